Source: an optimization exercise on an open RTL-to-GDS flow (aim: small area, a short achievable clock period and few clock cycles per item). Production flows keep margins and buffers that such runs may drop.
At most, simulation tests tie the RTL to the original design; equivalence was not proved.
Order is by start time. A run may have started before the one above it ended, and the first run may already hold edits.
The series may have gaps, and a smaller design here may also do less where the tests do not look.
For runs 8, 9, 12, 15 to 17 and 21, only the layout was checked, not whether the RTL still works.
Power and IR drop assume default switching activity.

`flow/config.mk`:
```
export PLATFORM = sky130hd
export DESIGN_NAME = pfs_softdec
export DESIGN_NICKNAME = pfs_softdec
export VERILOG_FILES = /design/flow/design.v
export SDC_FILE = /design/flow/constraint.sdc
export NUM_CORES = 4
export LEC_CHECK = 0
export CAP_MARGIN = 20
export CORE_MARGIN = 2
export CORE_UTILIZATION = 40
export SLEW_MARGIN = 20
```
`flow/run.sh`:
```
#!/bin/bash
# synth_recipe.tcl (not shown) runs the flow's synth.tcl, then flattens the netlist and writes it again
# the make line also repeats each setting of config.mk as NAME=value (left out here)
make -C /OpenROAD-flow-scripts/flow DESIGN_CONFIG=/design/flow/config.mk WORK_HOME=/design/flow/orfs CLKGATE_MAP_FILE= SYNTH_SCRIPT=/design/flow/synth_recipe.tcl finish
```
`flow/design.v`:
```
module pfs_ham_enc_byte (
  input  wire [7:0]  d,
  output wire [13:0] code
);
  function [6:0] enc7(input [3:0] n);
    enc7 = {n, n[1]^n[2]^n[3], n[0]^n[2]^n[3], n[0]^n[1]^n[3]};
  endfunction
  assign code = {enc7(d[7:4]), enc7(d[3:0])};
endmodule
module psd_ham_dec_byte (
  input  wire [13:0] code,
  output wire [7:0]  d
);
  function [3:0] dec7(input [6:0] r);
    reg [3:0] n;
    reg [2:0] s;
    begin
      n = r[6:3];
      s[0] = r[0] ^ n[0] ^ n[1] ^ n[3];
      s[1] = r[1] ^ n[0] ^ n[2] ^ n[3];
      s[2] = r[2] ^ n[1] ^ n[2] ^ n[3];
      case (s)
        3'd3: n[0] = ~n[0];
        3'd5: n[1] = ~n[1];
        3'd6: n[2] = ~n[2];
        3'd7: n[3] = ~n[3];
        default: ;
      endcase
      dec7 = n;
    end
  endfunction
  assign d = {dec7(code[13:7]), dec7(code[6:0])};
endmodule
module psd_key_unit (
  input  wire        clk,
  input  wire        clear,
  input  wire        upd,
  input  wire [7:0]  b,
  input  wire [2:0]  ed,
  output reg  [31:0] key       
);
  reg [7:0]  sum8;
  reg [7:0]  crc8;
  reg [15:0] crc16;
  reg [23:0] crc24;
  reg [31:0] crc32;
  function [7:0] crc8_step(input [7:0] c, input [7:0] x);
    integer i;
    reg [7:0] r;
    begin
      r = c ^ x;
      for (i = 0; i < 8; i = i + 1)
        r = r[7] ? ((r << 1) ^ 8'h07) : (r << 1);
      crc8_step = r;
    end
  endfunction
  function [15:0] crc16_step(input [15:0] c, input [7:0] x);
    integer i;
    reg [15:0] r;
    begin
      r = c ^ {x, 8'h00};
      for (i = 0; i < 8; i = i + 1)
        r = r[15] ? ((r << 1) ^ 16'h1021) : (r << 1);
      crc16_step = r;
    end
  endfunction
  function [23:0] crc24_step(input [23:0] c, input [7:0] x);
    integer i;
    reg [23:0] r;
    begin
      r = c ^ {x, 16'h0000};
      for (i = 0; i < 8; i = i + 1)
        r = r[23] ? ((r << 1) ^ 24'h864CFB) : (r << 1);
      crc24_step = r;
    end
  endfunction
  function [31:0] crc32_step(input [31:0] c, input [7:0] x);
    integer i;
    reg [31:0] r;
    begin
      r = c ^ {x, 24'h000000};
      for (i = 0; i < 8; i = i + 1)
        r = r[31] ? ((r << 1) ^ 32'h04C11DB7) : (r << 1);
      crc32_step = r;
    end
  endfunction
  always @(posedge clk) begin
    if (clear) begin
      sum8  <= 8'h00;
      crc8  <= 8'h00;
      crc16 <= 16'hFFFF;
      crc24 <= 24'hB704CE;
      crc32 <= 32'hFFFFFFFF;
    end else if (upd) begin
      sum8  <= sum8 + b;
      crc8  <= crc8_step(crc8, b);
      crc16 <= crc16_step(crc16, b);
      crc24 <= crc24_step(crc24, b);
      crc32 <= crc32_step(crc32, b);
    end
  end
  always @(*) begin
    case (ed)
      3'd2:    key = {24'h0, 8'h00 - sum8};
      3'd3:    key = {24'h0, crc8};
      3'd4:    key = {16'h0, crc16};
      3'd5:    key = {8'h0, crc24};
      3'd6:    key = ~crc32;
      default: key = 32'h0;
    endcase
  end
endmodule
module psd_fec_dec (
  input  wire        clk,
  input  wire        rst,
  input  wire        start,
  input  wire        en,
  input  wire [19:0] n,        
  input  wire        in_valid,
  output wire        in_ready,
  input  wire [7:0]  in_data,
  output reg         out_valid,
  input  wire        out_ready,
  output reg  [7:0]  out_data,
  output reg         busy
);
  reg        en_r;
  reg [19:0] n_r;
  reg [19:0] nin_r;
  reg [19:0] icnt;
  reg [19:0] ocnt;
  reg [21:0] bits;
  reg [4:0]  cnt;
  wire [4:0]  need     = en_r ? 5'd14 : 5'd8;
  wire        can_load = !out_valid || out_ready;
  wire        emit     = busy && (ocnt != n_r) && (cnt >= need) && can_load;
  wire [4:0]  cnt_after = emit ? cnt - need : cnt;
  assign      in_ready = busy && (icnt != nin_r) && (cnt_after < need);
  wire        take     = in_valid && in_ready;
  wire [21:0] word = bits >> (cnt - need);
  wire [7:0]  dec_byte;
  psd_ham_dec_byte u_dec (.code(word[13:0]), .d(dec_byte));
  always @(posedge clk) begin
    if (rst) begin
      busy      <= 1'b0;
      out_valid <= 1'b0;
      cnt       <= 5'd0;
    end else if (start) begin
      busy      <= 1'b1;
      out_valid <= 1'b0;
      cnt       <= 5'd0;
      icnt      <= 20'd0;
      ocnt      <= 20'd0;
      en_r      <= en;
      n_r       <= n;
      nin_r     <= en ? ((n * 20'd7 + 20'd3) >> 2) : n;
    end else if (busy) begin
      if (emit) begin
        out_valid <= 1'b1;
        out_data  <= en_r ? dec_byte : word[7:0];
        ocnt      <= ocnt + 20'd1;
      end else if (out_ready) begin
        out_valid <= 1'b0;
      end
      if (take) begin
        icnt <= icnt + 20'd1;
        bits <= (bits << 8) | {14'h0000, in_data};
        cnt  <= cnt_after + 5'd8;
      end else begin
        cnt <= cnt_after;
      end
      if (icnt == nin_r && ocnt == n_r && !out_valid)
        busy <= 1'b0;
    end else if (out_ready) begin
      out_valid <= 1'b0;
    end
  end
endmodule
module psd_key_chk (
  input  wire        clk,
  input  wire        rst,
  input  wire        start,
  input  wire [2:0]  ed,
  input  wire [2:0]  klen,
  input  wire [15:0] n,
  input  wire        in_valid,
  output wire        in_ready,
  input  wire [7:0]  in_data,
  output reg         out_valid,
  input  wire        out_ready,
  output reg  [7:0]  out_data,
  output reg         busy,
  output reg         ok
);
  reg [2:0]  ed_r;
  reg [2:0]  klen_r;
  reg [15:0] n_r;
  reg [15:0] icnt;
  reg [2:0]  kcnt;
  wire        can_load = !out_valid || out_ready;
  wire        msg_done = (icnt == n_r);
  wire        key_done = msg_done && (kcnt == klen_r);
  assign      in_ready = busy && !key_done && (msg_done || can_load);
  wire        take     = in_valid && in_ready;
  wire [31:0] key;
  psd_key_unit u_key (
    .clk(clk), .clear(start), .upd(take && !msg_done), .b(in_data), .ed(ed_r), .key(key)
  );
  wire [2:0]  kidx   = klen_r - kcnt - 3'd1;
  wire [31:0] key_sh = key >> {kidx, 3'b000};
  always @(posedge clk) begin
    if (rst) begin
      busy      <= 1'b0;
      out_valid <= 1'b0;
    end else if (start) begin
      busy      <= 1'b1;
      out_valid <= 1'b0;
      ok        <= 1'b1;
      icnt      <= 16'd0;
      kcnt      <= 3'd0;
      ed_r      <= ed;
      klen_r    <= klen;
      n_r       <= n;
    end else if (busy) begin
      if (take && !msg_done) begin
        out_valid <= 1'b1;
        out_data  <= in_data;
        icnt      <= icnt + 16'd1;
      end else if (out_ready) begin
        out_valid <= 1'b0;
      end
      if (take && msg_done) begin
        kcnt <= kcnt + 3'd1;
        if (in_data != key_sh[7:0])
          ok <= 1'b0;
      end
      if (key_done && !out_valid)
        busy <= 1'b0;
    end else if (out_ready) begin
      out_valid <= 1'b0;
    end
  end
endmodule
module psd_soft_dec (
  input  wire        clk,
  input  wire        rst,
  input  wire        start,
  input  wire        en,
  input  wire [19:0] n,
  input  wire        in_valid,
  output wire        in_ready,
  input  wire [7:0]  in_data,
  output reg         out_valid,
  input  wire        out_ready,
  output reg  [7:0]  out_data,
  output reg         busy
);
  reg        en_r;
  reg [19:0] n_r;
  reg [19:0] ocnt;
  reg [22:0] nin_r;
  reg [22:0] icnt;
  reg [7:0]  sv [0:6];      
  reg [3:0]  cnt;
  reg [7:0]  sbyte;         
  reg        half;          
  reg [3:0]  hi_nib;
  function [6:0] enc7(input [3:0] d);
    enc7 = {d, d[1]^d[2]^d[3], d[0]^d[2]^d[3], d[0]^d[1]^d[3]};
  endfunction
  reg [10:0] metric [0:15];
  reg [10:0] v1 [0:7];
  reg [3:0]  n1 [0:7];
  reg [10:0] v2 [0:3];
  reg [3:0]  n2 [0:3];
  reg [10:0] v3 [0:1];
  reg [3:0]  n3 [0:1];
  reg [3:0]  ml_nib;
  reg [6:0]  cw;
  integer d, k;
  always @(*) begin
    for (d = 0; d < 16; d = d + 1) begin
      cw = enc7(d[3:0]);
      metric[d] = 11'd0;
      for (k = 0; k < 7; k = k + 1)
        metric[d] = metric[d] + (cw[6 - k] ? {3'b000, sv[k]} : {3'b000, ~sv[k]});
    end
    for (d = 0; d < 8; d = d + 1)
      if (metric[2*d+1] > metric[2*d]) begin
        v1[d] = metric[2*d+1]; n1[d] = {d[2:0], 1'b1};
      end else begin
        v1[d] = metric[2*d];   n1[d] = {d[2:0], 1'b0};
      end
    for (d = 0; d < 4; d = d + 1)
      if (v1[2*d+1] > v1[2*d]) begin
        v2[d] = v1[2*d+1]; n2[d] = n1[2*d+1];
      end else begin
        v2[d] = v1[2*d];   n2[d] = n1[2*d];
      end
    for (d = 0; d < 2; d = d + 1)
      if (v2[2*d+1] > v2[2*d]) begin
        v3[d] = v2[2*d+1]; n3[d] = n2[2*d+1];
      end else begin
        v3[d] = v2[2*d];   n3[d] = n2[2*d];
      end
    ml_nib = (v3[1] > v3[0]) ? n3[1] : n3[0];
  end
  wire can_load = !out_valid || out_ready;
  wire more_out = (ocnt != n_r);
  wire h_dec  = busy && en_r && more_out && (cnt == 4'd7) && (!half || can_load);
  wire s_emit = busy && !en_r && (cnt == 4'd8) && can_load;
  wire freed  = h_dec || s_emit;
  wire full   = en_r ? (cnt == 4'd7) : (cnt == 4'd8);
  assign in_ready = busy && (icnt != nin_r) && (!full || freed);
  wire take   = in_valid && in_ready;
  always @(posedge clk) begin
    if (rst) begin
      busy      <= 1'b0;
      out_valid <= 1'b0;
    end else if (start) begin
      busy      <= 1'b1;
      out_valid <= 1'b0;
      en_r      <= en;
      n_r       <= n;
      ocnt      <= 20'd0;
      icnt      <= 23'd0;
      cnt       <= 4'd0;
      half      <= 1'b0;
      nin_r     <= en ? {((n * 20'd7 + 20'd3) >> 2), 3'b000} : {n, 3'b000};
    end else if (busy) begin
      if (take)
        icnt <= icnt + 23'd1;
      if (h_dec && half) begin
        out_valid <= 1'b1;
        out_data  <= {hi_nib, ml_nib};
        ocnt      <= ocnt + 20'd1;
      end else if (s_emit) begin
        out_valid <= 1'b1;
        out_data  <= sbyte;
        ocnt      <= ocnt + 20'd1;
      end else if (out_ready) begin
        out_valid <= 1'b0;
      end
      if (h_dec) begin
        half <= !half;
        if (!half)
          hi_nib <= ml_nib;
      end
      if (freed) begin
        if (take) begin
          sv[0] <= in_data;
          sbyte <= {7'd0, in_data[7]};
          cnt   <= 4'd1;
        end else begin
          cnt   <= 4'd0;
        end
      end else if (take) begin
        sv[cnt[2:0]] <= in_data;
        sbyte <= {sbyte[6:0], in_data[7]};
        cnt   <= cnt + 4'd1;
      end
      if (icnt == nin_r && ocnt == n_r && !out_valid)
        busy <= 1'b0;
    end
  end
endmodule
module pfs_softdec (
  input  wire        clk,
  input  wire        rst,
  input  wire        cmd_valid,
  output wire        cmd_ready,
  input  wire [15:0] cmd_len,
  input  wire [2:0]  cmd_ed,
  input  wire [1:0]  cmd_inner,
  input  wire [1:0]  cmd_outer,
  input  wire        in_valid,
  output wire        in_ready,
  input  wire [7:0]  in_data,
  output wire        out_valid,
  input  wire        out_ready,
  output wire [7:0]  out_data,
  output reg         res_valid,
  output reg         res_ok
);
  localparam S_IDLE = 2'd0, S_START = 2'd1, S_RUN = 2'd2, S_RES = 2'd3;
  localparam FEC_HAMMING = 2'd2;
  reg [1:0]  state;
  reg [15:0] len_r;
  reg [2:0]  ed_r;
  reg [2:0]  klen_r;
  reg        inner_h, outer_h;
  wire [19:0] l1 = {4'd0, len_r} + {17'd0, klen_r};
  wire [19:0] l2 = inner_h ? ((l1 * 20'd7 + 20'd3) >> 2) : l1;
  function [2:0] key_len(input [2:0] ed);
    case (ed)
      3'd2, 3'd3: key_len = 3'd1;
      3'd4:       key_len = 3'd2;
      3'd5:       key_len = 3'd3;
      3'd6:       key_len = 3'd4;
      default:    key_len = 3'd0;
    endcase
  endfunction
  assign cmd_ready = (state == S_IDLE);
  wire   start     = (state == S_START);
  wire       sd_ov, sd_busy;  wire [7:0] sd_od;
  wire       sd_in_ready, sd_out_ready;
  wire       hd_in_ready, hd_ov, hd_busy;  wire [7:0] hd_od;
  wire       kc_in_ready, kc_ov, kc_busy, kc_ok;  wire [7:0] kc_od;
  psd_soft_dec u_sd (
    .clk(clk), .rst(rst), .start(start), .en(outer_h ? 1'b1 : inner_h),
    .n(outer_h ? l2 : l1),
    .in_valid(in_valid), .in_ready(sd_in_ready), .in_data(in_data),
    .out_valid(sd_ov), .out_ready(sd_out_ready), .out_data(sd_od), .busy(sd_busy)
  );
  assign sd_out_ready = outer_h ? hd_in_ready : kc_in_ready;
  psd_fec_dec u_hd (
    .clk(clk), .rst(rst), .start(start && outer_h), .en(inner_h), .n(l1),
    .in_valid(sd_ov && outer_h), .in_ready(hd_in_ready), .in_data(sd_od),
    .out_valid(hd_ov), .out_ready(kc_in_ready), .out_data(hd_od), .busy(hd_busy)
  );
  psd_key_chk u_kc (
    .clk(clk), .rst(rst), .start(start), .ed(ed_r), .klen(klen_r), .n(len_r),
    .in_valid(outer_h ? hd_ov : sd_ov), .in_ready(kc_in_ready),
    .in_data(outer_h ? hd_od : sd_od),
    .out_valid(kc_ov), .out_ready(out_ready), .out_data(kc_od), .busy(kc_busy),
    .ok(kc_ok)
  );
  wire running = (state == S_RUN);
  assign in_ready  = running && sd_in_ready;
  assign out_valid = running && kc_ov;
  assign out_data  = kc_od;
  wire all_idle = !(sd_busy || hd_busy || kc_busy);
  always @(posedge clk) begin
    if (rst) begin
      state     <= S_IDLE;
      res_valid <= 1'b0;
      res_ok    <= 1'b0;
    end else begin
      res_valid <= 1'b0;
      case (state)
        S_IDLE: if (cmd_valid) begin
          len_r   <= cmd_len;
          ed_r    <= cmd_ed;
          klen_r  <= key_len(cmd_ed);
          inner_h <= (cmd_inner == FEC_HAMMING);
          outer_h <= (cmd_outer == FEC_HAMMING);
          state   <= S_START;
        end
        S_START: state <= S_RUN;
        S_RUN: if (all_idle) begin
          res_valid <= 1'b1;
          res_ok    <= kc_ok;
          state     <= S_RES;
        end
        default: state <= S_IDLE;
      endcase
    end
  end
endmodule
```
`flow/constraint.sdc`:
```
create_clock -name core_clock -period 14.0 [get_ports {clk}]
set_input_delay 2.8000 -clock core_clock [delete_from_list [all_inputs] [get_ports {clk}]]
set_output_delay 2.8000 -clock core_clock [all_outputs]
set_load 0.01 [all_outputs]
```
==> results of run 1 <==
==> synth_stat cells (10+ instances only) <==
master	n
inv_1	832
ha_1	588
fa_1	419
xnor2_1	369
edfxtp_1	341
nor2_1	341
a21oi_1	288
nand2_1	252
xor2_1	229
mux2i_1	147
o21ai_0	106
dfxtp_1	102
nor3_1	90
clkbuf_1	85
nand3_1	84
a21o_1	80
o211ai_1	73
o21bai_1	63
nor2b_1	57
nand4_1	55
mux2_2	53
and3_1	51
o21a_1	48
a211oi_1	30
or3_1	30
and2_1	29
nor4_1	23
o22ai_1	22
a2111oi_0	18
buf_1	18
nand2b_1	18
nor3b_1	16
a31oi_1	13
o41ai_1	12
o31ai_1	11
a211o_1	10
and4_1	10
mux4_2	10
or2_2	10
==> logic make-up (layout without fill, tap and decap cells) <==
group,Yosys count,after routing
AOI/OAI and AO/OA,884,884
xor gates and xnor gates,619,619
adders and majority gates,1007,1007
buffers and inverters,950,1081
DFF,443,443
muxes,216,216
and+or+nand+nor,1088,1088
==> final cells by class <==
class | count | area, um2
clock buffer | 59 | 1350
clock inverter | 39 | 479
fill | 12075 | 70100
inverter | 837 | 3150
multi-input combinational | 3814 | 35100
sequential | 443 | 12300
tap | 1650 | 2060
timing repair buffer | 146 | 1220
==> routing by layer <==
layer	global-route usage	vias to the layer above
li1	-	17866
met1	0.333	18435
met2	0.339	1006
met3	0.0439	145
met4	0.0475	0
met5	0	-
==> worst max-delay path: cells and delay by family (launching register included) <==
kind                       cells  cell delay (ns)
adders and majority gates     11             4.20
buffers and inverters          5             0.52
DFF                            1             0.43
xor gates and xnor gates       3             1.02
and+or+nand+nor               10             1.53
muxes                          3             0.88
AOI/OAI and AO/OA             21             4.42
==> metrics by stage <==
step | hold WS (ns) | cell area (um2)
floorplan | 0.400 | 50700
global placement | 0.406 | 53500
detailed placement | 0.411 | 53500
CTS | 0.426 | 55400
global route | 0.427 | 55600
finish | 0.424 | 55600
==> registers in the layout, summed over array words and instances (netlist names), 18 cells and up <==
register	cells
u_sd.n_r	18
u_hd.ocnt	20
u_hd.icnt	20
u_sd.icnt	23
u_hd.bits	22
u_sd.sv	56
u_hd.nin_r	18
u_sd.ocnt	20
u_kc.u_key.crc32	32
u_kc.u_key.crc24	24
u_sd.nin_r	18
==> worst paths after layout <==
kind	start	endpoint	cells after the start
max	u_sd.sv[1][0]	u_sd.out_data[0]	53
min	ed_r[0]	u_kc.ed_r[0]	0
max reg2reg	u_sd.sv[1][0]	u_sd.out_data[0]	53
min reg2reg	ed_r[0]	u_kc.ed_r[0]	0
==> repair_timing <==
action / CTS / global route
setup endpoints to repair: 0 / 8
gates resized for setup: 0 / 46
setup buffers: 0 / 12
==> results_dict.tcl, run 1 <==
set metrics [dict create \
    maxCapViolCount 0 \
    yosys.cell_types.count 92 \
    syn_nets 6250 \
    antenna_found_initial 4 \
    hold_viol 0 \
    cts_made_buffers 52 \
    crit_arrival_ns 13.69 \
    dr_wl_met3_mm 10.3 \
    met1_length_mm 70.6 \
    drc 0 \
    drt-vias-per-instance 5.36 \
    slew_headroom 0.294 \
    setup-violations-final 0 \
    htreeDepth 2 \
    synthTopCellsByArea "edfxtp_1 20%, fa_1 17%, ha_1 15%, xnor2_1 6.4%, inv_1 6.2%" \
    root_buffer "clkbuf_16" \
    routabilityCongestion 0.934 \
    synth_compound_area_frac 0.115 \
    tritoncts "built" \
    ys_async_sr_fraction 0 \
    layout_commonest_cell "inv_1" \
    worstMarginPinSlew_ns 1.06 \
    drive_gt1_frac 0.0639 \
    finClkSkew_ns 0.0241 \
    wl_per_cell_um 21.0 \
    start_util 0.404 \
    nNetsFinal 6337 \
    fin_util 0.443 \
    status "no timing/DRC/antenna violations" \
    netlist_area_mm2 0.0507 \
    synth-xor-area-share 0.112 \
    die_h_um 360 \
    layout_common_cells "830 x inv_1, 586 x ha_1, 418 x fa_1" \
    crit_required_ns 14.40 \
    endpoint_kind "flop" \
    max_stage_delay_ns 0.60 \
    numPlacedInstances 6878 \
    hpwl_mm 121 \
    fin_crit_ns 13.29 \
    syn_avg_cell_area_um2 9.74 \
    clk_pin_slew_worst_paths_ns 0.06 \
    core_mm2 0.126 \
    ys.warnings.count 13 \
    grt_overflow_total 0 \
    cts.sinks 443 \
    syn-instance-count 5207 \
    synth-simple-area-share 0.103 \
    antenna_left 0 \
    setup_slack_ns 0.709 \
    die_w_um 360 \
    portBuffers 48 \
    yosys_most_used_dff "edfxtp_1" \
    rows 130 \
    synthAdderAreaFrac 0.310 \
    antennaDiodeCount 0 \
    synth_comb_area_leader "adder cells" \
    wl_met2_mm 62.5 \
    drt_wl_total_mm 147 \
    ctsHoldBuffers 0 \
    critPathSlowestCell "fa_1" \
    insertion_delay_ns 0.66 \
    drt_first_pass_iters 7 \
    grtUsageTotal 0.225 \
    cp-start-kind "flop" \
    synth_edf_count 341 \
    cp_max_fo 10 \
    instances_no_fill 6988 \
    r2r_setup_slack_ns 0.71 \
    crit_top_cell "ha_1" \
    final.setup.tns_ns 0 \
    hold_path.class "reg2reg" \
    vias 37452 \
    grt_pass1_vias 36671 \
    dieArea_mm2 0.130 \
    fmax_mhz 75.2 \
    grt_max_degree 112 \
    first_iter_violations 3086 \
    min_period_over_period 0.949 \
    pre_cts_slack_ns 0.147 \
    clock_path_buffers 3 \
    syn_to_final_growth_pct 9.67 \
    seq_area_frac_synth 0.242 \
    critPathKind "reg2reg" \
    synth_top_area_frac 0.202 \
    ys_seq_elements 443 \
    yosysTopAreaCell "edfxtp_1" \
    report.final.slew_viol_count 0 \
    boundaryPins 49 \
    grt_pass1_wl_mm 225 \
    maxUsedRoutingLayer "met4" \
    synth.mux.area_fraction 0.0475 \
]
Testbench counts, summed over its fixed seeds: cycles 80,090, items 4,540.
Power of run 1 is not shown: the default activity estimate is doubtful for this run.
==> inputs of run 2 (changes only) <==
==> flow/design.v (replaced) <==
module pfs_softdec (
  input  wire        clk,
  input  wire        rst,
  input  wire        cmd_valid,
  output wire        cmd_ready,
  input  wire [15:0] cmd_len,
  input  wire [2:0]  cmd_ed,
  input  wire [1:0]  cmd_inner,
  input  wire [1:0]  cmd_outer,
  input  wire        in_valid,
  output wire        in_ready,
  input  wire [7:0]  in_data,
  output reg         out_valid,
  input  wire        out_ready,
  output wire [7:0]  out_data,
  output reg         res_valid,
  output reg         res_ok
);
  reg        busy;
  reg [2:0]  ed_r;
  reg        inner_h, outer_h;
  wire       mlm = inner_h | outer_h;      
  wire       hdm = inner_h & outer_h;      
  assign cmd_ready = ~busy;
  wire   cmd_take  = cmd_valid & ~busy;
  reg        in_ready_r;
  assign in_ready = in_ready_r;
  wire   take = in_valid & in_ready_r;
  reg [7:0]  ir;
  reg        iv;
  reg [3:0]  q;
  reg [2:0]  q_cnt;
  wire       q_has = (q_cnt != 3'd0);
  wire       q_out = q[q_cnt[1:0] - 2'd1];
  wire       q_deq;
  reg [2:0]  k;           
  reg        cmp;         
  reg [10:0] acc [0:7];
  wire       q_free = (q_cnt == 3'd0) | ((q_cnt == 3'd1) & q_deq);
  wire       nib_wr = cmp & q_free;
  wire       ml_go  = iv & (~cmp | q_free);
  function [2:0] xcol(input [2:0] kk);
    case (kk)
      3'd0: xcol = 3'b111;
      3'd1: xcol = 3'b110;
      3'd2: xcol = 3'b101;
      3'd3: xcol = 3'b011;
      3'd4: xcol = 3'b100;
      3'd5: xcol = 3'b010;
      default: xcol = 3'b001;
    endcase
  endfunction
  wire [2:0]  xk = xcol(k);
  wire [10:0] ue = {{4{~ir[7]}}, ~ir[7], ir[6:0]};    
  integer a;
  reg [10:0] acc_n [0:7];
  always @(*) begin
    for (a = 0; a < 8; a = a + 1) begin : accn
      reg s;
      reg [10:0] base;
      s    = ^(a[2:0] & xk);
      base = (k == 3'd0) ? ((a == 0) ? 11'd3 : 11'h7FF) : acc[a];
      acc_n[a] = base + (s ? ~ue : ue) + {10'd0, s};
    end
  end
  reg [9:0]  lm [0:7];
  reg [3:0]  ld [0:7];
  reg [9:0]  m1 [0:3];
  reg [3:0]  d1 [0:3];
  reg [9:0]  m2 [0:1];
  reg [3:0]  d2 [0:1];
  reg [3:0]  nib;
  integer b;
  always @(*) begin
    for (b = 0; b < 8; b = b + 1) begin : leaf
      reg sg;
      reg [3:0] dd;
      sg    = acc[b][10];
      lm[b] = acc[b][9:0] ^ {10{sg}};
      dd    = {^(b[2:0] & 3'b111), ^(b[2:0] & 3'b110), ^(b[2:0] & 3'b101), ^(b[2:0] & 3'b011)};
      ld[b] = sg ? dd : ~dd;
    end
    for (b = 0; b < 4; b = b + 1)
      if ({lm[2*b+1], ~ld[2*b+1]} > {lm[2*b], ~ld[2*b]}) begin
        m1[b] = lm[2*b+1]; d1[b] = ld[2*b+1];
      end else begin
        m1[b] = lm[2*b];   d1[b] = ld[2*b];
      end
    for (b = 0; b < 2; b = b + 1)
      if ({m1[2*b+1], ~d1[2*b+1]} > {m1[2*b], ~d1[2*b]}) begin
        m2[b] = m1[2*b+1]; d2[b] = d1[2*b+1];
      end else begin
        m2[b] = m1[2*b];   d2[b] = d1[2*b];
      end
    nib = ({m2[1], ~d2[1]} > {m2[0], ~d2[0]}) ? d2[1] : d2[0];
  end
  reg [2:0]  j;
  reg [3:0]  hd;
  reg [2:0]  syn;
  reg [3:0]  q2;
  reg [2:0]  q2_cnt;
  wire       q2_deq;
  wire       q2_free = (q2_cnt == 3'd0) | ((q2_cnt == 3'd1) & q2_deq);
  wire       hd_go   = hdm & q_has & ((j != 3'd6) | q2_free);
  wire [2:0] xj      = xcol(j);
  wire [2:0] syn_n   = syn ^ (q_out ? xj : 3'b000);
  reg  [3:0] hd_fix;
  always @(*) begin
    case (syn_n)
      3'b011:  hd_fix = hd ^ 4'b0001;
      3'b101:  hd_fix = hd ^ 4'b0010;
      3'b110:  hd_fix = hd ^ 4'b0100;
      3'b111:  hd_fix = hd ^ 4'b1000;
      default: hd_fix = hd;
    endcase
  end
  reg [7:0]  sreg;
  reg [2:0]  bitcnt;
  reg [15:0] bc;
  reg        kph;
  reg        done;
  reg [31:0] crc;
  reg        ok;
  reg [2:0]  vpos;
  reg        cwpar;
  assign out_data = sreg;
  wire       fb_v    = hdm ? (q2_cnt != 3'd0) : q_has;
  wire       fb_b    = hdm ? q2[3] : q_out;
  wire       faccept = done | ~out_valid | out_ready;
  wire       fgo     = fb_v & faccept;
  wire       fuse    = fgo & ~done;
  assign q2_deq = hdm & fgo;
  assign q_deq  = hdm ? hd_go : fgo;
  wire       ed_chk  = (ed_r == 3'd2);
  wire       ed_crc  = ed_r[2] | (ed_r == 3'd3);
  wire       inv     = kph & (ed_r == 3'd6);
  wire       fbk     = crc[31] ^ fb_b ^ inv;
  reg [31:0] poly;
  always @(*) begin
    case (ed_r)
      3'd3:    poly = 32'h07000000;
      3'd4:    poly = 32'h10210000;
      3'd5:    poly = 32'h864CFB00;
      default: poly = 32'h04C11DB7;
    endcase
  end
  wire [31:0] crc_step = {crc[30:0], 1'b0} ^ (fbk ? poly : 32'h0);
  wire [7:0]  byte_now = {sreg[6:0], fb_b};
  wire        byte_end = fuse & (bitcnt == 3'd7);
  wire        bc_last  = (bc == 16'd1);
  function [2:0] key_len(input [2:0] e);
    case (e)
      3'd2, 3'd3: key_len = 3'd1;
      3'd4:       key_len = 3'd2;
      3'd5:       key_len = 3'd3;
      3'd6:       key_len = 3'd4;
      default:    key_len = 3'd0;
    endcase
  endfunction
  function [31:0] crc_init(input [2:0] e);
    case (e)
      3'd4:    crc_init = 32'hFFFF0000;
      3'd5:    crc_init = 32'hB704CE00;
      3'd6:    crc_init = 32'hFFFFFFFF;
      default: crc_init = 32'h00000000;
    endcase
  endfunction
  wire in_done = ~mlm | ((vpos == 3'd0) & ~cwpar);
  wire finish  = busy & done & in_done & ~out_valid;
  wire       busy_n = cmd_take | (busy & ~finish);
  wire       iv_n   = ~cmd_take & ((take & mlm) | (iv & ~ml_go));
  wire       cmp_n  = ~cmd_take & ((ml_go & (k == 3'd6)) | (cmp & ~nib_wr));
  reg  [2:0] q_cnt_n;
  always @(*) begin
    if (cmd_take)          q_cnt_n = 3'd0;
    else if (nib_wr)       q_cnt_n = 3'd4;
    else if (take & ~mlm)  q_cnt_n = q_cnt + {2'b00, ~q_deq};
    else                   q_cnt_n = q_cnt - {2'b00, q_deq};
  end
  wire mlm_n = cmd_take ? ((cmd_inner == 2'd2) | (cmd_outer == 2'd2)) : mlm;
  wire in_ready_n = busy_n & (mlm_n ? (~iv_n | ~cmp_n | (q_cnt_n == 3'd0))
                                    : (q_cnt_n != 3'd4));
  always @(posedge clk) begin
    if (take) ir <= in_data;
    if (rst) begin
      busy       <= 1'b0;
      in_ready_r <= 1'b0;
      out_valid  <= 1'b0;
      res_valid  <= 1'b0;
      iv         <= 1'b0;
      cmp        <= 1'b0;
      q_cnt      <= 3'd0;
      q2_cnt     <= 3'd0;
      done       <= 1'b1;
    end else begin
      busy       <= busy_n;
      in_ready_r <= in_ready_n;
      iv         <= iv_n;
      cmp        <= cmp_n;
      q_cnt      <= q_cnt_n;
      res_valid  <= finish;
      if (finish)
        res_ok <= ed_chk ? (crc[31:24] == 8'h00) : ok;
      if (byte_end & ~kph)
        out_valid <= 1'b1;
      else if (out_ready)
        out_valid <= 1'b0;
      if (cmd_take) begin
        ed_r    <= cmd_ed;
        inner_h <= (cmd_inner == 2'd2);
        outer_h <= (cmd_outer == 2'd2);
        k       <= 3'd0;
        j       <= 3'd0;
        syn     <= 3'd0;
        q2_cnt  <= 3'd0;
        bitcnt  <= 3'd0;
        bc      <= cmd_len;
        kph     <= 1'b0;
        done    <= 1'b0;
        crc     <= crc_init(cmd_ed);
        ok      <= 1'b1;
        vpos    <= 3'd0;
        cwpar   <= 1'b0;
      end else begin
        if (take) vpos <= vpos + 3'd1;
        if (ml_go) begin
          for (a = 0; a < 8; a = a + 1) acc[a] <= acc_n[a];
          k <= (k == 3'd6) ? 3'd0 : k + 3'd1;
          if (k == 3'd6) cwpar <= ~cwpar;
        end
        if (nib_wr)
          q <= nib;
        else if (take & ~mlm)
          q <= {q[2:0], in_data[7]};
        if (hd_go) begin
          if (j[2] == 1'b0) hd <= {hd[2:0], q_out};
          if (j == 3'd6) begin
            j   <= 3'd0;
            syn <= 3'd0;
            q2  <= hd_fix;
          end else begin
            j   <= j + 3'd1;
            syn <= syn_n;
          end
        end
        if (hd_go & (j == 3'd6))
          q2_cnt <= 3'd4;
        else if (q2_deq) begin
          q2_cnt <= q2_cnt - 3'd1;
          q2     <= {q2[2:0], 1'b0};
        end
        if (fuse) begin
          sreg   <= byte_now;
          bitcnt <= bitcnt + 3'd1;
          if (ed_crc) crc <= crc_step;
          if (kph & ed_crc & fbk) ok <= 1'b0;
          if (byte_end) begin
            if (ed_chk) crc[31:24] <= crc[31:24] + byte_now;
            if (bc_last) begin
              if (~kph & (key_len(ed_r) != 3'd0)) begin
                kph <= 1'b1;
                bc  <= {13'd0, key_len(ed_r)};
              end else
                done <= 1'b1;
            end else
              bc <= bc - 16'd1;
          end
        end
      end
    end
  end
endmodule
==> run 2 against run 1 <==
Critical path depth shrank 30. Final cell count shrank 66%. Clock skew shrank 0.0061 ns. Global-route usage shrank 3.9 points. Flip-flop and latch count shrank 242. Final area shrank 66%. Routed wire length shrank 72%. Maximum frequency grew 93%. Non-clock buffer count shrank 82. Via count shrank 65%. Still clean.
==> results_dict.tcl, run 2 <==
set metrics [dict create \
    status "no timing/DRC/antenna violations" \
    r2r_setup_slack_ns 7.10 \
    min_period_over_period 0.493 \
    slew_headroom 0.288 \
    antennaDiodeCount 0 \
    yosys.cell_types.count 90 \
    cp_max_fo 22 \
    grt_pass1_wl_mm 66.8 \
    top_regs "acc: 88 flops, crc: 32 flops, bc: 16 flops" \
    powerDensity_mw_per_mm2 112 \
    worstMarginPinSlew_ns 1.06 \
    grt_pass1_vias 13122 \
    yosysTopAreaCell "edfxtp_1" \
    hold_end "hd[1]" \
    boundaryPins 49 \
    root_buffer "clkbuf_16" \
    ys_async_sr_fraction 0 \
    maxCapViolCount 0 \
    layout_common_cells "192 x ha_1, 188 x edfxtp_1, 164 x xnor2_1" \
    hold_depth 0 \
    syn-instance-count 1791 \
    hold_path.class "reg2reg" \
    synth_common_cells "192 x ha_1, 188 x edfxtp_1, 164 x xnor2_1" \
    final.fill_count 4073 \
    clock_path_buffers 3 \
    endpoint_kind "flop" \
    syn_to_final_growth_pct 11.3 \
    top_register "acc" \
    yosys_most_used_dff "edfxtp_1" \
    whs_ns 0.472 \
    grtUsageTotal 0.186 \
    seq_area_frac_synth 0.345 \
    grt_overflow_total 0 \
    cts_setup_buffers 0 \
    p_leak_nw 7.29 \
    fmax_mhz 145 \
    synthTopCellsByArea "edfxtp_1 33%, ha_1 14%, xnor2_1 8.4%, xor2_1 4.7%, a21oi_1 3.7%" \
    setup-violations-final 0 \
    nNetsFinal 2042 \
    core_mm2 0.0420 \
    portBuffers 48 \
    p_total_mw 2.14 \
    rows 75 \
    drt-vias-per-instance 5.52 \
    report.final.slew_viol_count 0 \
    rsz0062_at_grt "no" \
    hold_viol 0 \
    ys_seq_elements 201 \
    cts_made_buffers 25 \
    ctsHoldBuffers 0 \
    layout_commonest_cell "ha_1" \
    routabilityCongestion 0.913 \
    antenna_found_initial 0 \
    cts.sinks 201 \
    fin_crit_ns 6.90 \
    numPlacedInstances 2316 \
    first_iter_violations 722 \
    synth.most_common_cell "ha_1" \
    reg2reg_depth 23 \
    grt_max_degree 79 \
    vias 13034 \
    hpwl_mm 29.8 \
    largest_register_ffs 88 \
    syn_avg_cell_area_um2 9.55 \
    insertion_delay_ns 0.57 \
    finClkSkew_ns 0.0180 \
    fin_util 0.453 \
    synth_top_area_frac 0.330 \
    ir_drop_mv 0.0826 \
    drc 0 \
    instances_no_fill 2362 \
    netlist_area_mm2 0.0171 \
    antenna_left 0 \
    cp-start-kind "flop" \
    wl_per_cell_um 17.4 \
    tritoncts "built" \
    drive_gt1_frac 0.0631 \
    start_util 0.407 \
    final.setup.tns_ns 0 \
    drt_first_pass_iters 7 \
    r2r_start "acc[5][10]" \
    clk_pin_slew_worst_paths_ns 0.06 \
    startpoint "acc[5][10]" \
    critPathKind "reg2reg" \
    drt_wl_total_mm 41.0 \
    crit_required_ns 14.38 \
    rr_endpoint "q[2]" \
    dieArea_mm2 0.0444 \
    htreeDepth 1 \
    min_from "hd[0]" \
    ys.warnings.count 9 \
    die_h_um 211 \
    syn_nets 2029 \
    die_w_um 211 \
    crit_arrival_ns 7.28 \
    synth_edf_count 188 \
    ctsResizeCount 0 \
]
run 2: worst max-delay path: stages (launching register included):
cell and delay (ns):
edfxtp_1 0.74, xor2_1 0.26, ha_1 0.28, a211o_1 0.27, or3_1 0.33, a211oi_2 0.51
o21ai_0 0.32, o31ai_1 0.20, ha_1 0.24, o21ai_0 0.07, o21ai_0 0.14, o211ai_1 0.11
o2111ai_1 0.26, and2_0 0.84, nor2_1 0.11, a21o_1 0.19, ha_1 0.30, a211o_1 0.26
o211ai_1 0.09, a21oi_1 0.09, o31a_1 0.29, o31ai_1 0.40, a211oi_1 0.11, o21ai_0 0.27
run 2: layer usage:
layer  global-route usage  wire [um]  vias to the layer above
li1                     -          -                     6528
met1                0.239      18500                     6183
met2                0.325      19700                      261
met3               0.0262       1700                       62
met4               0.0544       1160                        0
met5                    0          0                        -
run 2: cell type report:
type                            instances  area (um2)  share of cell area
Clock buffer                           29         641              0.0337
Tap cell                              539         674              0.0354
Clock inverter                         17         267              0.0140
Timing Repair Buffer                   64         601              0.0315
Inverter                               71         267              0.0140
Multi-Input combinational cell       1441       10700               0.561
Sequential cell                       201        5910               0.310
run 2: worst max-delay path by stage:
stage	to	slack (ns)
floorplan	acc[0][0]	6.29
global placement	q[3]	7.11
detailed placement	q[0]	6.97
CTS	q[0]	6.92
global route	q[0]	6.47
finish	q[2]	7.10
run 2: power by group:
part / total (mW) / switching, mW / internal [mW]
combinational: 0.653 / 0.368 / 0.286
clock: 0.725 / 0.283 / 0.443
sequential: 0.758 / 0.0327 / 0.726
run 2: stage by stage:
step	cell area (um2)	setup WS, ns
4_1_cts	19000	6.92
6_report	19000	7.10
5_1_grt	19000	6.47
3_5_place_dp	18100	6.97
3_3_place_gp	18100	7.11
2_1_floorplan	17100	6.29
run 2: cells by family after synthesis:
logic type / share of synthesized area
AO/OA/AOI/OAI: 0.176
XOR/XNOR: 0.133
adder cells (fa/ha/maj): 0.152
buffers and inverters: 0.0337
flip-flops: 0.345
multiplexers: 0.00878
AND/OR/NAND/NOR: 0.150
Testbench counts for the RTL of run 2, summed over its fixed seeds: cycles 79,725, items 4,540.
==> inputs of run 3 (changes only) <==
--- a/flow/design.v
+++ b/flow/design.v
@@ -37,6 +37,8 @@
   reg        cmp;         
+  reg        cmp2;        
   reg [10:0] acc [0:7];
-  wire       q_free = (q_cnt == 3'd0) | ((q_cnt == 3'd1) & q_deq);
-  wire       nib_wr = cmp & q_free;
-  wire       ml_go  = iv & (~cmp | q_free);
+  reg [13:0] fin [0:1];   
+  wire       fire_a = cmp & ~cmp2 & (q_cnt == 3'd0);
+  wire       nib_wr = cmp2;
+  wire       ml_go  = iv & (~cmp | fire_a);
   function [2:0] xcol(input [2:0] kk);
@@ -54,2 +56,13 @@
   wire [10:0] ue = {{4{~ir[7]}}, ~ir[7], ir[6:0]};    
+  function [10:0] radd(input [10:0] x, input [10:0] y);
+    integer i;
+    reg c;
+    begin
+      c = 1'b0;
+      for (i = 0; i < 11; i = i + 1) begin
+        radd[i] = x[i] ^ y[i] ^ c;
+        c = (x[i] & y[i]) | (x[i] & c) | (y[i] & c);
+      end
+    end
+  endfunction
   integer a;
@@ -61,4 +74,4 @@
       s    = ^(a[2:0] & xk);
-      base = (k == 3'd0) ? ((a == 0) ? 11'd3 : 11'h7FF) : acc[a];
-      acc_n[a] = base + (s ? ~ue : ue) + {10'd0, s};
+      base = (ml_go & (k == 3'd0)) ? 11'd3 : acc[a];
+      acc_n[a] = radd(base, (s ? ~ue : ue) & {11{ml_go}});
     end
@@ -71,3 +84,2 @@
   reg [3:0]  d2 [0:1];
-  reg [3:0]  nib;
   integer b;
@@ -94,4 +106,5 @@
       end
-    nib = ({m2[1], ~d2[1]} > {m2[0], ~d2[0]}) ? d2[1] : d2[0];
-  end
+  end
+  wire [3:0] nib = ({fin[1][13:4], ~fin[1][3:0]} > {fin[0][13:4], ~fin[0][3:0]})
+                   ? fin[1][3:0] : fin[0][3:0];
   reg [2:0]  j;
@@ -102,4 +115,3 @@
   wire       q2_deq;
-  wire       q2_free = (q2_cnt == 3'd0) | ((q2_cnt == 3'd1) & q2_deq);
-  wire       hd_go   = hdm & q_has & ((j != 3'd6) | q2_free);
+  wire       hd_go   = hdm & q_has & ((j != 3'd6) | (q2_cnt == 3'd0));
   wire [2:0] xj      = xcol(j);
@@ -171,3 +183,4 @@
   wire       iv_n   = ~cmd_take & ((take & mlm) | (iv & ~ml_go));
-  wire       cmp_n  = ~cmd_take & ((ml_go & (k == 3'd6)) | (cmp & ~nib_wr));
+  wire       cmp_n  = ~cmd_take & ((ml_go & (k == 3'd6)) | (cmp & ~fire_a));
+  wire       cmp2_n = ~cmd_take & fire_a;
   reg  [2:0] q_cnt_n;
@@ -180,3 +193,3 @@
   wire mlm_n = cmd_take ? ((cmd_inner == 2'd2) | (cmd_outer == 2'd2)) : mlm;
-  wire in_ready_n = busy_n & (mlm_n ? (~iv_n | ~cmp_n | (q_cnt_n == 3'd0))
+  wire in_ready_n = busy_n & (mlm_n ? (~iv_n | ~cmp_n | ((q_cnt_n == 3'd0) & ~cmp2_n))
                                     : (q_cnt_n != 3'd4));
@@ -184,2 +197,4 @@
     if (take) ir <= in_data;
+    fin[0] <= {m2[0], d2[0]};
+    fin[1] <= {m2[1], d2[1]};
     if (rst) begin
@@ -191,2 +206,3 @@
       cmp        <= 1'b0;
+      cmp2       <= 1'b0;
       q_cnt      <= 3'd0;
@@ -199,2 +215,3 @@
       cmp        <= cmp_n;
+      cmp2       <= cmp2_n;
       q_cnt      <= q_cnt_n;
@@ -225,4 +242,4 @@
         if (take) vpos <= vpos + 3'd1;
+        for (a = 0; a < 8; a = a + 1) acc[a] <= acc_n[a];
         if (ml_go) begin
-          for (a = 0; a < 8; a = a + 1) acc[a] <= acc_n[a];
           k <= (k == 3'd6) ? 3'd0 : k + 3'd1;
==> run 3 against run 2 <==
Area after synthesis shrank 4.5%. Die area fell by 4.5%. Critical path depth is 3 lower. First-iteration DRC count is 22% lower. Combinational power increased by 29%. Non-clock buffer count fell by 3. Core utilization shrank 0.42 points. Sequential power increased by 21%. Via count decreased by 18%. Largest cell class unchanged.
==> results_dict.tcl, run 3 <==
set metrics [dict create \
    ctsResizeCount 0 \
    syn-instance-count 1549 \
    vias 10681 \
    ys.warnings.count 10 \
    yosys.cell_types.count 66 \
    slew_headroom 0.388 \
    drc 0 \
    worstMarginPinSlew_ns 0.918 \
    swShare 0.344 \
    die_w_um 206 \
    grt_max_degree 81 \
    powerDensity_mw_per_mm2 135 \
    htreeDepth 1 \
    yosys_most_used_dff "edfxtp_1" \
    p_comb_frac 0.344 \
    insertion_delay_ns 0.56 \
    core_mm2 0.0406 \
    critPathKind "reg2reg" \
    p_leak_nw 7.59 \
    endpoint_kind "flop" \
    largest_register_ffs 88 \
    die_h_um 206 \
    netSwitchingPower_mw 0.844 \
    maxCapViolCount 0 \
    finClkSkew_ns 0.0183 \
    instances_no_fill 2122 \
    boundaryPins 49 \
    antennaDiodeCount 0 \
    synth_top_area_frac 0.346 \
    drt_first_pass_iters 4 \
    power_frac_seq 0.374 \
    cts_setup_buffers 0 \
    crit_arrival_ns 6.77 \
    clock_path_buffers 3 \
    first_iter_violations 563 \
    cp-start-kind "flop" \
    ir_drop_mv 0.0813 \
    antenna_found_initial 0 \
    fmax_mhz 155 \
    hpwl_mm 26.4 \
    drt-vias-per-instance 5.03 \
    report.final.slew_viol_count 0 \
    syn_to_final_growth_pct 11.4 \
    grt_pass1_vias 10916 \
    grt_overflow_total 0 \
    root_buffer "clkbuf_16" \
    intPower_mw 1.61 \
    ys_seq_elements 229 \
    clk_pin_slew_worst_paths_ns 0.06 \
    syn_nets 1785 \
    drt_wl_total_mm 35.5 \
    layout_commonest_cell "edfxtp_1" \
    portBuffers 48 \
    crit_required_ns 14.31 \
    hold_viol 0 \
    rsz0062_at_grt "no" \
    layout_common_cells "188 x edfxtp_1, 132 x inv_1, 126 x nor2_1, 126 x ha_1, 105 x xor2_1" \
    grtUsageTotal 0.175 \
    cts_made_buffers 27 \
    status "no timing/DRC/antenna violations" \
    ctsHoldBuffers 0 \
    dieArea_mm2 0.0424 \
    fin_crit_ns 6.46 \
    cp_max_fo 18 \
    numPlacedInstances 2072 \
    setup-violations-final 0 \
    tritoncts "built" \
    seq_area_frac_synth 0.396 \
    synth_common_cells "188 x edfxtp_1, 133 x inv_1, 126 x ha_1, 126 x nor2_1, 105 x xor2_1" \
    min_period_over_period 0.461 \
    nNetsFinal 1805 \
    top_regs "acc: 88 flops, crc: 32 flops, fin: 27 flops" \
    ys_async_sr_fraction 0 \
    netlist_area_mm2 0.0163 \
    synth_edf_count 188 \
    cts.sinks 229 \
    yosysTopAreaCell "edfxtp_1" \
    hold_path.class "reg2reg" \
    synth.most_common_cell "edfxtp_1" \
    antenna_left 0 \
    final.setup.tns_ns 0 \
    top_register "acc" \
    start_util 0.403 \
    grt_pass1_wl_mm 58.4 \
    routabilityCongestion 0.813 \
    drive_gt1_frac 0.0572 \
    syn_avg_cell_area_um2 10.5 \
    clock_power_share 0.282 \
    synthTopCellsByArea "edfxtp_1 35%, ha_1 9.7%, fa_1 9.1%, xor2_1 5.6%, dfxtp_1 5.0%" \
    wl_per_cell_um 16.7 \
    rows 74 \
]
## run 3: cell type report
| cell class | count | area [um2] |
|---|---|---|
| timing repair buffer | 61 | 578 |
| sequential | 229 | 6470 |
| fill | 3820 | 22400 |
| multi-input combinational | 1116 | 9110 |
| tap | 532 | 666 |
| clock buffer | 39 | 764 |
| clock inverter | 11 | 101 |
| inverter | 134 | 504 |
## run 3: cell families (layout without fill, tap and decap cells)
group,count (synthesis),count (layout),synth area share
AOI/OAI and AO/OA,224,224,0.0861
xor gates and xnor gates,200,200,0.110
adders and majority gates,200,200,0.187
buffers and inverters,204,245,0.0478
DFF,229,229,0.396
muxes,72,72,0.0460
and+or+nand+nor,420,420,0.127
## run 3: final timing paths
kind,start,to,slack (ns),cells after the start
worst max-delay path,k[0],acc[5][10],7.54,20
worst min register to register,hd[2],hd[3],0.49,0
worst min-delay path,hd[2],hd[3],0.49,0
worst max register to register,k[0],acc[5][10],7.54,20
## run 3: per-layer routing
layer	routed length, um	up-vias	global-route usage
met5	0	-	0
met4	584	0	0.0342
met3	1470	32	0.0265
met2	16700	187	0.289
met1	16700	5130	0.245
li1	-	5332	-
## run 3: power by group through the flow
stage	clock network [mW]	logic (mW)	registers [mW]
6_report	0.693	0.845	0.920
5_1_grt	0.735	0.964	0.930
4_1_cts	0.710	0.853	0.922
3_5_place_dp	0	0.847	0.935
3_3_place_gp	0	0.829	0.932
2_1_floorplan	0	0.647	0.899
## run 3: metrics by stage
step / total power, mW / setup WS [ns] / instance area (um2) / util / hold slack [ns]
final: 2.46 / 7.54 / 18200 / 0.449 / 0.487
after detailed placement: 1.78 / 7.52 / 17300 / 0.427 / 0.476
after global placement: 1.76 / 7.67 / 17300 / 0.427 / 0.469
after CTS: 2.48 / 7.51 / 18200 / 0.449 / 0.494
after global routing: 2.63 / 7.12 / 18200 / 0.449 / 0.513
after floorplan: 1.55 / 8.00 / 16300 / - / 0.448
## run 3: worst max-delay path, cell delays in order, from the launching register on
cell and delay (ns):
edfxtp_1 0.44, inv_1 0.12, ha_1 0.35, nor2_1 0.13
o221ai_4 0.64, xor2_4 0.56, xor2_1 0.19, nor2_1 0.06
ha_1 0.20, inv_1 0.07, fa_1 0.16, inv_1 0.05
fa_1 0.37, fa_1 0.40, fa_1 0.39, fa_1 0.39
fa_1 0.39, fa_1 0.39, fa_1 0.40, fa_1 0.39
xnor2_1 0.13
Testbench counts for the RTL of run 3, summed over its fixed seeds: cycles 79,864, items 4,540.
==> inputs of run 4 (changes only) <==
--- a/flow/config.mk
+++ b/flow/config.mk
@@ -7,5 +7,5 @@
 export LEC_CHECK = 0
-export CAP_MARGIN = 20
+export CAP_MARGIN = 70
 export CORE_MARGIN = 2
 export CORE_UTILIZATION = 40
-export SLEW_MARGIN = 20
+export SLEW_MARGIN = 70
==> run 4 against run 3 <==
Routed wire length is 1.1% higher. Non-clock buffer count is 36 higher. Clock skew is 0.0023 ns lower. Die area stayed put. Worst setup slack better by 0.24 ns. Core utilization is 1.4 points higher. Count of clock-buffer cells in the layout is 2 higher. Power is 2.4% higher. Combinational power is 7.8% higher. Register-to-register slack better by 0.24 ns. Critical path type unchanged. Critical endpoint is now acc[2][10]. Largest power group unchanged. Highest routed layer unchanged.
==> results_dict.tcl, run 4 <==
set metrics [dict create \
    ys_async_sr_fraction 0 \
    drt_wl_total_mm 35.8 \
    path_cells "inv_1 > ha_1 > nand2b_1 > o21ai_0 > buf_4 > and2_2 > nand3_2 > buf_8 > buf_12 > nand2b_1 > ha_1 > inv_1 > fa_1 > inv_1 > fa_1 > fa_1 > fa_1 > fa_1 > fa_1 > fa_1 > fa_1 > fa_1 > xor2_1 > xnor2_1" \
    ys.warnings.count 10 \
    powerDensity_mw_per_mm2 134 \
    drive_gt1_frac 0.101 \
    top_register "acc" \
    r2r_start "q_cnt[0]" \
    whs_ns 0.492 \
    layout_common_cells "188 x edfxtp_1, 131 x inv_1, 126 x ha_1" \
    grt_pass1_vias 11168 \
    synth-simple-area-share 0.127 \
    vias 10889 \
    hold_viol 0 \
    synth_common_cells "188 x edfxtp_1, 133 x inv_1, 126 x ha_1, 126 x nor2_1, 105 x xor2_1" \
    grt_max_degree 81 \
    portBuffers 48 \
    drt_first_pass_iters 4 \
    start_util 0.403 \
    hold_path.class "reg2reg" \
    top_regs "acc: 88 flops, crc: 32 flops, fin: 27 flops" \
    numPlacedInstances 2102 \
    tritoncts "built" \
    finClkSkew_ns 0.0160 \
    htreeDepth 1 \
    cts.sinks 229 \
    synth_compound_area_frac 0.0861 \
    root_buffer "clkbuf_16" \
    grt_pass1_wl_mm 59.3 \
    synthTopCellsByArea "edfxtp_1 35%, ha_1 9.7%, fa_1 9.1%, xor2_1 5.6%, dfxtp_1 5.0%" \
    min_period_over_period 0.444 \
    cts_made_buffers 28 \
    antenna_left 0 \
    status "no timing/DRC/antenna violations" \
    die_h_um 206 \
    routabilityCongestion 0.813 \
    worstMarginPinSlew_ns 0.428 \
    nNetsFinal 1842 \
    p_leak_nw 7.79 \
    yosys.cell_types.count 66 \
    maxCapViolCount 0 \
    regArea_mm2 0.00647 \
    yosysTopAreaCell "edfxtp_1" \
    r2r_setup_slack_ns 7.78 \
    report.final.slew_viol_count 0 \
    pre_cts_slack_ns 7.80 \
    first_iter_violations 504 \
    multi_input_area_mm2 0.00939 \
    dieArea_mm2 0.0424 \
    instances_no_fill 2160 \
    synth_top_area_frac 0.346 \
    ctsResizeCount 0 \
    boundaryPins 49 \
    crit_top_cell "fa_1" \
    ir_drop_mv 0.0941 \
    crit_arrival_ns 6.53 \
    cts_setup_buffers 0 \
    ctsHoldBuffers 0 \
    max_stage_delay_ns 0.40 \
    core_mm2 0.0406 \
    grt_overflow_total 0 \
    setup-violations-final 0 \
    cp-start-kind "flop" \
    rr_endpoint "acc[2][10]" \
    ys_seq_elements 229 \
    setup_slack_ns 7.78 \
    final.setup.tns_ns 0 \
    critPathKind "reg2reg" \
    largest_register_ffs 88 \
    syn_to_final_growth_pct 14.9 \
    critPathSlowestCell "fa_1" \
    synth_edf_count 188 \
    rows 74 \
    cp_max_fo 58 \
    clk_pin_slew_worst_paths_ns 0.06 \
    syn-instance-count 1549 \
    endpoint_kind "flop" \
    clock_path_buffers 3 \
    hold_depth 0 \
    slew_headroom 0.715 \
    hpwl_mm 27.1 \
    crit_required_ns 14.32 \
    hold_end "hd[2]" \
    drc 0 \
    synth_comb_area_leader "adder cells" \
    grtUsageTotal 0.176 \
    synthAdderAreaFrac 0.187 \
    fmax_mhz 161 \
    rsz0062_at_grt "no" \
    layout_commonest_cell "edfxtp_1" \
    min_from "hd[1]" \
    fin_crit_ns 6.22 \
    syn_avg_cell_area_um2 10.5 \
    drt-vias-per-instance 5.04 \
    reg2reg_depth 24 \
    wl_per_cell_um 16.6 \
    synth-xor-area-share 0.110 \
    seq_area_frac_synth 0.396 \
    synth.mux.area_fraction 0.0460 \
    yosys_most_used_dff "edfxtp_1" \
    syn_nets 1785 \
    final.fill_count 3786 \
    netlist_area_mm2 0.0163 \
    antenna_found_initial 0 \
    synth.most_common_cell "edfxtp_1" \
    antennaDiodeCount 0 \
    insertion_delay_ns 0.56 \
    die_w_um 206 \
]
run 4: where the power goes:
group | internal, mW | switching, mW | leakage [nW]
Clock | 0.398 | 0.296 | 0.428
Sequential | 0.851 | 0.0609 | 2.11
Combinational | 0.396 | 0.515 | 5.25
run 4: cells by family after synthesis:
kind of cell             Yosys count
buffers and inverters            204
AO/OA/AOI/OAI                    224
multiplexers                      72
XOR/XNOR                         200
flip-flops                       229
adder cells (fa/ha/maj)          200
AND/OR/NAND/NOR                  420
run 4: layer usage:
layer  routed length, um  track usage  vias up
li1                    -            -     5401
met1               16700        0.240     5254
met2               16800        0.290      174
met3                1340       0.0295       60
met4                 933       0.0487        0
met5                   0            0        -
run 4: final cells by class:
cell class,count,area share
Multi-Input combinational cell,1116,0.500
Inverter,134,0.0271
Sequential cell,229,0.345
Clock inverter,11,0.00460
Tap cell,532,0.0355
Clock buffer,41,0.0427
Timing Repair Buffer,97,0.0453
run 4: critical path, delay by kind of cell, from the launching register on:
kind	cells	cell delay [ns]
buffers and inverters	6	0.76
AO/OA/AOI/OAI	1	0.09
adder cells (fa/ha/maj)	11	3.70
XOR/XNOR	2	0.33
AND/OR/NAND/NOR	4	0.65
flip-flops	1	0.38
run 4: how the worst max path moves through the flow:
stage,start,endpoint,slack (ns),depth (start not counted)
floorplan,cmd_valid,q2_cnt[1],8.00,8
global placement,q_cnt[0],acc[1][10],7.67,23
detailed placement,k[0],acc[3][10],7.80,21
CTS,k[0],acc[3][10],7.77,21
global route,q_cnt[0],acc[2][10],7.41,24
finish,q_cnt[0],acc[2][10],7.78,24
run 4: metrics by stage:
| step | util | cell area, um2 | total power, mW |
|---|---|---|---|
| 2_1_floorplan | - | 16300 | 1.55 |
| 3_3_place_gp | 0.427 | 17300 | 1.76 |
| 3_5_place_dp | 0.437 | 17700 | 1.83 |
| 4_1_cts | 0.459 | 18600 | 2.53 |
| 5_1_grt | 0.463 | 18800 | 2.69 |
| 6_report | 0.463 | 18800 | 2.52 |
==> inputs of run 5 (changes only) <==
==> flow/design.v (replaced) <==
module pfs_softdec (
  input  wire        clk,
  input  wire        rst,
  input  wire        cmd_valid,
  output wire        cmd_ready,
  input  wire [15:0] cmd_len,
  input  wire [2:0]  cmd_ed,
  input  wire [1:0]  cmd_inner,
  input  wire [1:0]  cmd_outer,
  input  wire        in_valid,
  output wire        in_ready,
  input  wire [7:0]  in_data,
  output reg         out_valid,
  input  wire        out_ready,
  output reg  [7:0]  out_data,
  output reg         res_valid,
  output reg         res_ok
);
  reg        busy;
  reg [2:0]  ed_r;
  reg        inner_h, outer_h;
  wire       mlm = inner_h | outer_h;      
  wire       hdm = inner_h & outer_h;      
  assign cmd_ready = ~busy;
  wire   cmd_take  = cmd_valid & ~busy;
  reg    start;                   
  reg        in_ready_r;
  assign in_ready = in_ready_r;
  wire   take = in_valid & in_ready_r;
  reg [7:0]  ir;
  reg        iv;
  reg [3:0]  q;
  reg [2:0]  q_cnt;
  wire       q_has = (q_cnt != 3'd0);
  wire       q_out = q[q_cnt[1:0] - 2'd1];
  wire       q_deq;
  reg [6:0]  kh;          
  reg        cmp;         
  reg        cmp2;        
  reg [5:0]  lo [0:7];
  reg [4:0]  hi [0:7];
  reg        cy [0:7];
  reg [13:0] sf [0:3];    
  wire       fire_a = cmp & ~cmp2 & (q_cnt == 3'd0) & ~start;
  wire       nib_wr = cmp2 & ~start;
  wire [7:0] sg;
  assign sg[0] = 1'b0;
  assign sg[1] = kh[0] | kh[2] | kh[3] | kh[6];
  assign sg[2] = kh[0] | kh[1] | kh[3] | kh[5];
  assign sg[3] = kh[1] | kh[2] | kh[5] | kh[6];
  assign sg[4] = kh[0] | kh[1] | kh[2] | kh[4];
  assign sg[5] = kh[1] | kh[3] | kh[4] | kh[6];
  assign sg[6] = kh[2] | kh[3] | kh[4] | kh[5];
  assign sg[7] = kh[0] | kh[4] | kh[5] | kh[6];
  wire [7:0] ue = {~ir[7], ir[6:0]};      
  wire       st = iv & kh[0];             
  function [6:0] radd6(input [5:0] x, input [5:0] y, input ci);
    integer i;
    reg c;
    begin
      c = ci;
      for (i = 0; i < 6; i = i + 1) begin
        radd6[i] = x[i] ^ y[i] ^ c;
        c = (x[i] & y[i]) | (x[i] & c) | (y[i] & c);
      end
      radd6[6] = c;
    end
  endfunction
  function [4:0] radd5(input [4:0] x, input [4:0] y, input ci);
    integer i;
    reg c;
    begin
      c = ci;
      for (i = 0; i < 5; i = i + 1) begin
        radd5[i] = x[i] ^ y[i] ^ c;
        c = (x[i] & y[i]) | (x[i] & c) | (y[i] & c);
      end
    end
  endfunction
  integer a;
  reg [6:0]  lo_n [0:7];
  reg [4:0]  hi_n [0:7];
  always @(*) begin
    for (a = 0; a < 8; a = a + 1) begin : accn
      reg [7:0] op;
      reg [5:0] lb;
      reg [4:0] hb;
      op = sg[a] ? ~ue : ue;
      lb = st ? ((a == 0) ? 6'd3 : 6'h3F) : lo[a];
      hb = st ? ((a == 0) ? 5'd0 : 5'h1F) : hi[a];
      lo_n[a] = radd6(lb, op[5:0], sg[a]);
      hi_n[a] = radd5(hb, {{3{op[7]}}, op[7:6]}, cy[a] & ~st);
    end
  end
  function [13:0] leaf(input [5:0] l, input [4:0] h, input c, input [2:0] ai);
    reg [4:0] th;
    reg [3:0] dd;
    begin
      th = h + {4'd0, c};
      dd = {^(ai & 3'b111), ^(ai & 3'b110), ^(ai & 3'b101), ^(ai & 3'b011)};
      leaf = {{th[3:0], l} ^ {10{th[4]}}, th[4] ? dd : ~dd};
    end
  endfunction
  function [13:0] best(input [13:0] x, input [13:0] y);
    best = ({y[13:4], ~y[3:0]} > {x[13:4], ~x[3:0]}) ? y : x;
  endfunction
  reg [13:0] lf [0:7];
  integer b;
  always @(*)
    for (b = 0; b < 8; b = b + 1)
      lf[b] = leaf(lo[b], hi[b], cy[b], b[2:0]);
  wire [13:0] f0  = best(sf[0], sf[1]);
  wire [13:0] f1  = best(sf[2], sf[3]);
  wire [13:0] fw  = best(f0, f1);
  wire [3:0]  nib = fw[3:0];
  reg [2:0]  j;
  reg [3:0]  hd;
  reg [2:0]  syn;
  reg [3:0]  q2;
  reg [2:0]  q2_cnt;
  wire       q2_deq;
  wire       hd_go = hdm & q_has & ((j != 3'd6) | (q2_cnt == 3'd0));
  function [2:0] xcol(input [2:0] kk);
    case (kk)
      3'd0: xcol = 3'b111;
      3'd1: xcol = 3'b110;
      3'd2: xcol = 3'b101;
      3'd3: xcol = 3'b011;
      3'd4: xcol = 3'b100;
      3'd5: xcol = 3'b010;
      default: xcol = 3'b001;
    endcase
  endfunction
  wire [2:0] syn_n = syn ^ (q_out ? xcol(j) : 3'b000);
  reg  [3:0] hd_fix;
  always @(*) begin
    case (syn_n)
      3'b011:  hd_fix = hd ^ 4'b0001;
      3'b101:  hd_fix = hd ^ 4'b0010;
      3'b110:  hd_fix = hd ^ 4'b0100;
      3'b111:  hd_fix = hd ^ 4'b1000;
      default: hd_fix = hd;
    endcase
  end
  reg [6:0]  sreg;
  reg [2:0]  bitcnt;
  reg [15:0] bc;
  reg        kph;
  reg        done;
  reg [31:0] crc;
  reg        ok;
  reg [2:0]  vpos;
  reg        cwpar;
  wire       fb_v = hdm ? (q2_cnt != 3'd0) : q_has;
  wire       fb_b = hdm ? q2[3] : q_out;
  wire       fgo  = fb_v & (done | ~((bitcnt == 3'd7) & ~kph & out_valid));
  wire       fuse = fgo & ~done;
  assign q2_deq = hdm & fgo;
  assign q_deq  = hdm ? hd_go : fgo;
  wire       ed_chk  = (ed_r == 3'd2);
  wire       ed_crc  = ed_r[2] | (ed_r == 3'd3);
  wire       inv     = kph & (ed_r == 3'd6);
  wire       fbk     = crc[31] ^ fb_b ^ inv;
  reg [31:0] poly;
  always @(*) begin
    case (ed_r)
      3'd3:    poly = 32'h07000000;
      3'd4:    poly = 32'h10210000;
      3'd5:    poly = 32'h864CFB00;
      default: poly = 32'h04C11DB7;
    endcase
  end
  wire [31:0] crc_step = {crc[30:0], 1'b0} ^ (fbk ? poly : 32'h0);
  wire [7:0]  byte_now = {sreg, fb_b};
  wire        byte_end = fuse & (bitcnt == 3'd7);
  wire        bc_last  = (bc == 16'd1);
  function [2:0] key_len(input [2:0] e);
    case (e)
      3'd2, 3'd3: key_len = 3'd1;
      3'd4:       key_len = 3'd2;
      3'd5:       key_len = 3'd3;
      3'd6:       key_len = 3'd4;
      default:    key_len = 3'd0;
    endcase
  endfunction
  function [31:0] crc_init(input [2:0] e);
    case (e)
      3'd4:    crc_init = 32'hFFFF0000;
      3'd5:    crc_init = 32'hB704CE00;
      3'd6:    crc_init = 32'hFFFFFFFF;
      default: crc_init = 32'h00000000;
    endcase
  endfunction
  wire in_done = ~mlm | ((vpos == 3'd0) & ~cwpar);
  wire finish  = busy & ~start & done & in_done & ~out_valid;
  wire       busy_n = cmd_take | (busy & ~finish);
  wire       iv_n   = take & mlm;
  wire [6:0] kh_n   = start ? 7'b0000001 : (iv ? {kh[5:0], kh[6]} : kh);
  wire       cmp2_n = fire_a;
  reg  [2:0] q_cnt_n;
  always @(*) begin
    if (start)             q_cnt_n = {2'b00, take & ~mlm};
    else if (nib_wr)       q_cnt_n = 3'd4;
    else if (take & ~mlm)  q_cnt_n = q_cnt + {2'b00, ~q_deq};
    else                   q_cnt_n = q_cnt - {2'b00, q_deq};
  end
  wire kin0_n = iv_n ? kh_n[6] : kh_n[0];
  wire in_ready_n = cmd_take |
                    (busy & ~finish & (mlm ? (~kin0_n | ((q_cnt_n == 3'd0) & ~cmp2_n))
                                           : (q_cnt_n != 3'd4)));
  always @(posedge clk) begin
    ir <= take ? in_data : 8'h80;
    for (a = 0; a < 8; a = a + 1) begin
      lo[a] <= lo_n[a][5:0];
      cy[a] <= lo_n[a][6];
      hi[a] <= hi_n[a];
    end
    sf[0] <= best(lf[0], lf[1]);
    sf[1] <= best(lf[2], lf[3]);
    sf[2] <= best(lf[4], lf[5]);
    sf[3] <= best(lf[6], lf[7]);
    if (rst) begin
      busy       <= 1'b0;
      start      <= 1'b0;
      in_ready_r <= 1'b0;
      out_valid  <= 1'b0;
      res_valid  <= 1'b0;
      iv         <= 1'b0;
      cmp        <= 1'b0;
      cmp2       <= 1'b0;
      q_cnt      <= 3'd0;
      q2_cnt     <= 3'd0;
      done       <= 1'b1;
    end else begin
      busy       <= busy_n;
      start      <= cmd_take;
      in_ready_r <= in_ready_n;
      iv         <= iv_n;
      kh         <= kh_n;
      cmp2       <= cmp2_n;
      q_cnt      <= q_cnt_n;
      res_valid  <= finish;
      if (finish)
        res_ok <= ed_chk ? (crc[31:24] == 8'h00) : ok;
      if (byte_end & ~kph) begin
        out_valid <= 1'b1;
        out_data  <= byte_now;
      end else if (out_ready)
        out_valid <= 1'b0;
      if (cmd_take) begin
        ed_r    <= cmd_ed;
        inner_h <= (cmd_inner == 2'd2);
        outer_h <= (cmd_outer == 2'd2);
        bc      <= cmd_len;
      end
      if (nib_wr)
        q <= nib;
      else if (take & ~mlm)
        q <= {q[2:0], in_data[7]};
      if (start) begin
        cmp     <= 1'b0;
        j       <= 3'd0;
        syn     <= 3'd0;
        q2_cnt  <= 3'd0;
        bitcnt  <= 3'd0;
        kph     <= 1'b0;
        done    <= 1'b0;
        crc     <= crc_init(ed_r);
        ok      <= 1'b1;
        vpos    <= {2'b00, take};
        cwpar   <= 1'b0;
      end else begin
        if (take) vpos <= vpos + 3'd1;
        if (iv & kh[6]) begin
          cmp   <= 1'b1;
          cwpar <= ~cwpar;
        end else if (fire_a)
          cmp   <= 1'b0;
        if (hd_go) begin
          if (j[2] == 1'b0) hd <= {hd[2:0], q_out};
          if (j == 3'd6) begin
            j   <= 3'd0;
            syn <= 3'd0;
            q2  <= hd_fix;
          end else begin
            j   <= j + 3'd1;
            syn <= syn_n;
          end
        end
        if (hd_go & (j == 3'd6))
          q2_cnt <= 3'd4;
        else if (q2_deq) begin
          q2_cnt <= q2_cnt - 3'd1;
          q2     <= {q2[2:0], 1'b0};
        end
        if (fuse) begin
          sreg   <= byte_now[6:0];
          bitcnt <= bitcnt + 3'd1;
          if (ed_crc) crc <= crc_step;
          if (kph & ed_crc & fbk) ok <= 1'b0;
          if (byte_end) begin
            if (ed_chk) crc[31:24] <= crc[31:24] + byte_now;
            if (bc_last) begin
              if (~kph & (key_len(ed_r) != 3'd0)) begin
                kph <= 1'b1;
                bc  <= {13'd0, key_len(ed_r)};
              end else
                done <= 1'b1;
            end else
              bc <= bc - 16'd1;
          end
        end
      end
    end
  end
endmodule
--- a/flow/config.mk
+++ b/flow/config.mk
@@ -7,5 +7,5 @@
 export LEC_CHECK = 0
-export CAP_MARGIN = 70
+export CAP_MARGIN = 20
 export CORE_MARGIN = 2
 export CORE_UTILIZATION = 40
-export SLEW_MARGIN = 70
+export SLEW_MARGIN = 20
==> run 5 against run 4 <==
Still clean on timing, DRC and antenna. Final cell count increased by 5.9%. Die area increased by 2.9%. Global-route usage decreased by 0.29 points. Via count increased by 8.0%. Area after synthesis increased by 3.0%. Critical path depth decreased by 11. Flip-flop and latch count increased by 44. Highest routed layer unchanged.
==> results_dict.tcl, run 5 <==
set metrics [dict create \
    status "no timing/DRC/antenna violations" \
    final.setup.tns_ns 0 \
    die_w_um 209 \
    antennaDiodeCount 0 \
    clock_path_buffers 3 \
    antenna_left 0 \
    grt_max_degree 51 \
    worstMarginPinSlew_ns 0.985 \
    portBuffers 48 \
    largest_register_ffs 51 \
    synth_common_cells "170 x dfxtp_1, 130 x ha_1, 124 x xnor2_1" \
    maxUsedRoutingLayer "met4" \
    drt_wl_total_mm 37.4 \
    first_iter_violations 672 \
    rows 75 \
    seq_area_frac_synth 0.386 \
    clk_pin_slew_worst_paths_ns 0.06 \
    ys_seq_elements 273 \
    synth-simple-area-share 0.148 \
    antenna_found_initial 0 \
    grtUsageTotal 0.174 \
    drt_first_pass_iters 5 \
    setup-violations-final 0 \
    nNetsFinal 1965 \
    drive_gt1_frac 0.0595 \
    top_register "sf" \
    top_regs "sf: 51 flops, lo: 48 flops, hi: 40 flops" \
    syn_avg_cell_area_um2 9.95 \
    ctsHoldBuffers 0 \
    insertion_delay_ns 0.57 \
    path_cells "clkdlybuf4s50_1 > nand3_1 > ha_1 > inv_1 > ha_1 > inv_1 > fa_1 > inv_1 > o21ai_0 > a21oi_1 > a21oi_1 > nor2_1 > o22ai_1" \
    ys_async_sr_fraction 0 \
    ys.warnings.count 8 \
    finClkSkew_ns 0.0196 \
    fin_crit_ns 4.90 \
    wl_met2_mm 17.0 \
    synth.mux.area_fraction 0.0170 \
    dieArea_mm2 0.0437 \
    critPathKind "in2reg" \
    fmax_mhz 204 \
    core_mm2 0.0418 \
    endpoint_kind "flop" \
    met1_length_mm 18.3 \
    die_h_um 209 \
    synth_compound_area_frac 0.114 \
    synthTopCellsByArea "dfxtp_1 20%, edfxtp_1 18%, ha_1 9.7%, fa_1 8.8%, xnor2_1 6.5%" \
    wl_per_cell_um 16.3 \
    dr_wl_met3_mm 1.30 \
    drt-vias-per-instance 5.14 \
    syn-instance-count 1689 \
    yosysTopAreaCell "dfxtp_1" \
    syn_to_final_growth_pct 13.6 \
    hold_viol 0 \
    grt_pass1_wl_mm 62.0 \
    grt_overflow_total 0 \
    crit_top_cell "inv_1" \
    rsz0062_at_grt "no" \
    synth.most_common_cell "dfxtp_1" \
    drc 0 \
    yosys_most_used_dff "dfxtp_1" \
    synthAdderAreaFrac 0.185 \
    maxCapViolCount 0 \
    routabilityCongestion 0.840 \
    htreeDepth 1 \
    hold_path.class "reg2reg" \
    critPathSlowestCell "clkdlybuf4s50_1" \
    crit_required_ns 14.50 \
    cts_setup_buffers 0 \
    cts.sinks 273 \
    cp_max_fo 10 \
    cp-start-kind "input pin" \
    grt_pass1_vias 11889 \
    report.final.slew_viol_count 0 \
    vias 11762 \
    boundaryPins 49 \
    syn_nets 1929 \
    start_util 0.403 \
    min_period_over_period 0.350 \
    synth-xor-area-share 0.108 \
    synth_edf_count 103 \
    synth_top_area_frac 0.202 \
    synth_comb_area_leader "adder cells" \
    slew_headroom 0.340 \
    cts_made_buffers 31 \
    layout_commonest_cell "dfxtp_1" \
    root_buffer "clkbuf_16" \
    ctsResizeCount 0 \
    max_stage_delay_ns 0.65 \
    tritoncts "built" \
    layout_common_cells "170 x dfxtp_1, 130 x ha_1, 124 x xnor2_1" \
    hpwl_mm 27.1 \
    netlist_area_mm2 0.0168 \
    yosys.cell_types.count 70 \
    crit_arrival_ns 5.40 \
]
==> run 5: cell count changes after synthesis, sizes merged, moves of 21 or more <==
cell / before / now
edfxtp: 188 / 103
inv: 133 / 110
nand3: 11 / 42
and2: 72 / 16
xnor2: 93 / 125
nor2: 126 / 105
a21oi: 59 / 81
dfxtp: 41 / 170
o21ai: 72 / 106
xor2: 107 / 81
mux2i: 67 / 24
nand2b: 27 / 85
==> run 5: metal layers <==
metal | up-vias | track usage
met2 | 180 | 0.281
met1 | 5651 | 0.245
met3 | 55 | 0.0209
met5 | - | 0
met4 | 0 | 0.0485
li1 | 5876 | -
==> run 5: logic make-up (layout without fill, tap and decap cells) <==
group,after synthesis,count (layout)
buf+inv,184,244
fa+ha+maj,204,204
simple gates,488,488
mux,26,26
xor+xnor,206,206
compound gates,308,308
flops,273,273
==> run 5: cell type report <==
class,count,area (um2)
multi-input cells,1232,9620
clock inverters,22,359
well taps,539,674
repair buffers,76,691
clock buffers,35,842
inverters,111,417
flip-flops and latches,273,6500
fillers,3860,22700
==> run 5: path summary, 6_finish.rpt <==
kind            start         end  slack [ns]  cells after the start
min             hd[2]       hd[3]        0.48                      0
max reg2reg     kh[0]    lo[3][5]        9.90                      8
max          in_valid  in_ready_r        9.10                     13
min reg2reg     hd[2]       hd[3]        0.48                      0
==> run 5: worst max-delay path: cells and delay by family <==
kind / cells / cell delay (ns)
AO/OA/AOI/OAI: 4 / 0.60
AND/OR/NAND/NOR: 2 / 0.24
buffers and inverters: 4 / 0.80
adder cells (fa/ha/maj): 3 / 0.95
==> run 5: stage by stage <==
| stage | utilization | setup WS [ns] | std cells | hold slack, ns | instance area [um2] |
|---|---|---|---|---|---|
| finish | 0.457 | 9.10 | 2288 | 0.480 | 19100 |
| floorplan | - | 8.73 | 1689 | 0.447 | 16800 |
| global placement | 0.429 | 8.54 | 2231 | 0.453 | 17900 |
| global route | 0.457 | 8.94 | 2288 | 0.492 | 19100 |
| detailed placement | 0.429 | 8.52 | 2231 | 0.466 | 17900 |
| CTS | 0.457 | 9.12 | 2288 | 0.481 | 19100 |
Testbench counts for the RTL of run 5, summed over its fixed seeds: cycles 79,864, items 4,540.
Power of run 5 is not shown: the default activity estimate is doubtful for this run.
==> inputs of run 6 (changes only) <==
--- a/flow/design.v
+++ b/flow/design.v
@@ -106,2 +106,9 @@
   endfunction
+  function [13:0] best1(input [13:0] x, input [13:0] y);
+    reg ylt;
+    begin
+      ylt  = (x[3] ^ x[2] ^ y[3] ^ y[2]) ? ~y[3] : ~y[2];
+      best1 = ({y[13:4], ylt} > {x[13:4], 1'b0}) ? y : x;
+    end
+  endfunction
   reg [13:0] lf [0:7];
@@ -199,13 +206,16 @@
   wire       cmp2_n = fire_a;
+  wire [2:0] q_rem = q_cnt - {2'b00, q_deq};
+  wire [2:0] q_inc = q_cnt + {2'b00, ~q_deq};
+  wire       tk_bit = take & ~mlm;
   reg  [2:0] q_cnt_n;
   always @(*) begin
-    if (start)             q_cnt_n = {2'b00, take & ~mlm};
-    else if (nib_wr)       q_cnt_n = 3'd4;
-    else if (take & ~mlm)  q_cnt_n = q_cnt + {2'b00, ~q_deq};
-    else                   q_cnt_n = q_cnt - {2'b00, q_deq};
+    if (start)        q_cnt_n = {2'b00, tk_bit};
+    else if (nib_wr)  q_cnt_n = 3'd4;
+    else              q_cnt_n = tk_bit ? q_inc : q_rem;
   end
-  wire kin0_n = iv_n ? kh_n[6] : kh_n[0];
-  wire in_ready_n = cmd_take |
-                    (busy & ~finish & (mlm ? (~kin0_n | ((q_cnt_n == 3'd0) & ~cmp2_n))
-                                           : (q_cnt_n != 3'd4)));
+  wire q0_n  = start | (~nib_wr & (q_rem == 3'd0));
+  wire ml_ok = q0_n & ~fire_a;
+  wire rdy0  = mlm ? (~kh_n[0] | ml_ok) : (start | (q_rem != 3'd4));
+  wire rdy1  = mlm ? (~kh_n[6] | ml_ok) : (start | (q_inc != 3'd4));
+  wire in_ready_n = cmd_take | (busy & ~finish & (take ? rdy1 : rdy0));
   always @(posedge clk) begin
@@ -217,6 +227,6 @@
     end
-    sf[0] <= best(lf[0], lf[1]);
-    sf[1] <= best(lf[2], lf[3]);
-    sf[2] <= best(lf[4], lf[5]);
-    sf[3] <= best(lf[6], lf[7]);
+    sf[0] <= best1(lf[0], lf[1]);
+    sf[1] <= best1(lf[2], lf[3]);
+    sf[2] <= best1(lf[4], lf[5]);
+    sf[3] <= best1(lf[6], lf[7]);
     if (rst) begin
@@ -227,8 +237,2 @@
       res_valid  <= 1'b0;
-      iv         <= 1'b0;
-      cmp        <= 1'b0;
-      cmp2       <= 1'b0;
-      q_cnt      <= 3'd0;
-      q2_cnt     <= 3'd0;
-      done       <= 1'b1;
     end else begin
@@ -237,76 +241,81 @@
       in_ready_r <= in_ready_n;
-      iv         <= iv_n;
-      kh         <= kh_n;
-      cmp2       <= cmp2_n;
-      q_cnt      <= q_cnt_n;
       res_valid  <= finish;
-      if (finish)
-        res_ok <= ed_chk ? (crc[31:24] == 8'h00) : ok;
-      if (byte_end & ~kph) begin
+      if (byte_end & ~kph)
         out_valid <= 1'b1;
-        out_data  <= byte_now;
-      end else if (out_ready)
+      else if (out_ready)
         out_valid <= 1'b0;
-      if (cmd_take) begin
-        ed_r    <= cmd_ed;
-        inner_h <= (cmd_inner == 2'd2);
-        outer_h <= (cmd_outer == 2'd2);
-        bc      <= cmd_len;
-      end
-      if (nib_wr)
-        q <= nib;
-      else if (take & ~mlm)
-        q <= {q[2:0], in_data[7]};
-      if (start) begin
-        cmp     <= 1'b0;
-        j       <= 3'd0;
-        syn     <= 3'd0;
-        q2_cnt  <= 3'd0;
-        bitcnt  <= 3'd0;
-        kph     <= 1'b0;
-        done    <= 1'b0;
-        crc     <= crc_init(ed_r);
-        ok      <= 1'b1;
-        vpos    <= {2'b00, take};
-        cwpar   <= 1'b0;
-      end else begin
-        if (take) vpos <= vpos + 3'd1;
-        if (iv & kh[6]) begin
-          cmp   <= 1'b1;
-          cwpar <= ~cwpar;
-        end else if (fire_a)
-          cmp   <= 1'b0;
-        if (hd_go) begin
-          if (j[2] == 1'b0) hd <= {hd[2:0], q_out};
-          if (j == 3'd6) begin
-            j   <= 3'd0;
-            syn <= 3'd0;
-            q2  <= hd_fix;
-          end else begin
-            j   <= j + 3'd1;
-            syn <= syn_n;
-          end
-        end
-        if (hd_go & (j == 3'd6))
-          q2_cnt <= 3'd4;
-        else if (q2_deq) begin
-          q2_cnt <= q2_cnt - 3'd1;
-          q2     <= {q2[2:0], 1'b0};
+    end
+    iv    <= iv_n;
+    kh    <= kh_n;
+    cmp2  <= cmp2_n;
+    q_cnt <= q_cnt_n;
+    if (finish)
+      res_ok <= ed_chk ? (crc[31:24] == 8'h00) : ok;
+    if (byte_end & ~kph)
+      out_data <= byte_now;
+    if (cmd_take) begin
+      ed_r    <= cmd_ed;
+      inner_h <= (cmd_inner == 2'd2);
+      outer_h <= (cmd_outer == 2'd2);
+      bc      <= cmd_len;
+    end
+    if (nib_wr)
+      q <= nib;
+    else if (take & ~mlm)
+      q <= {q[2:0], in_data[7]};
+    if (rst)
+      done <= 1'b1;
+    else if (start)
+      done <= 1'b0;
+    else if (byte_end & bc_last & (kph | (key_len(ed_r) == 3'd0)))
+      done <= 1'b1;
+    if (start) begin
+      cmp     <= 1'b0;
+      j       <= 3'd0;
+      syn     <= 3'd0;
+      q2_cnt  <= 3'd0;
+      bitcnt  <= 3'd0;
+      kph     <= 1'b0;
+      crc     <= crc_init(ed_r);
+      ok      <= 1'b1;
+      vpos    <= {2'b00, take};
+      cwpar   <= 1'b0;
+    end else begin
+      if (take) vpos <= vpos + 3'd1;
+      if (iv & kh[6]) begin
+        cmp   <= 1'b1;
+        cwpar <= ~cwpar;
+      end else if (fire_a)
+        cmp   <= 1'b0;
+      if (hd_go) begin
+        if (j[2] == 1'b0) hd <= {hd[2:0], q_out};
+        if (j == 3'd6) begin
+          j   <= 3'd0;
+          syn <= 3'd0;
+          q2  <= hd_fix;
+        end else begin
+          j   <= j + 3'd1;
+          syn <= syn_n;
         end
-        if (fuse) begin
-          sreg   <= byte_now[6:0];
-          bitcnt <= bitcnt + 3'd1;
-          if (ed_crc) crc <= crc_step;
-          if (kph & ed_crc & fbk) ok <= 1'b0;
-          if (byte_end) begin
-            if (ed_chk) crc[31:24] <= crc[31:24] + byte_now;
-            if (bc_last) begin
-              if (~kph & (key_len(ed_r) != 3'd0)) begin
-                kph <= 1'b1;
-                bc  <= {13'd0, key_len(ed_r)};
-              end else
-                done <= 1'b1;
-            end else
-              bc <= bc - 16'd1;
-          end
+      end
+      if (hd_go & (j == 3'd6))
+        q2_cnt <= 3'd4;
+      else if (q2_deq) begin
+        q2_cnt <= q2_cnt - 3'd1;
+        q2     <= {q2[2:0], 1'b0};
+      end
+      if (fuse) begin
+        sreg   <= byte_now[6:0];
+        bitcnt <= bitcnt + 3'd1;
+        if (ed_crc) crc <= crc_step;
+        if (kph & ed_crc & fbk) ok <= 1'b0;
+        if (byte_end) begin
+          if (ed_chk) crc[31:24] <= crc[31:24] + byte_now;
+          if (bc_last) begin
+            if (~kph & (key_len(ed_r) != 3'd0)) begin
+              kph <= 1'b1;
+              bc  <= {13'd0, key_len(ed_r)};
+            end
+          end else
+            bc <= bc - 16'd1;
         end
==> run 6 against run 5 <==
Routed wire length is 0.36% higher. Core utilization is 0.43 points lower. Count of clock-buffer cells in the layout is 5 higher. Area after synthesis hardly changed. Worst setup slack better by 0.34 ns. Final cell count is 1.6% higher. Critical path depth is 12 lower. Largest cell class unchanged.
==> results_dict.tcl, run 6 <==
set metrics [dict create \
    hold_end "ok" \
    cts.sinks 273 \
    die_w_um 209 \
    startpoint "in_ready_r" \
    critPathKind "reg2out" \
    yosys_most_used_dff "dfxtp_1" \
    critPathTopFamily "buffers and inverters" \
    grt_pass1_wl_mm 63.1 \
    hold_depth 2 \
    largest_register_ffs 51 \
    insertion_delay_ns 0.56 \
    tritoncts "built" \
    path_cells "clkdlybuf4s50_1" \
    synth_edf_count 66 \
    finClkSkew_ns 0.0186 \
    grt_pass1_vias 12238 \
    synth.most_common_cell "dfxtp_1" \
    fin_crit_ns 4.55 \
    crit_required_ns 11.20 \
    slew_headroom 0.295 \
    syn_avg_cell_area_um2 9.71 \
    nNetsFinal 1991 \
    clk_pin_slew_worst_paths_ns 0.07 \
    portBuffers 48 \
    hold_viol 0 \
    final.setup.tns_ns 0 \
    crit_arrival_ns 1.75 \
    layout_common_cells "206 x dfxtp_1, 120 x ha_1, 115 x nor2_1" \
    cts_setup_buffers 0 \
    routabilityCongestion 0.844 \
    syn_to_final_growth_pct 12.3 \
    min_period_over_period 0.325 \
    drc 0 \
    cts_made_buffers 31 \
    top_register "sf" \
    syn_nets 1959 \
    synthTopCellsByArea "dfxtp_1 25%, edfxtp_1 12%, ha_1 8.9%, fa_1 8.7%, xor2_1 5.1%" \
    drt-vias-per-instance 5.23 \
    grtUsageTotal 0.174 \
    maxCapViolCount 0 \
    ys_async_sr_fraction 0 \
    ys.warnings.count 8 \
    status "no timing/DRC/antenna violations" \
    worstMarginPinSlew_ns 1.05 \
    synth_top_area_frac 0.247 \
    wl_per_cell_um 16.1 \
    max_stage_delay_ns 0.62 \
    crit_buf_inv 1 \
    antennaDiodeCount 0 \
    top_regs "sf: 51 flops, lo: 48 flops, hi: 40 flops" \
    report.final.slew_viol_count 0 \
    root_buffer "clkbuf_16" \
    rr_endpoint "q[0]" \
    start_util 0.403 \
    ctsHoldBuffers 0 \
    hpwl_mm 27.4 \
    clock_path_buffers 3 \
    rows 75 \
    core_mm2 0.0417 \
    ys_seq_elements 273 \
    ctsResizeCount 0 \
    cp-start-kind "flop" \
    cp_max_fo 10 \
    synth_common_cells "207 x dfxtp_1, 120 x ha_1, 115 x nor2_1" \
    htreeDepth 1 \
    grt_max_degree 76 \
    antenna_found_initial 0 \
    yosysTopAreaCell "dfxtp_1" \
    die_h_um 209 \
    vias 12144 \
    layout_commonest_cell "dfxtp_1" \
    drive_gt1_frac 0.0728 \
    first_iter_violations 734 \
    drt_first_pass_iters 5 \
    hold_path.class "reg2reg" \
    boundaryPins 49 \
    fmax_mhz 220 \
    endpoint_kind "output pin" \
    grt_overflow_total 0 \
    netlist_area_mm2 0.0168 \
    drt_wl_total_mm 37.5 \
    dieArea_mm2 0.0437 \
    seq_area_frac_synth 0.365 \
    whs_ns 0.459 \
    yosys.cell_types.count 80 \
    syn-instance-count 1730 \
    setup-violations-final 0 \
    r2r_setup_slack_ns 9.72 \
    critPathSlowestCell "clkdlybuf4s50_1" \
    reg2reg_depth 16 \
    r2r_start "sf[0][11]" \
    min_from "ok" \
    rsz0062_at_grt "no" \
    antenna_left 0 \
]
[run 6: cell count changes in the layout (fill, tap and decap cells not counted), sizes merged, moves of 13 or more]
cell,change
a21oi,+21
a31o,+14
dfxtp,+37
edfxtp,-37
mux2i,+41
nand2,-15
nor3,+16
o21a,-13
xnor2,-32
xor2,+17
[run 6: worst max-delay path by stage]
stage / to / cells after the start / slack, ns
floorplan: bc[6] / 6 / 10.19
global placement: bc[15] / 6 / 9.09
detailed placement: bc[15] / 6 / 9.03
CTS: in_ready / 1 / 9.43
global route: in_ready / 1 / 9.40
finish: in_ready / 1 / 9.45
[run 6: layer usage]
layer | GRT usage | up-vias | wire length [um] | share of wire
li1 | - | 6059 | - | -
met1 | 0.240 | 5813 | 17800 | 0.47
met2 | 0.295 | 226 | 17700 | 0.47
met3 | 0.0197 | 46 | 1290 | 0.034
met4 | 0.0350 | 0 | 757 | 0.020
met5 | 0 | - | 0 | 0
[run 6: logic make-up (layout without fill, tap and decap cells)]
kind of cell,count (synthesis),in the layout,synth area share
multiplexers,69,69,0.0428
adder cells (fa/ha/maj),193,193,0.176
AO/OA/AOI/OAI,323,323,0.122
XOR/XNOR,191,191,0.100
AND/OR/NAND/NOR,490,490,0.151
buffers and inverters,191,246,0.0440
flip-flops,273,273,0.365
[run 6: area by class of cell]
cell class	instances	area, um2
well taps	539	674
flip-flops and latches	273	6130
inverters	116	435
multi-input cells	1266	9960
clock buffers	40	850
repair buffers	74	673
fillers	3973	22800
clock inverters	16	155
[run 6: stage by stage]
step                cells  utilization  instance area [um2]  worst slack, ns
finish               2324        0.453                18900             9.45
global route         2324        0.453                18900             9.40
CTS                  2323        0.453                18900             9.43
detailed placement   2267        0.429                17900             9.03
global placement     2267        0.428                17900             9.09
floorplan            1730            -                16800            10.19
[run 6: worst reg2reg max path, cell delays in order (launching register included)]
cell	delay, ns
dfxtp_1	0.33
inv_1	0.05
ha_1	0.30
a211o_1	0.30
a21oi_1	0.19
o211ai_1	0.14
o21ai_1	0.51
buf_4	0.31
mux2i_1	0.26
ha_1	0.19
a21o_1	0.11
a21oi_1	0.06
o21ai_0	0.17
nand2_1	0.08
a31oi_1	0.49
mux2i_1	0.41
o21ai_0	0.13
Testbench counts for the RTL of run 6, summed over its fixed seeds: cycles 79,864, items 4,540.
Power of run 6 is not shown: the default activity estimate is doubtful for this run.
==> inputs of run 7 (changes only) <==
==> flow/flow/run.sh (new file) <==
#!/bin/bash
set -o pipefail
export BUFFER_PORTS_ARGS="-buffer_cell sky130_fd_sc_hd__buf_2"
bash standard.sh > standard.log 2>&1
==> flow/standard.sh (new file) <==
#!/bin/bash
# synth_recipe.tcl (not shown) runs the flow's synth.tcl, then flattens the netlist and writes it again
# the make line also repeats each setting of config.mk as NAME=value (left out here)
make -C /OpenROAD-flow-scripts/flow DESIGN_CONFIG=/design/flow/config.mk WORK_HOME=/design/flow/orfs CLKGATE_MAP_FILE= SYNTH_SCRIPT=/design/flow/synth_recipe.tcl "${@:-finish}"
removed: flow/run.sh
==> run 7 against run 6 <==
Still clean on timing, DRC and antenna. Routed wire length up 0.50%. Clock skew fell by 0.0033 ns. Global-route usage increased by 0.065 points. Final cell count increased by 0.30%. Worst hold slack lost 0.0041 ns. Non-clock buffer count is 1 higher. Worst setup slack improved by 0.38 ns. First-iteration DRC count increased by 4.0%. Critical endpoint is now q[3]. Largest cell class unchanged.
==> results_dict.tcl, run 7 <==
set metrics [dict create \
    status "no timing/DRC/antenna violations" \
    synth_common_cells "207 x dfxtp_1, 120 x ha_1, 115 x nor2_1" \
    die_h_um 209 \
    drt_wl_total_mm 37.7 \
    seq_area_frac_synth 0.365 \
    grt_max_degree 76 \
    grt_use_met3 0.0240 \
    grt_pass1_wl_mm 62.4 \
    top_register "sf" \
    synthTopCellsByArea "dfxtp_1 25%, edfxtp_1 12%, ha_1 8.9%, fa_1 8.7%, xor2_1 5.1%" \
    met2_usage 0.295 \
    syn-instance-count 1730 \
    synth_comb_area_leader "adder cells" \
    drt-vias-per-instance 5.26 \
    die_w_um 209 \
    yosys.cell_types.count 80 \
    layout_commonest_cell "dfxtp_1" \
    antenna_left 0 \
    hpwl_mm 27.6 \
    busiest_layer "met2" \
    layout_common_cells "206 x dfxtp_1, 120 x ha_1, 115 x nor2_1" \
    dieArea_mm2 0.0437 \
    hold_viol 0 \
    critPathKind "reg2reg" \
    synth.most_common_cell "dfxtp_1" \
    crit_required_ns 14.31 \
    final.setup.tns_ns 0 \
    antenna_found_initial 0 \
    cp-start-kind "flop" \
    drive_gt1_frac 0.102 \
    fin_crit_ns 4.17 \
    vias 12252 \
    rsz0062_at_grt "no" \
    rows 75 \
    top_regs "sf: 51 flops, lo: 48 flops, hi: 40 flops" \
    synth_edf_count 66 \
    ctsResizeCount 0 \
    core_mm2 0.0417 \
    cp_max_fo 13 \
    regArea_mm2 0.00613 \
    worstMarginPinSlew_ns 1.06 \
    cts_setup_buffers 0 \
    drc 0 \
    multi_input_area_mm2 0.00996 \
    final.fill_count 3942 \
    grt_overflow_total 0 \
    synth.mux.area_fraction 0.0428 \
    synth_compound_area_frac 0.122 \
    tritoncts "built" \
    syn_avg_cell_area_um2 9.71 \
    boundaryPins 49 \
    synth_top_area_frac 0.247 \
    finClkSkew_ns 0.0153 \
    report.final.slew_viol_count 0 \
    ys_async_sr_fraction 0 \
    endpoint_kind "flop" \
    hold_path.class "reg2reg" \
    htreeDepth 2 \
    grtUsageTotal 0.175 \
    portBuffers 48 \
    slew_headroom 0.290 \
    crit_arrival_ns 4.49 \
    routabilityCongestion 0.813 \
    ys_seq_elements 273 \
    clock_path_buffers 3 \
    yosysTopAreaCell "dfxtp_1" \
    nNetsFinal 1995 \
    yosys_most_used_dff "dfxtp_1" \
    setup-violations-final 0 \
    grt_pass1_vias 12156 \
    synth-simple-area-share 0.151 \
    fmax_mhz 240 \
    cts_made_buffers 34 \
    syn_to_final_growth_pct 12.3 \
    synth-xor-area-share 0.100 \
    wl_per_cell_um 16.2 \
    netlist_area_mm2 0.0168 \
    antennaDiodeCount 0 \
    min_period_over_period 0.298 \
    syn_nets 1959 \
    ctsHoldBuffers 0 \
    largest_register_ffs 51 \
    ys.warnings.count 8 \
    cts.sinks 273 \
    start_util 0.403 \
    drt_first_pass_iters 5 \
    clk_pin_slew_worst_paths_ns 0.06 \
    synthAdderAreaFrac 0.176 \
    maxCapViolCount 0 \
    root_buffer "clkbuf_16" \
    first_iter_violations 763 \
    insertion_delay_ns 0.52 \
    met1_usage 0.235 \
]
==> run 7: path summary, 6_finish.rpt <==
path	start	endpoint	slack, ns	depth (start not counted)
min reg2reg	ok	ok	0.45	2
min	ok	ok	0.45	2
max	sf[2][11]	q[3]	9.83	15
max reg2reg	sf[2][11]	q[3]	9.83	15
==> run 7: worst max-delay path: stages (launching register included) <==
cell	delay [ns]
dfxtp_1	0.30
inv_1	0.05
ha_1	0.30
nand4_1	0.13
nor3_1	0.27
o31ai_1	0.11
a32oi_1	0.73
buf_4	0.32
mux2i_1	0.26
ha_1	0.29
a21oi_1	0.15
a21oi_1	0.08
o31ai_1	0.22
a31oi_1	0.26
and2_1	0.23
o31ai_1	0.26
==> run 7: through the flow <==
stage,instances,setup WS [ns],cell area [um2],utilization,hold WS (ns)
final,2331,9.83,18900,0.453,0.455
after global placement,2268,9.48,17600,0.423,0.430
after CTS,2330,9.83,18900,0.452,0.452
after detailed placement,2268,9.40,17600,0.423,0.443
after global routing,2331,9.41,18900,0.453,0.490
after floorplan,1730,10.19,16800,-,0.417
==> run 7: kinds of logic (layout without fill, tap and decap cells) <==
| family | Yosys count | in the layout |
|---|---|---|
| mux | 69 | 69 |
| simple gates | 490 | 490 |
| xor+xnor | 191 | 191 |
| flops | 273 | 273 |
| compound gates | 323 | 323 |
| fa+ha+maj | 193 | 193 |
| buf+inv | 191 | 253 |
==> run 7: layer usage <==
metal | up-vias | share of wire
li1 | 6075 | -
met1 | 5877 | 0.46
met2 | 254 | 0.48
met3 | 46 | 0.041
met4 | 0 | 0.020
met5 | - | 0
==> run 7: cell type report <==
type / count / area share
Tap cell: 539 / 0.0357
Timing Repair Buffer: 75 / 0.0233
Clock inverter: 19 / 0.0146
Clock buffer: 43 / 0.0508
Multi-Input combinational cell: 1266 / 0.528
Sequential cell: 273 / 0.325
Inverter: 116 / 0.0231
Power of run 7 is not shown: the default activity estimate is doubtful for this run.
==> inputs of run 8 (changes only) <==
--- a/flow/design.v
+++ b/flow/design.v
@@ -55,3 +55,3 @@
   wire [7:0] ue = {~ir[7], ir[6:0]};      
-  wire       st = iv & kh[0];             
+  reg        st;                          
   function [6:0] radd6(input [5:0] x, input [5:0] y, input ci);
@@ -249,2 +249,3 @@
     kh    <= kh_n;
+    st    <= iv_n & kh_n[0];
     cmp2  <= cmp2_n;
@@ -255,3 +256,3 @@
       out_data <= byte_now;
-    if (cmd_take) begin
+    if (~busy) begin
       ed_r    <= cmd_ed;
==> run 8 against run 7 <==
Still clean. Global-route usage is 0.39 points lower. Final area is 0.92% lower. Critical path depth is 13 lower. Worst setup slack worse by 0.27 ns. Via count is 3.4% lower. First-iteration DRC count is 23% lower. Register-to-register slack hardly changed. Sequential share of layout area is 0.42 points higher. Count of clock-buffer cells in the layout is 5 lower. Final cell count is 1.7% lower. Clock skew is 0.0015 ns lower. Core utilization is 0.29 points higher.
==> results_dict.tcl, run 8 <==
set metrics [dict create \
    status "no timing/DRC/antenna violations" \
    grtUsageTotal 0.171 \
    grt_pass1_wl_mm 61.0 \
    synth_common_cells "208 x dfxtp_1, 120 x ha_1, 119 x inv_1" \
    drt_wl_total_mm 36.1 \
    core_mm2 0.0410 \
    maxCapViolCount 0 \
    fin_crit_ns 4.45 \
    ys_seq_elements 274 \
    nNetsFinal 1963 \
    wl_per_cell_um 15.8 \
    drt-vias-per-instance 5.16 \
    htreeDepth 2 \
    final.setup.tns_ns 0 \
    ctsHoldBuffers 0 \
    grt_pass1_vias 12150 \
    critPathKind "reg2out" \
    netlist_area_mm2 0.0167 \
    ys_async_sr_fraction 0 \
    antenna_found_initial 0 \
    yosysTopAreaCell "dfxtp_1" \
    routabilityCongestion 0.806 \
    antennaDiodeCount 0 \
    dieArea_mm2 0.0435 \
    min_period_over_period 0.318 \
    cts_setup_buffers 0 \
    layout_commonest_cell "dfxtp_1" \
    seq_area_frac_synth 0.368 \
    hold_depth 2 \
    r2r_setup_slack_ns 9.82 \
    drive_gt1_frac 0.126 \
    r2r_start "sf[0][4]" \
    min_from "ok" \
    root_buffer "clkbuf_16" \
    cp_max_fo 9 \
    syn-instance-count 1699 \
    yosys_most_used_dff "dfxtp_1" \
    rsz0062_at_grt "no" \
    top_register "sf" \
    top_regs "sf: 51 flops, lo: 48 flops, hi: 40 flops" \
    clk_pin_slew_worst_paths_ns 0.06 \
    portBuffers 48 \
    vias 11834 \
    setup-violations-final 0 \
    grt_overflow_total 0 \
    antenna_left 0 \
    yosys.cell_types.count 80 \
    finClkSkew_ns 0.0138 \
    drt_first_pass_iters 6 \
    hpwl_mm 26.0 \
    hold_viol 0 \
    drc 0 \
    tritoncts "built" \
    hold_end "ok" \
    synth.most_common_cell "dfxtp_1" \
    synthTopCellsByArea "dfxtp_1 25%, edfxtp_1 12%, ha_1 9.0%, fa_1 8.7%, xor2_1 5.7%" \
    insertion_delay_ns 0.52 \
    report.final.slew_viol_count 0 \
    slew_headroom 0.308 \
    boundaryPins 49 \
    ys.warnings.count 8 \
    ctsResizeCount 0 \
    endpoint_kind "output pin" \
    rows 74 \
    synth_top_area_frac 0.249 \
    start_util 0.408 \
    crit_arrival_ns 1.65 \
    syn_to_final_growth_pct 11.8 \
    largest_register_ffs 51 \
    cts_made_buffers 34 \
    die_w_um 208 \
    rr_endpoint "q[0]" \
    clock_path_buffers 3 \
    fmax_mhz 225 \
    reg2reg_depth 15 \
    die_h_um 208 \
    crit_required_ns 11.20 \
    grt_max_degree 97 \
    layout_common_cells "206 x dfxtp_1, 120 x ha_1, 119 x inv_1" \
    cts.sinks 274 \
    first_iter_violations 589 \
    worstMarginPinSlew_ns 1.04 \
    syn_avg_cell_area_um2 9.84 \
    hold_path.class "reg2reg" \
    syn_nets 1928 \
    synth_edf_count 66 \
    cp-start-kind "flop" \
]
==> run 8: per-layer routing <==
layer	wire, um	GRT usage	vias up	share of wire
li1	-	-	5895	-
met2	16300	0.273	202	0.45
met4	795	0.0506	0	0.022
met1	17900	0.241	5685	0.50
met5	0	0	-	0
met3	1190	0.0217	52	0.033
==> run 8: cell type report <==
type | instances | area [um2]
well taps | 532 | 666
inverters | 122 | 458
repair buffers | 69 | 405
multi-input cells | 1233 | 9810
clock inverters | 24 | 273
fillers | 3881 | 22300
flip-flops and latches | 274 | 6150
clock buffers | 38 | 940
==> run 8: how the worst max path moves through the flow <==
stage,startpoint,end
final,busy,cmd_ready
after global routing,busy,cmd_ready
after CTS,busy,cmd_ready
after detailed placement,in_valid,in_ready_r
after global placement,in_valid,in_ready_r
after floorplan,in_valid,in_ready_r
==> run 8: cell families after synthesis <==
| logic type | synth area share |
|---|---|
| AND/OR/NAND/NOR | 0.155 |
| flip-flops | 0.368 |
| AO/OA/AOI/OAI | 0.105 |
| XOR/XNOR | 0.111 |
| adder cells (fa/ha/maj) | 0.177 |
| buffers and inverters | 0.0478 |
| multiplexers | 0.0369 |
==> run 8: worst max-delay path, cell delays in order, from the launching register on <==
cell and delay [ns]:
dfxtp_1 0.58, inv_1 0.31, buf_2 0.23
==> run 8: metrics by stage <==
| step | worst slack [ns] | hold WS, ns | area, um2 | cells | utilization |
|---|---|---|---|---|---|
| 2_1_floorplan | 9.84 | 0.435 | 16700 | 1699 | - |
| 3_3_place_gp | 9.48 | 0.451 | 17500 | 2229 | 0.425 |
| 3_5_place_dp | 9.46 | 0.456 | 17500 | 2229 | 0.425 |
| 4_1_cts | 9.55 | 0.469 | 18700 | 2291 | 0.455 |
| 5_1_grt | 9.46 | 0.497 | 18700 | 2292 | 0.456 |
| 6_report | 9.55 | 0.467 | 18700 | 2292 | 0.456 |
Power of run 8 is not shown: the default activity estimate is doubtful for this run.
==> inputs of run 9 (changes only) <==
==> flow/flow/run.sh (replaced) <==
#!/bin/bash
set -o pipefail
export BUFFER_PORTS_ARGS="-buffer_cell sky130_fd_sc_hd__buf_2"
export SETUP_SLACK_MARGIN=10
bash standard.sh > standard.log 2>&1
==> run 9 against run 8 <==
Still clean on timing, DRC and antenna. Synthesized cell count is the same. Clock skew grew 0.0026 ns. Maximum frequency grew 11%. Global-route usage shrank 0.27 points. First-iteration DRC count shrank 8.0%. Sequential share of layout area is essentially flat. Register-to-register slack gained 0.31 ns. Final cell count is essentially flat. Routed wire length shrank 1.5%. Worst hold slack lost 0.0030 ns. Final area grew 0.21%. Critical endpoint unchanged.
==> results_dict.tcl, run 9 <==
set metrics [dict create \
    status "no timing/DRC/antenna violations" \
    min_period_over_period 0.286 \
    grt_overflow_total 0 \
    die_h_um 208 \
    slew_headroom 0.302 \
    reg2reg_depth 15 \
    netlist_area_mm2 0.0167 \
    htreeDepth 1 \
    syn_nets 1928 \
    antenna_left 0 \
    critPathTopFamily "flip-flops" \
    pre_cts_slack_ns 9.65 \
    ys_seq_elements 274 \
    root_buffer "clkbuf_16" \
    clk_pin_slew_worst_paths_ns 0.06 \
    tritoncts "built" \
    min_from "ok" \
    hold_end "ok" \
    drc 0 \
    grtUsageTotal 0.168 \
    crit_buf_inv 2 \
    crit_required_ns 11.20 \
    final.fill_count 3860 \
    dieArea_mm2 0.0435 \
    rsz0062_at_grt "yes" \
    synth_edf_count 66 \
    cp_max_fo 2 \
    layout_common_cells "204 x dfxtp_1, 120 x ha_1, 118 x inv_1" \
    syn_avg_cell_area_um2 9.84 \
    fmax_mhz 250 \
    seq_area_frac_synth 0.368 \
    yosys.cell_types.count 80 \
    hpwl_mm 25.4 \
    endpoint_kind "output pin" \
    ys.warnings.count 8 \
    regArea_mm2 0.00616 \
    r2r_start "sf[0][3]" \
    boundaryPins 49 \
    crit_arrival_ns 1.20 \
    grt_max_degree 97 \
    drt_wl_total_mm 35.6 \
    finClkSkew_ns 0.0164 \
    drt_first_pass_iters 4 \
    critPathSlowestCell "dfxtp_4" \
    largest_register_ffs 51 \
    core_mm2 0.0410 \
    cts_made_buffers 31 \
    yosys_most_used_dff "dfxtp_1" \
    antenna_found_initial 0 \
    synth_top_area_frac 0.249 \
    synthTopCellsByArea "dfxtp_1 25%, edfxtp_1 12%, ha_1 9.0%, fa_1 8.7%, xor2_1 5.7%" \
    drt-vias-per-instance 5.15 \
    grt_pass1_wl_mm 60.5 \
    layout_commonest_cell "dfxtp_1" \
    ys_async_sr_fraction 0 \
    rows 74 \
    hold_viol 0 \
    hold_path.class "reg2reg" \
    setup_slack_ns 10.00 \
    synth.most_common_cell "dfxtp_1" \
    antennaDiodeCount 0 \
    setup-violations-final 0 \
    grt_pass1_vias 12021 \
    clock_path_buffers 3 \
    critPathKind "reg2out" \
    cts.sinks 274 \
    syn_to_final_growth_pct 12.1 \
    die_w_um 208 \
    r2r_setup_slack_ns 10.13 \
    final.setup.tns_ns 0 \
    cp-start-kind "flop" \
    max_stage_delay_ns 0.37 \
    multi_input_area_mm2 0.00983 \
    syn-instance-count 1699 \
    first_iter_violations 542 \
    path_cells "clkinvlp_4 > buf_6" \
    hold_depth 2 \
    rr_endpoint "q[0]" \
    insertion_delay_ns 0.58 \
    vias 11821 \
    ctsHoldBuffers 0 \
    top_register "sf" \
    portBuffers 48 \
    worstMarginPinSlew_ns 1.05 \
    routabilityCongestion 0.840 \
    synth_common_cells "208 x dfxtp_1, 120 x ha_1, 119 x inv_1" \
    fin_crit_ns 4.00 \
    start_util 0.408 \
    maxCapViolCount 0 \
    yosysTopAreaCell "dfxtp_1" \
    nNetsFinal 1966 \
    top_regs "sf: 51 flops, lo: 48 flops, hi: 40 flops" \
    wl_per_cell_um 15.5 \
    report.final.slew_viol_count 0 \
    drive_gt1_frac 0.129 \
]
## run 9: changes by cell type in the layout (fill, tap and decap cells not counted), moves of 2 or more
cell and delta:
nand2_1 -2, o21a_2 +2, bufinv_16 +4, o21ai_1 +2, buf_4 +4, clkinv_2 -6, clkbuf_16 -5, clkinv_1 +2
dfxtp_4 +2, clkinv_4 +2, o21ai_0 -2, dfxtp_1 -2, nand2_2 +2
## run 9: worst max path at each step
stage / start / end / cells past startpoint
2_1_floorplan: in_valid / in_ready_r / 6
3_3_place_gp: in_valid / in_ready_r / 7
3_5_place_dp: in_valid / in_ready_r / 7
4_1_cts: busy / cmd_ready / 2
5_1_grt: sf[0][4] / q[0] / 14
6_report: busy / cmd_ready / 2
## run 9: final cells by class
cell class | instances | area share
inverters | 122 | 0.0246
flip-flops and latches | 274 | 0.329
clock inverters | 24 | 0.0198
clock buffers | 34 | 0.0437
repair buffers | 73 | 0.0230
multi-input cells | 1235 | 0.525
well taps | 532 | 0.0355
## run 9: cells by family (layout without fill, tap and decap cells)
kind of cell               count (synthesis)  in the layout  synth area share
and+or+nand+nor                          503            503             0.155
DFF                                      274            274             0.368
AOI/OAI and AO/OA                        272            274             0.105
xor gates and xnor gates                 206            206             0.111
adders and majority gates                193            193             0.177
buffers and inverters                    192            253            0.0478
muxes                                     59             59            0.0369
## run 9: tightest hold or removal path, cell delays in order, from the launching register on
cell and delay (ns):
dfxtp_1 0.31, o31ai_1 0.06, nand2_1 0.05
## run 9: per-layer routing
layer / wire length (um) / vias up / GRT usage
li1: - / 5919 / -
met1: 17400 / 5653 / 0.238
met2: 16000 / 200 / 0.270
met3: 1330 / 49 / 0.0177
met4: 837 / 0 / 0.0518
met5: 0 / - / 0
## run 9: what timing repair did
action,CTS,global route
resized for setup,7,4
setup endpoints to repair,3,5
gates cloned,0,2
pin swaps,0,1
setup buffers,2,1
## run 9: stage by stage
stage          instance area, um2   util  hold slack [ns]  instances
2_1_floorplan               16700      -            0.435       1699
3_3_place_gp                17500  0.426            0.451       2230
3_5_place_dp                17500  0.426            0.453       2230
4_1_cts                     18700  0.456            0.465       2290
5_1_grt                     18700  0.457            0.492       2294
6_report                    18700  0.457            0.464       2294
Power of run 9 is not shown: the default activity estimate is doubtful for this run.
==> inputs of run 10 (changes only) <==
--- a/flow/design.v
+++ b/flow/design.v
@@ -23,3 +23,4 @@
   wire       hdm = inner_h & outer_h;      
-  assign cmd_ready = ~busy;
+  reg        cmd_ready_r;           
+  assign cmd_ready = cmd_ready_r;
   wire   cmd_take  = cmd_valid & ~busy;
@@ -233,2 +234,3 @@
       busy       <= 1'b0;
+      cmd_ready_r <= 1'b1;
       start      <= 1'b0;
@@ -239,2 +241,3 @@
       busy       <= busy_n;
+      cmd_ready_r <= ~busy_n;
       start      <= cmd_take;
--- a/flow/flow/run.sh
+++ b/flow/flow/run.sh
@@ -1,2 +1,8 @@
 #!/bin/bash
+# The standard layout (standard.sh, same synthesis, floorplan, power
+# grid, placement, CTS and routing) with two changes in how it is made:
+#  - the port buffers that buffer_ports inserts on every input and output
+#    use buf_2 instead of the default cell;
+#  - repair_timing aims for 10 ns of setup slack at the design's 14 ns
+#    clock (the SDC and clock are unchanged).
 set -o pipefail
==> run 10 against run 9 <==
Die area rose by 1.4%. Area after synthesis rose by 1.4%. Final cell count rose by 1.9%. Still clean on timing, DRC and antenna. Critical endpoint is now out_valid. Synthesized cell count rose by 3.1%. Sequential share of layout area barely moved. Critical path type unchanged. Worst setup slack improved by 0.078 ns. Worst hold slack got worse by 0.024 ns. Global-route usage rose by 0.77 points. Largest cell class unchanged. Non-clock buffer count fell by 3. Final area rose by 0.28%. Flip-flop and latch count rose by 1.
==> results_dict.tcl, run 10 <==
set metrics [dict create \
    synth_top_area_frac 0.247 \
    antennaDiodeCount 0 \
    root_buffer "clkbuf_16" \
    grtUsageTotal 0.176 \
    critPathKind "reg2out" \
    hold_end "ok" \
    critPathSlowestCell "dfxtp_2" \
    instances_no_fill 2338 \
    setup-violations-final 0 \
    fmax_mhz 255 \
    ys_async_sr_fraction 0 \
    boundaryPins 49 \
    critPathTopFamily "flip-flops" \
    core_mm2 0.0419 \
    grt_pass1_vias 12294 \
    max_stage_delay_ns 0.40 \
    syn_to_final_growth_pct 10.8 \
    cp-start-kind "flop" \
    ctsHoldBuffers 0 \
    start_util 0.405 \
    worstMarginPinSlew_ns 1.06 \
    rows 75 \
    r2r_setup_slack_ns 10.19 \
    synth_common_cells "209 x dfxtp_1, 135 x inv_1, 126 x nor2_1" \
    cts_made_buffers 31 \
    nNetsFinal 2006 \
    yosys.cell_types.count 76 \
    grt_overflow_total 0 \
    portBuffers 48 \
    syn-instance-count 1752 \
    die_h_um 210 \
    cp_max_fo 5 \
    syn_avg_cell_area_um2 9.68 \
    whs_ns 0.439 \
    status "no timing/DRC/antenna violations" \
    grt_pass1_wl_mm 63.5 \
    layout_commonest_cell "dfxtp_1" \
    crit_required_ns 11.20 \
    cts.sinks 275 \
    grt_max_degree 97 \
    synthTopCellsByArea "dfxtp_1 25%, edfxtp_1 12%, ha_1 8.9%, fa_1 8.6%, xor2_1 5.2%" \
    finClkSkew_ns 0.0103 \
    hpwl_mm 27.5 \
    netlist_area_mm2 0.0170 \
    slew_headroom 0.290 \
    tritoncts "built" \
    drt-vias-per-instance 5.28 \
    r2r_start "kh[1]" \
    clock_path_buffers 3 \
    die_w_um 210 \
    synth.most_common_cell "dfxtp_1" \
    antenna_left 0 \
    drt_wl_total_mm 37.9 \
    vias 12344 \
    syn_nets 1981 \
    fin_crit_ns 3.92 \
    layout_common_cells "205 x dfxtp_1, 135 x inv_1, 126 x nor2_1" \
    hold_path.class "reg2reg" \
    top_regs "sf: 51 flops, lo: 48 flops, hi: 40 flops" \
    htreeDepth 1 \
    hold_depth 2 \
    path_cells "buf_2" \
    hold_viol 0 \
    numPlacedInstances 2282 \
    crit_arrival_ns 1.12 \
    rsz0062_at_grt "no" \
    synth_edf_count 66 \
    ys.warnings.count 8 \
    reg2reg_depth 7 \
    insertion_delay_ns 0.56 \
    top_register "sf" \
    crit_buf_inv 1 \
    antenna_found_initial 0 \
    min_period_over_period 0.280 \
    yosys_most_used_dff "dfxtp_1" \
    yosysTopAreaCell "dfxtp_1" \
    min_from "ok" \
    drt_first_pass_iters 5 \
    dieArea_mm2 0.0440 \
    report.final.slew_viol_count 0 \
    clk_pin_slew_worst_paths_ns 0.06 \
    drive_gt1_frac 0.121 \
    seq_area_frac_synth 0.364 \
    rr_endpoint "lo[2][5]" \
    final.setup.tns_ns 0 \
    fin_util 0.449 \
    ys_seq_elements 275 \
    drc 0 \
    crit_cells 1 \
    wl_per_cell_um 16.2 \
    routabilityCongestion 0.868 \
    maxCapViolCount 0 \
    first_iter_violations 680 \
    endpoint_kind "output pin" \
    largest_register_ffs 51 \
]
## run 10: cell count changes after synthesis, moves of 8 or more
cell / previous run / this run
a21oi_1: 73 / 87
nor2_1: 109 / 126
nand3_1: 48 / 39
mux2i_1: 56 / 64
o21ai_0: 60 / 94
nand2_1: 107 / 86
clkbuf_1: 48 / 57
o21ai_1: 19 / 2
inv_1: 119 / 135
## run 10: cell families (layout without fill, tap and decap cells)
family / Yosys count / in the layout / share of synthesized area
xor+xnor: 194 / 194 / 0.101
compound gates: 312 / 312 / 0.116
flops: 275 / 275 / 0.364
simple gates: 495 / 495 / 0.153
buf+inv: 215 / 262 / 0.0500
mux: 68 / 68 / 0.0418
fa+ha+maj: 193 / 193 / 0.175
## run 10: final cells by class
class / count / area (um2)
clock buffers: 38 / 822
inverters: 137 / 514
well taps: 539 / 674
flip-flops and latches: 275 / 6170
clock inverters: 17 / 158
multi-input cells: 1262 / 10000
fillers: 4045 / 23100
repair buffers: 70 / 405
## run 10: layer usage
metal,vias to the layer above,track usage,share of wire
met5,-,0,0
met4,0,0.0443,0.018
met3,50,0.0209,0.046
met2,243,0.269,0.43
met1,5978,0.263,0.50
li1,6073,-,-
## run 10: what timing repair did
item                       4_1_cts  5_1_grt
setup endpoints to repair        7       14
pin swaps                        1        1
setup buffers                    1        0
resized for setup                6       10
## run 10: through the flow
step,cell area [um2],setup WS (ns)
2_1_floorplan,17000,9.99
3_3_place_gp,17700,9.69
3_5_place_dp,17700,9.55
4_1_cts,18700,10.00
5_1_grt,18800,10.01
6_report,18800,10.08
## run 10: worst max path at each step
| stage | from | end |
|---|---|---|
| after floorplan | in_valid | in_ready_r |
| after global placement | sf[2][12] | q[3] |
| after detailed placement | sf[2][12] | q[3] |
| after CTS | in_ready_r | in_ready |
| after global routing | sf[0][11] | q[2] |
| final | out_valid | out_valid |
## run 10: worst reg2reg max path: stages (launching register included)
cell,delay (ns)
dfxtp_1,0.42
nor4_4,0.92
mux2i_1,0.22
fa_1,0.43
fa_1,0.39
fa_1,0.40
fa_1,0.45
fa_1,0.45
Testbench counts for the RTL of run 10, summed over its fixed seeds: cycles 79,864, items 4,540.
Power of run 10 is not shown: the default activity estimate is doubtful for this run.
==> inputs of run 11 (changes only) <==
--- a/flow/config.mk
+++ b/flow/config.mk
@@ -10,2 +10,3 @@
 export CORE_UTILIZATION = 40
+export CTS_BUF_LIST = sky130_fd_sc_hd__clkbuf_4 sky130_fd_sc_hd__clkbuf_8
 export SLEW_MARGIN = 20
==> run 11 against run 10 <==
Still clean. Final area increased by 0.99%. First-iteration DRC count up 6.2%. Synthesized cell count unchanged. Sequential share of layout area decreased by 0.31 points. Area after synthesis stayed put. Largest cell class unchanged.
==> results_dict.tcl, run 11 <==
set metrics [dict create \
    boundaryPins 49 \
    syn_nets 1981 \
    synth_comb_area_leader "adder cells" \
    top_regs "sf: 51 flops, lo: 48 flops, hi: 40 flops" \
    syn-instance-count 1752 \
    fmax_mhz 254 \
    first_iter_violations 722 \
    synthTopCellsByArea "dfxtp_1 25%, edfxtp_1 12%, ha_1 8.9%, fa_1 8.6%, xor2_1 5.2%" \
    drc 0 \
    yosys_most_used_dff "dfxtp_1" \
    cp_max_fo 1 \
    met2_usage 0.270 \
    start_util 0.405 \
    drive_gt1_frac 0.145 \
    cts_made_buffers 49 \
    vias 12498 \
    drt_first_pass_iters 6 \
    root_buffer "clkbuf_8" \
    layout_commonest_cell "dfxtp_1" \
    slew_headroom 0.302 \
    final.setup.tns_ns 0 \
    layout_common_cells "205 x dfxtp_1, 135 x inv_1, 126 x nor2_1" \
    r2r_start "kh[1]" \
    syn_avg_cell_area_um2 9.68 \
    crit_buf_inv 1 \
    crit_required_ns 11.20 \
    drt_wl_total_mm 38.2 \
    syn_to_final_growth_pct 11.9 \
    ctsHoldBuffers 0 \
    synth_compound_area_frac 0.116 \
    htreeDepth 2 \
    grt_overflow_total 0 \
    fin_crit_ns 3.94 \
    grt_pass1_vias 12418 \
    netlist_area_mm2 0.0170 \
    report.final.slew_viol_count 0 \
    maxCapViolCount 0 \
    crit_arrival_ns 1.14 \
    hold_viol 0 \
    rows 75 \
    synth.mux.area_fraction 0.0418 \
    drt-vias-per-instance 5.26 \
    status "no timing/DRC/antenna violations" \
    tritoncts "built" \
    reg2reg_depth 7 \
    min_period_over_period 0.281 \
    critPathKind "reg2out" \
    grt_pass1_wl_mm 63.9 \
    antenna_left 0 \
    final.fill_count 4026 \
    min_from "ok" \
    path_cells "buf_2" \
    r2r_setup_slack_ns 10.20 \
    ys.warnings.count 8 \
    die_h_um 210 \
    wl_per_cell_um 16.1 \
    hpwl_mm 27.5 \
    largest_register_ffs 51 \
    antenna_found_initial 1 \
    ys_async_sr_fraction 0 \
    synth_top_area_frac 0.247 \
    endpoint_kind "output pin" \
    cts.sinks 275 \
    synth-xor-area-share 0.101 \
    rr_endpoint "lo[2][5]" \
    worstMarginPinSlew_ns 1.04 \
    hold_depth 2 \
    die_w_um 210 \
    synth_common_cells "209 x dfxtp_1, 135 x inv_1, 126 x nor2_1" \
    critPathSlowestCell "edfxtp_1" \
    grt_max_degree 97 \
    critPathTopFamily "flip-flops" \
    clk_pin_slew_worst_paths_ns 0.06 \
    synth_edf_count 66 \
    core_mm2 0.0419 \
    yosys.cell_types.count 76 \
    rsz0062_at_grt "no" \
    hold_path.class "reg2reg" \
    grt_use_met3 0.0326 \
    dieArea_mm2 0.0440 \
    ys_seq_elements 275 \
    yosysTopAreaCell "dfxtp_1" \
    seq_area_frac_synth 0.364 \
    met1_usage 0.262 \
    nNetsFinal 2025 \
    cp-start-kind "flop" \
    finClkSkew_ns 0.0265 \
    routabilityCongestion 0.868 \
    insertion_delay_ns 0.62 \
    setup-violations-final 0 \
    synth.most_common_cell "dfxtp_1" \
    hold_end "ok" \
    synthAdderAreaFrac 0.175 \
    grtUsageTotal 0.179 \
    portBuffers 48 \
    clock_path_buffers 3 \
    busiest_layer "met2" \
    max_stage_delay_ns 0.38 \
    top_register "sf" \
    synth-simple-area-share 0.153 \
]
[run 11: changes by cell type in the layout (fill, tap and decap cells not counted), moves of 2 or more]
cell       before  now
clkinv_2        8   12
clkbuf_1        5    0
clkbuf_16      31    0
clkbuf_8        2   64
diode_2         0    2
clkinv_1        6    1
clkbuf_4        0   10
[run 11: worst max path at each step]
stage,startpoint,endpoint,slack [ns],cells past startpoint
after global placement,sf[2][12],q[3],9.69,15
after detailed placement,sf[2][12],q[3],9.55,16
after CTS,sf[0][3],q[0],10.01,15
final,out_data[3],out_data[3],10.06,1
after floorplan,in_valid,in_ready_r,9.99,6
after global routing,sf[0][11],q[2],10.00,16
[run 11: routing by layer]
layer	part of all wire	vias to the layer above	routed length (um)
met5	0	-	0
met4	0.021	0	804
met3	0.056	63	2120
met2	0.43	269	16400
met1	0.49	6045	18800
li1	-	6121	-
[run 11: area by class of cell]
| cell class | count | area [um2] | share of cell area |
|---|---|---|---|
| antenna | 2 | 5.00 | 0.000264 |
| clock buffer | 74 | 956 | 0.0504 |
| clock inverter | 18 | 196 | 0.0104 |
| inverter | 137 | 514 | 0.0271 |
| multi-input combinational | 1262 | 10000 | 0.529 |
| sequential | 275 | 6180 | 0.325 |
| tap | 539 | 674 | 0.0355 |
| timing repair buffer | 71 | 413 | 0.0218 |
[run 11: kinds of logic (layout without fill, tap and decap cells)]
kind of cell | after synthesis | count (layout)
AND/OR/NAND/NOR | 495 | 495
AO/OA/AOI/OAI | 312 | 312
flip-flops | 275 | 275
buffers and inverters | 215 | 300
XOR/XNOR | 194 | 194
adder cells (fa/ha/maj) | 193 | 193
multiplexers | 68 | 68
other | 0 | 2
[run 11: timing repair]
action                     in CTS  in global routing
gates resized for setup         8                  8
gates cloned                    0                  0
pin swaps                       1                  1
setup buffers                   2                  0
setup endpoints to repair       7                  9
[run 11: through the flow]
| stage | cells | setup WS (ns) | hold WS [ns] | cell area [um2] | util |
|---|---|---|---|---|---|
| finish | 2378 | 10.06 | 0.443 | 19000 | 0.453 |
| global route | 2376 | 10.00 | 0.485 | 19000 | 0.453 |
| CTS | 2376 | 10.01 | 0.442 | 18900 | 0.452 |
| detailed placement | 2282 | 9.55 | 0.432 | 17700 | 0.424 |
| global placement | 2282 | 9.69 | 0.431 | 17700 | 0.424 |
| floorplan | 1752 | 9.99 | 0.417 | 17000 | - |
Power of run 11 is not shown: the default activity estimate is doubtful for this run.
==> inputs of run 12 (changes only) <==
--- a/flow/design.v
+++ b/flow/design.v
@@ -30,12 +30,11 @@
   wire   take = in_valid & in_ready_r;
-  reg [7:0]  ir;
-  reg        iv;
-  reg [3:0]  q;
-  reg [2:0]  q_cnt;
-  wire       q_has = (q_cnt != 3'd0);
-  wire       q_out = q[q_cnt[1:0] - 2'd1];
+  reg [11:0] q;
+  reg [3:0]  q_cnt;
+  wire       q_has = (q_cnt != 4'd0);
+  wire       q_out = q[q_cnt - 4'd1];
   wire       q_deq;
-  reg [6:0]  kh;          
-  reg        cmp;         
-  reg        cmp2;        
+  reg [7:0]  tv [0:6];
+  reg [2:0]  tk [0:6];
+  reg [2:0]  kin;         
+  reg [1:0]  fl;          
   reg [5:0]  lo [0:7];
@@ -43,16 +42,14 @@
   reg        cy [0:7];
-  reg [13:0] sf [0:3];    
-  wire       fire_a = cmp & ~cmp2 & (q_cnt == 3'd0) & ~start;
-  wire       nib_wr = cmp2 & ~start;
-  wire [7:0] sg;
-  assign sg[0] = 1'b0;
-  assign sg[1] = kh[0] | kh[2] | kh[3] | kh[6];
-  assign sg[2] = kh[0] | kh[1] | kh[3] | kh[5];
-  assign sg[3] = kh[1] | kh[2] | kh[5] | kh[6];
-  assign sg[4] = kh[0] | kh[1] | kh[2] | kh[4];
-  assign sg[5] = kh[1] | kh[3] | kh[4] | kh[6];
-  assign sg[6] = kh[2] | kh[3] | kh[4] | kh[5];
-  assign sg[7] = kh[0] | kh[4] | kh[5] | kh[6];
-  wire [7:0] ue = {~ir[7], ir[6:0]};      
-  reg        st;                          
+  reg [13:0] bst;         
+  function [2:0] xcol(input [2:0] kk);
+    case (kk)
+      3'd0: xcol = 3'b111;
+      3'd1: xcol = 3'b110;
+      3'd2: xcol = 3'b101;
+      3'd3: xcol = 3'b011;
+      3'd4: xcol = 3'b100;
+      3'd5: xcol = 3'b010;
+      default: xcol = 3'b001;
+    endcase
+  endfunction
   function [6:0] radd6(input [5:0] x, input [5:0] y, input ci);
@@ -85,9 +82,15 @@
     for (a = 0; a < 8; a = a + 1) begin : accn
-      reg [7:0] op;
+      reg [2:0] kk;
+      reg [7:0] ue, op;
+      reg       s, st;
       reg [5:0] lb;
       reg [4:0] hb;
-      op = sg[a] ? ~ue : ue;
+      kk = tk[(a < 2) ? 0 : a - 1];
+      ue = tv[(a < 2) ? 0 : a - 1] ^ 8'h80;
+      s  = ^(a[2:0] & xcol(kk));
+      st = (kk == 3'd0);
+      op = s ? ~ue : ue;
       lb = st ? ((a == 0) ? 6'd3 : 6'h3F) : lo[a];
       hb = st ? ((a == 0) ? 5'd0 : 5'h1F) : hi[a];
-      lo_n[a] = radd6(lb, op[5:0], sg[a]);
+      lo_n[a] = radd6(lb, op[5:0], s);
       hi_n[a] = radd5(hb, {{3{op[7]}}, op[7:6]}, cy[a] & ~st);
@@ -95,8 +98,17 @@
   end
-  function [13:0] leaf(input [5:0] l, input [4:0] h, input c, input [2:0] ai);
+  reg  [6:0] trig;        
+  reg        s0;          
+  reg        s6;          
+  reg        fin;         
+  reg [5:0]  ylo, xlo;
+  reg [4:0]  yhi, xhi;
+  reg        ycy, xcy;
+  reg [3:0]  ydd;
+  function [3:0] dcon(input [2:0] ai);
+    dcon = {^(ai & 3'b111), ^(ai & 3'b110), ^(ai & 3'b101), ^(ai & 3'b011)};
+  endfunction
+  function [13:0] leaf(input [5:0] l, input [4:0] h, input c, input [3:0] dd);
     reg [4:0] th;
-    reg [3:0] dd;
     begin
       th = h + {4'd0, c};
-      dd = {^(ai & 3'b111), ^(ai & 3'b110), ^(ai & 3'b101), ^(ai & 3'b011)};
       leaf = {{th[3:0], l} ^ {10{th[4]}}, th[4] ? dd : ~dd};
@@ -104,21 +116,22 @@
   endfunction
-  function [13:0] best(input [13:0] x, input [13:0] y);
-    best = ({y[13:4], ~y[3:0]} > {x[13:4], ~x[3:0]}) ? y : x;
-  endfunction
-  function [13:0] best1(input [13:0] x, input [13:0] y);
-    reg ylt;
-    begin
-      ylt  = (x[3] ^ x[2] ^ y[3] ^ y[2]) ? ~y[3] : ~y[2];
-      best1 = ({y[13:4], ylt} > {x[13:4], 1'b0}) ? y : x;
-    end
-  endfunction
-  reg [13:0] lf [0:7];
+  reg [5:0]  ylo_n;
+  reg [4:0]  yhi_n;
+  reg        ycy_n;
+  reg [3:0]  ydd_n;
   integer b;
-  always @(*)
-    for (b = 0; b < 8; b = b + 1)
-      lf[b] = leaf(lo[b], hi[b], cy[b], b[2:0]);
-  wire [13:0] f0  = best(sf[0], sf[1]);
-  wire [13:0] f1  = best(sf[2], sf[3]);
-  wire [13:0] fw  = best(f0, f1);
-  wire [3:0]  nib = fw[3:0];
+  always @(*) begin
+    ylo_n = 6'd0; yhi_n = 5'd0; ycy_n = 1'b0; ydd_n = 4'd0;
+    for (b = 0; b < 7; b = b + 1)
+      if (trig[b]) begin
+        ylo_n = ylo_n | lo[b + 1];
+        yhi_n = yhi_n | hi[b + 1];
+        ycy_n = ycy_n | cy[b + 1];
+        ydd_n = ydd_n | dcon(b + 1);
+      end
+  end
+  wire [13:0] lf_y = leaf(ylo, yhi, ycy, ydd);
+  wire [13:0] lf_x = s0 ? leaf(xlo, xhi, xcy, 4'b0000) : bst;
+  wire [13:0] win  = ({lf_y[13:4], ~lf_y[3:0]} > {lf_x[13:4], ~lf_x[3:0]}) ? lf_y : lf_x;
+  wire        nib_wr = fin & ~start;
+  wire [3:0]  nib    = bst[3:0];
   reg [2:0]  j;
@@ -130,13 +143,2 @@
   wire       hd_go = hdm & q_has & ((j != 3'd6) | (q2_cnt == 3'd0));
-  function [2:0] xcol(input [2:0] kk);
-    case (kk)
-      3'd0: xcol = 3'b111;
-      3'd1: xcol = 3'b110;
-      3'd2: xcol = 3'b101;
-      3'd3: xcol = 3'b011;
-      3'd4: xcol = 3'b100;
-      3'd5: xcol = 3'b010;
-      default: xcol = 3'b001;
-    endcase
-  endfunction
   wire [2:0] syn_n = syn ^ (q_out ? xcol(j) : 3'b000);
@@ -204,21 +206,23 @@
   wire       busy_n = cmd_take | (busy & ~finish);
-  wire       iv_n   = take & mlm;
-  wire [6:0] kh_n   = start ? 7'b0000001 : (iv ? {kh[5:0], kh[6]} : kh);
-  wire       cmp2_n = fire_a;
-  wire [2:0] q_rem = q_cnt - {2'b00, q_deq};
-  wire [2:0] q_inc = q_cnt + {2'b00, ~q_deq};
+  wire [3:0] q_rem = q_cnt - {3'b000, q_deq};
+  wire [3:0] q_inc = q_cnt + {3'b000, ~q_deq};
   wire       tk_bit = take & ~mlm;
-  reg  [2:0] q_cnt_n;
+  reg  [3:0] q_cnt_n;
   always @(*) begin
-    if (start)        q_cnt_n = {2'b00, tk_bit};
-    else if (nib_wr)  q_cnt_n = 3'd4;
+    if (start)        q_cnt_n = {3'b000, tk_bit};
+    else if (nib_wr)  q_cnt_n = q_rem + 4'd4;
     else              q_cnt_n = tk_bit ? q_inc : q_rem;
   end
-  wire q0_n  = start | (~nib_wr & (q_rem == 3'd0));
-  wire ml_ok = q0_n & ~fire_a;
-  wire rdy0  = mlm ? (~kh_n[0] | ml_ok) : (start | (q_rem != 3'd4));
-  wire rdy1  = mlm ? (~kh_n[6] | ml_ok) : (start | (q_inc != 3'd4));
-  wire in_ready_n = cmd_take | (busy & ~finish & (take ? rdy1 : rdy0));
+  wire       cw_in  = take & mlm & (start | (kin == 3'd0));    
+  wire [2:0] kin_n  = start ? {2'b00, take & mlm} :
+                      (take ? ((kin == 3'd6) ? 3'd0 : kin + 3'd1) : kin);
+  wire [4:0] commit = {1'b0, q_rem} + {1'b0, fl, 2'b00};
+  wire       room   = (commit <= 5'd8);
+  wire rdy0  = mlm ? ((kin != 3'd0) | room) : (q_rem <= 4'd11);
+  wire rdy1  = mlm ? ((kin != 3'd6) | room) : (q_rem <= 4'd10);
+  wire in_ready_n = cmd_take | (busy & ~finish & (start | (take ? rdy1 : rdy0)));
   always @(posedge clk) begin
-    ir <= take ? in_data : 8'h80;
+    tv[0] <= take ? in_data : 8'h80;
+    for (a = 1; a < 7; a = a + 1)
+      tv[a] <= tv[a - 1];
     for (a = 0; a < 8; a = a + 1) begin
@@ -228,6 +232,23 @@
     end
-    sf[0] <= best1(lf[0], lf[1]);
-    sf[1] <= best1(lf[2], lf[3]);
-    sf[2] <= best1(lf[4], lf[5]);
-    sf[3] <= best1(lf[6], lf[7]);
+    bst <= win;
+    tk[0] <= (take & mlm & ~start) ? kin : ((take & mlm) ? 3'd0 : 3'd7);
+    for (a = 1; a < 7; a = a + 1)
+      tk[a] <= start ? 3'd7 : tk[a - 1];
+    for (a = 0; a < 7; a = a + 1)
+      trig[a] <= ~start & (tk[a] == 3'd6);
+    s0  <= trig[0] & ~start;
+    s6  <= trig[6] & ~start;
+    fin <= s6 & ~start;
+    ylo <= ylo_n;
+    yhi <= yhi_n;
+    ycy <= ycy_n;
+    ydd <= ydd_n;
+    xlo <= lo[0];
+    xhi <= hi[0];
+    xcy <= cy[0];
+    kin <= kin_n;
+    if (start)
+      fl <= {1'b0, cw_in};
+    else
+      fl <= fl + {1'b0, cw_in} - {1'b0, nib_wr};
     if (rst) begin
@@ -250,6 +271,2 @@
     end
-    iv    <= iv_n;
-    kh    <= kh_n;
-    st    <= iv_n & kh_n[0];
-    cmp2  <= cmp2_n;
     q_cnt <= q_cnt_n;
@@ -266,5 +283,5 @@
     if (nib_wr)
-      q <= nib;
+      q <= {q[7:0], nib};
     else if (take & ~mlm)
-      q <= {q[2:0], in_data[7]};
+      q <= {q[10:0], in_data[7]};
     if (rst)
@@ -276,3 +293,2 @@
     if (start) begin
-      cmp     <= 1'b0;
       j       <= 3'd0;
@@ -288,7 +304,3 @@
       if (take) vpos <= vpos + 3'd1;
-      if (iv & kh[6]) begin
-        cmp   <= 1'b1;
-        cwpar <= ~cwpar;
-      end else if (fire_a)
-        cmp   <= 1'b0;
+      if (take & (kin == 3'd6)) cwpar <= ~cwpar;
       if (hd_go) begin
--- a/flow/config.mk
+++ b/flow/config.mk
@@ -10,3 +10,2 @@
 export CORE_UTILIZATION = 40
-export CTS_BUF_LIST = sky130_fd_sc_hd__clkbuf_4 sky130_fd_sc_hd__clkbuf_8
 export SLEW_MARGIN = 20
==> run 12 against run 11 <==
Still clean on timing, DRC and antenna. Via count is 11% lower. Critical path depth did not move. First-iteration DRC count is 1.2% higher. Non-clock buffer count up 7. Routed wire length fell by 6.8%. Count of clock-buffer cells in the layout is 17 lower. Global-route usage down 0.69 points. Critical path type unchanged. Highest routed layer unchanged.
==> results_dict.tcl, run 12 <==
set metrics [dict create \
    die_w_um 206 \
    critPathTopFamily "flip-flops" \
    fin_crit_ns 3.93 \
    critPathKind "reg2out" \
    status "no timing/DRC/antenna violations" \
    setup_slack_ns 10.07 \
    vias 11080 \
    hold_viol 0 \
    syn-instance-count 1560 \
    ys.warnings.count 8 \
    crit_cells 1 \
    hold_path.class "reg2reg" \
    crit_required_ns 11.20 \
    p_comb_frac 0.327 \
    yosys_most_used_dff "dfxtp_1" \
    routabilityCongestion 0.814 \
    portBuffers 48 \
    cp-start-kind "flop" \
    crit_arrival_ns 1.13 \
    die_h_um 206 \
    rsz0062_at_grt "yes" \
    tritoncts "built" \
    setup-violations-final 0 \
    synth_top_area_frac 0.335 \
    reg2reg_depth 17 \
    layout_commonest_cell "dfxtp_1" \
    synth_common_cells "273 x dfxtp_1, 107 x nor2_1, 102 x nand2_1" \
    slew_headroom 0.317 \
    drt-vias-per-instance 5.12 \
    root_buffer "clkbuf_16" \
    insertion_delay_ns 0.55 \
    drc 0 \
    pre_cts_slack_ns 9.51 \
    max_stage_delay_ns 0.41 \
    syn_avg_cell_area_um2 10.5 \
    dieArea_mm2 0.0424 \
    netSwitchingPower_mw 1.29 \
    synth_edf_count 75 \
    cts.sinks 348 \
    report.final.slew_viol_count 0 \
    syn_to_final_growth_pct 14.1 \
    rows 73 \
    grtUsageTotal 0.172 \
    top_register "tv" \
    first_iter_violations 731 \
    ctsHoldBuffers 0 \
    finClkSkew_ns 0.0130 \
    min_period_over_period 0.281 \
    power_frac_seq 0.397 \
    intPower_mw 2.56 \
    syn_nets 1715 \
    clock_power_share 0.276 \
    antenna_left 0 \
    cts_made_buffers 39 \
    swShare 0.335 \
    clk_pin_slew_worst_paths_ns 0.06 \
    crit_path_end "out_valid" \
    nNetsFinal 1762 \
    ys_seq_elements 348 \
    fmax_mhz 254 \
    largest_register_ffs 56 \
    grt_pass1_vias 11144 \
    startpoint "out_valid" \
    cp_max_fo 5 \
    htreeDepth 2 \
    drt_first_pass_iters 6 \
    wl_per_cell_um 16.4 \
    r2r_setup_slack_ns 10.22 \
    antenna_found_initial 0 \
    grt_overflow_total 0 \
    grt_pass1_wl_mm 58.5 \
    final.setup.tns_ns 0 \
    yosysTopAreaCell "dfxtp_1" \
    worstMarginPinSlew_ns 1.02 \
    p_leak_nw 7.44 \
    clock_path_buffers 3 \
    ir_drop_mv 0.130 \
    top_regs "tv: 56 flops, lo: 48 flops, hi: 40 flops" \
    boundaryPins 49 \
    start_util 0.408 \
    synth.most_common_cell "dfxtp_1" \
    rr_endpoint "in_ready_r" \
    layout_common_cells "269 x dfxtp_1, 106 x nor2_1, 101 x nand2_1" \
    core_mm2 0.0400 \
    critPathSlowestCell "dfxtp_1" \
    drt_wl_total_mm 35.6 \
    r2r_start "bitcnt[0]" \
    endpoint_kind "output pin" \
    yosys.cell_types.count 69 \
    path_cells "buf_2" \
    drive_gt1_frac 0.151 \
    hpwl_mm 24.9 \
    antennaDiodeCount 0 \
    netlist_area_mm2 0.0163 \
    powerDensity_mw_per_mm2 206 \
    ys_async_sr_fraction 0 \
    seq_area_frac_synth 0.473 \
    synthTopCellsByArea "dfxtp_1 34%, edfxtp_1 14%, fa_1 9.1%, xnor2_1 4.2%, ha_1 3.5%" \
    grt_max_degree 60 \
    crit_buf_inv 1 \
    maxCapViolCount 0 \
]
run 12: changes by cell type after synthesis, moves of 12 or more:
cell      before  now
a222oi_1       0   12
nor2_1       126  107
dfxtp_1      209  273
o21ai_0       94   61
ha_1         120   45
xor2_1       101   50
mux2i_1       64   33
a21oi_1       87   68
nand2_1       86  102
xnor2_1       91   79
a22oi_1       10   29
inv_1        135   83
run 12: routing by layer:
metal / up-vias / GRT usage / share of wire
met5: - / 0 / 0
met4: 0 / 0.0446 / 0.019
met3: 48 / 0.0345 / 0.051
met2: 221 / 0.266 / 0.44
met1: 5305 / 0.247 / 0.49
li1: 5506 / - / -
run 12: worst min-delay path by stage:
stage / depth (start not counted) / from / endpoint / slack (ns)
4_1_cts: 0 / lo[0][0] / xlo[0] / 0.35
2_1_floorplan: 0 / lo[0][0] / xlo[0] / 0.32
6_report: 0 / lo[0][0] / xlo[0] / 0.35
3_3_place_gp: 0 / lo[0][2] / xlo[2] / 0.33
5_1_grt: 0 / hi[0][1] / xhi[1] / 0.36
3_5_place_dp: 0 / lo[0][0] / xlo[0] / 0.33
run 12: cell families after synthesis:
kind of cell / Yosys count / synth area share
AND/OR/NAND/NOR: 468 / 0.144
multiplexers: 47 / 0.0320
flip-flops: 348 / 0.473
buffers and inverters: 156 / 0.0362
AO/OA/AOI/OAI: 291 / 0.119
adder cells (fa/ha/maj): 121 / 0.127
XOR/XNOR: 129 / 0.0693
run 12: metrics by stage:
step                power, mW  instance area [um2]   util  hold slack [ns]  cells
floorplan                2.46                16300      -            0.323   1560
global placement         2.71                17100  0.427            0.332   2079
detailed placement       2.77                17100  0.427            0.332   2079
CTS                      3.85                18500  0.462            0.349   2151
global route             4.12                18600  0.465            0.355   2162
finish                   3.84                18600  0.465            0.348   2162
run 12: area by class of cell:
cell class / instances / area (um2)
fillers: 3693 / 21400
multi-input cells: 1056 / 8080
flip-flops and latches: 348 / 7730
clock buffers: 57 / 1210
well taps: 525 / 657
repair buffers: 78 / 480
inverters: 84 / 319
clock inverters: 14 / 144
run 12: power by group through the flow:
stage / Sequential [mW] / Combinational, mW / Clock, mW
final: 1.53 / 1.26 / 1.06
after global routing: 1.56 / 1.44 / 1.12
after CTS: 1.52 / 1.25 / 1.08
after detailed placement: 1.54 / 1.23 / 0
after global placement: 1.53 / 1.18 / 0
after floorplan: 1.45 / 1.01 / 0
run 12: timing repair:
item	4_1_cts	5_1_grt
setup endpoints to repair	4	22
setup buffers	1	10
pin swaps	1	2
gates resized for setup	6	15
==> inputs of run 13 (changes only) <==
--- a/flow/design.v
+++ b/flow/design.v
@@ -99,9 +99,3 @@
   reg  [6:0] trig;        
-  reg        s0;          
-  reg        s6;          
   reg        fin;         
-  reg [5:0]  ylo, xlo;
-  reg [4:0]  yhi, xhi;
-  reg        ycy, xcy;
-  reg [3:0]  ydd;
   function [3:0] dcon(input [2:0] ai);
@@ -116,15 +110,15 @@
   endfunction
-  reg [5:0]  ylo_n;
-  reg [4:0]  yhi_n;
-  reg        ycy_n;
-  reg [3:0]  ydd_n;
+  reg [5:0]  ylo;
+  reg [4:0]  yhi;
+  reg        ycy;
+  reg [3:0]  ydd;
   integer b;
   always @(*) begin
-    ylo_n = 6'd0; yhi_n = 5'd0; ycy_n = 1'b0; ydd_n = 4'd0;
+    ylo = 6'd0; yhi = 5'd0; ycy = 1'b0; ydd = 4'd0;
     for (b = 0; b < 7; b = b + 1)
       if (trig[b]) begin
-        ylo_n = ylo_n | lo[b + 1];
-        yhi_n = yhi_n | hi[b + 1];
-        ycy_n = ycy_n | cy[b + 1];
-        ydd_n = ydd_n | dcon(b + 1);
+        ylo = ylo | lo[b + 1];
+        yhi = yhi | hi[b + 1];
+        ycy = ycy | cy[b + 1];
+        ydd = ydd | dcon(b + 1);
       end
@@ -132,3 +126,3 @@
   wire [13:0] lf_y = leaf(ylo, yhi, ycy, ydd);
-  wire [13:0] lf_x = s0 ? leaf(xlo, xhi, xcy, 4'b0000) : bst;
+  wire [13:0] lf_x = trig[0] ? leaf(lo[0], hi[0], cy[0], 4'b0000) : bst;
   wire [13:0] win  = ({lf_y[13:4], ~lf_y[3:0]} > {lf_x[13:4], ~lf_x[3:0]}) ? lf_y : lf_x;
@@ -238,12 +232,3 @@
       trig[a] <= ~start & (tk[a] == 3'd6);
-    s0  <= trig[0] & ~start;
-    s6  <= trig[6] & ~start;
-    fin <= s6 & ~start;
-    ylo <= ylo_n;
-    yhi <= yhi_n;
-    ycy <= ycy_n;
-    ydd <= ydd_n;
-    xlo <= lo[0];
-    xhi <= hi[0];
-    xcy <= cy[0];
+    fin <= trig[6] & ~start;
     kin <= kin_n;
==> run 13 against run 12 <==
Clock skew rose by 0.0020 ns. Via count fell by 1.2%. Power fell by 2.5%. Worst setup slack improved by 0.0041 ns. Final cell count fell by 2.2%. Global-route usage rose by 0.23 points. Register-to-register slack got worse by 0.06 ns. Critical path depth did not move. Sequential power fell by 7%. Clock power fell by 8%. Maximum frequency rose by 0.10%. Routed wire length fell by 0.42%. Largest power group unchanged. Highest routed layer unchanged.
==> results_dict.tcl, run 13 <==
set metrics [dict create \
    syn_avg_cell_area_um2 10.4 \
    layout_commonest_cell "dfxtp_1" \
    synthTopCellsByArea "dfxtp_1 31%, edfxtp_1 14%, fa_1 9.5%, xnor2_1 4.4%, ha_1 3.6%" \
    rows 72 \
    maxCapViolCount 0 \
    path_cells "buf_2" \
    setup-violations-final 0 \
    fin_util 0.467 \
    min_period_over_period 0.280 \
    portBuffers 48 \
    ir_drop_mv 0.116 \
    powerDensity_mw_per_mm2 208 \
    cp_max_fo 1 \
    ys_seq_elements 318 \
    final.fill_count 3543 \
    tritoncts "built" \
    hold_viol 0 \
    clock_path_buffers 3 \
    drc 0 \
    dpl-instance-area_mm2 0.0165 \
    cts.sinks 318 \
    crit_buf_inv 1 \
    cp-start-kind "flop" \
    netlist_area_mm2 0.0156 \
    syn_to_final_growth_pct 15.4 \
    p_leak_nw 7.15 \
    grt_overflow_total 0 \
    htreeDepth 2 \
    insertion_delay_ns 0.54 \
    report.final.slew_viol_count 0 \
    yosys_most_used_dff "dfxtp_1" \
    hold_path.class "reg2reg" \
    synth_top_area_frac 0.311 \
    critPathKind "reg2out" \
    rsz0062_at_grt "no" \
    seq_area_frac_synth 0.455 \
    syn_nets 1661 \
    finClkSkew_ns 0.0151 \
    hpwl_mm 25.1 \
    drt_wl_total_mm 35.4 \
    regArea_mm2 0.00713 \
    core_mm2 0.0386 \
    pre_cts_slack_ns 9.25 \
    crit_arrival_ns 1.13 \
    nNetsFinal 1721 \
    wl_per_cell_um 16.7 \
    r2r_start "q_cnt[0]" \
    yosysTopAreaCell "dfxtp_1" \
    die_h_um 202 \
    ys.warnings.count 8 \
    drt_first_pass_iters 5 \
    root_buffer "clkbuf_16" \
    vias 10942 \
    fin_area_mm2 0.0181 \
    crit_required_ns 11.20 \
    ys_async_sr_fraction 0 \
    max_stage_delay_ns 0.43 \
    die_w_um 202 \
    antenna_found_initial 0 \
    top_regs "tv: 56 flops, lo: 48 flops, hi: 40 flops" \
    slew_headroom 0.371 \
    first_iter_violations 919 \
    multi_input_area_mm2 0.00814 \
    critPathSlowestCell "edfxtp_1" \
    cts_made_buffers 37 \
    fmax_mhz 255 \
    largest_register_ffs 56 \
    boundaryPins 49 \
    ctsHoldBuffers 0 \
    worstMarginPinSlew_ns 0.940 \
    drt-vias-per-instance 5.17 \
    min_from "tv[0][1]" \
    endpoint_kind "output pin" \
    drive_gt1_frac 0.167 \
    clk_pin_slew_worst_paths_ns 0.06 \
    grt_pass1_vias 10881 \
    grt_max_degree 52 \
    final.setup.tns_ns 0 \
    dieArea_mm2 0.0407 \
    synth_common_cells "243 x dfxtp_1, 112 x nor2_1, 97 x nand2_1" \
    critPathTopFamily "flip-flops" \
    top_register "tv" \
    yosys.cell_types.count 72 \
    synth.most_common_cell "dfxtp_1" \
    status "no timing/DRC/antenna violations" \
    startpoint "res_ok" \
    syn-instance-count 1506 \
    synth_edf_count 75 \
    layout_common_cells "232 x dfxtp_1, 111 x nor2_1, 96 x nand2_1" \
    fin_crit_ns 3.93 \
    grtUsageTotal 0.175 \
    antenna_left 0 \
    setup_slack_ns 10.07 \
    start_util 0.405 \
    grt_pass1_wl_mm 57.6 \
    routabilityCongestion 0.857 \
]
==> run 13: changes by cell type after synthesis, moves of 6 or more <==
cell and delta:
a21o_1 -7, a21oi_1 -13, a22oi_1 +8, buf_1 -6, clkbuf_1 -11, dfxtp_1 -30
nor3_1 -6, o211ai_1 -6, o21ai_0 +24, o32ai_1 -6
==> run 13: cells by family after synthesis <==
logic type	count (synthesis)	share of synthesized area
multiplexers	46	0.0333
buffers and inverters	147	0.0366
AO/OA/AOI/OAI	291	0.122
XOR/XNOR	135	0.0784
adder cells (fa/ha/maj)	121	0.132
AND/OR/NAND/NOR	448	0.143
flip-flops	318	0.455
==> run 13: stage by stage <==
stage	cells	hold slack [ns]	power, mW
floorplan	1506	0.331	2.36
global placement	2029	0.355	2.62
detailed placement	2029	0.340	2.66
CTS	2104	0.359	3.69
global route	2113	0.370	4.01
finish	2115	0.358	3.75
==> run 13: routing by layer <==
metal | track usage | routed length (um) | share of wire | vias to the layer above
met5 | 0 | 0 | 0 | -
met4 | 0.0649 | 1150 | 0.032 | 0
met1 | 0.235 | 15900 | 0.45 | 5229
met2 | 0.284 | 16600 | 0.47 | 290
met3 | 0.0279 | 1810 | 0.051 | 67
li1 | - | - | - | 5356
==> run 13: final cells by class <==
class,instances,area share
Multi-Input combinational cell,1042,0.451
Sequential cell,318,0.395
Clock buffer,52,0.0600
Tap cell,518,0.0359
Timing Repair Buffer,81,0.0311
Inverter,86,0.0179
Clock inverter,16,0.00887
Antenna cell,2,0.000277
==> run 13: final timing paths <==
kind	end	slack, ns	cells after the start
hold / removal	tv[1][1]	0.36	0
setup / recovery	res_ok	10.07	1
setup reg to reg	crc[4]	10.16	13
hold reg to reg	tv[1][1]	0.36	0
==> run 13: power breakdown <==
group | total (mW) | switching [mW] | internal, mW | leakage, nW
sequential | 1.42 | 0.204 | 1.22 | 2.72
clock | 0.979 | 0.397 | 0.583 | 0.614
combinational | 1.35 | 0.701 | 0.647 | 3.81
==> run 13: timing repair <==
item                                    4_1_cts  5_1_grt
cloned                                        1        1
endpoints found under the setup margin       21       28
setup buffers                                 6        8
gates resized for setup                       7       31
pin swaps                                     3       10
Testbench counts for the RTL of run 13, summed over its fixed seeds: cycles 80,756, items 4,540.
==> inputs of run 14 (changes only) <==
--- a/flow/config.mk
+++ b/flow/config.mk
@@ -10,2 +10,4 @@
 export CORE_UTILIZATION = 40
+export CTS_CLUSTER_DIAMETER = 100
+export CTS_CLUSTER_SIZE = 30
 export SLEW_MARGIN = 20
==> run 14 against run 13 <==
Still clean. Count of clock-buffer cells in the layout shrank 35. Combinational power is essentially flat. Core utilization shrank 2.1 points. Worst hold slack gained 0.0083 ns. Final cell count shrank 2.1%. Register-to-register slack gained 0.07 ns. Non-clock buffer count grew 3. Synthesized cell count is the same. Clock skew grew 0.019 ns. Routed wire length shrank 3.0%. Power shrank 13%. Maximum frequency shrank 0.51%. Highest routed layer unchanged.
==> results_dict.tcl, run 14 <==
set metrics [dict create \
    busiest_layer "met2" \
    antenna_found_initial 0 \
    grt_max_degree 52 \
    yosysTopAreaCell "dfxtp_1" \
    yosys.cell_types.count 72 \
    core_mm2 0.0386 \
    whs_ns 0.366 \
    nNetsFinal 1702 \
    htreeDepth 1 \
    critPathSlowestCell "edfxtp_1" \
    syn-instance-count 1506 \
    status "no timing/DRC/antenna violations" \
    top_register "tv" \
    antennaDiodeCount 0 \
    pre_cts_slack_ns 9.25 \
    grt_use_met3 0.0226 \
    powerDensity_mw_per_mm2 188 \
    hold_viol 0 \
    drt-vias-per-instance 5.17 \
    drt_wl_total_mm 34.3 \
    fmax_mhz 253 \
    portBuffers 48 \
    grt_pass1_vias 10600 \
    clk_pin_slew_worst_paths_ns 0.12 \
    max_stage_delay_ns 0.45 \
    r2r_start "q_cnt[0]" \
    vias 10710 \
    p_leak_nw 6.77 \
    min_period_over_period 0.282 \
    rows 72 \
    fin_crit_ns 3.95 \
    hpwl_mm 25.1 \
    ys.warnings.count 8 \
    largest_register_ffs 56 \
    synth_edf_count 75 \
    cp-start-kind "flop" \
    final.fill_count 3614 \
    p_total_mw 3.25 \
    cts_made_buffers 15 \
    hold_path.class "reg2reg" \
    path_cells "buf_2" \
    ys_seq_elements 318 \
    multi_input_area_mm2 0.00814 \
    min_from "tv[0][1]" \
    syn_nets 1661 \
    boundaryPins 49 \
    insertion_delay_ns 0.53 \
    final.setup.tns_ns 0 \
    synth_top_area_frac 0.311 \
    slew_headroom 0.378 \
    reg2reg_depth 12 \
    drive_gt1_frac 0.146 \
    crit_arrival_ns 1.15 \
    routabilityCongestion 0.857 \
    seq_area_frac_synth 0.455 \
    drc 0 \
    cp_max_fo 1 \
    worstMarginPinSlew_ns 0.930 \
    die_w_um 202 \
    fin_area_mm2 0.0173 \
    start_util 0.405 \
    endpoint_kind "output pin" \
    antenna_left 0 \
    setup_slack_ns 10.05 \
    grt_pass1_wl_mm 56.3 \
    synthTopCellsByArea "dfxtp_1 31%, edfxtp_1 14%, fa_1 9.5%, xnor2_1 4.4%, ha_1 3.6%" \
    synth_common_cells "243 x dfxtp_1, 112 x nor2_1, 97 x nand2_1" \
    grtUsageTotal 0.170 \
    critPathTopFamily "flip-flops" \
    ys_async_sr_fraction 0 \
    critPathKind "reg2out" \
    layout_common_cells "234 x dfxtp_1, 111 x nor2_1, 96 x nand2_1" \
    top_regs "tv: 56 flops, lo: 48 flops, hi: 40 flops" \
    setup-violations-final 0 \
    dpl-instance-area_mm2 0.0165 \
    dieArea_mm2 0.0407 \
    report.final.slew_viol_count 0 \
    r2r_setup_slack_ns 10.23 \
    finClkSkew_ns 0.0338 \
    layout_commonest_cell "dfxtp_1" \
    first_iter_violations 849 \
    clock_path_buffers 3 \
    grt_overflow_total 0 \
    tritoncts "built" \
    yosys_most_used_dff "dfxtp_1" \
    ir_drop_mv 0.0927 \
    wl_per_cell_um 16.6 \
    netlist_area_mm2 0.0156 \
    regArea_mm2 0.00713 \
    rsz0062_at_grt "yes" \
    hold_end "tv[1][1]" \
    crit_buf_inv 1 \
    met2_usage 0.281 \
    hold_depth 0 \
    maxCapViolCount 0 \
    root_buffer "clkbuf_16" \
    syn_to_final_growth_pct 10.3 \
    synth.most_common_cell "dfxtp_1" \
    drt_first_pass_iters 5 \
    rr_endpoint "crc[12]" \
    crit_required_ns 11.20 \
    cts.sinks 318 \
    syn_avg_cell_area_um2 10.4 \
    met1_usage 0.233 \
    die_h_um 202 \
]
## run 14: cell counts after synthesis
No cell type changed its count.
## run 14: repair_timing
item,CTS,global route
resized for setup,8,29
endpoints found under the setup margin,22,27
gates cloned,1,1
hold buffers,0,0
setup buffers,7,10
pin swaps,2,10
## run 14: power breakdown
group | switching, mW | total [mW] | internal (mW)
registers | 0.202 | 1.41 | 1.21
logic | 0.687 | 1.32 | 0.628
clock network | 0.304 | 0.516 | 0.212
## run 14: how the worst max path moves through the flow
stage	start	to	slack [ns]	cells after the start
after floorplan	trig[0]	bst[2]	10.02	20
after global placement	trig[0]	bst[12]	9.38	18
after detailed placement	trig[0]	bst[12]	9.25	18
after CTS	q_cnt[0]	crc[31]	9.95	16
after global routing	trig[0]	bst[12]	9.99	20
final	res_ok	res_ok	10.05	1
## run 14: metrics by stage
| step | instances | util |
|---|---|---|
| after floorplan | 1506 | - |
| after global placement | 2029 | 0.426 |
| after detailed placement | 2029 | 0.426 |
| after CTS | 2059 | 0.441 |
| after global routing | 2070 | 0.446 |
| final | 2070 | 0.446 |
## run 14: layout make-up
class                           instances  area share
Tap cell                              518      0.0376
Inverter                               86      0.0187
Clock inverter                          5     0.00355
Multi-Input combinational cell       1042       0.472
Clock buffer                           17      0.0228
Sequential cell                       318       0.413
Timing Repair Buffer                   84      0.0324
## run 14: routing by layer
layer / part of all wire / vias up
met2: 0.47 / 213
met4: 0.027 / 0
met5: 0 / -
li1: - / 5284
met3: 0.037 / 44
met1: 0.47 / 5169
## run 14: kinds of logic (layout without fill, tap and decap cells)
| logic type | Yosys count | in the layout | synth area share |
|---|---|---|---|
| DFF | 318 | 318 | 0.455 |
| xor gates and xnor gates | 135 | 136 | 0.0784 |
| adders and majority gates | 121 | 121 | 0.132 |
| AOI/OAI and AO/OA | 291 | 291 | 0.122 |
| muxes | 46 | 46 | 0.0333 |
| and+or+nand+nor | 448 | 448 | 0.143 |
| buffers and inverters | 147 | 192 | 0.0366 |
==> inputs of run 15 (changes only) <==
--- a/flow/design.v
+++ b/flow/design.v
@@ -197,4 +197,11 @@
   endfunction
-  wire in_done = ~mlm | ((vpos == 3'd0) & ~cwpar);
-  wire finish  = busy & ~start & done & in_done & ~out_valid;
+  wire       done_set    = byte_end & bc_last & (kph | (key_len(ed_r) == 3'd0));
+  wire       done_n      = done | done_set;
+  wire [2:0] vpos_n      = vpos + {2'b00, take};
+  wire       cwpar_n     = cwpar ^ (take & (kin == 3'd6));
+  wire       in_done_n   = ~mlm | ((vpos_n == 3'd0) & ~cwpar_n);
+  wire       out_valid_n = (byte_end & ~kph) | (out_valid & ~out_ready);
+  wire       finish      = busy & ~start & done_n & in_done_n & ~out_valid_n;
+  wire       ok_n        = ok & ~(fuse & kph & ed_crc & fbk);
+  wire [7:0] sum_n       = crc[31:24] + (byte_end ? byte_now : 8'h00);
   wire       busy_n = cmd_take | (busy & ~finish);
@@ -258,3 +265,3 @@
     if (finish)
-      res_ok <= ed_chk ? (crc[31:24] == 8'h00) : ok;
+      res_ok <= ed_chk ? (sum_n == 8'h00) : ok_n;
     if (byte_end & ~kph)
@@ -275,3 +282,3 @@
       done <= 1'b0;
-    else if (byte_end & bc_last & (kph | (key_len(ed_r) == 3'd0)))
+    else if (done_set)
       done <= 1'b1;
--- a/flow/config.mk
+++ b/flow/config.mk
@@ -11,3 +11,3 @@
 export CTS_CLUSTER_DIAMETER = 100
-export CTS_CLUSTER_SIZE = 30
+export CTS_CLUSTER_SIZE = 22
 export SLEW_MARGIN = 20
==> run 15 against run 14 <==
Sequential power hardly changed. Global-route usage is 0.13 points lower. Flip-flop and latch count did not move. Combinational power decreased by 3%. Via count up 1.7%. Highest routed layer unchanged. Clock power grew 6.4%.
==> results_dict.tcl, run 15 <==
set metrics [dict create \
    status "no timing/DRC/antenna violations" \
    boundaryPins 49 \
    reg2reg_depth 16 \
    cp_max_fo 9 \
    finClkSkew_ns 0.0202 \
    p_leak_nw 7.01 \
    synth.most_common_cell "dfxtp_1" \
    grt_pass1_vias 10950 \
    insertion_delay_ns 0.53 \
    p_comb_frac 0.397 \
    hold_depth 0 \
    grt_max_degree 69 \
    hpwl_mm 25.2 \
    synth_common_cells "243 x dfxtp_1, 102 x nor2_1, 87 x nand2_1" \
    antennaDiodeCount 0 \
    top_regs "tv: 56 flops, lo: 48 flops, hi: 40 flops" \
    multi_input_area_mm2 0.00849 \
    synthAdderAreaFrac 0.137 \
    grtUsageTotal 0.168 \
    cts.sinks 318 \
    clk_pin_slew_worst_paths_ns 0.09 \
    crit_cells 1 \
    crit_required_ns 11.20 \
    ys.warnings.count 8 \
    critPathTopFamily "flip-flops" \
    met2_usage 0.292 \
    drive_gt1_frac 0.167 \
    worstMarginPinSlew_ns 1.07 \
    yosys.cell_types.count 84 \
    syn_to_final_growth_pct 11.1 \
    rsz0062_at_grt "yes" \
    grt_use_met3 0.0216 \
    die_w_um 204 \
    top_register "tv" \
    drt_wl_total_mm 34.4 \
    hold_path.class "reg2reg" \
    hold_viol 0 \
    drt_first_pass_iters 6 \
    layout_common_cells "230 x dfxtp_1, 100 x nor2_1, 85 x nand2_1" \
    start_util 0.403 \
    netSwitchingPower_mw 1.17 \
    syn_nets 1680 \
    core_mm2 0.0395 \
    slew_headroom 0.278 \
    dieArea_mm2 0.0415 \
    synth_top_area_frac 0.305 \
    nNetsFinal 1731 \
    drt-vias-per-instance 5.19 \
    powerDensity_mw_per_mm2 182 \
    intPower_mw 2.06 \
    wl_per_cell_um 16.4 \
    maxCapViolCount 0 \
    grt_overflow_total 0 \
    htreeDepth 1 \
    ys_seq_elements 318 \
    antenna_found_initial 0 \
    power_frac_seq 0.433 \
    grt_pass1_wl_mm 56.9 \
    max_stage_delay_ns 0.46 \
    largest_register_ffs 56 \
    cts_made_buffers 18 \
    report.final.slew_viol_count 0 \
    synth_comb_area_leader "simple AND/OR/NAND/NOR gates" \
    yosys_most_used_dff "dfxtp_1" \
    clock_path_buffers 3 \
    critPathKind "reg2out" \
    met1_usage 0.223 \
    path_cells "buf_2" \
    syn_avg_cell_area_um2 10.5 \
    seq_area_frac_synth 0.446 \
    syn-instance-count 1516 \
    final.fill_count 3721 \
    antenna_left 0 \
    fin_crit_ns 3.95 \
    yosysTopAreaCell "dfxtp_1" \
    synth_compound_area_frac 0.123 \
    cp-start-kind "flop" \
    crit_arrival_ns 1.15 \
    synth-simple-area-share 0.145 \
    synthTopCellsByArea "dfxtp_1 30%, edfxtp_1 14%, fa_1 9.4%, xnor2_1 4.2%, ha_1 4.2%" \
    min_period_over_period 0.282 \
    pre_cts_slack_ns 9.38 \
    fmax_mhz 253 \
    endpoint_kind "output pin" \
    setup_slack_ns 10.05 \
    critPathSlowestCell "dfxtp_4" \
    routabilityCongestion 0.833 \
    ys_async_sr_fraction 0 \
    rows 73 \
    synth_edf_count 75 \
    layout_commonest_cell "dfxtp_1" \
    tritoncts "built" \
    setup-violations-final 0 \
    clock_power_share 0.170 \
    die_h_um 204 \
    drc 0 \
    first_iter_violations 662 \
    synth-xor-area-share 0.0747 \
    vias 10887 \
    ir_drop_mv 0.0756 \
    swShare 0.362 \
    regArea_mm2 0.00714 \
    synth.mux.area_fraction 0.0391 \
    final.setup.tns_ns 0 \
    portBuffers 48 \
    crit_buf_inv 1 \
    netlist_area_mm2 0.0160 \
    busiest_layer "met2" \
    root_buffer "clkbuf_16" \
]
## run 15: changes by cell type after synthesis, moves of 8 or more
cell	delta
nand2_1	-10
o31ai_1	-11
ha_1	+8
nand3_1	+10
mux2i_1	+12
nor2_1	-10
a22oi_1	-9
o21ai_0	-23
## run 15: final cells by class
cell class | instances | share of cell area
Clock inverter | 4 | 0.00198
Inverter | 82 | 0.0182
Clock buffer | 23 | 0.0265
Tap cell | 525 | 0.0371
Multi-Input combinational cell | 1056 | 0.479
Sequential cell | 318 | 0.403
Timing Repair Buffer | 91 | 0.0339
## run 15: routing by layer
metal / vias to the layer above / share of wire
li1: 5374 / -
met5: - / 0
met1: 5264 / 0.45
met4: 0 / 0.021
met3: 50 / 0.036
met2: 199 / 0.49
## run 15: timing repair
action,CTS,global route
hold buffers,0,0
setup buffers,5,19
pin swaps,3,12
setup endpoints to repair,22,23
gates resized for setup,20,41
## run 15: power by group through the flow
| stage | clock network, mW | logic, mW | registers, mW |
|---|---|---|---|
| 3_5_place_dp | 0 | 1.19 | 1.41 |
| 6_report | 0.549 | 1.28 | 1.40 |
| 4_1_cts | 0.573 | 1.24 | 1.40 |
| 3_3_place_gp | 0 | 1.15 | 1.41 |
| 2_1_floorplan | 0 | 0.976 | 1.32 |
| 5_1_grt | 0.604 | 1.46 | 1.42 |
## run 15: per-stage QoR
step                area [um2]  std cells  hold WS [ns]  utilization  total power [mW]
detailed placement       16800       2048         0.337        0.425              2.60
global route             17700       2099         0.367        0.448              3.49
finish                   17700       2099         0.360        0.448              3.23
global placement         16800       2048         0.352        0.425              2.56
CTS                      17400       2080         0.361        0.440              3.21
floorplan                16000       1516         0.331            -              2.30
## run 15: logic make-up after synthesis
| family | count (synthesis) |
|---|---|
| muxes | 59 |
| buffers and inverters | 142 |
| and+or+nand+nor | 449 |
| xor gates and xnor gates | 136 |
| adders and majority gates | 130 |
| AOI/OAI and AO/OA | 282 |
| DFF | 318 |
## run 15: worst paths after layout
kind                   start        to  slack [ns]
setup / recovery  in_ready_r  in_ready       10.05
hold reg to reg     tv[0][1]  tv[1][1]        0.36
hold / removal      tv[0][1]  tv[1][1]        0.36
setup reg to reg     trig[2]   bst[12]       10.17
==> inputs of run 16 (changes only) <==
--- a/flow/config.mk
+++ b/flow/config.mk
@@ -10,4 +10,4 @@
 export CORE_UTILIZATION = 40
-export CTS_CLUSTER_DIAMETER = 100
-export CTS_CLUSTER_SIZE = 22
+export CTS_CLUSTER_DIAMETER = 80
+export CTS_CLUSTER_SIZE = 26
 export SLEW_MARGIN = 20
==> run 16 against run 15 <==
Worst setup slack worse by 0.0027 ns. Maximum frequency hardly changed. Final area about the same. Flip-flop and latch count did not move. Critical endpoint unchanged. Via count up 0.37%. Largest cell class unchanged. Area after synthesis stayed put. Critical path depth unchanged. Largest power group unchanged. First-iteration DRC count up 8.9%. Synthesized cell count stayed put. Sequential share of layout area shrank 0.060 points. Core utilization hardly changed.
==> results_dict.tcl, run 16 <==
set metrics [dict create \
    seq_area_frac_synth 0.446 \
    synth_top_area_frac 0.305 \
    clock_path_buffers 3 \
    p_leak_nw 7.03 \
    layout_common_cells "232 x dfxtp_1, 100 x nor2_1, 85 x nand2_1" \
    intPower_mw 2.05 \
    netSwitchingPower_mw 1.19 \
    ys_seq_elements 318 \
    crit_required_ns 11.20 \
    root_buffer "clkbuf_16" \
    crit_buf_inv 1 \
    worstMarginPinSlew_ns 1.08 \
    grt_max_degree 69 \
    report.final.slew_viol_count 0 \
    dieArea_mm2 0.0415 \
    maxCapViolCount 0 \
    instances_no_fill 2103 \
    ctsHoldBuffers 0 \
    finClkSkew_ns 0.0356 \
    crit_arrival_ns 1.16 \
    grt_pass1_wl_mm 57.1 \
    powerDensity_mw_per_mm2 182 \
    nNetsFinal 1733 \
    crit_path_end "in_ready" \
    insertion_delay_ns 0.54 \
    critPathKind "reg2out" \
    min_period_over_period 0.283 \
    numPlacedInstances 2048 \
    top_register "tv" \
    clk_pin_slew_worst_paths_ns 0.10 \
    layout_commonest_cell "dfxtp_1" \
    regArea_mm2 0.00714 \
    synthTopCellsByArea "dfxtp_1 30%, edfxtp_1 14%, fa_1 9.4%, xnor2_1 4.2%, ha_1 4.2%" \
    routabilityCongestion 0.833 \
    core_mm2 0.0395 \
    syn_avg_cell_area_um2 10.5 \
    drive_gt1_frac 0.166 \
    reg2reg_depth 18 \
    pre_cts_slack_ns 9.38 \
    critPathSlowestCell "dfxtp_4" \
    fin_util 0.448 \
    clock_power_share 0.178 \
    syn_to_final_growth_pct 11.2 \
    drt_wl_total_mm 34.7 \
    wl_per_cell_um 16.5 \
    hold_viol 0 \
    grt_pass1_vias 10986 \
    cts_made_buffers 18 \
    antenna_left 0 \
    cp-start-kind "flop" \
    portBuffers 48 \
    ys.warnings.count 8 \
    synth.most_common_cell "dfxtp_1" \
    drt_first_pass_iters 6 \
    start_util 0.403 \
    netlist_area_mm2 0.0160 \
    swShare 0.367 \
    final.fill_count 3724 \
    slew_headroom 0.272 \
    multi_input_area_mm2 0.00847 \
    max_stage_delay_ns 0.46 \
    status "no timing/DRC/antenna violations" \
    critPathTopFamily "flip-flops" \
    synth_edf_count 75 \
    hpwl_mm 25.2 \
    p_comb_frac 0.390 \
    ir_drop_mv 0.0960 \
    boundaryPins 49 \
    path_cells "buf_2" \
    grt_overflow_total 0 \
    yosys.cell_types.count 84 \
    tritoncts "built" \
    ys_async_sr_fraction 0 \
    final.setup.tns_ns 0 \
    hold_path.class "reg2reg" \
    r2r_start "trig[2]" \
    drt-vias-per-instance 5.20 \
    die_w_um 204 \
    startpoint "in_ready_r" \
    r2r_setup_slack_ns 10.18 \
    first_iter_violations 721 \
    vias 10927 \
    whs_ns 0.357 \
    endpoint_kind "output pin" \
    grtUsageTotal 0.169 \
    power_frac_seq 0.432 \
    cp_max_fo 9 \
    drc 0 \
    yosysTopAreaCell "dfxtp_1" \
    syn-instance-count 1516 \
    synth_common_cells "243 x dfxtp_1, 102 x nor2_1, 87 x nand2_1" \
    fmax_mhz 253 \
    antenna_found_initial 0 \
    setup_slack_ns 10.04 \
    rr_endpoint "bst[7]" \
    yosys_most_used_dff "dfxtp_1" \
    largest_register_ffs 56 \
    die_h_um 204 \
    rsz0062_at_grt "yes" \
    htreeDepth 1 \
    fin_crit_ns 3.96 \
    crit_cells 1 \
    top_regs "tv: 56 flops, lo: 48 flops, hi: 40 flops" \
    cts.sinks 318 \
    syn_nets 1680 \
    rows 73 \
    antennaDiodeCount 0 \
    setup-violations-final 0 \
]
run 16: worst min-delay path by stage:
stage               startpoint       end  slack, ns  cells past startpoint
floorplan             tv[0][1]  tv[1][1]       0.33                      0
global placement      tv[0][5]  tv[1][5]       0.35                      0
detailed placement    tv[0][1]  tv[1][1]       0.34                      0
CTS                   tv[0][1]  tv[1][1]       0.36                      0
global route          tv[1][1]  tv[2][1]       0.36                      0
finish                tv[1][1]  tv[2][1]       0.36                      0
run 16: final cells by class:
cell class | instances | area share
inverter | 82 | 0.0182
multi-input combinational | 1056 | 0.478
sequential | 318 | 0.402
timing repair buffer | 93 | 0.0335
clock buffer | 21 | 0.0260
clock inverter | 8 | 0.00494
tap | 525 | 0.0370
run 16: logic make-up after synthesis:
logic type | count (synthesis) | share of synthesized area
simple gates | 449 | 0.145
flops | 318 | 0.446
compound gates | 282 | 0.123
buf+inv | 142 | 0.0350
xor+xnor | 136 | 0.0747
fa+ha+maj | 130 | 0.137
mux | 59 | 0.0391
run 16: power by group through the flow:
stage | registers, mW | logic (mW) | clock network [mW]
after global placement | 1.41 | 1.15 | 0
after CTS | 1.40 | 1.24 | 0.594
final | 1.40 | 1.26 | 0.575
after floorplan | 1.32 | 0.976 | 0
after detailed placement | 1.41 | 1.19 | 0
after global routing | 1.42 | 1.44 | 0.628
run 16: routing by layer:
layer	GRT usage	vias to the layer above	share of wire
met3	0.0222	46	0.037
met1	0.226	5293	0.45
met5	0	-	0
met2	0.291	213	0.49
li1	-	5375	-
met4	0.0360	0	0.018
run 16: repair_timing:
action | in CTS | in global routing
pin swaps | 3 | 9
setup endpoints to repair | 22 | 25
cloned | 0 | 1
resized for setup | 18 | 31
setup buffers | 6 | 19
run 16: metrics by stage:
stage | power [mW] | area, um2
floorplan | 2.30 | 16000
global placement | 2.56 | 16800
detailed placement | 2.60 | 16800
CTS | 3.23 | 17500
global route | 3.49 | 17700
finish | 3.23 | 17700
==> inputs of run 17 (changes only) <==
--- a/flow/design.v
+++ b/flow/design.v
@@ -51,3 +51,4 @@
       3'd5: xcol = 3'b010;
-      default: xcol = 3'b001;
+      3'd6: xcol = 3'b001;
+      default: xcol = 3'b000;              
     endcase
@@ -92,5 +93,5 @@
       op = s ? ~ue : ue;
-      lb = st ? ((a == 0) ? 6'd3 : 6'h3F) : lo[a];
-      hb = st ? ((a == 0) ? 5'd0 : 5'h1F) : hi[a];
-      lo_n[a] = radd6(lb, op[5:0], s);
+      lb = st ? 6'd3 : lo[a];
+      hb = st ? 5'd0 : hi[a];
+      lo_n[a] = radd6(lb, op[5:0], 1'b0);
       hi_n[a] = radd5(hb, {{3{op[7]}}, op[7:6]}, cy[a] & ~st);
--- a/flow/config.mk
+++ b/flow/config.mk
@@ -10,4 +10,4 @@
 export CORE_UTILIZATION = 40
-export CTS_CLUSTER_DIAMETER = 80
-export CTS_CLUSTER_SIZE = 26
+export CTS_CLUSTER_DIAMETER = 100
+export CTS_CLUSTER_SIZE = 22
 export SLEW_MARGIN = 20
==> run 17 against run 16 <==
Critical path type is now in2reg. Clock skew increased by 0.0031 ns. Final area is 0.28% higher. Still clean. Maximum frequency grew 0.70%. Largest power group unchanged. Die area rose by 0.28%. Global-route usage rose by 0.25 points. Highest routed layer unchanged. First-iteration DRC count grew 3.2%. Critical endpoint is now res_ok. Routed wire length is 0.66% higher.
==> results_dict.tcl, run 17 <==
set metrics [dict create \
    syn-instance-count 1570 \
    clk_pin_slew_worst_paths_ns 0.09 \
    crit_arrival_ns 4.13 \
    boundaryPins 49 \
    tritoncts "built" \
    setup_slack_ns 10.07 \
    rows 73 \
    path_cells "buf_12 > nand2_8 > clkinv_8 > ha_4 > ha_4 > nor4_4 > o21ai_2 > nor4b_4" \
    grt_overflow_total 0 \
    met1_length_mm 16.3 \
    synth.most_common_cell "dfxtp_1" \
    netSwitchingPower_mw 1.25 \
    cts_made_buffers 18 \
    final.fill_count 3795 \
    min_period_over_period 0.281 \
    ctsHoldBuffers 0 \
    ys.warnings.count 8 \
    synth_common_cells "243 x dfxtp_1, 157 x nand2_1, 125 x inv_1" \
    portBuffers 48 \
    drc 0 \
    antennaDiodeCount 0 \
    r2r_start "trig[0]" \
    swShare 0.374 \
    hold_path.class "reg2reg" \
    grt_max_degree 49 \
    whs_ns 0.365 \
    core_mm2 0.0396 \
    nNetsFinal 1780 \
    critPathKind "in2reg" \
    drt-vias-per-instance 5.16 \
    grt_pass1_vias 11152 \
    startpoint "in_valid" \
    antenna_found_initial 0 \
    slew_headroom 0.291 \
    die_w_um 204 \
    routabilityCongestion 0.851 \
    crit_buf_inv 2 \
    wl_per_cell_um 16.3 \
    powerDensity_mw_per_mm2 189 \
    cp_max_fo 5 \
    cts.sinks 318 \
    clock_power_share 0.163 \
    synthTopCellsByArea "dfxtp_1 30%, edfxtp_1 14%, fa_1 9.4%, ha_1 4.6%, xnor2_1 4.3%" \
    wl_met2_mm 16.5 \
    start_util 0.404 \
    root_buffer "clkbuf_16" \
    pre_cts_slack_ns 8.94 \
    synth_top_area_frac 0.304 \
    clock_path_buffers 3 \
    report.final.slew_viol_count 0 \
    intPower_mw 2.10 \
    drt_wl_total_mm 34.9 \
    worstMarginPinSlew_ns 1.06 \
    die_h_um 204 \
    largest_register_ffs 56 \
    p_comb_frac 0.410 \
    netlist_area_mm2 0.0160 \
    cp-start-kind "input pin" \
    ir_drop_mv 0.0909 \
    rsz0062_at_grt "yes" \
    first_iter_violations 744 \
    yosys.cell_types.count 73 \
    p_leak_nw 7.36 \
    yosysTopAreaCell "dfxtp_1" \
    dr_wl_met3_mm 1.26 \
    layout_commonest_cell "dfxtp_1" \
    syn_avg_cell_area_um2 10.2 \
    seq_area_frac_synth 0.445 \
    min_from "tv[1][7]" \
    grt_pass1_wl_mm 57.7 \
    final.setup.tns_ns 0 \
    ys_seq_elements 318 \
    maxCapViolCount 0 \
    maxUsedRoutingLayer "met4" \
    endpoint_kind "flop" \
    power_frac_seq 0.427 \
    top_regs "tv: 56 flops, lo: 48 flops, hi: 40 flops" \
    fin_crit_ns 3.93 \
    syn_to_final_growth_pct 11.2 \
    htreeDepth 1 \
    ys_async_sr_fraction 0 \
    drt_first_pass_iters 7 \
    critPathTopFamily "simple AND/OR/NAND/NOR gates" \
    max_stage_delay_ns 0.34 \
    yosys_most_used_dff "dfxtp_1" \
    vias 11048 \
    layout_common_cells "231 x dfxtp_1, 154 x nand2_1, 125 x inv_1" \
    hold_viol 0 \
    top_register "tv" \
    crit_top_cell "ha_4" \
    critPathSlowestCell "nor4b_4" \
    insertion_delay_ns 0.54 \
    status "no timing/DRC/antenna violations" \
    grtUsageTotal 0.171 \
    setup-violations-final 0 \
    dieArea_mm2 0.0416 \
    syn_nets 1740 \
    antenna_left 0 \
    finClkSkew_ns 0.0387 \
    drive_gt1_frac 0.119 \
    synth_edf_count 75 \
    hpwl_mm 25.6 \
    fmax_mhz 255 \
    crit_required_ns 14.20 \
]
## run 17: cell count changes after synthesis, sizes merged, moves of 8 or more
cell   change
a21oi     +10
and2      +21
inv       +47
mux2i     -13
nand2     +69
nand3     -11
nor2      -19
nor3       -8
or2       -53
or3        +8
xor2       +8
## run 17: worst reg2reg max path, delay by kind of cell, from the launching register on
family                   cells  cell delay, ns
buffers and inverters        2            0.31
adder cells (fa/ha/maj)      3            0.73
AO/OA/AOI/OAI                7            1.34
AND/OR/NAND/NOR              3            0.34
flip-flops                   1            0.36
XOR/XNOR                     2            0.34
multiplexers                 1            0.32
## run 17: layer usage
metal / vias up / global-route usage
li1: 5423 / -
met1: 5368 / 0.234
met2: 210 / 0.288
met3: 47 / 0.0193
met4: 0 / 0.0474
met5: - / 0
## run 17: repair_timing
action	CTS	global route
setup buffers	15	6
pin swaps	5	12
endpoints found under the setup margin	32	25
gates cloned	0	1
resized for setup	19	41
## run 17: area by class of cell
cell class | instances | area (um2) | share of cell area
clock buffer | 24 | 473 | 0.0266
clock inverter | 2 | 32.5 | 0.00183
inverter | 129 | 499 | 0.0281
multi-input combinational | 1061 | 8420 | 0.474
sequential | 318 | 7140 | 0.402
tap | 525 | 657 | 0.0369
timing repair buffer | 82 | 561 | 0.0315
## run 17: final timing paths
check	to	slack [ns]	cells past startpoint
setup / recovery	res_ok	10.07	8
hold reg to reg	tv[2][7]	0.37	0
setup reg to reg	bst[12]	10.20	18
hold / removal	tv[2][7]	0.37	0
## run 17: cells by family (layout without fill, tap and decap cells)
family,Yosys count,after routing,synth area share
DFF,318,318,0.445
xor gates and xnor gates,148,148,0.0820
muxes,45,45,0.0315
buffers and inverters,191,237,0.0459
adders and majority gates,138,138,0.142
AOI/OAI and AO/OA,267,267,0.111
and+or+nand+nor,463,463,0.142
## run 17: through the flow
| step | power (mW) | cells | utilization | cell area, um2 |
|---|---|---|---|---|
| floorplan | 2.40 | 1570 | - | 16100 |
| global placement | 2.69 | 2093 | 0.424 | 16800 |
| detailed placement | 2.73 | 2093 | 0.424 | 16800 |
| CTS | 3.35 | 2134 | 0.442 | 17500 |
| global route | 3.64 | 2141 | 0.449 | 17800 |
| finish | 3.35 | 2141 | 0.449 | 17800 |
## run 17: power by group through the flow
| stage | sequential [mW] | clock [mW] | combinational [mW] |
|---|---|---|---|
| floorplan | 1.35 | 0 | 1.06 |
| global placement | 1.45 | 0 | 1.25 |
| detailed placement | 1.45 | 0 | 1.29 |
| CTS | 1.43 | 0.568 | 1.35 |
| global route | 1.46 | 0.599 | 1.58 |
| finish | 1.43 | 0.546 | 1.38 |
==> inputs of run 18 (changes only) <==
--- a/flow/design.v
+++ b/flow/design.v
@@ -51,4 +51,3 @@
       3'd5: xcol = 3'b010;
-      3'd6: xcol = 3'b001;
-      default: xcol = 3'b000;              
+      default: xcol = 3'b001;
     endcase
@@ -93,5 +92,5 @@
       op = s ? ~ue : ue;
-      lb = st ? 6'd3 : lo[a];
-      hb = st ? 5'd0 : hi[a];
-      lo_n[a] = radd6(lb, op[5:0], 1'b0);
+      lb = st ? ((a == 0) ? 6'd3 : 6'h3F) : lo[a];
+      hb = st ? ((a == 0) ? 5'd0 : 5'h1F) : hi[a];
+      lo_n[a] = radd6(lb, op[5:0], s);
       hi_n[a] = radd5(hb, {{3{op[7]}}, op[7:6]}, cy[a] & ~st);
@@ -206,3 +205,4 @@
   wire       ok_n        = ok & ~(fuse & kph & ed_crc & fbk);
-  wire [7:0] sum_n       = crc[31:24] + (byte_end ? byte_now : 8'h00);
+  wire [7:0] sum_b       = crc[31:24] + byte_now;
+  wire [7:0] sum_n       = byte_end ? sum_b : crc[31:24];
   wire       busy_n = cmd_take | (busy & ~finish);
@@ -321,3 +321,3 @@
         if (byte_end) begin
-          if (ed_chk) crc[31:24] <= crc[31:24] + byte_now;
+          if (ed_chk) crc[31:24] <= sum_b;
           if (bc_last) begin
==> run 18 against run 17 <==
Still clean on timing, DRC and antenna. Area after synthesis fell by 0.69%. Worst setup slack worse by 0.17 ns. Worst hold slack got worse by 0.0026 ns. First-iteration DRC count grew 27%. Die area decreased by 0.68%. Flip-flop and latch count is the same. Routed wire length increased by 0.98%. Largest power group unchanged.
==> results_dict.tcl, run 18 <==
set metrics [dict create \
    largest_register_ffs 56 \
    nNetsFinal 1728 \
    ys_async_sr_fraction 0 \
    ys_seq_elements 318 \
    powerDensity_mw_per_mm2 189 \
    synth.most_common_cell "dfxtp_1" \
    tritoncts "built" \
    p_total_mw 3.34 \
    cp_max_fo 4 \
    rows 73 \
    synth_compound_area_frac 0.119 \
    path_cells "buf_12 > nand2_8 > clkinv_8 > ha_4 > ha_4 > xor2_1 > or3_1 > nor3_2 > o21ai_2 > nor4_2 > buf_4" \
    crit_buf_inv 3 \
    rr_endpoint "bst[10]" \
    p_comb_frac 0.409 \
    r2r_setup_slack_ns 10.10 \
    yosysTopAreaCell "dfxtp_1" \
    maxCapViolCount 0 \
    routabilityCongestion 0.814 \
    synth_common_cells "243 x dfxtp_1, 112 x nor2_1, 84 x nand2_1" \
    core_mm2 0.0395 \
    root_buffer "clkbuf_16" \
    htreeDepth 1 \
    synth-xor-area-share 0.0710 \
    r2r_start "trig[0]" \
    slew_headroom 0.374 \
    top_regs "tv: 56 flops, lo: 48 flops, hi: 40 flops" \
    syn-instance-count 1533 \
    seq_area_frac_synth 0.448 \
    intPower_mw 2.10 \
    portBuffers 48 \
    hold_path.class "reg2reg" \
    rsz0062_at_grt "yes" \
    start_util 0.403 \
    top_register "tv" \
    synth_comb_area_leader "simple AND/OR/NAND/NOR gates" \
    cts.sinks 318 \
    min_period_over_period 0.293 \
    setup-violations-final 0 \
    vias 11113 \
    grt_overflow_total 0 \
    boundaryPins 49 \
    synth-simple-area-share 0.157 \
    report.final.slew_viol_count 0 \
    fin_crit_ns 4.10 \
    synth.mux.area_fraction 0.0376 \
    drt-vias-per-instance 5.28 \
    clk_pin_slew_worst_paths_ns 0.10 \
    cp-start-kind "input pin" \
    dieArea_mm2 0.0413 \
    layout_commonest_cell "dfxtp_1" \
    grt_pass1_wl_mm 58.0 \
    finClkSkew_ns 0.0264 \
    yosys_most_used_dff "dfxtp_1" \
    insertion_delay_ns 0.53 \
    reg2reg_depth 17 \
    fin_area_mm2 0.0177 \
    antenna_found_initial 0 \
    ir_drop_mv 0.104 \
    netSwitchingPower_mw 1.24 \
    status "no timing/DRC/antenna violations" \
    synthAdderAreaFrac 0.131 \
    layout_common_cells "234 x dfxtp_1, 111 x nor2_1, 83 x nand2_1" \
    synthTopCellsByArea "dfxtp_1 31%, edfxtp_1 14%, fa_1 9.3%, xnor2_1 3.9%, ha_1 3.6%" \
    final.setup.tns_ns 0 \
    hpwl_mm 25.6 \
    first_iter_violations 945 \
    grtUsageTotal 0.172 \
    grt_pass1_vias 11079 \
    syn_nets 1689 \
    drc 0 \
    p_leak_nw 6.94 \
    critPathKind "in2reg" \
    dpl-instance-area_mm2 0.0167 \
    wl_per_cell_um 16.8 \
    die_h_um 203 \
    clock_power_share 0.168 \
    power_frac_seq 0.422 \
    crit_cells 11 \
    critPathTopFamily "simple AND/OR/NAND/NOR gates" \
    drt_first_pass_iters 8 \
    worstMarginPinSlew_ns 0.935 \
    max_stage_delay_ns 0.35 \
    drt_wl_total_mm 35.3 \
    crit_required_ns 14.26 \
    yosys.cell_types.count 75 \
    crit_top_cell "ha_4" \
    drive_gt1_frac 0.156 \
    final.fill_count 3781 \
    syn_avg_cell_area_um2 10.4 \
    synth_edf_count 75 \
    antenna_left 0 \
    grt_max_degree 55 \
    synth_top_area_frac 0.306 \
    hold_viol 0 \
    cts_made_buffers 18 \
    die_w_um 203 \
    syn_to_final_growth_pct 11.4 \
    critPathSlowestCell "or3_1" \
    swShare 0.370 \
    netlist_area_mm2 0.0159 \
    crit_path_end "res_ok" \
    startpoint "in_valid" \
    fmax_mhz 244 \
    clock_path_buffers 3 \
    crit_arrival_ns 4.36 \
    endpoint_kind "flop" \
    ys.warnings.count 8 \
]
-- run 18: cell types whose count changed in the layout (fill, tap and decap cells not counted), sizes merged, moves of 9 or more --
cell / previous run / this run
nand2: 157 / 84
nor3: 27 / 44
xnor2: 80 / 71
nor4: 10 / 22
buf: 81 / 91
a21oi: 68 / 52
ha: 59 / 46
xor2: 68 / 57
or2: 19 / 70
nor2: 83 / 112
inv: 127 / 74
and2: 34 / 10
-- run 18: how the worst min path moves through the flow --
stage,startpoint,to,slack [ns],depth (start not counted)
floorplan,tv[0][1],tv[1][1],0.33,0
global placement,tv[0][1],tv[1][1],0.35,0
detailed placement,tv[5][4],tv[6][4],0.35,0
CTS,tv[0][1],tv[1][1],0.37,0
global route,tv[1][2],tv[2][2],0.38,0
finish,tv[0][1],tv[1][1],0.36,0
-- run 18: stage by stage --
stage / hold WS [ns] / worst slack, ns / utilization / std cells
final: 0.363 / 9.90 / 0.448 / 2105
after global routing: 0.375 / 9.80 / 0.448 / 2104
after CTS: 0.367 / 9.81 / 0.442 / 2094
after detailed placement: 0.354 / 8.95 / 0.424 / 2055
after global placement: 0.355 / 8.98 / 0.424 / 2055
after floorplan: 0.331 / 9.34 / - / 1533
-- run 18: what timing repair did --
item                       CTS  global route
hold endpoints to repair     0             0
gates resized for setup     20            33
setup endpoints to repair   25            24
pin swaps                    6             9
cloned                       0             1
setup buffers               12             9
hold buffers                 0             0
-- run 18: layout make-up --
cell class / count / area (um2) / area share
Clock inverter: 1 / 16.3 / 0.000919
Clock buffer: 26 / 502 / 0.0284
Multi-Input combinational cell: 1066 / 8430 / 0.477
Antenna cell: 1 / 2.50 / 0.000141
Timing Repair Buffer: 92 / 651 / 0.0368
Sequential cell: 318 / 7140 / 0.403
Inverter: 76 / 298 / 0.0168
Tap cell: 525 / 657 / 0.0371
-- run 18: kinds of logic after synthesis --
kind of cell,Yosys count
XOR/XNOR,128
AO/OA/AOI/OAI,277
adder cells (fa/ha/maj),123
buffers and inverters,149
flip-flops,318
multiplexers,54
AND/OR/NAND/NOR,484
-- run 18: routing by layer --
layer / routed length (um) / up-vias / track usage
li1: - / 5428 / -
met1: 16100 / 5411 / 0.230
met2: 17400 / 233 / 0.299
met3: 1240 / 41 / 0.0208
met4: 607 / 0 / 0.0352
met5: 0 / - / 0
-- run 18: power by group through the flow --
stage | Combinational [mW] | Sequential [mW] | Clock (mW)
final | 1.37 | 1.41 | 0.562
after CTS | 1.33 | 1.41 | 0.579
after detailed placement | 1.26 | 1.43 | 0
after global placement | 1.21 | 1.43 | 0
after floorplan | 1.05 | 1.33 | 0
after global routing | 1.55 | 1.44 | 0.606
Testbench counts for the RTL of run 18, summed over its fixed seeds: cycles 80,564, items 4,540.
==> inputs of run 19 (changes only) <==
--- a/flow/config.mk
+++ b/flow/config.mk
@@ -9,3 +9,3 @@
 export CORE_MARGIN = 2
-export CORE_UTILIZATION = 40
+export CORE_UTILIZATION = 60
 export CTS_CLUSTER_DIAMETER = 100
==> run 19 against run 18 <==
First-iteration DRC count shrank 13%. Core utilization grew 23 points. Largest power group unchanged. Critical path type unchanged. Clock skew shrank 0.013 ns. Global-route usage grew 7.6 points. Still clean on timing, DRC and antenna.
==> results_dict.tcl, run 19 <==
set metrics [dict create \
    cts.sinks 318 \
    largest_register_ffs 56 \
    final.setup.tns_ns 0 \
    min_from "tv[0][1]" \
    syn_nets 1689 \
    grt_pass1_vias 10852 \
    rsz0062_at_grt "yes" \
    drc 0 \
    drt-vias-per-instance 5.81 \
    yosys_most_used_dff "dfxtp_1" \
    min_period_over_period 0.298 \
    netlist_area_mm2 0.0159 \
    synthTopCellsByArea "dfxtp_1 31%, edfxtp_1 14%, fa_1 9.3%, xnor2_1 3.9%, ha_1 3.6%" \
    routabilityCongestion 0.826 \
    syn_avg_cell_area_um2 10.4 \
    drive_gt1_frac 0.164 \
    slew_headroom 0.350 \
    grt_overflow_total 0 \
    grtUsageTotal 0.248 \
    ys.warnings.count 8 \
    fmax_mhz 240 \
    ys_seq_elements 318 \
    status "no timing/DRC/antenna violations" \
    synth_top_area_frac 0.306 \
    yosys.cell_types.count 75 \
    cp_max_fo 4 \
    top_register "tv" \
    crit_arrival_ns 4.41 \
    layout_common_cells "234 x dfxtp_1, 111 x nor2_1, 83 x nand2_1" \
    critPathSlowestCell "or3_4" \
    critPathKind "in2reg" \
    hold_viol 0 \
    synth_comb_area_leader "simple AND/OR/NAND/NOR gates" \
    synth_compound_area_frac 0.119 \
    start_util 0.610 \
    grt_pass1_wl_mm 56.5 \
    crit_top_cell "ha_4" \
    synthAdderAreaFrac 0.131 \
    htreeDepth 1 \
    finClkSkew_ns 0.0129 \
    portBuffers 48 \
    synth.most_common_cell "dfxtp_1" \
    root_buffer "clkbuf_16" \
    synth-simple-area-share 0.157 \
    vias 11128 \
    syn_to_final_growth_pct 10.7 \
    cts_made_buffers 18 \
    fin_crit_ns 4.17 \
    hpwl_mm 24.8 \
    clk_pin_slew_worst_paths_ns 0.09 \
    cp-start-kind "input pin" \
    insertion_delay_ns 0.52 \
    syn-instance-count 1533 \
    grt_max_degree 42 \
    top_regs "tv: 56 flops, lo: 48 flops, hi: 40 flops" \
    yosysTopAreaCell "dfxtp_1" \
    antenna_found_initial 0 \
    seq_area_frac_synth 0.448 \
    max_stage_delay_ns 0.34 \
    fin_util 0.675 \
    wl_per_cell_um 18.1 \
    ir_drop_mv 0.158 \
    boundaryPins 49 \
    r2r_start "q2_cnt[0]" \
    report.final.slew_viol_count 0 \
    layout_commonest_cell "dfxtp_1" \
    path_cells "buf_12 > nand2_8 > clkinv_8 > ha_4 > ha_4 > xor2_1 > or3_4 > nor3_4 > o21ai_2 > nor4_2 > buf_4" \
    startpoint "in_valid" \
    hold_path.class "reg2reg" \
    ys_async_sr_fraction 0 \
    nNetsFinal 1729 \
    rows 59 \
    powerDensity_mw_per_mm2 192 \
    drt_wl_total_mm 34.6 \
    synth_edf_count 75 \
    p_leak_nw 6.96 \
    synth-xor-area-share 0.0710 \
    synth.mux.area_fraction 0.0376 \
    antenna_left 0 \
    die_h_um 167 \
    tritoncts "built" \
    clock_path_buffers 3 \
    antennaDiodeCount 0 \
    drt_first_pass_iters 7 \
    dieArea_mm2 0.0278 \
    crit_required_ns 14.25 \
    maxCapViolCount 0 \
    setup-violations-final 0 \
    die_w_um 167 \
    synth_common_cells "243 x dfxtp_1, 112 x nor2_1, 84 x nand2_1" \
    worstMarginPinSlew_ns 0.975 \
    first_iter_violations 826 \
    core_mm2 0.0261 \
    endpoint_kind "flop" \
]
-- run 19: what timing repair did --
action                                  in CTS  in global routing
resized for setup                           19                 46
cloned                                       0                  1
pin swaps                                    7                 11
endpoints found under the setup margin      25                 23
hold buffers                                 0                  0
hold endpoints to repair                     0                  0
setup buffers                               13                 11
-- run 19: cell type report --
| cell class | instances | area [um2] |
|---|---|---|
| tap | 335 | 419 |
| timing repair buffer | 93 | 679 |
| clock buffer | 26 | 512 |
| inverter | 76 | 298 |
| sequential | 318 | 7140 |
| multi-input combinational | 1066 | 8520 |
| fill | 2058 | 8470 |
| clock inverter | 2 | 13.8 |
-- run 19: power by group --
group          internal (mW)  leakage [nW]  switching (mW)
clock network          0.257         0.257           0.300
logic                  0.669          3.98           0.739
registers               1.21          2.72           0.205
total                   2.14          6.96            1.24
-- run 19: worst max-delay path, delay by kind of cell --
family	cells	cell delay, ns
buffers and inverters	3	0.33
xor gates and xnor gates	1	0.13
adders and majority gates	2	0.30
AOI/OAI and AO/OA	1	0.07
and+or+nand+nor	4	0.78
-- run 19: per-layer routing --
| layer | GRT usage | wire length [um] |
|---|---|---|
| met1 | 0.339 | 15400 |
| met2 | 0.422 | 17000 |
| met3 | 0.0235 | 1140 |
| met4 | 0.0757 | 1070 |
| met5 | 0 | 0 |
-- run 19: path summary, 6_finish.rpt --
kind,to,slack (ns),depth (start not counted)
worst min register to register,tv[1][1],0.36,0
worst max-delay path,res_ok,9.83,11
worst max register to register,in_ready_r,10.07,16
worst min-delay path,tv[1][1],0.36,0
-- run 19: metrics by stage --
step / worst slack, ns / cell area [um2] / cells / power (mW) / hold WS [ns]
final: 9.83 / 17600 / 1916 / 3.38 / 0.363
after detailed placement: 8.91 / 16500 / 1863 / 2.68 / 0.354
after global routing: 9.75 / 17600 / 1916 / 3.64 / 0.374
after floorplan: 9.34 / 16000 / 1533 / 2.37 / 0.331
after global placement: 8.96 / 16500 / 1863 / 2.65 / 0.339
after CTS: 9.80 / 17200 / 1904 / 3.32 / 0.369
-- run 19: cells by family (layout without fill, tap and decap cells) --
| logic type | count (synthesis) | after routing |
|---|---|---|
| xor gates and xnor gates | 128 | 128 |
| muxes | 54 | 54 |
| DFF | 318 | 318 |
| AOI/OAI and AO/OA | 277 | 277 |
| buffers and inverters | 149 | 197 |
| and+or+nand+nor | 484 | 484 |
| adders and majority gates | 123 | 123 |
==> inputs of run 20 (changes only) <==
--- a/flow/design.v
+++ b/flow/design.v
@@ -197,12 +197,4 @@
   endfunction
-  wire       done_set    = byte_end & bc_last & (kph | (key_len(ed_r) == 3'd0));
-  wire       done_n      = done | done_set;
-  wire [2:0] vpos_n      = vpos + {2'b00, take};
-  wire       cwpar_n     = cwpar ^ (take & (kin == 3'd6));
-  wire       in_done_n   = ~mlm | ((vpos_n == 3'd0) & ~cwpar_n);
-  wire       out_valid_n = (byte_end & ~kph) | (out_valid & ~out_ready);
-  wire       finish      = busy & ~start & done_n & in_done_n & ~out_valid_n;
-  wire       ok_n        = ok & ~(fuse & kph & ed_crc & fbk);
-  wire [7:0] sum_b       = crc[31:24] + byte_now;
-  wire [7:0] sum_n       = byte_end ? sum_b : crc[31:24];
+  wire in_done = ~mlm | ((vpos == 3'd0) & ~cwpar);
+  wire finish  = busy & ~start & done & in_done & ~out_valid;
   wire       busy_n = cmd_take | (busy & ~finish);
@@ -266,3 +258,3 @@
     if (finish)
-      res_ok <= ed_chk ? (sum_n == 8'h00) : ok_n;
+      res_ok <= ed_chk ? (crc[31:24] == 8'h00) : ok;
     if (byte_end & ~kph)
@@ -283,3 +275,3 @@
       done <= 1'b0;
-    else if (done_set)
+    else if (byte_end & bc_last & (kph | (key_len(ed_r) == 3'd0)))
       done <= 1'b1;
@@ -321,3 +313,3 @@
         if (byte_end) begin
-          if (ed_chk) crc[31:24] <= sum_b;
+          if (ed_chk) crc[31:24] <= crc[31:24] + byte_now;
           if (bc_last) begin
--- a/flow/config.mk
+++ b/flow/config.mk
@@ -9,3 +9,3 @@
 export CORE_MARGIN = 2
-export CORE_UTILIZATION = 60
+export CORE_UTILIZATION = 40
 export CTS_CLUSTER_DIAMETER = 100
==> run 20 against run 19 <==
Die area grew 46%. Final area shrank 1.6%. First-iteration DRC count grew 5.6%. Critical path type is now reg2out. Critical endpoint is now res_ok. Largest power group unchanged. Highest routed layer unchanged.
==> results_dict.tcl, run 20 <==
set metrics [dict create \
    status "no timing/DRC/antenna violations" \
    crit_buf_inv 1 \
    cp_max_fo 1 \
    layout_common_cells "234 x dfxtp_1, 111 x nor2_1, 96 x nand2_1" \
    cts_made_buffers 18 \
    hold_path.class "reg2reg" \
    final.setup.tns_ns 0 \
    drt_wl_total_mm 34.6 \
    cp-start-kind "flop" \
    fmax_mhz 254 \
    synth_common_cells "243 x dfxtp_1, 112 x nor2_1, 97 x nand2_1" \
    grt_overflow_total 0 \
    rows 72 \
    synth_edf_count 75 \
    routabilityCongestion 0.857 \
    slew_headroom 0.367 \
    critPathTopFamily "flip-flops" \
    powerDensity_mw_per_mm2 191 \
    grt_pass1_vias 10606 \
    drt_first_pass_iters 5 \
    antenna_left 0 \
    tritoncts "built" \
    synthAdderAreaFrac 0.132 \
    top_register "tv" \
    seq_area_frac_synth 0.455 \
    wl_per_cell_um 16.7 \
    rsz0062_at_grt "no" \
    synth_top_area_frac 0.311 \
    ir_drop_mv 0.0883 \
    synth.mux.area_fraction 0.0333 \
    synth-xor-area-share 0.0784 \
    syn-instance-count 1506 \
    vias 10810 \
    syn_nets 1661 \
    synth.most_common_cell "dfxtp_1" \
    first_iter_violations 872 \
    start_util 0.405 \
    drc 0 \
    layout_commonest_cell "dfxtp_1" \
    antenna_found_initial 0 \
    hpwl_mm 25.1 \
    die_h_um 202 \
    p_leak_nw 6.79 \
    fin_crit_ns 3.93 \
    insertion_delay_ns 0.55 \
    portBuffers 48 \
    antennaDiodeCount 0 \
    report.final.slew_viol_count 0 \
    setup-violations-final 0 \
    critPathSlowestCell "edfxtp_1" \
    fin_util 0.448 \
    synthTopCellsByArea "dfxtp_1 31%, edfxtp_1 14%, fa_1 9.5%, xnor2_1 4.4%, ha_1 3.6%" \
    clock_path_buffers 3 \
    ys_async_sr_fraction 0 \
    finClkSkew_ns 0.0303 \
    top_regs "tv: 56 flops, lo: 48 flops, hi: 40 flops" \
    crit_required_ns 11.20 \
    cts.sinks 318 \
    r2r_setup_slack_ns 10.16 \
    largest_register_ffs 56 \
    dieArea_mm2 0.0407 \
    die_w_um 202 \
    ys.warnings.count 8 \
    grt_max_degree 52 \
    critPathKind "reg2out" \
    maxCapViolCount 0 \
    clk_pin_slew_worst_paths_ns 0.10 \
    synth_comb_area_leader "simple AND/OR/NAND/NOR gates" \
    path_cells "buf_2" \
    syn_avg_cell_area_um2 10.4 \
    ys_seq_elements 318 \
    crit_arrival_ns 1.13 \
    synth-simple-area-share 0.143 \
    htreeDepth 1 \
    worstMarginPinSlew_ns 0.947 \
    grt_pass1_wl_mm 56.6 \
    root_buffer "clkbuf_16" \
    grtUsageTotal 0.171 \
    syn_to_final_growth_pct 10.6 \
    yosysTopAreaCell "dfxtp_1" \
    yosys.cell_types.count 72 \
    drive_gt1_frac 0.145 \
    netlist_area_mm2 0.0156 \
    max_stage_delay_ns 0.44 \
    hold_viol 0 \
    nNetsFinal 1703 \
    drt-vias-per-instance 5.22 \
    endpoint_kind "output pin" \
    boundaryPins 49 \
    yosys_most_used_dff "dfxtp_1" \
    core_mm2 0.0386 \
    min_period_over_period 0.281 \
    synth_compound_area_frac 0.122 \
]
-- run 20: cell count changes after synthesis, sizes merged, moves of 11 or more --
cell / before / now
nor4: 22 / 11
nand2: 84 / 97
o21ai: 66 / 94
clkbuf: 61 / 46
-- run 20: cell type report --
| class | count | area [um2] |
|---|---|---|
| repair buffers | 82 | 569 |
| multi-input cells | 1042 | 8140 |
| well taps | 518 | 648 |
| flip-flops and latches | 318 | 7130 |
| inverters | 86 | 323 |
| clock inverters | 3 | 31.3 |
| fillers | 3595 | 21300 |
| clock buffers | 23 | 470 |
-- run 20: cell families after synthesis --
logic type | count (synthesis)
buffers and inverters | 147
adder cells (fa/ha/maj) | 121
XOR/XNOR | 135
AO/OA/AOI/OAI | 291
flip-flops | 318
AND/OR/NAND/NOR | 448
multiplexers | 46
-- run 20: routing by layer --
layer	wire length (um)	GRT usage
met4	1200	0.0565
met2	16000	0.277
met3	1470	0.0231
met5	0	0
met1	15900	0.235
-- run 20: power breakdown --
group | switching, mW | leakage (nW) | total [mW] | internal (mW)
clock | 0.310 | 0.246 | 0.551 | 0.241
combinational | 0.695 | 3.82 | 1.34 | 0.646
sequential | 0.202 | 2.72 | 1.42 | 1.21
total | 1.21 | 6.79 | 3.31 | 2.10
-- run 20: path summary, 6_finish.rpt --
check,start,cells after the start,end
max,res_ok,1,res_ok
min,tv[0][1],0,tv[1][1]
max reg2reg,q_cnt[0],13,crc[1]
min reg2reg,tv[0][1],0,tv[1][1]
-- run 20: through the flow --
step,setup slack [ns],area [um2],hold WS [ns],total power [mW],std cells
2_1_floorplan,10.02,15700,0.331,2.36,1506
4_1_cts,9.95,17100,0.364,3.25,2062
5_1_grt,10.00,17300,0.374,3.57,2072
3_5_place_dp,9.25,16500,0.340,2.66,2029
3_3_place_gp,9.38,16500,0.355,2.62,2029
6_report,10.07,17300,0.363,3.31,2072
-- run 20: repair_timing --
| action | CTS | global route |
|---|---|---|
| pin swaps | 3 | 11 |
| hold buffers | 0 | 0 |
| resized for setup | 8 | 29 |
| gates cloned | 1 | 1 |
| setup buffers | 6 | 9 |
| endpoints found under the setup margin | 21 | 29 |
Testbench counts for the RTL of run 20, summed over its fixed seeds: cycles 80,756, items 4,540.
==> inputs of run 21 (changes only) <==
--- a/flow/design.v
+++ b/flow/design.v
@@ -197,4 +197,9 @@
   endfunction
-  wire in_done = ~mlm | ((vpos == 3'd0) & ~cwpar);
-  wire finish  = busy & ~start & done & in_done & ~out_valid;
+  wire       done_set = byte_end & bc_last & (kph | (key_len(ed_r) == 3'd0));
+  wire       in_done  = ~mlm | ((vpos == 3'd0) & ~cwpar & ~take);
+  wire       finish   = busy & ~start & (done | done_set) & in_done &
+                        ~out_valid & ~(byte_end & ~kph);
+  wire       ok_n     = ok & ~(fuse & kph & ed_crc & fbk);
+  wire [7:0] sum_b    = crc[31:24] + byte_now;
+  wire [7:0] sum_n    = byte_end ? sum_b : crc[31:24];
   wire       busy_n = cmd_take | (busy & ~finish);
@@ -258,3 +263,3 @@
     if (finish)
-      res_ok <= ed_chk ? (crc[31:24] == 8'h00) : ok;
+      res_ok <= ed_chk ? (sum_n == 8'h00) : ok_n;
     if (byte_end & ~kph)
@@ -275,3 +280,3 @@
       done <= 1'b0;
-    else if (byte_end & bc_last & (kph | (key_len(ed_r) == 3'd0)))
+    else if (done_set)
       done <= 1'b1;
@@ -313,3 +318,3 @@
         if (byte_end) begin
-          if (ed_chk) crc[31:24] <= crc[31:24] + byte_now;
+          if (ed_chk) crc[31:24] <= sum_b;
           if (bc_last) begin
==> run 21 against run 20 <==
Power is essentially flat. Still clean. Die area grew 1.0%. Final area grew 0.53%. Highest routed layer unchanged. Synthesized cell count grew 0.80%. Combinational power is essentially flat. Largest power group unchanged. Non-clock buffer count is the same.
==> results_dict.tcl, run 21 <==
set metrics [dict create \
    status "no timing/DRC/antenna violations" \
    clk_pin_slew_worst_paths_ns 0.09 \
    final.setup.tns_ns 0 \
    maxUsedRoutingLayer "met4" \
    worstMarginPinSlew_ns 1.03 \
    drt-vias-per-instance 5.34 \
    synth_common_cells "243 x dfxtp_1, 122 x nor2_1, 94 x nand2_1" \
    path_cells "buf_2" \
    ctsHoldBuffers 0 \
    wl_per_cell_um 17.0 \
    crit_arrival_ns 1.13 \
    critPathSlowestCell "dfxtp_1" \
    syn-instance-count 1518 \
    fmax_mhz 255 \
    drive_gt1_frac 0.153 \
    r2r_setup_slack_ns 10.20 \
    crit_buf_inv 1 \
    htreeDepth 1 \
    drt_first_pass_iters 5 \
    portBuffers 48 \
    rsz0062_at_grt "no" \
    syn_to_final_growth_pct 10.0 \
    cts.sinks 318 \
    wl_met2_mm 17.3 \
    grt_pass1_wl_mm 58.6 \
    critPathTopFamily "flip-flops" \
    critPathKind "reg2out" \
    first_iter_violations 775 \
    tritoncts "built" \
    cts_made_buffers 18 \
    met1_length_mm 15.8 \
    synth_edf_count 75 \
    rr_endpoint "bst[12]" \
    reg2reg_depth 18 \
    setup_slack_ns 10.07 \
    min_from "tv[4][7]" \
    min_period_over_period 0.281 \
    hold_end "tv[5][7]" \
    insertion_delay_ns 0.54 \
    ys_seq_elements 318 \
    grtUsageTotal 0.174 \
    powerDensity_mw_per_mm2 190 \
    antenna_left 0 \
    maxCapViolCount 0 \
    synthTopCellsByArea "dfxtp_1 31%, edfxtp_1 14%, fa_1 9.4%, xnor2_1 4.2%, ha_1 3.6%" \
    max_stage_delay_ns 0.43 \
    rows 72 \
    seq_area_frac_synth 0.450 \
    endpoint_kind "output pin" \
    syn_avg_cell_area_um2 10.4 \
    cp-start-kind "flop" \
    drt_wl_total_mm 35.4 \
    yosys_most_used_dff "dfxtp_1" \
    ys_async_sr_fraction 0 \
    layout_common_cells "232 x dfxtp_1, 121 x nor2_1, 93 x nand2_1" \
    final.fill_count 3688 \
    die_w_um 203 \
    hpwl_mm 25.6 \
    core_mm2 0.0388 \
    drc 0 \
    nNetsFinal 1711 \
    vias 11114 \
    p_leak_nw 6.88 \
    synth_top_area_frac 0.308 \
    yosys.cell_types.count 79 \
    die_h_um 203 \
    boundaryPins 49 \
    ir_drop_mv 0.0822 \
    ys.warnings.count 8 \
    finClkSkew_ns 0.0220 \
    dr_wl_met3_mm 1.58 \
    start_util 0.407 \
    netlist_area_mm2 0.0158 \
    routabilityCongestion 0.843 \
    root_buffer "clkbuf_16" \
    r2r_start "trig[0]" \
    crit_cells 1 \
    layout_commonest_cell "dfxtp_1" \
    antenna_found_initial 0 \
    grt_overflow_total 0 \
    synth.most_common_cell "dfxtp_1" \
    hold_path.class "reg2reg" \
    syn_nets 1673 \
    slew_headroom 0.312 \
    cp_max_fo 4 \
    hold_viol 0 \
    grt_pass1_vias 11273 \
    dpl-instance-area_mm2 0.0166 \
    fin_area_mm2 0.0174 \
    crit_required_ns 11.20 \
    largest_register_ffs 56 \
    whs_ns 0.360 \
    top_register "tv" \
    top_regs "tv: 56 flops, lo: 48 flops, hi: 40 flops" \
    grt_max_degree 56 \
    report.final.slew_viol_count 0 \
    clock_path_buffers 3 \
    fin_crit_ns 3.93 \
    hold_depth 0 \
    yosysTopAreaCell "dfxtp_1" \
    dieArea_mm2 0.0411 \
    setup-violations-final 0 \
    pre_cts_slack_ns 9.52 \
]
-- run 21: cell count changes after synthesis, sizes merged, moves of 7 or more --
cell     previous run  this run
a2111oi             1         8
a21oi              55        44
o31ai              12         5
nor2              112       126
o21ai              94        75
nor2b              17        10
o31a                2        10
-- run 21: worst max-delay path by stage --
stage,slack (ns),from,endpoint
floorplan,9.96,in_valid,fl[1]
global placement,9.56,in_valid,fl[1]
detailed placement,9.52,in_valid,fl[1]
CTS,10.01,trig[3],bst[12]
global route,9.96,trig[0],bst[12]
finish,10.07,out_valid,out_valid
-- run 21: metal layers --
layer,vias up,GRT usage
li1,5363,-
met1,5450,0.231
met2,252,0.303
met3,49,0.0226
met4,0,0.0412
met5,-,0
-- run 21: what timing repair did --
item | in CTS | in global routing
pin swaps | 1 | 6
resized for setup | 12 | 34
cloned | 0 | 1
setup endpoints to repair | 17 | 20
setup buffers | 4 | 8
-- run 21: layout make-up --
class / instances / area [um2] / share of cell area
Antenna cell: 1 / 2.50 / 0.000144
Clock buffer: 22 / 487 / 0.0280
Clock inverter: 3 / 28.8 / 0.00165
Inverter: 78 / 293 / 0.0168
Multi-Input combinational cell: 1058 / 8260 / 0.474
Sequential cell: 318 / 7140 / 0.410
Tap cell: 518 / 648 / 0.0372
Timing Repair Buffer: 82 / 549 / 0.0316
-- run 21: where the power goes --
part	internal (mW)	total, mW	leakage (nW)	switching (mW)
clock	0.250	0.558	0.250	0.308
sequential	1.22	1.42	2.73	0.199
combinational	0.621	1.33	3.91	0.712
-- run 21: metrics by stage --
stage / utilization / instances / power (mW)
floorplan: - / 1518 / 2.37
global placement: 0.427 / 2041 / 2.63
detailed placement: 0.427 / 2041 / 2.68
CTS: 0.442 / 2070 / 3.30
global route: 0.448 / 2079 / 3.57
finish: 0.448 / 2080 / 3.31
-- run 21: kinds of logic (layout without fill, tap and decap cells) --
group,Yosys count,count (layout),share of synthesized area
other,0,1,0
and+or+nand+nor,479,479,0.154
xor gates and xnor gates,134,134,0.0742
muxes,47,47,0.0330
adders and majority gates,122,122,0.131
buffers and inverters,142,185,0.0381
AOI/OAI and AO/OA,276,276,0.119
DFF,318,318,0.450

==> what the ideal ports hide <==
In the flow no input, the clock included, has a driving cell. The finished layouts below were timed again as built, in two steps. Step 1: set_driving_cell puts a clkbuf_16 on clk and a buf_2 on each other input, an assumption about the parent block. Step 2 also shifts input and output timing later by t, the mid clock arrival at the registers, as if the neighbouring blocks saw the same clock. Slacks: ideal / step 1 / step 2; pairs: ideal / step 1.
run | t (ns) | setup WS [ns] | clock arrival spread, ns
run 1 | 0.712 | 0.709 / 0.709 / 0.709 | 0.024 / 0.024
run 2 | 0.608 | 7.102 / 7.102 / 7.102 | 0.018 / 0.018
run 3 | 0.607 | 7.542 / 7.542 / 7.542 | 0.018 / 0.019
run 4 | 0.605 | 7.784 / 7.784 / 7.784 | 0.016 / 0.016
run 5 | 0.618 | 9.103 / 9.127 / 8.509 | 0.021 / 0.022
run 6 | 0.607 | 9.446 / 9.395 / 9.011 | 0.025 / 0.025
run 7 | 0.570 | 9.830 / 9.830 / 9.410 | 0.017 / 0.017
run 8 | 0.565 | 9.555 / 9.505 / 9.432 | 0.015 / 0.015
run 9 | 0.619 | 10.002 / 9.952 / 9.665 | 0.018 / 0.018
run 10 | 0.609 | 10.080 / 10.030 / 9.629 | 0.012 / 0.011
run 11 | 0.654 | 10.061 / 10.012 / 9.613 | 0.026 / 0.026
run 12 | 0.598 | 10.070 / 10.022 / 9.587 | 0.020 / 0.020
run 13 | 0.585 | 10.074 / 10.024 / 9.600 | 0.016 / 0.016
run 14 | 0.569 | 10.054 / 9.999 / 9.612 | 0.035 / 0.035
run 15 | 0.575 | 10.046 / 9.994 / 9.550 | 0.021 / 0.021
run 16 | 0.578 | 10.043 / 9.992 / 9.522 | 0.038 / 0.039
run 17 | 0.572 | 10.071 / 10.018 / 9.502 | 0.040 / 0.040
run 18 | 0.571 | 9.898 / 9.898 / 9.327 | 0.026 / 0.026
run 19 | 0.560 | 9.833 / 9.835 / 9.275 | 0.014 / 0.014
run 20 | 0.588 | 10.069 / 10.012 / 9.594 | 0.032 / 0.032
run 21 | 0.580 | 10.073 / 10.019 / 9.549 | 0.022 / 0.022
After both steps setup and hold are still met in every run listed. The setup slack of run 5, which loses most, moves by +0.024 ns with the drivers and by -0.594 ns with both steps.
